This design comes from an exercise in tuning for small area, a short achievable clock period and few clock cycles per item on the open sky130 flow, not from production work.
Function was checked by simulation only, so behaviour that the tests miss may differ from the original.
The runs stand in the order in which they began. Some may have run side by side, so a run need not build on the results above it, and the first need not be the original design.
The series may have gaps, and a smaller design here may also do less where the tests do not look.
Power and IR drop assume default switching activity.

## flow/run.sh

```bash
#!/bin/bash
# synth_recipe.tcl (not shown) runs the flow's synth.tcl, then flattens the netlist and writes it again
# the make line also repeats each setting of config.mk as NAME=value (left out here)
make -C /OpenROAD-flow-scripts/flow DESIGN_CONFIG=/design/flow/config.mk WORK_HOME=/design/flow/orfs CLKGATE_MAP_FILE= SYNTH_SCRIPT=/design/flow/synth_recipe.tcl finish
```

## flow/config.mk

```make
export PLATFORM = sky130hd
export DESIGN_NAME = drum_mixer
export DESIGN_NICKNAME = drum_mixer
export VERILOG_FILES = /design/flow/design.v
export SDC_FILE = /design/flow/constraint.sdc
export NUM_CORES = 4
export LEC_CHECK = 0
export CAP_MARGIN = 20
export CORE_MARGIN = 2
export CORE_UTILIZATION = 40
export SLEW_MARGIN = 20
```

## flow/constraint.sdc

```tcl
create_clock -name core_clock -period 26.0 [get_ports {clk}]
set_input_delay 5.2000 -clock core_clock [delete_from_list [all_inputs] [get_ports {clk}]]
set_output_delay 5.2000 -clock core_clock [all_outputs]
set_load 0.01 [all_outputs]
```

## flow/design.v

```verilog
module drum_mixer #(
    parameter N_VOICES       = 8,
    parameter NUM_DRUMS      = 16,
    parameter BUF_SIZE       = 256,
    parameter BASE_THRESHOLD = 100,
    parameter HARDEST_HIT    = 1200
) (
    input  wire        clk,
    input  wire        rst,
    input  wire        cmd_valid,
    output wire        cmd_ready,
    input  wire [47:0] cmd_word,
    input  wire        rf_valid,
    output wire        rf_ready,
    input  wire [15:0] rf_word,
    output reg         rf_done,
    output wire        srom_rd,
    output wire [7:0]  srom_drum,
    output wire [31:0] srom_pos,
    input  wire [15:0] srom_data,
    input  wire [31:0] srom_len,
    output reg         ob_we,
    output reg         ob_buf,
    output reg  [9:0]  ob_idx,
    output reg  [15:0] ob_data,
    output wire        idle,
    output reg         err,
    output reg  [7:0]  nactive,
    output reg  [31:0] sample_clk
);
    localparam VI_W = $clog2(N_VOICES);
    localparam S_IDLE = 3'd0,
               S_SCAN = 3'd1,
               S_WAIT = 3'd2,
               S_OUT  = 3'd3,
               S_DONE = 3'd4;
    reg [2:0] state;
    reg        v_active [0:N_VOICES-1];
    reg [7:0]  v_drum   [0:N_VOICES-1];
    reg [31:0] v_pos    [0:N_VOICES-1];
    reg [11:0] v_vel    [0:N_VOICES-1];
    reg        rf_b;
    reg [9:0]  rf_len;
    reg [9:0]  rf_k;
    reg [VI_W-1:0] vi;
    reg signed [31:0] acc;
    assign idle      = (state == S_IDLE);
    assign cmd_ready = idle;
    assign rf_ready  = idle;
    assign srom_rd   = (state == S_SCAN) && v_active[vi];
    assign srom_drum = v_drum[vi];
    assign srom_pos  = v_pos[vi];
    wire [3:0]  op  = cmd_word[47:44];
    wire [3:0]  z   = cmd_word[43:40];
    wire [7:0]  id  = cmd_word[39:32];
    wire [15:0] a   = cmd_word[31:16];
    wire [15:0] b   = cmd_word[15:0];
    wire is_nop   = (cmd_word == 48'd0);
    wire is_trig  = (z == 4'd0) && (op == 4'h1) && (b == 16'd0);
    wire is_trign = (z == 4'd0) && (op == 4'h2) && (b == 16'd0) && (a[15:12] == 4'd0);
    wire cmd_illegal = !(is_nop || is_trig || is_trign);
    wire [27:0] norm_num = (a - BASE_THRESHOLD) * 12'd4095;
    wire [27:0] norm_quo = norm_num / (HARDEST_HIT - BASE_THRESHOLD);
    reg  [11:0] norm_vel;
    always @(*) begin
        if (a <= BASE_THRESHOLD)
            norm_vel = 12'd0;
        else if (a >= HARDEST_HIT)
            norm_vel = 12'd4095;
        else
            norm_vel = norm_quo[11:0];
    end
    wire [11:0] new_vel = is_trig ? norm_vel : a[11:0];
    wire        do_alloc = cmd_valid && cmd_ready && (is_trig || is_trign) && (id < NUM_DRUMS);
    reg [VI_W-1:0] alloc_slot;
    reg            found_free;
    integer i;
    always @(*) begin
        found_free = 1'b0;
        alloc_slot = {VI_W{1'b0}};
        for (i = 0; i < N_VOICES; i = i + 1) begin
            if (!found_free && !v_active[i]) begin
                found_free = 1'b1;
                alloc_slot = i[VI_W-1:0];
            end
        end
        if (!found_free) begin
            alloc_slot = {VI_W{1'b0}};
            for (i = 1; i < N_VOICES; i = i + 1) begin
                if (v_pos[i] > v_pos[alloc_slot])
                    alloc_slot = i[VI_W-1:0];
            end
        end
    end
    wire       rw_b   = rf_word[15];
    wire [4:0] rw_zt  = rf_word[14:10];
    wire [9:0] rw_len = rf_word[9:0];
    wire       rf_illegal = (rw_zt != 5'd0) || (rw_len > BUF_SIZE);
    wire signed [15:0] smp     = srom_data;
    wire signed [28:0] prod    = smp * $signed({1'b0, v_vel[vi]});
    wire signed [31:0] contrib = prod >>> 12;
    wire signed [31:0] acc_nxt = acc + contrib;
    wire        [31:0] pos_nxt = v_pos[vi] + 32'd1;
    reg  [11:0] mix_off;
    always @(*) begin
        if (acc < -32'sd2048)
            mix_off = 12'd0;
        else if (acc > 32'sd2047)
            mix_off = 12'hFFF;
        else
            mix_off = acc[11:0] + 12'd2048;
    end
    integer j;
    always @(*) begin
        nactive = 8'd0;
        for (j = 0; j < N_VOICES; j = j + 1)
            nactive = nactive + {7'd0, v_active[j]};
    end
    integer k;
    always @(posedge clk) begin
        rf_done <= 1'b0;
        ob_we   <= 1'b0;
        if (rst) begin
            state      <= S_IDLE;
            err        <= 1'b0;
            sample_clk <= 32'd0;
            for (k = 0; k < N_VOICES; k = k + 1)
                v_active[k] <= 1'b0;
        end else begin
            case (state)
            S_IDLE: begin
                if (cmd_valid) begin
                    if (cmd_illegal)
                        err <= 1'b1;
                    if (do_alloc) begin
                        v_active[alloc_slot] <= 1'b1;
                        v_drum[alloc_slot]   <= id;
                        v_pos[alloc_slot]    <= 32'd0;
                        v_vel[alloc_slot]    <= new_vel;
                    end
                end else if (rf_valid) begin
                    rf_b   <= rw_b;
                    rf_len <= rw_len;
                    rf_k   <= 10'd0;
                    vi     <= {VI_W{1'b0}};
                    acc    <= 32'sd0;
                    if (rf_illegal) begin
                        err   <= 1'b1;
                        state <= S_DONE;
                    end else if (rw_len == 10'd0) begin
                        state <= S_DONE;
                    end else begin
                        state <= S_SCAN;
                    end
                end
            end
            S_SCAN: begin
                if (v_active[vi]) begin
                    state <= S_WAIT;
                end else if (vi == N_VOICES - 1) begin
                    state <= S_OUT;
                end else begin
                    vi <= vi + 1'b1;
                end
            end
            S_WAIT: begin
                acc       <= acc_nxt;
                v_pos[vi] <= pos_nxt;
                if (pos_nxt >= srom_len)
                    v_active[vi] <= 1'b0;
                if (vi == N_VOICES - 1) begin
                    state <= S_OUT;
                end else begin
                    vi    <= vi + 1'b1;
                    state <= S_SCAN;
                end
            end
            S_OUT: begin
                ob_we      <= 1'b1;
                ob_buf     <= rf_b;
                ob_idx     <= rf_k;
                ob_data    <= {4'b0011, mix_off};
                sample_clk <= sample_clk + 32'd1;
                acc        <= 32'sd0;
                vi         <= {VI_W{1'b0}};
                rf_k       <= rf_k + 10'd1;
                if (rf_k + 10'd1 == rf_len)
                    state <= S_DONE;
                else
                    state <= S_SCAN;
            end
            S_DONE: begin
                rf_done <= 1'b1;
                state   <= S_IDLE;
            end
            default: state <= S_IDLE;
            endcase
        end
    end
endmodule
```

==> run_results.csv, run 1 <==
group,metric,value,unit
setup_path,path_common_cell,"o21ai_4",
floorplan,fp.dieH,366,um
logic_synthesis,yosysTopAreaCell,"edfxtp_1",
setup_path,critPathMaxStageDelay,570,ps
drt,avgRoutedWirePerCell,20.8,um
drt,drtAntennaViolNets,0,
setup_path,cp-start-kind,"input pin",
sta,finalMaxSlewViolations,0,
floorplan,num_io_pins,230,
drt,vias_per_cell,5.65,
cells_and_area,regArea,0.0159,mm^2
sta,finalCritPeriodShare,97.4,%
clock_network,insertion_delay,670,ps
logic_synthesis,synth_edf_count,503,
clock_network,h-tree-depth,2,
logic_synthesis,synth.area.top_cells,"edfxtp_1 (29%), ha_1 (10%), fa_1 (9.6%), mux4_2 (4.6%), inv_1 (3.7%)",
global_route,grt_busiest_layer,"met2",
cells_and_area,multi_input_area,0.0348,mm^2
global_route,grt_max_degree,53,
setup_path,worstPathRequired,26360,ps
drt,drc,0,
cells_and_area,post-route-cell-area,0.0622,mm^2
clock_network,clk_root_buffer_cell,"clkbuf_16",
clock_network,clkSinkCount,544,
drt,vias,43214,
drt,wirelength,159000,um
cells_and_area,drive_gt1_share,14.9,%
clock_network,cts_tree,"built",
cells_and_area,num-nets-final,6653,
sta,fin_worst_skew,43.1,ps
global_route,grt_use_met3,2.20,%
place,place_area,0.0590,mm^2
setup_path,r2r_start,"v_pos[1][1]$_DFFE_PP_",
floorplan,start_util,40.4,%
logic_synthesis,yosysUniqueCellTypes,136,
sta,worst_pin_slew,1030,ps
setup_path,cp.arrival,25700,ps
clock_network,clk_pin_slew,60,ps
floorplan,placementRows,132,
flow_run,maxCapViolations,0,
setup_path,critPathKind,"input pin to flop",
global_route,grt_usage,23.0,%
global_route,grt.overflow.total,0,
logic_synthesis,ys_seq_elements,544,
floorplan,design.die.area,0.134,mm^2
logic_synthesis,ys_warn_count,1,
logic_synthesis,async_flop_share,0,%
place,gp_congestion,0.944,
global_route,met2_usage,38.9,%
floorplan,die_x,366,um
setup_path,worst_path_max_delay_cell,"or4_4",
logic_synthesis,postSynthCellCount,5425,
clock_network,cts_buffers,61,
logic_synthesis,syn_area,0.0525,mm^2
place,dpl_worst_slack,-456,ps
min_path,min_path_type,"flop to flop",
logic_synthesis,synth_top_area_share,28.7,%
clock_network,clockBufferDepth,3,
drt,drtPass1Iterations,6,
clock_network,cts_hold_buf,0,
sta,max_freq,39.5,MHz
setup_path,end_kind,"flop",
drt,drt_iter0_drc,3806,
logic_synthesis,synth-main-ff-cell,"edfxtp_1",
logic_synthesis,ys_seq_area_share,30.3,%
logic_synthesis,synth.avg_cell_area,9.68,um^2
setup_path,cp-startpoint,"cmd_word[25]",
run_status,status,"no timing/DRC/antenna violations",
setup_path,cp_max_fo,9,
setup_path,worst-path-buf-inv,8,
floorplan,core,0.130,mm^2
setup_path,critPathTopFamily,"compound AO/OA/AOI/OAI gates",
global_route,grt_pass1_wl,247000,um
sta,relSlewSlack,30.9,%
global_route,antenna_found_initial,7,
cells_and_area,fill_cells,12134,
global_route,met1_usage,31.9,%
cells_and_area,area_growth,18.3,%
sta,setup_viol,0,
sta,timing_hold_violations_final,0,
sta,final.min_clock_period,25340,ps
place,portBuffers,221,
min_path,hold_start,"rf_b$_DFFE_PP_",
sta,setup_ws,665,ps
global_route,grt_pass1_vias,42561,
place,hpwl,120000,um
layout by cell type (no fill, tap or decap), drive strengths merged, types with 108 or more instances in the layout:
cell	instances
nor3	108
ha	424
mux2i	155
edfxtp	503
fa	252
nor2	381
xnor2	201
nand2	470
clkdlybuf4s50	220
nor2b	165
o21ai	253
inv	521
a21oi	356
buf	376
per-layer routing:
layer	wire [um]	vias up
li1	-	20399
met1	70600	21308
met2	75900	1277
met3	9150	222
met4	3610	8
met5	45	-
kinds of logic (layout without fill, tap and decap cells):
group,after synthesis,after routing,synth area share [%]
adders and majority gates,683,683,19.8
muxes,297,297,8.36
AOI/OAI and AO/OA,1210,1210,15.5
other,2,11,0.0143
xor gates and xnor gates,283,283,4.80
and+or+nand+nor,1655,1655,15.6
DFF,544,544,30.3
buffers and inverters,751,1228,5.56
path summary, 6_finish.rpt:
kind	endpoint	slack, ps	depth (start not counted)
min reg2reg	ob_buf$_DFFE_PP_	450	0
min	ob_buf$_DFFE_PP_	450	0
max	v_vel[6][0]$_DFFE_PP_	660	77
max reg2reg	v_pos[4][6]$_DFFE_PP_	1600	118
cell usage after synthesis (107+ instances only):
cell type / count
a21oi_1: 344
clkbuf_1: 180
edfxtp_1: 503
fa_1: 252
ha_1: 424
inv_1: 517
mux2i_1: 152
mux4_2: 107
nand2_1: 468
nor2_1: 379
nor2b_1: 165
o21ai_0: 225
xnor2_1: 197
through the flow:
step	hold WS, ps	instances	TNS, ps	utilization (%)
floorplan	400	5431	0	-
global placement	403	7509	0	45.4
detailed placement	436	7509	-4120	45.4
CTS	447	7619	0	46.9
global route	454	7650	-1600	47.8
finish	445	7653	0	47.8
registers in the layout, indices dropped and copies added (netlist names), 3 cells and up, named ones only:
signal,flops
sample_clk,32
rf_k,10
ob_data,12
rf_len,10
v_drum,64
state,3
ob_idx,10
acc,32
vi,3
v_pos,256
v_vel,96
v_active,8
layout make-up:
cell class	instances	area share [%]
Clock inverter	32	0.491
Tap cell	1742	3.51
Inverter	522	3.15
Sequential cell	544	25.6
Antenna cell	3	0.0121
Multi-Input combinational cell	4136	56.0
Timing Repair Buffer	596	8.53
Clock buffer	78	2.64
repair_timing:
action | in CTS | in global routing
resized for setup | 0 | 182
endpoints found under the setup margin | 0 | 464
setup buffers | 0 | 29
Testbench counts, summed over its fixed seeds: cycles 344,169, items 24,576.
Power of run 1 is not shown: default switching activity piles up to over one toggle a cycle in this logic, so the estimate is an artifact.
==> run 2, diff against run 1 <==
==> flow/design.v (replaced) <==
module drum_mixer #(
    parameter N_VOICES       = 8,
    parameter NUM_DRUMS      = 16,
    parameter BUF_SIZE       = 256,
    parameter BASE_THRESHOLD = 100,
    parameter HARDEST_HIT    = 1200
) (
    input  wire        clk,
    input  wire        rst,
    input  wire        cmd_valid,
    output wire        cmd_ready,
    input  wire [47:0] cmd_word,
    input  wire        rf_valid,
    output wire        rf_ready,
    input  wire [15:0] rf_word,
    output reg         rf_done,
    output wire        srom_rd,
    output wire [7:0]  srom_drum,
    output wire [31:0] srom_pos,
    input  wire [15:0] srom_data,
    input  wire [31:0] srom_len,
    output reg         ob_we,
    output reg         ob_buf,
    output reg  [9:0]  ob_idx,
    output reg  [15:0] ob_data,
    output reg         idle,
    output reg         err,
    output wire [7:0]  nactive,
    output wire [31:0] sample_clk
);
    localparam DIV_STEPS = 2;                   
    localparam DIVISOR   = HARDEST_HIT - BASE_THRESHOLD;
    reg [7:0]  act;
    reg [3:0]  v_drum  [0:7];
    reg [11:0] v_vel   [0:7];
    reg [31:0] v_start [0:7];
    reg [7:0]  nz;                   
    reg [7:0]  ge [0:7];             
    reg [3:0]  nact_r;
    reg [31:0] S;                    
    assign sample_clk = S;
    assign nactive    = {4'd0, nact_r};
    reg        c_pend;               
    reg        c_trig;               
    reg        c_init;               
    reg [3:0]  c_cnt;                
    reg [3:0]  c_id;
    reg [15:0] c_l;                  
    reg [10:0] c_r;                  
    reg        c_sat0, c_sat1;
    wire [3:0]  op  = cmd_word[47:44];
    wire [3:0]  z   = cmd_word[43:40];
    wire [7:0]  id  = cmd_word[39:32];
    wire [15:0] a   = cmd_word[31:16];
    wire [15:0] b   = cmd_word[15:0];
    wire is_nop   = (cmd_word == 48'd0);
    wire is_trig  = (z == 4'd0) && (op == 4'h1) && (b == 16'd0);
    wire is_trign = (z == 4'd0) && (op == 4'h2) && (b == 16'd0) && (a[15:12] == 4'd0);
    wire cmd_illegal = !(is_nop || is_trig || is_trign);
    wire cmd_alloc   = (is_trig || is_trign) && (id[7:4] == 4'd0);
    assign cmd_ready = !c_pend;
    wire cmd_acc = cmd_valid && !c_pend;
    reg [10:0] dv_r;
    reg [11:0] dv_l;
    reg [11:0] dv_t;
    integer ds;
    always @(*) begin
        dv_r = c_r;
        dv_l = c_l[11:0];
        for (ds = 0; ds < DIV_STEPS; ds = ds + 1) begin
            dv_t = {dv_r, dv_l[11]};
            if (dv_t >= DIVISOR) begin
                dv_r = dv_t - DIVISOR;
                dv_l = {dv_l[10:0], 1'b1};
            end else begin
                dv_r = dv_t[10:0];
                dv_l = {dv_l[10:0], 1'b0};
            end
        end
    end
    wire [10:0] y0 = c_l[10:0] - (BASE_THRESHOLD + 1);
    wire        div_busy = c_init || (c_cnt != 4'd0);
    wire [11:0] new_vel = !c_trig ? c_l[11:0] :
                          c_sat0  ? 12'd0 :
                          c_sat1  ? 12'hFFF : c_l[11:0];
    reg        mixing;
    reg        open;                 
    reg [8:0]  left;                 
    reg        cur_b;
    reg [7:0]  done;                 
    reg        r_val, r_rd, r_first, r_emit, r_done, r_b;
    reg [2:0]  r_v;
    reg [3:0]  r_drum;
    reg [31:0] r_pos;
    reg        d_val, d_rd, d_first, d_emit, d_done, d_b;
    reg [2:0]  d_v;
    reg [31:0] d_p1;
    reg        m_val, m_rd, m_first, m_emit, m_done, m_b;
    reg [15:0] m_data;
    reg [11:0] m_vel;
    reg signed [18:0] acc;
    reg [9:0]  k;
    assign srom_rd   = r_rd;
    assign srom_drum = {4'd0, r_drum};
    assign srom_pos  = r_pos;
    assign rf_ready = !mixing && !c_pend;
    wire rf_acc = rf_valid && !mixing && !c_pend;
    wire       rw_b   = rf_word[15];
    wire [9:0] rw_len = rf_word[9:0];
    wire       rf_illegal = (rf_word[14:10] != 5'd0) || (rw_len > BUF_SIZE);
    wire       rf_run = !rf_illegal && (rw_len != 10'd0);
    wire [7:0] oh_r = r_rd ? (8'd1 << r_v) : 8'd0;
    wire [7:0] oh_d = d_rd ? (8'd1 << d_v) : 8'd0;
    wire [7:0] infl = oh_r | oh_d;
    wire [7:0] rem  = act & ~done;
    wire       samp_end = !open || (rem == 8'd0);
    wire [7:0] cand = (samp_end ? act : rem) & ~infl;
    reg [2:0] pick;
    integer pi;
    always @(*) begin
        pick = 3'd0;
        for (pi = 7; pi >= 0; pi = pi - 1)
            if (cand[pi]) pick = pi[2:0];
    end
    wire        f_new   = mixing && samp_end && (left != 9'd0) &&
                          ((cand != 8'd0) || (act == 8'd0));
    wire        f_rd    = mixing && (cand != 8'd0) && (!samp_end || (left != 9'd0));
    wire        f_flush = mixing && samp_end && (left == 9'd0);
    wire [31:0] f_pos   = S + ~v_start[pick] + {31'd0, samp_end};
    reg [7:0] is_max;
    integer ii, jj;
    always @(*) begin
        for (ii = 0; ii < 8; ii = ii + 1) begin
            is_max[ii] = 1'b1;
            for (jj = 0; jj < 8; jj = jj + 1) begin
                if (jj > ii && !ge[ii][jj]) is_max[ii] = 1'b0;
                if (jj < ii &&  ge[jj][ii]) is_max[ii] = 1'b0;
            end
        end
    end
    wire [7:0] slot_set = (act != 8'hFF) ? ~act : is_max;
    reg [2:0] slot;
    integer si;
    always @(*) begin
        slot = 3'd0;
        for (si = 7; si >= 0; si = si - 1)
            if (slot_set[si]) slot = si[2:0];
    end
    wire do_exec = c_pend && !div_busy && !mixing && (infl == 8'd0);
    wire kill = d_rd && (srom_len == d_p1);
    wire signed [28:0] prod    = $signed(m_data) * $signed({1'b0, m_vel});
    wire signed [18:0] contrib = {{2{prod[28]}}, prod[28:12]};
    wire signed [18:0] acc_in  = m_first ? 19'sd0 : acc;
    wire               sat_hi  = !acc[18] && (acc[17:11] != 7'h00);
    wire               sat_lo  =  acc[18] && (acc[17:11] != 7'h7F);
    wire [11:0]        mix     = sat_hi ? 12'h7FF : sat_lo ? 12'h800 : acc[11:0];
    integer q;
    always @(posedge clk) begin
        if (rst) begin
            mixing <= 1'b0;
            c_pend <= 1'b0;
            c_init <= 1'b0;
            c_cnt  <= 4'd0;
            err    <= 1'b0;
            S      <= 32'd0;
            act    <= 8'd0;
            r_val  <= 1'b0;
            r_rd   <= 1'b0;
        end else begin
            if ((cmd_acc && cmd_illegal) || (rf_acc && rf_illegal))
                err <= 1'b1;
            if (cmd_acc) begin
                c_pend <= cmd_alloc;
                c_trig <= is_trig;
                c_init <= cmd_alloc && is_trig;
                c_id   <= id[3:0];
                c_l    <= a;
            end else if (c_init) begin
                c_init <= 1'b0;
                c_cnt  <= 4'd12 / DIV_STEPS;
                c_sat0 <= (c_l <= BASE_THRESHOLD);
                c_sat1 <= (c_l >= HARDEST_HIT);
                c_r    <= y0;
                c_l    <= {4'd0, 1'b1, ~y0};
            end else if (c_cnt != 4'd0) begin
                c_cnt  <= c_cnt - 4'd1;
                c_r    <= dv_r;
                c_l    <= {4'd0, dv_l};
            end
            if (do_exec) begin
                c_pend <= 1'b0;
                act[slot]    <= 1'b1;
                nz[slot]     <= 1'b0;
                v_drum[slot] <= c_id;
                v_vel[slot]  <= new_vel;
                v_start[slot] <= S;
                for (q = 0; q < 8; q = q + 1) begin
                    if (q < slot) ge[q][slot] <= 1'b1;
                    if (q > slot) ge[slot][q] <= !nz[q];
                end
            end
            if (kill)
                act[d_v] <= 1'b0;
            if (rf_acc && rf_run) begin
                mixing <= 1'b1;
                open   <= 1'b0;
                left   <= rw_len[8:0];
                cur_b  <= rw_b;
            end
            r_val <= 1'b0;
            r_rd  <= 1'b0;
            if (rf_acc && !rf_run) begin
                r_val   <= 1'b1;
                r_first <= 1'b0;
                r_emit  <= 1'b0;
                r_done  <= 1'b1;
            end
            if (f_new) begin
                S    <= S + 32'd1;
                nz   <= 8'hFF;
                open <= 1'b1;
                left <= left - 9'd1;
                done <= 8'd0;
            end
            if (f_rd) begin
                if (!samp_end) done <= done | (8'd1 << pick);
                else           done <= (8'd1 << pick);
            end
            if (f_new || f_rd || f_flush) begin
                r_val   <= 1'b1;
                r_rd    <= f_rd;
                r_first <= f_new;
                r_emit  <= (f_new && open) || f_flush;
                r_done  <= f_flush;
                r_b     <= cur_b;
            end
            if (f_flush)
                mixing <= 1'b0;
        end
        r_v    <= pick;
        r_drum <= v_drum[pick];
        r_pos  <= f_pos;
        if (rst) begin
            d_val <= 1'b0;
            d_rd  <= 1'b0;
        end else begin
            d_val <= r_val;
            d_rd  <= r_rd;
        end
        d_first <= r_first;
        d_emit  <= r_emit;
        d_done  <= r_done;
        d_b     <= r_b;
        d_v     <= r_v;
        d_p1    <= r_pos + 32'd1;
        if (rst)
            m_val <= 1'b0;
        else
            m_val <= d_val;
        m_rd    <= d_rd;
        m_first <= d_first;
        m_emit  <= d_emit;
        m_done  <= d_done;
        m_b     <= d_b;
        m_data  <= srom_data;
        m_vel   <= v_vel[d_v];
        if (rst) begin
            ob_we   <= 1'b0;
            rf_done <= 1'b0;
            k       <= 10'd0;
        end else begin
            ob_we   <= m_val && m_emit;
            rf_done <= m_val && m_done;
            if (m_val && m_emit)
                k <= k + 10'd1;
            if (m_val && m_done)
                k <= 10'd0;
        end
        ob_buf  <= m_b;
        ob_idx  <= k;
        ob_data <= {4'b0011, ~mix[11], mix[10:0]};
        if (m_val && (m_first || m_rd))
            acc <= acc_in + (m_rd ? contrib : 19'sd0);
        nact_r <= act[0] + act[1] + act[2] + act[3] + act[4] + act[5] + act[6] + act[7];
        if (rst)
            idle <= 1'b0;
        else
            idle <= !mixing && !c_pend && !r_val && !d_val && !m_val &&
                    !cmd_acc && !rf_acc;
    end
endmodule
==> run 2 against run 1 <==
Critical endpoint is now acc[18]$_DFFE_PP_. Register-to-register slack gained 16000 ps. Count of clock-buffer cells in the layout grew 28. Final area shrank 30%. Die area shrank 28%. Still clean on timing, DRC and antenna. Maximum frequency grew to 3.0 times the previous value.
==> run_results.csv, run 2 <==
group,metric,value,unit
run_status,status,"no timing/DRC/antenna violations",
global_route,antenna_found_initial,0,
logic_synthesis,synth_edf_count,495,
floorplan,num_io_pins,230,
cells_and_area,regMostFlops,"v_start",
sta,finalCritPeriodShare,32.0,%
setup_path,r2r_start,"m_vel[6]$_DFF_P_",
setup_path,cp_max_fo,16,
drt,wirelength,93000,um
cells_and_area,num-nets-final,4044,
logic_synthesis,synth_top_area_share,39.6,%
floorplan,die_x,310,um
place,gp_congestion,0.864,
clock_network,cts_setup_buffers,0,
logic_synthesis,synthAdderAreaFrac,14.4,%
cells_and_area,fill_cells,8501,
global_route,grt_pass1_wl,147000,um
clock_network,clk_root_buffer_cell,"clkbuf_16",
sta,relSlewSlack,29.2,%
flow_run,maxCapViolations,0,
pwr,vdd.ir_drop.worst,0.0532,mV
cells_and_area,drive_gt1_share,6.27,%
floorplan,start_util,40.3,%
setup_path,cp-start-kind,"flop",
cells_and_area,instances_no_fill,4924,
logic_synthesis,yosys-top-cells-count,"nand2_1 (549), edfxtp_1 (495), inv_1 (304)",
drt,vias,25606,
logic_synthesis,synth_comb_area_leader,"simple AND/OR/NAND/NOR gates",
logic_synthesis,async_flop_share,0,%
logic_synthesis,ys_seq_area_share,50.4,%
setup_path,r2r_end,"acc[18]$_DFFE_PP_",
pwr,power.density,66.9,mW/mm^2
setup_path,critPathKind,"flop to flop",
sta,final.min_clock_period,8330,ps
min_path,min_path_type,"flop to flop",
place,place_area,0.0410,mm^2
setup_path,reg2regPathDepth,29,
sta,setup_viol,0,
sta,worst_pin_slew,1060,ps
logic_synthesis,synth.area.top_cells,"edfxtp_1 (40%), dfxtp_1 (11%), fa_1 (9.8%), nand2_1 (5.5%), ha_1 (4.6%)",
clock_network,insertion_delay,660,ps
setup_path,end_kind,"flop",
logic_synthesis,yosysMostFrequentCell,"nand2_1",
sta,final.setup.tns,0,ps
sta,max_freq,120,MHz
sta,timing_hold_violations_final,0,
sta,finalMaxSlewViolations,0,
drt,avgRoutedWirePerCell,18.9,um
setup_path,cp.arrival,8710,ps
floorplan,core,0.0932,mm^2
drt,drc,0,
logic_synthesis,synth_compound_area_share,8.12,%
floorplan,fp.dieH,310,um
setup_path,critPathMaxStageDelay,700,ps
sta,fin_hold_ws,334,ps
logic_synthesis,synth_xor_area_share,4.55,%
drt,drtPass1Iterations,5,
cells_and_area,post-route-cell-area,0.0436,mm^2
global_route,grt.overflow.total,0,
sta,fin_worst_skew,54.8,ps
clock_network,cts_tree,"built",
logic_synthesis,synth_mux_area_share,1.90,%
logic_synthesis,synth-main-ff-cell,"edfxtp_1",
pwr,p_leak,16.9,nW
clock_network,clkSinkCount,699,
logic_synthesis,syn_area,0.0376,mm^2
place,dp.cells,4780,
logic_synthesis,postSynthCellCount,3420,
drt,vias_per_cell,5.20,
setup_path,worst_path_max_delay_cell,"dfxtp_1",
clock_network,cts_hold_buf,0,
logic_synthesis,synth.avg_cell_area,11.0,um^2
min_path,holdPathEnd,"m_done$_DFF_P_",
logic_synthesis,ys_warn_count,1,
global_route,grt_max_degree,67,
global_route,grt_usage,19.6,%
cells_and_area,area_growth,16.1,%
drt,drt_iter0_drc,1689,
drt,drtAntennaViolNets,0,
setup_path,worstPathRequired,26380,ps
setup_path,cp-startpoint,"m_vel[6]$_DFF_P_",
floorplan,placementRows,112,
cells_and_area,largest_register_ffs,256,
place,portBuffers,217,
cells_and_area,final_cell_mix,"nand2_1 (549), edfxtp_1 (495), inv_1 (300), clkdlybuf4s50_1 (216), dfxtp_1 (203)",
logic_synthesis,yosys.area_share.simple,15.7,%
clock_network,clockBufferDepth,3,
min_path,hold_start,"d_done$_DFF_P_",
setup_path,rrSetupSlack,17670,ps
logic_synthesis,ys_seq_elements,699,
cells_and_area,largest_registers,"v_start: 256 flops, v_vel: 96 flops",
clock_network,cts_buffers,78,
global_route,grt_pass1_vias,25548,
place,hpwl,62500,um
clock_network,ctsResizeCount,0,
cells_and_area,layout_commonest_cell,"nand2_1",
clock_network,clk_pin_slew,60,ps
min_path,min_path_cells,0,
sta,rsz0062_at_grt,"false",
clock_network,h-tree-depth,3,
floorplan,design.die.area,0.0964,mm^2
logic_synthesis,yosysTopAreaCell,"edfxtp_1",
logic_synthesis,yosysUniqueCellTypes,87,
==> run 2: cell types whose count changed after synthesis, moves of 126 or more <==
cell     delta
a21oi_1   -234
dfxtp_1   +163
ha_1      -286
inv_1     -213
mux2i_1   -136
nor2_1    -238
o21ai_0   -126
==> run 2: final cells by class <==
class                   count  area (um^2)  share of cell area, %
diodes                      1         2.50                0.00574
clock buffers             106         2220                   5.10
clock inverters            37          402                  0.921
inverters                 311         1170                   2.68
multi-input cells        2265        16900                   38.7
flip-flops and latches    699        18900                   43.5
well taps                1254         1570                   3.60
repair buffers            251         2420                   5.55
==> run 2: cell families (layout without fill, tap and decap cells) <==
kind of cell,count (synthesis),after routing
fa+ha+maj,322,322
simple gates,1237,1237
buf+inv,466,705
flops,699,699
compound gates,458,458
mux,41,41
xor+xnor,195,195
other cells,2,13
==> run 2: metrics by stage <==
step           utilization (%)  total power [W]  setup slack, ps
3_3_place_gp              44.0          0.00183            17710
2_1_floorplan                -          0.00170            15270
5_1_grt                   46.8          0.00308            17080
6_report                  46.8          0.00292            17670
4_1_cts                   46.8          0.00295            17690
3_5_place_dp              44.0          0.00184            17680
==> run 2: power breakdown <==
| part | total [W] | internal (W) | switching, W |
|---|---|---|---|
| logic | 0.000564 | 0.000256 | 0.000308 |
| registers | 0.00124 | 0.00122 | 0.0000232 |
| clock network | 0.00111 | 0.000648 | 0.000465 |
==> run 2: how the worst max path moves through the flow <==
stage | end | slack [ps] | cells after the start
floorplan | v_drum[5][0]$_DFFE_PP_ | 15270 | 3
global placement | err$_SDFFE_PP0P_ | 17710 | 7
detailed placement | acc[18]$_DFFE_PP_ | 17680 | 29
CTS | acc[18]$_DFFE_PP_ | 17690 | 29
global route | acc[18]$_DFFE_PP_ | 17080 | 29
finish | acc[18]$_DFFE_PP_ | 17670 | 29
==> run 2: worst max-delay path: cells and delay by family (launching register included) <==
kind,cells,cell delay [ps]
xor gates and xnor gates,3,340
adders and majority gates,7,3130
buffers and inverters,4,190
and+or+nand+nor,3,710
DFF,1,700
AOI/OAI and AO/OA,12,2980
==> run 2: metal layers <==
| metal | routed length [um] | part of all wire, % | track usage, % |
|---|---|---|---|
| met1 | 40100 | 43 | 25.4 |
| met2 | 46200 | 50 | 33.9 |
| met5 | 0 | 0 | 0 |
| met3 | 4140 | 4.5 | 2.72 |
| met4 | 2540 | 2.7 | 6.11 |
Testbench counts for the RTL of run 2, summed over its fixed seeds: cycles 128,735, items 24,576.
==> run 3, diff against run 2 <==
--- a/flow/design.v
+++ b/flow/design.v
@@ -34,5 +34,5 @@
     reg [3:0]  v_drum  [0:7];
     reg [11:0] v_vel   [0:7];
-    reg [31:0] v_start [0:7];
+    reg [31:0] v_pos   [0:7];
     reg [7:0]  nz;                   
     reg [7:0]  ge [0:7];             
@@ -99,5 +99,4 @@
     reg [15:0] m_data;
     reg [11:0] m_vel;
-    reg signed [18:0] acc;
     reg [9:0]  k;
     assign srom_rd   = r_rd;
@@ -116,10 +115,17 @@
     wire       samp_end = !open || (rem == 8'd0);
     wire [7:0] cand = (samp_end ? act : rem) & ~infl;
-    reg [2:0] pick;
+    wire [7:0] pick_oh = cand & (~cand + 8'd1);
+    wire [2:0] pick = {|pick_oh[7:4], |{pick_oh[7:6], pick_oh[3:2]},
+                       |{pick_oh[7], pick_oh[5], pick_oh[3], pick_oh[1]}};
+    reg [31:0] pick_pos;
+    reg [3:0]  pick_drum;
     integer pi;
     always @(*) begin
-        pick = 3'd0;
-        for (pi = 7; pi >= 0; pi = pi - 1)
-            if (cand[pi]) pick = pi[2:0];
+        pick_pos  = 32'd0;
+        pick_drum = 4'd0;
+        for (pi = 0; pi < 8; pi = pi + 1) begin
+            pick_pos  = pick_pos  | (v_pos[pi]  & {32{pick_oh[pi]}});
+            pick_drum = pick_drum | (v_drum[pi] & {4{pick_oh[pi]}});
+        end
     end
     wire        f_new   = mixing && samp_end && (left != 9'd0) &&
@@ -127,5 +133,4 @@
     wire        f_rd    = mixing && (cand != 8'd0) && (!samp_end || (left != 9'd0));
     wire        f_flush = mixing && samp_end && (left == 9'd0);
-    wire [31:0] f_pos   = S + ~v_start[pick] + {31'd0, samp_end};
     reg [7:0] is_max;
     integer ii, jj;
@@ -148,11 +153,465 @@
     end
     wire do_exec = c_pend && !div_busy && !mixing && (infl == 8'd0);
+    reg [11:0] d_vel;
+    integer vi;
+    always @(*) begin
+        d_vel = 12'd0;
+        for (vi = 0; vi < 8; vi = vi + 1)
+            d_vel = d_vel | (v_vel[vi] & {12{d_v == vi}});
+    end
     wire kill = d_rd && (srom_len == d_p1);
-    wire signed [28:0] prod    = $signed(m_data) * $signed({1'b0, m_vel});
-    wire signed [18:0] contrib = {{2{prod[28]}}, prod[28:12]};
-    wire signed [18:0] acc_in  = m_first ? 19'sd0 : acc;
-    wire               sat_hi  = !acc[18] && (acc[17:11] != 7'h00);
-    wire               sat_lo  =  acc[18] && (acc[17:11] != 7'h7F);
-    wire [11:0]        mix     = sat_hi ? 12'h7FF : sat_lo ? 12'h800 : acc[11:0];
+    reg  [18:0] acc_s, acc_c;
+    reg         acc_i;
+    wire [15:0] s  = m_data;
+    wire [11:0] v  = m_vel;
+    wire [18:0] as = acc_s & {19{!m_first}};
+    wire [18:0] ac = acc_c & {19{!m_first}};
+    wire        ai = acc_i & !m_first;
+    wire [30:0] tx, ty;
+    wire t1 = (s[1] & v[11]) ^ (s[2] & v[10]) ^ (s[3] & v[9]);
+    wire t2 = ((s[1] & v[11]) & (s[2] & v[10])) | ((s[1] & v[11]) & (s[3] & v[9])) | ((s[2] & v[10]) & (s[3] & v[9]));
+    wire t3 = (s[2] & v[11]) ^ (s[3] & v[10]) ^ (s[4] & v[9]);
+    wire t4 = ((s[2] & v[11]) & (s[3] & v[10])) | ((s[2] & v[11]) & (s[4] & v[9])) | ((s[3] & v[10]) & (s[4] & v[9]));
+    wire t5 = (s[3] & v[11]) ^ (s[4] & v[10]) ^ (s[5] & v[9]);
+    wire t6 = ((s[3] & v[11]) & (s[4] & v[10])) | ((s[3] & v[11]) & (s[5] & v[9])) | ((s[4] & v[10]) & (s[5] & v[9]));
+    wire t7 = (s[4] & v[11]) ^ (s[5] & v[10]) ^ (s[6] & v[9]);
+    wire t8 = ((s[4] & v[11]) & (s[5] & v[10])) | ((s[4] & v[11]) & (s[6] & v[9])) | ((s[5] & v[10]) & (s[6] & v[9]));
+    wire t9 = (s[7] & v[8]) ^ (s[8] & v[7]);
+    wire t10 = (s[7] & v[8]) & (s[8] & v[7]);
+    wire t11 = (s[5] & v[11]) ^ (s[6] & v[10]) ^ (s[7] & v[9]);
+    wire t12 = ((s[5] & v[11]) & (s[6] & v[10])) | ((s[5] & v[11]) & (s[7] & v[9])) | ((s[6] & v[10]) & (s[7] & v[9]));
+    wire t13 = (s[0] & v[9]) ^ (s[1] & v[8]);
+    wire t14 = (s[0] & v[9]) & (s[1] & v[8]);
+    wire t15 = (s[0] & v[10]) ^ (s[1] & v[9]) ^ (s[2] & v[8]);
+    wire t16 = ((s[0] & v[10]) & (s[1] & v[9])) | ((s[0] & v[10]) & (s[2] & v[8])) | ((s[1] & v[9]) & (s[2] & v[8]));
+    wire t17 = (s[3] & v[7]) ^ (s[4] & v[6]);
+    wire t18 = (s[3] & v[7]) & (s[4] & v[6]);
+    wire t19 = (s[0] & v[11]) ^ (s[1] & v[10]) ^ (s[2] & v[9]);
+    wire t20 = ((s[0] & v[11]) & (s[1] & v[10])) | ((s[0] & v[11]) & (s[2] & v[9])) | ((s[1] & v[10]) & (s[2] & v[9]));
+    wire t21 = (s[3] & v[8]) ^ (s[4] & v[7]) ^ (s[5] & v[6]);
+    wire t22 = ((s[3] & v[8]) & (s[4] & v[7])) | ((s[3] & v[8]) & (s[5] & v[6])) | ((s[4] & v[7]) & (s[5] & v[6]));
+    wire t23 = (s[6] & v[5]) ^ (s[7] & v[4]);
+    wire t24 = (s[6] & v[5]) & (s[7] & v[4]);
+    wire t25 = (s[4] & v[8]) ^ (s[5] & v[7]) ^ (s[6] & v[6]);
+    wire t26 = ((s[4] & v[8]) & (s[5] & v[7])) | ((s[4] & v[8]) & (s[6] & v[6])) | ((s[5] & v[7]) & (s[6] & v[6]));
+    wire t27 = (s[7] & v[5]) ^ (s[8] & v[4]) ^ (s[9] & v[3]);
+    wire t28 = ((s[7] & v[5]) & (s[8] & v[4])) | ((s[7] & v[5]) & (s[9] & v[3])) | ((s[8] & v[4]) & (s[9] & v[3]));
+    wire t29 = (s[10] & v[2]) ^ (s[11] & v[1]) ^ (s[12] & v[0]);
+    wire t30 = ((s[10] & v[2]) & (s[11] & v[1])) | ((s[10] & v[2]) & (s[12] & v[0])) | ((s[11] & v[1]) & (s[12] & v[0]));
+    wire t31 = as[0] ^ ac[0];
+    wire t32 = as[0] & ac[0];
+    wire t33 = (s[5] & v[8]) ^ (s[6] & v[7]) ^ (s[7] & v[6]);
+    wire t34 = ((s[5] & v[8]) & (s[6] & v[7])) | ((s[5] & v[8]) & (s[7] & v[6])) | ((s[6] & v[7]) & (s[7] & v[6]));
+    wire t35 = (s[8] & v[5]) ^ (s[9] & v[4]) ^ (s[10] & v[3]);
+    wire t36 = ((s[8] & v[5]) & (s[9] & v[4])) | ((s[8] & v[5]) & (s[10] & v[3])) | ((s[9] & v[4]) & (s[10] & v[3]));
+    wire t37 = (s[11] & v[2]) ^ (s[12] & v[1]) ^ (s[13] & v[0]);
+    wire t38 = ((s[11] & v[2]) & (s[12] & v[1])) | ((s[11] & v[2]) & (s[13] & v[0])) | ((s[12] & v[1]) & (s[13] & v[0]));
+    wire t39 = as[1] ^ ac[1] ^ t2;
+    wire t40 = (as[1] & ac[1]) | (as[1] & t2) | (ac[1] & t2);
+    wire t41 = (s[6] & v[8]) ^ (s[7] & v[7]) ^ (s[8] & v[6]);
+    wire t42 = ((s[6] & v[8]) & (s[7] & v[7])) | ((s[6] & v[8]) & (s[8] & v[6])) | ((s[7] & v[7]) & (s[8] & v[6]));
+    wire t43 = (s[9] & v[5]) ^ (s[10] & v[4]) ^ (s[11] & v[3]);
+    wire t44 = ((s[9] & v[5]) & (s[10] & v[4])) | ((s[9] & v[5]) & (s[11] & v[3])) | ((s[10] & v[4]) & (s[11] & v[3]));
+    wire t45 = (s[12] & v[2]) ^ (s[13] & v[1]) ^ (s[14] & v[0]);
+    wire t46 = ((s[12] & v[2]) & (s[13] & v[1])) | ((s[12] & v[2]) & (s[14] & v[0])) | ((s[13] & v[1]) & (s[14] & v[0]));
+    wire t47 = as[2] ^ ac[2] ^ t4;
+    wire t48 = (as[2] & ac[2]) | (as[2] & t4) | (ac[2] & t4);
+    wire t49 = (s[9] & v[6]) ^ (s[10] & v[5]) ^ (s[11] & v[4]);
+    wire t50 = ((s[9] & v[6]) & (s[10] & v[5])) | ((s[9] & v[6]) & (s[11] & v[4])) | ((s[10] & v[5]) & (s[11] & v[4]));
+    wire t51 = (s[12] & v[3]) ^ (s[13] & v[2]) ^ (s[14] & v[1]);
+    wire t52 = ((s[12] & v[3]) & (s[13] & v[2])) | ((s[12] & v[3]) & (s[14] & v[1])) | ((s[13] & v[2]) & (s[14] & v[1]));
+    wire t53 = ~(s[15] & v[0]) ^ 1'b1 ^ as[3];
+    wire t54 = (~(s[15] & v[0]) & 1'b1) | (~(s[15] & v[0]) & as[3]) | (1'b1 & as[3]);
+    wire t55 = ac[3] ^ t6 ^ t7;
+    wire t56 = (ac[3] & t6) | (ac[3] & t7) | (t6 & t7);
+    wire t57 = (s[8] & v[8]) ^ (s[9] & v[7]) ^ (s[10] & v[6]);
+    wire t58 = ((s[8] & v[8]) & (s[9] & v[7])) | ((s[8] & v[8]) & (s[10] & v[6])) | ((s[9] & v[7]) & (s[10] & v[6]));
+    wire t59 = (s[11] & v[5]) ^ (s[12] & v[4]) ^ (s[13] & v[3]);
+    wire t60 = ((s[11] & v[5]) & (s[12] & v[4])) | ((s[11] & v[5]) & (s[13] & v[3])) | ((s[12] & v[4]) & (s[13] & v[3]));
+    wire t61 = (s[14] & v[2]) ^ ~(s[15] & v[1]) ^ as[4];
+    wire t62 = ((s[14] & v[2]) & ~(s[15] & v[1])) | ((s[14] & v[2]) & as[4]) | (~(s[15] & v[1]) & as[4]);
+    wire t63 = ac[4] ^ t8 ^ t10;
+    wire t64 = (ac[4] & t8) | (ac[4] & t10) | (t8 & t10);
+    wire t65 = (s[6] & v[11]) ^ (s[7] & v[10]) ^ (s[8] & v[9]);
+    wire t66 = ((s[6] & v[11]) & (s[7] & v[10])) | ((s[6] & v[11]) & (s[8] & v[9])) | ((s[7] & v[10]) & (s[8] & v[9]));
+    wire t67 = (s[9] & v[8]) ^ (s[10] & v[7]) ^ (s[11] & v[6]);
+    wire t68 = ((s[9] & v[8]) & (s[10] & v[7])) | ((s[9] & v[8]) & (s[11] & v[6])) | ((s[10] & v[7]) & (s[11] & v[6]));
+    wire t69 = (s[12] & v[5]) ^ (s[13] & v[4]) ^ (s[14] & v[3]);
+    wire t70 = ((s[12] & v[5]) & (s[13] & v[4])) | ((s[12] & v[5]) & (s[14] & v[3])) | ((s[13] & v[4]) & (s[14] & v[3]));
+    wire t71 = ~(s[15] & v[2]) ^ as[5] ^ ac[5];
+    wire t72 = (~(s[15] & v[2]) & as[5]) | (~(s[15] & v[2]) & ac[5]) | (as[5] & ac[5]);
+    wire t73 = (s[7] & v[11]) ^ (s[8] & v[10]) ^ (s[9] & v[9]);
+    wire t74 = ((s[7] & v[11]) & (s[8] & v[10])) | ((s[7] & v[11]) & (s[9] & v[9])) | ((s[8] & v[10]) & (s[9] & v[9]));
+    wire t75 = (s[10] & v[8]) ^ (s[11] & v[7]) ^ (s[12] & v[6]);
+    wire t76 = ((s[10] & v[8]) & (s[11] & v[7])) | ((s[10] & v[8]) & (s[12] & v[6])) | ((s[11] & v[7]) & (s[12] & v[6]));
+    wire t77 = (s[13] & v[5]) ^ (s[14] & v[4]) ^ ~(s[15] & v[3]);
+    wire t78 = ((s[13] & v[5]) & (s[14] & v[4])) | ((s[13] & v[5]) & ~(s[15] & v[3])) | ((s[14] & v[4]) & ~(s[15] & v[3]));
+    wire t79 = (s[8] & v[11]) ^ (s[9] & v[10]) ^ (s[10] & v[9]);
+    wire t80 = ((s[8] & v[11]) & (s[9] & v[10])) | ((s[8] & v[11]) & (s[10] & v[9])) | ((s[9] & v[10]) & (s[10] & v[9]));
+    wire t81 = (s[11] & v[8]) ^ (s[12] & v[7]) ^ (s[13] & v[6]);
+    wire t82 = ((s[11] & v[8]) & (s[12] & v[7])) | ((s[11] & v[8]) & (s[13] & v[6])) | ((s[12] & v[7]) & (s[13] & v[6]));
+    wire t83 = (s[9] & v[11]) ^ (s[10] & v[10]) ^ (s[11] & v[9]);
+    wire t84 = ((s[9] & v[11]) & (s[10] & v[10])) | ((s[9] & v[11]) & (s[11] & v[9])) | ((s[10] & v[10]) & (s[11] & v[9]));
+    wire t85 = (s[0] & v[6]) ^ (s[1] & v[5]);
+    wire t86 = (s[0] & v[6]) & (s[1] & v[5]);
+    wire t87 = (s[0] & v[7]) ^ (s[1] & v[6]) ^ (s[2] & v[5]);
+    wire t88 = ((s[0] & v[7]) & (s[1] & v[6])) | ((s[0] & v[7]) & (s[2] & v[5])) | ((s[1] & v[6]) & (s[2] & v[5]));
+    wire t89 = (s[3] & v[4]) ^ (s[4] & v[3]);
+    wire t90 = (s[3] & v[4]) & (s[4] & v[3]);
+    wire t91 = (s[0] & v[8]) ^ (s[1] & v[7]) ^ (s[2] & v[6]);
+    wire t92 = ((s[0] & v[8]) & (s[1] & v[7])) | ((s[0] & v[8]) & (s[2] & v[6])) | ((s[1] & v[7]) & (s[2] & v[6]));
+    wire t93 = (s[3] & v[5]) ^ (s[4] & v[4]) ^ (s[5] & v[3]);
+    wire t94 = ((s[3] & v[5]) & (s[4] & v[4])) | ((s[3] & v[5]) & (s[5] & v[3])) | ((s[4] & v[4]) & (s[5] & v[3]));
+    wire t95 = (s[6] & v[2]) ^ (s[7] & v[1]);
+    wire t96 = (s[6] & v[2]) & (s[7] & v[1]);
+    wire t97 = (s[2] & v[7]) ^ (s[3] & v[6]) ^ (s[4] & v[5]);
+    wire t98 = ((s[2] & v[7]) & (s[3] & v[6])) | ((s[2] & v[7]) & (s[4] & v[5])) | ((s[3] & v[6]) & (s[4] & v[5]));
+    wire t99 = (s[5] & v[4]) ^ (s[6] & v[3]) ^ (s[7] & v[2]);
+    wire t100 = ((s[5] & v[4]) & (s[6] & v[3])) | ((s[5] & v[4]) & (s[7] & v[2])) | ((s[6] & v[3]) & (s[7] & v[2]));
+    wire t101 = (s[8] & v[1]) ^ (s[9] & v[0]) ^ t13;
+    wire t102 = ((s[8] & v[1]) & (s[9] & v[0])) | ((s[8] & v[1]) & t13) | ((s[9] & v[0]) & t13);
+    wire t103 = (s[5] & v[5]) ^ (s[6] & v[4]) ^ (s[7] & v[3]);
+    wire t104 = ((s[5] & v[5]) & (s[6] & v[4])) | ((s[5] & v[5]) & (s[7] & v[3])) | ((s[6] & v[4]) & (s[7] & v[3]));
+    wire t105 = (s[8] & v[2]) ^ (s[9] & v[1]) ^ (s[10] & v[0]);
+    wire t106 = ((s[8] & v[2]) & (s[9] & v[1])) | ((s[8] & v[2]) & (s[10] & v[0])) | ((s[9] & v[1]) & (s[10] & v[0]));
+    wire t107 = t14 ^ t15 ^ t17;
+    wire t108 = (t14 & t15) | (t14 & t17) | (t15 & t17);
+    wire t109 = (s[8] & v[3]) ^ (s[9] & v[2]) ^ (s[10] & v[1]);
+    wire t110 = ((s[8] & v[3]) & (s[9] & v[2])) | ((s[8] & v[3]) & (s[10] & v[1])) | ((s[9] & v[2]) & (s[10] & v[1]));
+    wire t111 = (s[11] & v[0]) ^ t16 ^ t18;
+    wire t112 = ((s[11] & v[0]) & t16) | ((s[11] & v[0]) & t18) | (t16 & t18);
+    wire t113 = t19 ^ t21 ^ t23;
+    wire t114 = (t19 & t21) | (t19 & t23) | (t21 & t23);
+    wire t115 = ai ^ t1 ^ t20;
+    wire t116 = (ai & t1) | (ai & t20) | (t1 & t20);
+    wire t117 = t22 ^ t24 ^ t25;
+    wire t118 = (t22 & t24) | (t22 & t25) | (t24 & t25);
+    wire t119 = t27 ^ t29 ^ t31;
+    wire t120 = (t27 & t29) | (t27 & t31) | (t29 & t31);
+    wire t121 = t3 ^ t26 ^ t28;
+    wire t122 = (t3 & t26) | (t3 & t28) | (t26 & t28);
+    wire t123 = t30 ^ t32 ^ t33;
+    wire t124 = (t30 & t32) | (t30 & t33) | (t32 & t33);
+    wire t125 = t35 ^ t37 ^ t39;
+    wire t126 = (t35 & t37) | (t35 & t39) | (t37 & t39);
+    wire t127 = t5 ^ t34 ^ t36;
+    wire t128 = (t5 & t34) | (t5 & t36) | (t34 & t36);
+    wire t129 = t38 ^ t40 ^ t41;
+    wire t130 = (t38 & t40) | (t38 & t41) | (t40 & t41);
+    wire t131 = t43 ^ t45 ^ t47;
+    wire t132 = (t43 & t45) | (t43 & t47) | (t45 & t47);
+    wire t133 = t9 ^ t42 ^ t44;
+    wire t134 = (t9 & t42) | (t9 & t44) | (t42 & t44);
+    wire t135 = t46 ^ t48 ^ t49;
+    wire t136 = (t46 & t48) | (t46 & t49) | (t48 & t49);
+    wire t137 = t51 ^ t53 ^ t55;
+    wire t138 = (t51 & t53) | (t51 & t55) | (t53 & t55);
+    wire t139 = t11 ^ t50 ^ t52;
+    wire t140 = (t11 & t50) | (t11 & t52) | (t50 & t52);
+    wire t141 = t54 ^ t56 ^ t57;
+    wire t142 = (t54 & t56) | (t54 & t57) | (t56 & t57);
+    wire t143 = t59 ^ t61 ^ t63;
+    wire t144 = (t59 & t61) | (t59 & t63) | (t61 & t63);
+    wire t145 = t12 ^ t58 ^ t60;
+    wire t146 = (t12 & t58) | (t12 & t60) | (t58 & t60);
+    wire t147 = t62 ^ t64 ^ t65;
+    wire t148 = (t62 & t64) | (t62 & t65) | (t64 & t65);
+    wire t149 = t67 ^ t69 ^ t71;
+    wire t150 = (t67 & t69) | (t67 & t71) | (t69 & t71);
+    wire t151 = as[6] ^ ac[6] ^ t66;
+    wire t152 = (as[6] & ac[6]) | (as[6] & t66) | (ac[6] & t66);
+    wire t153 = t68 ^ t70 ^ t72;
+    wire t154 = (t68 & t70) | (t68 & t72) | (t70 & t72);
+    wire t155 = t73 ^ t75 ^ t77;
+    wire t156 = (t73 & t75) | (t73 & t77) | (t75 & t77);
+    wire t157 = (s[14] & v[5]) ^ ~(s[15] & v[4]) ^ as[7];
+    wire t158 = ((s[14] & v[5]) & ~(s[15] & v[4])) | ((s[14] & v[5]) & as[7]) | (~(s[15] & v[4]) & as[7]);
+    wire t159 = ac[7] ^ t74 ^ t76;
+    wire t160 = (ac[7] & t74) | (ac[7] & t76) | (t74 & t76);
+    wire t161 = t78 ^ t79 ^ t81;
+    wire t162 = (t78 & t79) | (t78 & t81) | (t79 & t81);
+    wire t163 = (s[12] & v[8]) ^ (s[13] & v[7]) ^ (s[14] & v[6]);
+    wire t164 = ((s[12] & v[8]) & (s[13] & v[7])) | ((s[12] & v[8]) & (s[14] & v[6])) | ((s[13] & v[7]) & (s[14] & v[6]));
+    wire t165 = ~(s[15] & v[5]) ^ as[8] ^ ac[8];
+    wire t166 = (~(s[15] & v[5]) & as[8]) | (~(s[15] & v[5]) & ac[8]) | (as[8] & ac[8]);
+    wire t167 = t80 ^ t82 ^ t83;
+    wire t168 = (t80 & t82) | (t80 & t83) | (t82 & t83);
+    wire t169 = (s[10] & v[11]) ^ (s[11] & v[10]) ^ (s[12] & v[9]);
+    wire t170 = ((s[10] & v[11]) & (s[11] & v[10])) | ((s[10] & v[11]) & (s[12] & v[9])) | ((s[11] & v[10]) & (s[12] & v[9]));
+    wire t171 = (s[13] & v[8]) ^ (s[14] & v[7]) ^ ~(s[15] & v[6]);
+    wire t172 = ((s[13] & v[8]) & (s[14] & v[7])) | ((s[13] & v[8]) & ~(s[15] & v[6])) | ((s[14] & v[7]) & ~(s[15] & v[6]));
+    wire t173 = as[9] ^ ac[9] ^ t84;
+    wire t174 = (as[9] & ac[9]) | (as[9] & t84) | (ac[9] & t84);
+    wire t175 = (s[11] & v[11]) ^ (s[12] & v[10]) ^ (s[13] & v[9]);
+    wire t176 = ((s[11] & v[11]) & (s[12] & v[10])) | ((s[11] & v[11]) & (s[13] & v[9])) | ((s[12] & v[10]) & (s[13] & v[9]));
+    wire t177 = (s[14] & v[8]) ^ ~(s[15] & v[7]) ^ as[10];
+    wire t178 = ((s[14] & v[8]) & ~(s[15] & v[7])) | ((s[14] & v[8]) & as[10]) | (~(s[15] & v[7]) & as[10]);
+    wire t179 = (s[12] & v[11]) ^ (s[13] & v[10]) ^ (s[14] & v[9]);
+    wire t180 = ((s[12] & v[11]) & (s[13] & v[10])) | ((s[12] & v[11]) & (s[14] & v[9])) | ((s[13] & v[10]) & (s[14] & v[9]));
+    wire t181 = (s[0] & v[4]) ^ (s[1] & v[3]);
+    wire t182 = (s[0] & v[4]) & (s[1] & v[3]);
+    wire t183 = (s[0] & v[5]) ^ (s[1] & v[4]) ^ (s[2] & v[3]);
+    wire t184 = ((s[0] & v[5]) & (s[1] & v[4])) | ((s[0] & v[5]) & (s[2] & v[3])) | ((s[1] & v[4]) & (s[2] & v[3]));
+    wire t185 = (s[3] & v[2]) ^ (s[4] & v[1]);
+    wire t186 = (s[3] & v[2]) & (s[4] & v[1]);
+    wire t187 = (s[2] & v[4]) ^ (s[3] & v[3]) ^ (s[4] & v[2]);
+    wire t188 = ((s[2] & v[4]) & (s[3] & v[3])) | ((s[2] & v[4]) & (s[4] & v[2])) | ((s[3] & v[3]) & (s[4] & v[2]));
+    wire t189 = (s[5] & v[1]) ^ (s[6] & v[0]) ^ t85;
+    wire t190 = ((s[5] & v[1]) & (s[6] & v[0])) | ((s[5] & v[1]) & t85) | ((s[6] & v[0]) & t85);
+    wire t191 = (s[5] & v[2]) ^ (s[6] & v[1]) ^ (s[7] & v[0]);
+    wire t192 = ((s[5] & v[2]) & (s[6] & v[1])) | ((s[5] & v[2]) & (s[7] & v[0])) | ((s[6] & v[1]) & (s[7] & v[0]));
+    wire t193 = t86 ^ t87 ^ t89;
+    wire t194 = (t86 & t87) | (t86 & t89) | (t87 & t89);
+    wire t195 = (s[8] & v[0]) ^ t88 ^ t90;
+    wire t196 = ((s[8] & v[0]) & t88) | ((s[8] & v[0]) & t90) | (t88 & t90);
+    wire t197 = t91 ^ t93 ^ t95;
+    wire t198 = (t91 & t93) | (t91 & t95) | (t93 & t95);
+    wire t199 = t92 ^ t94 ^ t96;
+    wire t200 = (t92 & t94) | (t92 & t96) | (t94 & t96);
+    wire t201 = t97 ^ t99 ^ t101;
+    wire t202 = (t97 & t99) | (t97 & t101) | (t99 & t101);
+    wire t203 = t98 ^ t100 ^ t102;
+    wire t204 = (t98 & t100) | (t98 & t102) | (t100 & t102);
+    wire t205 = t103 ^ t105 ^ t107;
+    wire t206 = (t103 & t105) | (t103 & t107) | (t105 & t107);
+    wire t207 = t104 ^ t106 ^ t108;
+    wire t208 = (t104 & t106) | (t104 & t108) | (t106 & t108);
+    wire t209 = t109 ^ t111 ^ t113;
+    wire t210 = (t109 & t111) | (t109 & t113) | (t111 & t113);
+    wire t211 = t110 ^ t112 ^ t114;
+    wire t212 = (t110 & t112) | (t110 & t114) | (t112 & t114);
+    wire t213 = t115 ^ t117 ^ t119;
+    wire t214 = (t115 & t117) | (t115 & t119) | (t117 & t119);
+    wire t215 = t116 ^ t118 ^ t120;
+    wire t216 = (t116 & t118) | (t116 & t120) | (t118 & t120);
+    wire t217 = t121 ^ t123 ^ t125;
+    wire t218 = (t121 & t123) | (t121 & t125) | (t123 & t125);
+    wire t219 = t122 ^ t124 ^ t126;
+    wire t220 = (t122 & t124) | (t122 & t126) | (t124 & t126);
+    wire t221 = t127 ^ t129 ^ t131;
+    wire t222 = (t127 & t129) | (t127 & t131) | (t129 & t131);
+    wire t223 = t128 ^ t130 ^ t132;
+    wire t224 = (t128 & t130) | (t128 & t132) | (t130 & t132);
+    wire t225 = t133 ^ t135 ^ t137;
+    wire t226 = (t133 & t135) | (t133 & t137) | (t135 & t137);
+    wire t227 = t134 ^ t136 ^ t138;
+    wire t228 = (t134 & t136) | (t134 & t138) | (t136 & t138);
+    wire t229 = t139 ^ t141 ^ t143;
+    wire t230 = (t139 & t141) | (t139 & t143) | (t141 & t143);
+    wire t231 = t140 ^ t142 ^ t144;
+    wire t232 = (t140 & t142) | (t140 & t144) | (t142 & t144);
+    wire t233 = t145 ^ t147 ^ t149;
+    wire t234 = (t145 & t147) | (t145 & t149) | (t147 & t149);
+    wire t235 = t146 ^ t148 ^ t150;
+    wire t236 = (t146 & t148) | (t146 & t150) | (t148 & t150);
+    wire t237 = t151 ^ t153 ^ t155;
+    wire t238 = (t151 & t153) | (t151 & t155) | (t153 & t155);
+    wire t239 = t152 ^ t154 ^ t156;
+    wire t240 = (t152 & t154) | (t152 & t156) | (t154 & t156);
+    wire t241 = t157 ^ t159 ^ t161;
+    wire t242 = (t157 & t159) | (t157 & t161) | (t159 & t161);
+    wire t243 = t158 ^ t160 ^ t162;
+    wire t244 = (t158 & t160) | (t158 & t162) | (t160 & t162);
+    wire t245 = t163 ^ t165 ^ t167;
+    wire t246 = (t163 & t165) | (t163 & t167) | (t165 & t167);
+    wire t247 = t164 ^ t166 ^ t168;
+    wire t248 = (t164 & t166) | (t164 & t168) | (t166 & t168);
+    wire t249 = t169 ^ t171 ^ t173;
+    wire t250 = (t169 & t171) | (t169 & t173) | (t171 & t173);
+    wire t251 = ac[10] ^ t170 ^ t172;
+    wire t252 = (ac[10] & t170) | (ac[10] & t172) | (t170 & t172);
+    wire t253 = t174 ^ t175 ^ t177;
+    wire t254 = (t174 & t175) | (t174 & t177) | (t175 & t177);
+    wire t255 = ~(s[15] & v[8]) ^ as[11] ^ ac[11];
+    wire t256 = (~(s[15] & v[8]) & as[11]) | (~(s[15] & v[8]) & ac[11]) | (as[11] & ac[11]);
+    wire t257 = t176 ^ t178 ^ t179;
+    wire t258 = (t176 & t178) | (t176 & t179) | (t178 & t179);
+    wire t259 = (s[13] & v[11]) ^ (s[14] & v[10]) ^ ~(s[15] & v[9]);
+    wire t260 = ((s[13] & v[11]) & (s[14] & v[10])) | ((s[13] & v[11]) & ~(s[15] & v[9])) | ((s[14] & v[10]) & ~(s[15] & v[9]));
+    wire t261 = as[12] ^ ac[12] ^ t180;
+    wire t262 = (as[12] & ac[12]) | (as[12] & t180) | (ac[12] & t180);
+    wire t263 = (s[14] & v[11]) ^ ~(s[15] & v[10]) ^ as[13];
+    wire t264 = ((s[14] & v[11]) & ~(s[15] & v[10])) | ((s[14] & v[11]) & as[13]) | (~(s[15] & v[10]) & as[13]);
+    wire t265 = (s[0] & v[3]) ^ (s[1] & v[2]);
+    wire t266 = (s[0] & v[3]) & (s[1] & v[2]);
+    wire t267 = (s[2] & v[2]) ^ (s[3] & v[1]) ^ (s[4] & v[0]);
+    wire t268 = ((s[2] & v[2]) & (s[3] & v[1])) | ((s[2] & v[2]) & (s[4] & v[0])) | ((s[3] & v[1]) & (s[4] & v[0]));
+    wire t269 = (s[5] & v[0]) ^ t182 ^ t183;
+    wire t270 = ((s[5] & v[0]) & t182) | ((s[5] & v[0]) & t183) | (t182 & t183);
+    wire t271 = t184 ^ t186 ^ t187;
+    wire t272 = (t184 & t186) | (t184 & t187) | (t186 & t187);
+    wire t273 = t188 ^ t190 ^ t191;
+    wire t274 = (t188 & t190) | (t188 & t191) | (t190 & t191);
+    wire t275 = t192 ^ t194 ^ t195;
+    wire t276 = (t192 & t194) | (t192 & t195) | (t194 & t195);
+    wire t277 = t196 ^ t198 ^ t199;
+    wire t278 = (t196 & t198) | (t196 & t199) | (t198 & t199);
+    wire t279 = t200 ^ t202 ^ t203;
+    wire t280 = (t200 & t202) | (t200 & t203) | (t202 & t203);
+    wire t281 = t204 ^ t206 ^ t207;
+    wire t282 = (t204 & t206) | (t204 & t207) | (t206 & t207);
+    wire t283 = t208 ^ t210 ^ t211;
+    wire t284 = (t208 & t210) | (t208 & t211) | (t210 & t211);
+    wire t285 = t212 ^ t214 ^ t215;
+    wire t286 = (t212 & t214) | (t212 & t215) | (t214 & t215);
+    wire t287 = t216 ^ t218 ^ t219;
+    wire t288 = (t216 & t218) | (t216 & t219) | (t218 & t219);
+    wire t289 = t220 ^ t222 ^ t223;
+    wire t290 = (t220 & t222) | (t220 & t223) | (t222 & t223);
+    wire t291 = t224 ^ t226 ^ t227;
+    wire t292 = (t224 & t226) | (t224 & t227) | (t226 & t227);
+    wire t293 = t228 ^ t230 ^ t231;
+    wire t294 = (t228 & t230) | (t228 & t231) | (t230 & t231);
+    wire t295 = t232 ^ t234 ^ t235;
+    wire t296 = (t232 & t234) | (t232 & t235) | (t234 & t235);
+    wire t297 = t236 ^ t238 ^ t239;
+    wire t298 = (t236 & t238) | (t236 & t239) | (t238 & t239);
+    wire t299 = t240 ^ t242 ^ t243;
+    wire t300 = (t240 & t242) | (t240 & t243) | (t242 & t243);
+    wire t301 = t244 ^ t246 ^ t247;
+    wire t302 = (t244 & t246) | (t244 & t247) | (t246 & t247);
+    wire t303 = t248 ^ t250 ^ t251;
+    wire t304 = (t248 & t250) | (t248 & t251) | (t250 & t251);
+    wire t305 = t252 ^ t254 ^ t255;
+    wire t306 = (t252 & t254) | (t252 & t255) | (t254 & t255);
+    wire t307 = t256 ^ t258 ^ t259;
+    wire t308 = (t256 & t258) | (t256 & t259) | (t258 & t259);
+    wire t309 = ac[13] ^ t260 ^ t262;
+    wire t310 = (ac[13] & t260) | (ac[13] & t262) | (t260 & t262);
+    wire t311 = ~(s[15] & v[11]) ^ as[14] ^ ac[14];
+    wire t312 = (~(s[15] & v[11]) & as[14]) | (~(s[15] & v[11]) & ac[14]) | (as[14] & ac[14]);
+    wire t313 = 1'b1 ^ as[15];
+    wire t314 = 1'b1 & as[15];
+    wire t315 = 1'b1 ^ as[16];
+    wire t316 = 1'b1 & as[16];
+    wire t317 = 1'b1 ^ as[17];
+    wire t318 = 1'b1 & as[17];
+    wire t319 = 1'b1 ^ as[18];
+    wire t320 = 1'b1 & as[18];
+    wire t321 = (s[0] & v[2]) ^ (s[1] & v[1]);
+    wire t322 = (s[0] & v[2]) & (s[1] & v[1]);
+    wire t323 = (s[2] & v[1]) ^ (s[3] & v[0]) ^ t265;
+    wire t324 = ((s[2] & v[1]) & (s[3] & v[0])) | ((s[2] & v[1]) & t265) | ((s[3] & v[0]) & t265);
+    wire t325 = t181 ^ t266 ^ t267;
+    wire t326 = (t181 & t266) | (t181 & t267) | (t266 & t267);
+    wire t327 = t185 ^ t268 ^ t269;
+    wire t328 = (t185 & t268) | (t185 & t269) | (t268 & t269);
+    wire t329 = t189 ^ t270 ^ t271;
+    wire t330 = (t189 & t270) | (t189 & t271) | (t270 & t271);
+    wire t331 = t193 ^ t272 ^ t273;
+    wire t332 = (t193 & t272) | (t193 & t273) | (t272 & t273);
+    wire t333 = t197 ^ t274 ^ t275;
+    wire t334 = (t197 & t274) | (t197 & t275) | (t274 & t275);
+    wire t335 = t201 ^ t276 ^ t277;
+    wire t336 = (t201 & t276) | (t201 & t277) | (t276 & t277);
+    wire t337 = t205 ^ t278 ^ t279;
+    wire t338 = (t205 & t278) | (t205 & t279) | (t278 & t279);
+    wire t339 = t209 ^ t280 ^ t281;
+    wire t340 = (t209 & t280) | (t209 & t281) | (t280 & t281);
+    wire t341 = t213 ^ t282 ^ t283;
+    wire t342 = (t213 & t282) | (t213 & t283) | (t282 & t283);
+    wire t343 = t217 ^ t284 ^ t285;
+    wire t344 = (t217 & t284) | (t217 & t285) | (t284 & t285);
+    wire t345 = t221 ^ t286 ^ t287;
+    wire t346 = (t221 & t286) | (t221 & t287) | (t286 & t287);
+    wire t347 = t225 ^ t288 ^ t289;
+    wire t348 = (t225 & t288) | (t225 & t289) | (t288 & t289);
+    wire t349 = t229 ^ t290 ^ t291;
+    wire t350 = (t229 & t290) | (t229 & t291) | (t290 & t291);
+    wire t351 = t233 ^ t292 ^ t293;
+    wire t352 = (t233 & t292) | (t233 & t293) | (t292 & t293);
+    wire t353 = t237 ^ t294 ^ t295;
+    wire t354 = (t237 & t294) | (t237 & t295) | (t294 & t295);
+    wire t355 = t241 ^ t296 ^ t297;
+    wire t356 = (t241 & t296) | (t241 & t297) | (t296 & t297);
+    wire t357 = t245 ^ t298 ^ t299;
+    wire t358 = (t245 & t298) | (t245 & t299) | (t298 & t299);
+    wire t359 = t249 ^ t300 ^ t301;
+    wire t360 = (t249 & t300) | (t249 & t301) | (t300 & t301);
+    wire t361 = t253 ^ t302 ^ t303;
+    wire t362 = (t253 & t302) | (t253 & t303) | (t302 & t303);
+    wire t363 = t257 ^ t304 ^ t305;
+    wire t364 = (t257 & t304) | (t257 & t305) | (t304 & t305);
+    wire t365 = t261 ^ t306 ^ t307;
+    wire t366 = (t261 & t306) | (t261 & t307) | (t306 & t307);
+    wire t367 = t263 ^ t308 ^ t309;
+    wire t368 = (t263 & t308) | (t263 & t309) | (t308 & t309);
+    wire t369 = t264 ^ t310 ^ t311;
+    wire t370 = (t264 & t310) | (t264 & t311) | (t310 & t311);
+    wire t371 = ac[15] ^ t312 ^ t313;
+    wire t372 = (ac[15] & t312) | (ac[15] & t313) | (t312 & t313);
+    wire t373 = ac[16] ^ t314 ^ t315;
+    wire t374 = (ac[16] & t314) | (ac[16] & t315) | (t314 & t315);
+    wire t375 = ac[17] ^ t316 ^ t317;
+    wire t376 = (ac[17] & t316) | (ac[17] & t317) | (t316 & t317);
+    wire t377 = ac[18] ^ t318 ^ t319;
+    wire t378 = (ac[18] & t318) | (ac[18] & t319) | (t318 & t319);
+    assign tx[0] = (s[0] & v[0]);
+    assign ty[0] = 1'b0;
+    assign tx[1] = (s[0] & v[1]);
+    assign ty[1] = (s[1] & v[0]);
+    assign tx[2] = (s[2] & v[0]);
+    assign ty[2] = t321;
+    assign tx[3] = t322;
+    assign ty[3] = t323;
+    assign tx[4] = t324;
+    assign ty[4] = t325;
+    assign tx[5] = t326;
+    assign ty[5] = t327;
+    assign tx[6] = t328;
+    assign ty[6] = t329;
+    assign tx[7] = t330;
+    assign ty[7] = t331;
+    assign tx[8] = t332;
+    assign ty[8] = t333;
+    assign tx[9] = t334;
+    assign ty[9] = t335;
+    assign tx[10] = t336;
+    assign ty[10] = t337;
+    assign tx[11] = t338;
+    assign ty[11] = t339;
+    assign tx[12] = t340;
+    assign ty[12] = t341;
+    assign tx[13] = t342;
+    assign ty[13] = t343;
+    assign tx[14] = t344;
+    assign ty[14] = t345;
+    assign tx[15] = t346;
+    assign ty[15] = t347;
+    assign tx[16] = t348;
+    assign ty[16] = t349;
+    assign tx[17] = t350;
+    assign ty[17] = t351;
+    assign tx[18] = t352;
+    assign ty[18] = t353;
+    assign tx[19] = t354;
+    assign ty[19] = t355;
+    assign tx[20] = t356;
+    assign ty[20] = t357;
+    assign tx[21] = t358;
+    assign ty[21] = t359;
+    assign tx[22] = t360;
+    assign ty[22] = t361;
+    assign tx[23] = t362;
+    assign ty[23] = t363;
+    assign tx[24] = t364;
+    assign ty[24] = t365;
+    assign tx[25] = t366;
+    assign ty[25] = t367;
+    assign tx[26] = t368;
+    assign ty[26] = t369;
+    assign tx[27] = t370;
+    assign ty[27] = t371;
+    assign tx[28] = t372;
+    assign ty[28] = t373;
+    assign tx[29] = t374;
+    assign ty[29] = t375;
+    assign tx[30] = t376;
+    assign ty[30] = t377;
+    wire        lo_c = ({1'b0, tx[11:0]} + {1'b0, ty[11:0]}) >> 12;
+    wire [18:0] acc  = acc_s + acc_c + {18'd0, acc_i};
+    wire        sat_hi  = !acc[18] && (acc[17:11] != 7'h00);
+    wire        sat_lo  =  acc[18] && (acc[17:11] != 7'h7F);
+    wire [11:0] mix     = sat_hi ? 12'h7FF : sat_lo ? 12'h800 : acc[11:0];
     integer q;
     always @(posedge clk) begin
@@ -194,5 +653,4 @@
                 v_drum[slot] <= c_id;
                 v_vel[slot]  <= new_vel;
-                v_start[slot] <= S;
                 for (q = 0; q < 8; q = q + 1) begin
                     if (q < slot) ge[q][slot] <= 1'b1;
@@ -202,4 +660,6 @@
             if (kill)
                 act[d_v] <= 1'b0;
+            if (d_rd)
+                nz[d_v] <= 1'b1;
             if (rf_acc && rf_run) begin
                 mixing <= 1'b1;
@@ -218,5 +678,4 @@
             if (f_new) begin
                 S    <= S + 32'd1;
-                nz   <= 8'hFF;
                 open <= 1'b1;
                 left <= left - 9'd1;
@@ -239,6 +698,9 @@
         end
         r_v    <= pick;
-        r_drum <= v_drum[pick];
-        r_pos  <= f_pos;
+        r_drum <= pick_drum;
+        r_pos  <= pick_pos;
+        for (q = 0; q < 8; q = q + 1)
+            if ((do_exec && slot == q) || (d_rd && d_v == q))
+                v_pos[q] <= d_rd ? d_p1 : 32'd0;
         if (rst) begin
             d_val <= 1'b0;
@@ -254,15 +716,18 @@
         d_v     <= r_v;
         d_p1    <= r_pos + 32'd1;
-        if (rst)
-            m_val <= 1'b0;
-        else
-            m_val <= d_val;
+        if (rst) begin
+            m_val   <= 1'b0;
+            m_first <= 1'b0;
+            m_vel   <= 12'd0;
+        end else begin
+            m_val   <= d_val;
+            m_first <= d_val && d_first;
+            m_vel   <= d_rd ? d_vel : 12'd0;
+        end
         m_rd    <= d_rd;
-        m_first <= d_first;
         m_emit  <= d_emit;
         m_done  <= d_done;
         m_b     <= d_b;
         m_data  <= srom_data;
-        m_vel   <= v_vel[d_v];
         if (rst) begin
             ob_we   <= 1'b0;
@@ -280,6 +745,7 @@
         ob_idx  <= k;
         ob_data <= {4'b0011, ~mix[11], mix[10:0]};
-        if (m_val && (m_first || m_rd))
-            acc <= acc_in + (m_rd ? contrib : 19'sd0);
+        acc_s <= tx[30:12];
+        acc_c <= ty[30:12];
+        acc_i <= lo_c;
         nact_r <= act[0] + act[1] + act[2] + act[3] + act[4] + act[5] + act[6] + act[7];
         if (rst)
==> run 3 against run 2 <==
Global-route usage up 0.54 points. Sequential share of layout area up 3.1 points. Clock skew down 12 ps. Area after synthesis down 6.6%. Cell count down 11%. Power up 2.7%. Routed wire length down 3.4%. Count of clock-buffer cells in the layout down 6. Register-to-register slack better by 3000 ps. Via count down 9.3%. First-iteration DRC count down 10%. Critical endpoint is now open$_SDFFCE_PP1P_. Highest routed layer unchanged.
==> run_results.csv, run 3 <==
group,metric,value,unit
sta,max_freq,132,MHz
logic_synthesis,synth.avg_cell_area,11.8,um^2
logic_synthesis,synth_top_area_share,40.8,%
logic_synthesis,postSynthCellCount,2966,
clock_network,cts_setup_buffers,0,
drt,vias_per_cell,5.31,
drt,wirelength,89900,um
logic_synthesis,yosys-top-cells-count,"edfxtp_1 (476), inv_1 (273), dfxtp_1 (242)",
drt,vias,23216,
logic_synthesis,yosysMostFrequentCell,"edfxtp_1",
sta,final.min_clock_period,7600,ps
place,hpwl,59400,um
cells_and_area,largest_registers,"v_pos: 256 flops, v_vel: 96 flops",
setup_path,cp-start-kind,"input pin",
clock_network,clkSinkCount,718,
pwr,swShare,27.4,%
clock_network,cts_tree,"built",
floorplan,die_x,300,um
sta,rsz0062_at_grt,"false",
global_route,antenna_found_initial,0,
global_route,grt_usage,20.1,%
setup_path,worstPathRequired,26270,ps
floorplan,fp.dieH,300,um
cells_and_area,num-nets-final,3519,
logic_synthesis,synth-main-ff-cell,"edfxtp_1",
sta,finalMaxSlewViolations,0,
logic_synthesis,yosysTopAreaCell,"edfxtp_1",
sta,worst_pin_slew,1070,ps
cells_and_area,fill_cells,7867,
logic_synthesis,yosysUniqueCellTypes,88,
place,portBuffers,217,
pwr,p_leak,15.1,nW
cells_and_area,post-route-cell-area,0.0411,mm^2
sta,finalCritPeriodShare,29.2,%
pwr,internal_power,0.00218,W
cells_and_area,regMostFlops,"v_pos",
clock_network,ctsResizeCount,0,
sta,relSlewSlack,28.8,%
clock_network,clockBufferDepth,3,
drt,drc,0,
cells_and_area,drive_gt1_share,6.74,%
global_route,grt_max_degree,50,
clock_network,cts_buffers,78,
global_route,grt_pass1_vias,23807,
clock_network,clk_pin_slew,60,ps
drt,drtAntennaViolNets,0,
pwr,seqPwrFrac,44.2,%
run_status,status,"no timing/DRC/antenna violations",
drt,dr_wl_met2,44200,um
pwr,p_switching,0.000822,W
setup_path,cp_max_fo,10,
min_path,min_path_type,"flop to flop",
logic_synthesis,ys_seq_area_share,54.6,%
flow_run,maxCapViolations,0,
drt,avgRoutedWirePerCell,20.5,um
place,dpl_worst_slack,17730,ps
setup_path,cp.arrival,7880,ps
global_route,grt_pass1_wl,140000,um
cells_and_area,largest_register_ffs,256,
sta,fin_worst_skew,43.1,ps
setup_path,end_kind,"flop",
place,place_area,0.0385,mm^2
floorplan,start_util,40.4,%
clock_network,cts_hold_buf,0,
sta,setup_viol,0,
drt,dr.max_layer_used,"met4",
drt,wl_met3,4670,um
cells_and_area,antenna_cells,0,
logic_synthesis,synth_edf_count,476,
pwr,vdd.ir_drop.worst,0.0463,mV
logic_synthesis,synth.area.top_cells,"edfxtp_1 (41%), dfxtp_1 (14%), fa_1 (10%), and2_1 (3.4%), inv_1 (2.9%)",
drt,drt_iter0_drc,1514,
logic_synthesis,ys_seq_elements,718,
clock_network,insertion_delay,640,ps
pwr,power.density,72.9,mW/mm^2
cells_and_area,final_cell_mix,"edfxtp_1 (476), inv_1 (273), dfxtp_1 (241), clkdlybuf4s50_1 (216), nand2_1 (211)",
floorplan,core,0.0868,mm^2
pwr,comb_power_share,18.6,%
pwr,p_clk_share,37.2,%
floorplan,num_io_pins,230,
logic_synthesis,async_flop_share,0,%
drt,met1_length,38800,um
floorplan,placementRows,108,
drt,drtPass1Iterations,8,
setup_path,critPathKind,"input pin to flop",
floorplan,design.die.area,0.0900,mm^2
clock_network,h-tree-depth,3,
logic_synthesis,ys_warn_count,2,
cells_and_area,layout_commonest_cell,"edfxtp_1",
clock_network,clk_root_buffer_cell,"clkbuf_16",
logic_synthesis,syn_area,0.0351,mm^2
sta,timing_hold_violations_final,0,
sta,setup_ws,18400,ps
global_route,grt.overflow.total,0,
cells_and_area,area_growth,17.2,%
place,gp_congestion,0.850,
sta,final.setup.tns,0,ps
run 3: worst max-delay path, cell delays in order:
cell,delay [ps]
clkdlybuf4s50_1,400
or4_1,510
a2111oi_0,530
o31ai_1,190
or2_2,350
a21oi_1,700
run 3: final timing paths:
| path | end | start | depth (start not counted) | slack (ps) |
|---|---|---|---|---|
| hold / removal | ob_buf$_DFF_P_ | m_b$_DFF_P_ | 0 | 330 |
| setup reg to reg | left[6]$_DFFE_PP_ | d_v[2]$_DFF_P_ | 11 | 20630 |
| hold reg to reg | ob_buf$_DFF_P_ | m_b$_DFF_P_ | 0 | 330 |
| setup / recovery | open$_SDFFCE_PP1P_ | rf_word[11] | 6 | 18400 |
run 3: metrics by stage:
step / cells / hold WS (ps) / util [%] / total power, W
after CTS: 4373 / 326 / 47.3 / 0.00303
after detailed placement: 4231 / 312 / 44.3 / 0.00190
final: 4374 / 326 / 47.4 / 0.00300
after global placement: 4231 / 311 / 44.3 / 0.00190
after floorplan: 2976 / 310 / - / 0.00174
after global routing: 4374 / 333 / 47.4 / 0.00316
run 3: logic make-up (layout without fill, tap and decap cells):
kind of cell	after synthesis	in the layout	share of synthesized area [%]
flops	718	718	54.6
buf+inv	423	666	4.74
mux	27	27	0.807
other cells	2	12	0.0214
xor+xnor	115	115	2.87
compound gates	534	534	10.7
simple gates	901	901	13.7
fa+ha+maj	246	246	12.6
run 3: layout make-up:
| class | instances | area (um^2) | share of cell area [%] |
|---|---|---|---|
| multi-input cells | 1835 | 14500 | 35.2 |
| inverters | 276 | 1050 | 2.54 |
| clock buffers | 100 | 2090 | 5.10 |
| well taps | 1155 | 1450 | 3.52 |
| flip-flops and latches | 718 | 19100 | 46.6 |
| repair buffers | 248 | 2420 | 5.89 |
| clock inverters | 42 | 499 | 1.21 |
run 3: power groups by stage:
stage          Combinational (W)  Sequential, W  Clock (W)
5_1_grt                 0.000638        0.00133    0.00119
3_5_place_dp            0.000554        0.00135          0
3_3_place_gp            0.000547        0.00135          0
2_1_floorplan           0.000403        0.00133          0
6_report                0.000557        0.00132    0.00112
4_1_cts                 0.000560        0.00133    0.00114
run 3: layer usage:
metal  vias up  GRT usage [%]
met5         -              0
met4         0           6.01
met3       140           3.09
met2       636           34.5
met1     11538           26.3
li1      10902              -
Testbench counts for the RTL of run 3, summed over its fixed seeds: cycles 128,735, items 24,576.
==> run 4, diff against run 3 <==
--- a/flow/design.v
+++ b/flow/design.v
@@ -43,4 +43,7 @@
     reg        c_pend;               
     reg        c_trig;               
+    reg        c_go;                 
+    reg [3:0]  c_op;
+    reg        c_z0, c_b0, c_idlo;   
     reg        c_init;               
     reg [3:0]  c_cnt;                
@@ -54,11 +57,12 @@
     wire [15:0] a   = cmd_word[31:16];
     wire [15:0] b   = cmd_word[15:0];
-    wire is_nop   = (cmd_word == 48'd0);
-    wire is_trig  = (z == 4'd0) && (op == 4'h1) && (b == 16'd0);
-    wire is_trign = (z == 4'd0) && (op == 4'h2) && (b == 16'd0) && (a[15:12] == 4'd0);
+    wire is_nop   = (c_op == 4'd0) && c_z0 && c_idlo && (c_id == 4'd0) &&
+                    (c_l == 16'd0) && c_b0;
+    wire is_trig  = c_z0 && (c_op == 4'h1) && c_b0;
+    wire is_trign = c_z0 && (c_op == 4'h2) && c_b0 && (c_l[15:12] == 4'd0);
     wire cmd_illegal = !(is_nop || is_trig || is_trign);
-    wire cmd_alloc   = (is_trig || is_trign) && (id[7:4] == 4'd0);
-    assign cmd_ready = !c_pend;
-    wire cmd_acc = cmd_valid && !c_pend;
+    wire cmd_alloc   = (is_trig || is_trign) && c_idlo;
+    assign cmd_ready = !c_pend && !c_go;
+    wire cmd_acc = cmd_valid && !c_pend && !c_go;
     reg [10:0] dv_r;
     reg [11:0] dv_l;
@@ -86,5 +90,7 @@
     reg        mixing;
     reg        open;                 
-    reg [8:0]  left;                 
+    reg [9:0]  left;                 
+    reg        rq_go;                
+    reg        rq_zt;                
     reg        cur_b;
     reg [7:0]  done;                 
@@ -99,14 +105,22 @@
     reg [15:0] m_data;
     reg [11:0] m_vel;
-    reg [9:0]  k;
+    reg        w_first;              
+    function [31:0] inc32(input [31:0] x);
+        reg [31:0] c;
+        integer n;
+        begin
+            c[0] = 1'b1;
+            for (n = 1; n < 32; n = n + 1)
+                c[n] = c[n-1] & x[n-1];
+            inc32 = x ^ c;
+        end
+    endfunction
     assign srom_rd   = r_rd;
     assign srom_drum = {4'd0, r_drum};
     assign srom_pos  = r_pos;
-    assign rf_ready = !mixing && !c_pend;
-    wire rf_acc = rf_valid && !mixing && !c_pend;
-    wire       rw_b   = rf_word[15];
-    wire [9:0] rw_len = rf_word[9:0];
-    wire       rf_illegal = (rf_word[14:10] != 5'd0) || (rw_len > BUF_SIZE);
-    wire       rf_run = !rf_illegal && (rw_len != 10'd0);
+    assign rf_ready = !mixing && !c_pend && !c_go && !rq_go;
+    wire rf_acc = rf_valid && !mixing && !c_pend && !c_go && !rq_go;
+    wire       rf_illegal = rq_zt || (left > BUF_SIZE);
+    wire       rf_run = !rf_illegal && (left != 10'd0);
     wire [7:0] oh_r = r_rd ? (8'd1 << r_v) : 8'd0;
     wire [7:0] oh_d = d_rd ? (8'd1 << d_v) : 8'd0;
@@ -129,8 +143,8 @@
         end
     end
-    wire        f_new   = mixing && samp_end && (left != 9'd0) &&
+    wire        f_new   = mixing && samp_end && (left != 10'd0) &&
                           ((cand != 8'd0) || (act == 8'd0));
-    wire        f_rd    = mixing && (cand != 8'd0) && (!samp_end || (left != 9'd0));
-    wire        f_flush = mixing && samp_end && (left == 9'd0);
+    wire        f_rd    = mixing && (cand != 8'd0) && (!samp_end || (left != 10'd0));
+    wire        f_flush = mixing && samp_end && (left == 10'd0);
     reg [7:0] is_max;
     integer ii, jj;
@@ -620,4 +634,6 @@
             c_pend <= 1'b0;
             c_init <= 1'b0;
+            c_go   <= 1'b0;
+            rq_go  <= 1'b0;
             c_cnt  <= 4'd0;
             err    <= 1'b0;
@@ -627,12 +643,19 @@
             r_rd   <= 1'b0;
         end else begin
-            if ((cmd_acc && cmd_illegal) || (rf_acc && rf_illegal))
+            if ((c_go && cmd_illegal) || (rq_go && rf_illegal))
                 err <= 1'b1;
+            c_go <= cmd_acc;
             if (cmd_acc) begin
+                c_op   <= op;
+                c_z0   <= (z == 4'd0);
+                c_b0   <= (b == 16'd0);
+                c_idlo <= (id[7:4] == 4'd0);
+                c_id   <= id[3:0];
+                c_l    <= a;
+            end
+            if (c_go) begin
                 c_pend <= cmd_alloc;
                 c_trig <= is_trig;
                 c_init <= cmd_alloc && is_trig;
-                c_id   <= id[3:0];
-                c_l    <= a;
             end else if (c_init) begin
                 c_init <= 1'b0;
@@ -662,22 +685,24 @@
             if (d_rd)
                 nz[d_v] <= 1'b1;
-            if (rf_acc && rf_run) begin
+            rq_go <= rf_acc;
+            if (rf_acc) begin
+                left  <= rf_word[9:0];
+                rq_zt <= (rf_word[14:10] != 5'd0);
+                cur_b <= rf_word[15];
+            end
+            if (rq_go && rf_run) begin
                 mixing <= 1'b1;
                 open   <= 1'b0;
-                left   <= rw_len[8:0];
-                cur_b  <= rw_b;
-            end
-            r_val <= 1'b0;
-            r_rd  <= 1'b0;
-            if (rf_acc && !rf_run) begin
-                r_val   <= 1'b1;
-                r_first <= 1'b0;
-                r_emit  <= 1'b0;
-                r_done  <= 1'b1;
             end
+            r_val   <= f_new || f_rd || f_flush || (rq_go && !rf_run);
+            r_rd    <= f_rd;
+            r_first <= f_new;
+            r_emit  <= (f_new && open) || f_flush;
+            r_done  <= f_flush || (rq_go && !rf_run);
+            r_b     <= cur_b;
             if (f_new) begin
-                S    <= S + 32'd1;
+                S    <= inc32(S);
                 open <= 1'b1;
-                left <= left - 9'd1;
+                left <= left - 10'd1;
                 done <= 8'd0;
             end
@@ -686,12 +711,4 @@
                 else           done <= (8'd1 << pick);
             end
-            if (f_new || f_rd || f_flush) begin
-                r_val   <= 1'b1;
-                r_rd    <= f_rd;
-                r_first <= f_new;
-                r_emit  <= (f_new && open) || f_flush;
-                r_done  <= f_flush;
-                r_b     <= cur_b;
-            end
             if (f_flush)
                 mixing <= 1'b0;
@@ -715,5 +732,5 @@
         d_b     <= r_b;
         d_v     <= r_v;
-        d_p1    <= r_pos + 32'd1;
+        d_p1    <= inc32(r_pos);
         if (rst) begin
             m_val   <= 1'b0;
@@ -733,15 +750,16 @@
             ob_we   <= 1'b0;
             rf_done <= 1'b0;
-            k       <= 10'd0;
+            w_first <= 1'b1;
         end else begin
             ob_we   <= m_val && m_emit;
             rf_done <= m_val && m_done;
-            if (m_val && m_emit)
-                k <= k + 10'd1;
+            if (m_val && m_emit) begin
+                ob_idx  <= w_first ? 10'd0 : inc32({22'd0, ob_idx});
+                w_first <= 1'b0;
+            end
             if (m_val && m_done)
-                k <= 10'd0;
+                w_first <= 1'b1;
         end
         ob_buf  <= m_b;
-        ob_idx  <= k;
         ob_data <= {4'b0011, ~mix[11], mix[10:0]};
         acc_s <= tx[30:12];
@@ -753,5 +771,5 @@
         else
             idle <= !mixing && !c_pend && !r_val && !d_val && !m_val &&
-                    !cmd_acc && !rf_acc;
+                    !cmd_acc && !rf_acc && !c_go && !rq_go;
     end
 endmodule
--- a/flow/config.mk
+++ b/flow/config.mk
@@ -8,4 +8,4 @@
 export CAP_MARGIN = 20
 export CORE_MARGIN = 2
-export CORE_UTILIZATION = 40
+export CORE_UTILIZATION = 60
 export SLEW_MARGIN = 20
==> run 4 against run 3 <==
Synthesized cell count shrank 5.8%. Highest routed layer unchanged. Clock power decreased by 5%. Area after synthesis fell by 0.52%. Still clean. Setup slack improved by 110 ps. Maximum frequency increased by 1.5%.
==> run_results.csv, run 4 <==
group,metric,value,unit
run_status,status,"no timing/DRC/antenna violations",
floorplan,fp.dieH,245,um
setup_path,reg2regPathDepth,31,
logic_synthesis,ys_warn_count,2,
setup_path,end_kind,"primary output",
place,portBuffers,217,
setup_path,worst-path-buf-inv,1,
logic_synthesis,synth_top_area_share,42.6,%
logic_synthesis,yosys-top-cells-count,"edfxtp_1 (495), inv_1 (239), dfxtp_1 (225)",
clock_network,clockBufferDepth,3,
sta,finalMaxSlewViolations,0,
drt,wirelength,83900,um
sta,rsz0062_at_grt,"false",
place,dpl_worst_slack,18160,ps
sta,worst_pin_slew,1040,ps
drt,drc,0,
sta,final.setup.tns,0,ps
setup_path,rrSetupSlack,19670,ps
cells_and_area,antenna_cells,0,
cells_and_area,largest_registers,"v_pos: 256 flops, v_vel: 96 flops",
clock_network,cts_tree,"built",
floorplan,start_util,60.6,%
setup_path,cp_max_fo,12,
drt,avgRoutedWirePerCell,22.0,um
drt,drt_iter0_drc,1771,
cells_and_area,post-route-cell-area,0.0403,mm^2
flow_run,maxCapViolations,0,
min_path,min_path_type,"flop to flop",
logic_synthesis,async_flop_share,0,%
cells_and_area,drive_gt1_share,6.76,%
drt,drtPass1Iterations,9,
global_route,grt_pass1_wl,131000,um
clock_network,cts_buffers,75,
setup_path,cp.arrival,2290,ps
floorplan,placementRows,88,
clock_network,clkSinkCount,720,
sta,setup_viol,0,
clock_network,h-tree-depth,3,
floorplan,die_x,245,um
logic_synthesis,ys_seq_elements,720,
drt,drtAntennaViolNets,0,
global_route,grt_usage,28.3,%
clock_network,cts_hold_buf,0,
setup_path,crit_path_cell_trace,"nor4_1, clkdlybuf4s50_1",
cells_and_area,regMostFlops,"v_pos",
setup_path,path_depth,2,
logic_synthesis,postSynthCellCount,2793,
global_route,grt_max_degree,64,
min_path,min_path_cells,0,
floorplan,core,0.0576,mm^2
setup_path,critPathTopFamily,"buffers and inverters",
sta,fin_worst_skew,37.7,ps
setup_path,critPathMaxStageDelay,660,ps
clock_network,ctsResizeCount,0,
global_route,grt.overflow.total,0,
setup_path,worst_path_max_delay_cell,"clkdlybuf4s50_1",
drt,vias,22769,
clock_network,cts_setup_buffers,0,
logic_synthesis,synth.area.top_cells,"edfxtp_1 (43%), dfxtp_1 (13%), fa_1 (10%), ha_1 (4.8%), and2_1 (3.1%)",
global_route,antenna_found_initial,1,
cells_and_area,area_growth,15.6,%
logic_synthesis,synth_edf_count,495,
logic_synthesis,ys_seq_area_share,55.5,%
pwr,power.density,77.8,mW/mm^2
clock_network,clk_root_buffer_cell,"clkbuf_16",
setup_path,critPathKind,"flop to primary output",
floorplan,design.die.area,0.0601,mm^2
pwr,p_leak,15.7,nW
logic_synthesis,yosysTopAreaCell,"edfxtp_1",
sta,relSlewSlack,30.1,%
drt,vias_per_cell,5.97,
place,gp_congestion,0.913,
sta,max_freq,134,MHz
logic_synthesis,yosysUniqueCellTypes,96,
setup_path,cp-start-kind,"flop",
global_route,grt_pass1_vias,23301,
place,place_area,0.0378,mm^2
logic_synthesis,syn_area,0.0349,mm^2
cells_and_area,layout_commonest_cell,"edfxtp_1",
cells_and_area,final_cell_mix,"edfxtp_1 (495), inv_1 (239), dfxtp_1 (223), clkdlybuf4s50_1 (216), fa_1 (177)",
sta,timing_hold_violations_final,0,
place,hpwl,55500,um
logic_synthesis,yosysMostFrequentCell,"edfxtp_1",
cells_and_area,largest_register_ffs,256,
floorplan,num_io_pins,230,
logic_synthesis,synth.avg_cell_area,12.5,um^2
setup_path,worstPathRequired,20800,ps
sta,finalCritPeriodShare,28.8,%
cells_and_area,num-nets-final,3412,
clock_network,insertion_delay,630,ps
sta,final.min_clock_period,7490,ps
sta,setup_ws,18510,ps
pwr,vdd.ir_drop.worst,0.104,mV
logic_synthesis,synth-main-ff-cell,"edfxtp_1",
clock_network,clk_pin_slew,60,ps
run 4: final cells by class:
class | instances | area, um^2
Clock inverter | 37 | 388
Tap cell | 765 | 957
Sequential cell | 720 | 19400
Timing Repair Buffer | 255 | 2450
Multi-Input combinational cell | 1693 | 14100
Fill cell | 4091 | 17300
Inverter | 241 | 907
Clock buffer | 102 | 2090
run 4: stage by stage:
| step | power, W | utilization [%] | cells | hold WS (ps) |
|---|---|---|---|---|
| after global placement | 0.00207 | 65.7 | 3674 | 312 |
| after detailed placement | 0.00209 | 65.7 | 3674 | 318 |
| after CTS | 0.00315 | 70.0 | 3813 | 331 |
| after global routing | 0.00329 | 70.0 | 3813 | 343 |
| final | 0.00314 | 70.0 | 3813 | 328 |
| after floorplan | 0.00189 | - | 2803 | 310 |
run 4: layer usage:
metal | global-route usage, % | routed length, um | up-vias
met4 | 9.15 | 2270 | 0
met1 | 37.6 | 34500 | 11417
met5 | 0 | 0 | -
li1 | - | - | 10367
met2 | 48.0 | 41800 | 825
met3 | 4.17 | 5380 | 160
run 4: final timing paths:
kind,start,endpoint
min reg2reg,d_emit$_DFF_P_,m_emit$_DFF_P_
min,d_emit$_DFF_P_,m_emit$_DFF_P_
max,c_go$_SDFF_PP0_,rf_ready
max reg2reg,r_pos[0]$_DFF_P_,d_p1[31]$_DFF_P_
run 4: kinds of logic (layout without fill, tap and decap cells):
| group | after synthesis | count (layout) | synth area share (%) |
|---|---|---|---|
| compound gates | 502 | 502 | 10.5 |
| mux | 43 | 43 | 1.25 |
| other cells | 2 | 12 | 0.0215 |
| flops | 720 | 720 | 55.5 |
| fa+ha+maj | 310 | 310 | 14.9 |
| buf+inv | 390 | 635 | 4.46 |
| simple gates | 744 | 744 | 11.2 |
| xor+xnor | 82 | 82 | 2.06 |
run 4: power breakdown:
part / total, W / internal [W] / switching, W
Clock: 0.00106 / 0.000605 / 0.000457
Sequential: 0.00140 / 0.00133 / 0.0000715
Combinational: 0.000676 / 0.000290 / 0.000386
Testbench counts for the RTL of run 4, summed over its fixed seeds: cycles 129,290, items 24,576.
==> run 5, diff against run 4 <==
--- a/flow/design.v
+++ b/flow/design.v
@@ -9,8 +9,8 @@
     input  wire        rst,
     input  wire        cmd_valid,
-    output wire        cmd_ready,
+    output reg         cmd_ready,
     input  wire [47:0] cmd_word,
     input  wire        rf_valid,
-    output wire        rf_ready,
+    output reg         rf_ready,
     input  wire [15:0] rf_word,
     output reg         rf_done,
@@ -31,30 +31,64 @@
     localparam DIV_STEPS = 2;                   
     localparam DIVISOR   = HARDEST_HIT - BASE_THRESHOLD;
+    function [31:0] inc32(input [31:0] x);
+        reg [31:0] c;
+        integer n;
+        begin
+            c[0]  = 1'b1;
+            for (n = 1; n < 16; n = n + 1)
+                c[n] = c[n-1] & x[n-1];
+            c[16] = &x[15:0];
+            for (n = 17; n < 32; n = n + 1)
+                c[n] = c[n-1] & x[n-1];
+            inc32 = x ^ c;
+        end
+    endfunction
     reg [7:0]  act;
-    reg [3:0]  v_drum  [0:7];
-    reg [11:0] v_vel   [0:7];
-    reg [31:0] v_pos   [0:7];
+    reg [3:0]  v_drum [0:7];
+    reg [11:0] v_vel  [0:7];
+    reg [31:0] v_pos  [0:7];
     reg [7:0]  nz;                   
     reg [7:0]  ge [0:7];             
     reg [3:0]  nact_r;
     reg [31:0] S;                    
-    assign sample_clk = S;
-    assign nactive    = {4'd0, nact_r};
+    reg        c_go;                 
     reg        c_pend;               
     reg        c_trig;               
-    reg        c_go;                 
-    reg [3:0]  c_op;
-    reg        c_z0, c_b0, c_idlo;   
     reg        c_init;               
     reg [3:0]  c_cnt;                
+    reg [3:0]  c_op;
+    reg        c_z0, c_b0, c_idlo;   
     reg [3:0]  c_id;
     reg [15:0] c_l;                  
     reg [10:0] c_r;                  
     reg        c_sat0, c_sat1;
-    wire [3:0]  op  = cmd_word[47:44];
-    wire [3:0]  z   = cmd_word[43:40];
-    wire [7:0]  id  = cmd_word[39:32];
-    wire [15:0] a   = cmd_word[31:16];
-    wire [15:0] b   = cmd_word[15:0];
+    reg        rq_go;                
+    reg        rq_zt;                
+    reg        mixing;
+    reg        open;                 
+    reg [9:0]  left;                 
+    reg        cur_b;
+    reg [7:0]  done;                 
+    reg        r_val, r_rd, r_first, r_emit, r_done, r_b;
+    reg [2:0]  r_v;
+    reg [3:0]  r_drum;
+    reg [31:0] r_pos;
+    reg        d_val, d_rd, d_first, d_emit, d_done, d_b;
+    reg [2:0]  d_v;
+    reg [31:0] d_p1;
+    reg        m_val, m_rd, m_first, m_emit, m_done, m_b;
+    reg [2:0]  m_v;
+    reg [7:0]  m_eq;                 
+    reg [15:0] m_data;
+    reg [11:0] m_vel;
+    reg [18:0] acc_s, acc_c;
+    reg        acc_i;
+    reg        w_first;              
+    assign sample_clk = S;
+    assign nactive    = {4'd0, nact_r};
+    assign srom_rd    = r_rd;
+    assign srom_drum  = {4'd0, r_drum};
+    assign srom_pos   = r_pos;
+    wire cmd_acc = cmd_valid && cmd_ready;
     wire is_nop   = (c_op == 4'd0) && c_z0 && c_idlo && (c_id == 4'd0) &&
                     (c_l == 16'd0) && c_b0;
@@ -63,6 +97,4 @@
     wire cmd_illegal = !(is_nop || is_trig || is_trign);
     wire cmd_alloc   = (is_trig || is_trign) && c_idlo;
-    assign cmd_ready = !c_pend && !c_go;
-    wire cmd_acc = cmd_valid && !c_pend && !c_go;
     reg [10:0] dv_r;
     reg [11:0] dv_l;
@@ -88,45 +120,16 @@
                           c_sat0  ? 12'd0 :
                           c_sat1  ? 12'hFFF : c_l[11:0];
-    reg        mixing;
-    reg        open;                 
-    reg [9:0]  left;                 
-    reg        rq_go;                
-    reg        rq_zt;                
-    reg        cur_b;
-    reg [7:0]  done;                 
-    reg        r_val, r_rd, r_first, r_emit, r_done, r_b;
-    reg [2:0]  r_v;
-    reg [3:0]  r_drum;
-    reg [31:0] r_pos;
-    reg        d_val, d_rd, d_first, d_emit, d_done, d_b;
-    reg [2:0]  d_v;
-    reg [31:0] d_p1;
-    reg        m_val, m_rd, m_first, m_emit, m_done, m_b;
-    reg [15:0] m_data;
-    reg [11:0] m_vel;
-    reg        w_first;              
-    function [31:0] inc32(input [31:0] x);
-        reg [31:0] c;
-        integer n;
-        begin
-            c[0] = 1'b1;
-            for (n = 1; n < 32; n = n + 1)
-                c[n] = c[n-1] & x[n-1];
-            inc32 = x ^ c;
-        end
-    endfunction
-    assign srom_rd   = r_rd;
-    assign srom_drum = {4'd0, r_drum};
-    assign srom_pos  = r_pos;
-    assign rf_ready = !mixing && !c_pend && !c_go && !rq_go;
-    wire rf_acc = rf_valid && !mixing && !c_pend && !c_go && !rq_go;
-    wire       rf_illegal = rq_zt || (left > BUF_SIZE);
-    wire       rf_run = !rf_illegal && (left != 10'd0);
+    wire rf_acc = rf_valid && rf_ready;
+    wire rf_illegal = rq_zt || (left > BUF_SIZE);
+    wire rf_run = !rf_illegal && (left != 10'd0);
+    wire       kill   = m_rd && (m_eq == 8'hFF);
+    wire [7:0] kill_v = kill ? (8'd1 << m_v) : 8'd0;
+    wire [7:0] act_e  = act & ~kill_v;
     wire [7:0] oh_r = r_rd ? (8'd1 << r_v) : 8'd0;
     wire [7:0] oh_d = d_rd ? (8'd1 << d_v) : 8'd0;
     wire [7:0] infl = oh_r | oh_d;
-    wire [7:0] rem  = act & ~done;
+    wire [7:0] rem  = act_e & ~done;
     wire       samp_end = !open || (rem == 8'd0);
-    wire [7:0] cand = (samp_end ? act : rem) & ~infl;
+    wire [7:0] cand = (samp_end ? act_e : rem) & ~infl;
     wire [7:0] pick_oh = cand & (~cand + 8'd1);
     wire [2:0] pick = {|pick_oh[7:4], |{pick_oh[7:6], pick_oh[3:2]},
@@ -143,8 +146,8 @@
         end
     end
-    wire        f_new   = mixing && samp_end && (left != 10'd0) &&
-                          ((cand != 8'd0) || (act == 8'd0));
-    wire        f_rd    = mixing && (cand != 8'd0) && (!samp_end || (left != 10'd0));
-    wire        f_flush = mixing && samp_end && (left == 10'd0);
+    wire f_new   = mixing && samp_end && (left != 10'd0) &&
+                   ((cand != 8'd0) || (act_e == 8'd0));
+    wire f_rd    = mixing && (cand != 8'd0) && (!samp_end || (left != 10'd0));
+    wire f_flush = mixing && samp_end && (left == 10'd0);
     reg [7:0] is_max;
     integer ii, jj;
@@ -158,5 +161,5 @@
         end
     end
-    wire [7:0] slot_set = (act != 8'hFF) ? ~act : is_max;
+    wire [7:0] slot_set = (act_e != 8'hFF) ? ~act_e : is_max;
     reg [2:0] slot;
     integer si;
@@ -167,4 +170,8 @@
     end
     wire do_exec = c_pend && !div_busy && !mixing && (infl == 8'd0);
+    wire c_go_n   = cmd_acc;
+    wire c_pend_n = c_go ? cmd_alloc : (c_pend && !do_exec);
+    wire rq_go_n  = rf_acc;
+    wire mixing_n = (rq_go && rf_run) || (mixing && !f_flush);
     reg [11:0] d_vel;
     integer vi;
@@ -174,7 +181,4 @@
             d_vel = d_vel | (v_vel[vi] & {12{d_v == vi}});
     end
-    wire kill = d_rd && (srom_len == d_p1);
-    reg  [18:0] acc_s, acc_c;
-    reg         acc_i;
     wire [15:0] s  = m_data;
     wire [11:0] v  = m_vel;
@@ -628,103 +632,131 @@
     wire        sat_lo  =  acc[18] && (acc[17:11] != 7'h7F);
     wire [11:0] mix     = sat_hi ? 12'h7FF : sat_lo ? 12'h800 : acc[11:0];
-    integer q;
     always @(posedge clk) begin
         if (rst) begin
-            mixing <= 1'b0;
-            c_pend <= 1'b0;
-            c_init <= 1'b0;
-            c_go   <= 1'b0;
-            rq_go  <= 1'b0;
-            c_cnt  <= 4'd0;
-            err    <= 1'b0;
-            S      <= 32'd0;
-            act    <= 8'd0;
-            r_val  <= 1'b0;
-            r_rd   <= 1'b0;
+            cmd_ready <= 1'b1;
+            rf_ready  <= 1'b1;
+            c_go      <= 1'b0;
+            c_pend    <= 1'b0;
+            c_init    <= 1'b0;
+            c_cnt     <= 4'd0;
+            rq_go     <= 1'b0;
+            mixing    <= 1'b0;
+            err       <= 1'b0;
+            S         <= 32'd0;
+            act       <= 8'd0;
+            r_val     <= 1'b0;
+            r_rd      <= 1'b0;
+            d_val     <= 1'b0;
+            d_rd      <= 1'b0;
+            m_val     <= 1'b0;
+            m_rd      <= 1'b0;
+            m_first   <= 1'b0;
+            m_vel     <= 12'd0;
+            ob_we     <= 1'b0;
+            rf_done   <= 1'b0;
+            w_first   <= 1'b1;
+            idle      <= 1'b0;
         end else begin
+            cmd_ready <= !c_pend_n && !c_go_n;
+            rf_ready  <= !mixing_n && !c_pend_n && !c_go_n && !rq_go_n;
+            c_go      <= c_go_n;
+            c_pend    <= c_pend_n;
+            rq_go     <= rq_go_n;
+            mixing    <= mixing_n;
             if ((c_go && cmd_illegal) || (rq_go && rf_illegal))
                 err <= 1'b1;
-            c_go <= cmd_acc;
-            if (cmd_acc) begin
-                c_op   <= op;
-                c_z0   <= (z == 4'd0);
-                c_b0   <= (b == 16'd0);
-                c_idlo <= (id[7:4] == 4'd0);
-                c_id   <= id[3:0];
-                c_l    <= a;
-            end
             if (c_go) begin
-                c_pend <= cmd_alloc;
-                c_trig <= is_trig;
                 c_init <= cmd_alloc && is_trig;
             end else if (c_init) begin
                 c_init <= 1'b0;
                 c_cnt  <= 4'd12 / DIV_STEPS;
-                c_sat0 <= (c_l <= BASE_THRESHOLD);
-                c_sat1 <= (c_l >= HARDEST_HIT);
-                c_r    <= y0;
-                c_l    <= {4'd0, 1'b1, ~y0};
             end else if (c_cnt != 4'd0) begin
                 c_cnt  <= c_cnt - 4'd1;
-                c_r    <= dv_r;
-                c_l    <= {4'd0, dv_l};
-            end
-            if (do_exec) begin
-                c_pend <= 1'b0;
-                act[slot]    <= 1'b1;
-                nz[slot]     <= 1'b0;
-                v_drum[slot] <= c_id;
-                v_vel[slot]  <= new_vel;
-                for (q = 0; q < 8; q = q + 1) begin
-                    if (q < slot) ge[q][slot] <= 1'b1;
-                    if (q > slot) ge[slot][q] <= !nz[q];
-                end
-            end
-            if (kill)
-                act[d_v] <= 1'b0;
-            if (d_rd)
-                nz[d_v] <= 1'b1;
-            rq_go <= rf_acc;
-            if (rf_acc) begin
-                left  <= rf_word[9:0];
-                rq_zt <= (rf_word[14:10] != 5'd0);
-                cur_b <= rf_word[15];
-            end
-            if (rq_go && rf_run) begin
-                mixing <= 1'b1;
-                open   <= 1'b0;
             end
+            if (f_new)
+                S <= inc32(S);
+            act <= act_e;
+            if (do_exec)
+                act[slot] <= 1'b1;
             r_val   <= f_new || f_rd || f_flush || (rq_go && !rf_run);
             r_rd    <= f_rd;
-            r_first <= f_new;
-            r_emit  <= (f_new && open) || f_flush;
-            r_done  <= f_flush || (rq_go && !rf_run);
-            r_b     <= cur_b;
-            if (f_new) begin
-                S    <= inc32(S);
-                open <= 1'b1;
-                left <= left - 10'd1;
-                done <= 8'd0;
-            end
-            if (f_rd) begin
-                if (!samp_end) done <= done | (8'd1 << pick);
-                else           done <= (8'd1 << pick);
-            end
-            if (f_flush)
-                mixing <= 1'b0;
+            d_val   <= r_val;
+            d_rd    <= r_rd;
+            m_val   <= d_val;
+            m_rd    <= d_rd;
+            m_first <= d_val && d_first;
+            m_vel   <= d_rd ? d_vel : 12'd0;
+            ob_we   <= m_val && m_emit;
+            rf_done <= m_val && m_done;
+            if (m_val && m_emit)
+                w_first <= 1'b0;
+            if (m_val && m_done)
+                w_first <= 1'b1;
+            idle <= !mixing && !c_pend && !c_go && !rq_go && !r_val && !d_val &&
+                    !m_val && !cmd_acc && !rf_acc;
         end
-        r_v    <= pick;
-        r_drum <= pick_drum;
-        r_pos  <= pick_pos;
+    end
+    integer q;
+    always @(posedge clk) begin
+        if (cmd_acc) begin
+            c_op   <= cmd_word[47:44];
+            c_z0   <= (cmd_word[43:40] == 4'd0);
+            c_idlo <= (cmd_word[39:36] == 4'd0);
+            c_id   <= cmd_word[35:32];
+            c_b0   <= (cmd_word[15:0] == 16'd0);
+        end
+        if (c_init) begin
+            c_sat0 <= (c_l <= BASE_THRESHOLD);
+            c_sat1 <= (c_l >= HARDEST_HIT);
+            c_r    <= y0;
+        end else if (c_cnt != 4'd0) begin
+            c_r    <= dv_r;
+        end
+        if (c_init)
+            c_l    <= {4'd0, 1'b1, ~y0};
+        else if (c_cnt != 4'd0)
+            c_l    <= {4'd0, dv_l};
+        else if (cmd_acc)
+            c_l    <= cmd_word[31:16];
+        if (c_go)
+            c_trig <= is_trig;
+        if (rf_acc) begin
+            left  <= rf_word[9:0];
+            rq_zt <= (rf_word[14:10] != 5'd0);
+            cur_b <= rf_word[15];
+        end
+        if (rq_go)
+            open <= 1'b0;
+        if (f_new) begin
+            open <= 1'b1;
+            left <= left - 10'd1;
+            done <= 8'd0;
+        end
+        if (f_rd) begin
+            if (!samp_end) done <= done | pick_oh;
+            else           done <= pick_oh;
+        end
+        if (d_rd)
+            nz[d_v] <= 1'b1;
         for (q = 0; q < 8; q = q + 1)
             if ((do_exec && slot == q) || (d_rd && d_v == q))
                 v_pos[q] <= d_rd ? d_p1 : 32'd0;
-        if (rst) begin
-            d_val <= 1'b0;
-            d_rd  <= 1'b0;
-        end else begin
-            d_val <= r_val;
-            d_rd  <= r_rd;
+        if (do_exec) begin
+            nz[slot]     <= 1'b0;
+            v_drum[slot] <= c_id;
+            v_vel[slot]  <= new_vel;
+            for (q = 0; q < 8; q = q + 1) begin
+                if (q < slot) ge[q][slot] <= 1'b1;
+                if (q > slot) ge[slot][q] <= !nz[q];
+            end
         end
+        nact_r <= act[0] + act[1] + act[2] + act[3] + act[4] + act[5] + act[6] + act[7];
+        r_first <= f_new;
+        r_emit  <= (f_new && open) || f_flush;
+        r_done  <= f_flush || (rq_go && !rf_run);
+        r_b     <= cur_b;
+        r_v     <= pick;
+        r_drum  <= pick_drum;
+        r_pos   <= pick_pos;
         d_first <= r_first;
         d_emit  <= r_emit;
@@ -733,43 +765,18 @@
         d_v     <= r_v;
         d_p1    <= inc32(r_pos);
-        if (rst) begin
-            m_val   <= 1'b0;
-            m_first <= 1'b0;
-            m_vel   <= 12'd0;
-        end else begin
-            m_val   <= d_val;
-            m_first <= d_val && d_first;
-            m_vel   <= d_rd ? d_vel : 12'd0;
-        end
-        m_rd    <= d_rd;
         m_emit  <= d_emit;
         m_done  <= d_done;
         m_b     <= d_b;
+        m_v     <= d_v;
         m_data  <= srom_data;
-        if (rst) begin
-            ob_we   <= 1'b0;
-            rf_done <= 1'b0;
-            w_first <= 1'b1;
-        end else begin
-            ob_we   <= m_val && m_emit;
-            rf_done <= m_val && m_done;
-            if (m_val && m_emit) begin
-                ob_idx  <= w_first ? 10'd0 : inc32({22'd0, ob_idx});
-                w_first <= 1'b0;
-            end
-            if (m_val && m_done)
-                w_first <= 1'b1;
-        end
+        for (q = 0; q < 8; q = q + 1)
+            m_eq[q] <= (srom_len[4*q +: 4] == d_p1[4*q +: 4]);
+        acc_s   <= tx[30:12];
+        acc_c   <= ty[30:12];
+        acc_i   <= lo_c;
         ob_buf  <= m_b;
         ob_data <= {4'b0011, ~mix[11], mix[10:0]};
-        acc_s <= tx[30:12];
-        acc_c <= ty[30:12];
-        acc_i <= lo_c;
-        nact_r <= act[0] + act[1] + act[2] + act[3] + act[4] + act[5] + act[6] + act[7];
-        if (rst)
-            idle <= 1'b0;
-        else
-            idle <= !mixing && !c_pend && !r_val && !d_val && !m_val &&
-                    !cmd_acc && !rf_acc && !c_go && !rq_go;
+        if (m_val && m_emit)
+            ob_idx <= w_first ? 10'd0 : inc32({22'd0, ob_idx});
     end
 endmodule
==> flow/flow/run.sh (new file) <==
#!/bin/bash
# The standard layout, with the port buffers made from buf_2 cells instead of
# the flow's default (a slow delay buffer).  Everything else is standard.sh.
set -euo pipefail
bash standard.sh "BUFFER_PORTS_ARGS=-buffer_cell sky130_fd_sc_hd__buf_2" finish > make_finish.log 2>&1
==> flow/standard.sh (new file) <==
#!/bin/bash
# synth_recipe.tcl (not shown) runs the flow's synth.tcl, then flattens the netlist and writes it again
# the make line also repeats each setting of config.mk as NAME=value (left out here)
make -C /OpenROAD-flow-scripts/flow DESIGN_CONFIG=/design/flow/config.mk WORK_HOME=/design/flow/orfs CLKGATE_MAP_FILE= SYNTH_SCRIPT=/design/flow/synth_recipe.tcl "${@:-finish}"
removed: flow/run.sh
==> run 5 against run 4 <==
Still clean on timing, DRC and antenna. Die area grew 2.7%. Final area shrank 0.11%. Global-route usage grew 0.43 points. Maximum frequency grew 12%. Non-clock buffer count grew 4. Cell count grew 3.9%. Clock power grew 8%. Synthesized cell count grew 5.3%. Via count grew 4.9%. Register-to-register slack gained 920 ps. Critical path type unchanged. Largest power group unchanged.
==> run_results.csv, run 5 <==
group,metric,value,unit
drt,drt_iter0_drc,2169,
floorplan,placementRows,89,
logic_synthesis,ys_warn_count,2,
clock_network,cts_hold_buf,0,
place,gp_congestion,0.875,
cells_and_area,final_util,68.2,%
sta,relSlewSlack,30.9,%
pwr,power.density,79.4,mW/mm^2
logic_synthesis,ys_seq_elements,734,
clock_network,cts_buffers,77,
global_route,grt_max_degree,66,
drt,vias,23894,
global_route,antenna_found_initial,0,
cells_and_area,largest_registers,"v_pos: 256 flops, v_vel: 96 flops",
logic_synthesis,synth_top_area_share,40.1,%
sta,finalCritPeriodShare,25.8,%
setup_path,cp-start-kind,"flop",
setup_path,worstPathRequired,20800,ps
min_path,hold_start,"d_b$_DFF_P_",
global_route,grt_usage,28.7,%
logic_synthesis,synthAdderAreaFrac,14.3,%
clock_network,cts_tree,"built",
clock_network,ctsResizeCount,0,
global_route,grt_pass1_vias,24095,
setup_path,end_kind,"primary output",
floorplan,fp.dieH,248,um
setup_path,r2r_start,"d_v[2]$_DFF_P_",
setup_path,cp_max_fo,8,
logic_synthesis,synth.avg_cell_area,12.2,um^2
setup_path,cp.arrival,1510,ps
sta,final.min_clock_period,6710,ps
logic_synthesis,synth_comb_area_leader,"adder cells",
logic_synthesis,synth_compound_area_share,10.5,%
sta,timing_hold_violations_final,0,
setup_path,critPathKind,"flop to primary output",
min_path,holdPathEnd,"m_b$_DFF_P_",
min_path,min_path_type,"flop to flop",
cells_and_area,antenna_cells,0,
floorplan,core,0.0590,mm^2
sta,setup_viol,0,
clock_network,h-tree-depth,3,
logic_synthesis,synth.area.top_cells,"edfxtp_1 (40%), dfxtp_1 (14%), fa_1 (9.9%), ha_1 (4.4%), and2_1 (3.1%)",
setup_path,rrSetupSlack,20590,ps
setup_path,critPathMaxStageDelay,650,ps
floorplan,start_util,60.7,%
cells_and_area,num-nets-final,3544,
setup_path,r2r_end,"v_vel[1][1]$_DFFE_PP_",
logic_synthesis,yosys.area_share.simple,12.5,%
floorplan,num_io_pins,230,
sta,worst_pin_slew,1030,ps
setup_path,critPathTopFamily,"flip-flops",
sta,max_freq,149,MHz
drt,avgRoutedWirePerCell,22.1,um
setup_path,worst-path-buf-inv,1,
logic_synthesis,yosysTopAreaCell,"edfxtp_1",
logic_synthesis,synth-main-ff-cell,"edfxtp_1",
logic_synthesis,postSynthCellCount,2940,
drt,vias_per_cell,6.03,
pwr,vdd.ir_drop.worst,0.0745,mV
place,hpwl,57300,um
logic_synthesis,synth_edf_count,478,
setup_path,crit_path_cell_trace,"buf_2",
pwr,power,0.00320,W
clock_network,insertion_delay,640,ps
logic_synthesis,synth_xor_area_share,2.03,%
cells_and_area,area_growth,12.4,%
global_route,grt_pass1_wl,136000,um
sta,rsz0062_at_grt,"false",
pwr,p_leak,15.6,nW
drt,drtAntennaViolNets,0,
floorplan,die_x,248,um
logic_synthesis,async_flop_share,0,%
run_status,status,"no timing/DRC/antenna violations",
global_route,grt.overflow.total,0,
sta,finalMaxSlewViolations,0,
setup_path,reg2regPathDepth,8,
cells_and_area,regMostFlops,"v_pos",
setup_path,worst_path_max_delay_cell,"dfxtp_1",
logic_synthesis,synth_mux_area_share,1.64,%
drt,wirelength,87400,um
logic_synthesis,ys_seq_area_share,54.4,%
clock_network,clk_pin_slew,60,ps
clock_network,clk_root_buffer_cell,"clkbuf_16",
logic_synthesis,syn_area,0.0358,mm^2
clock_network,clkSinkCount,734,
drt,drtPass1Iterations,6,
cells_and_area,layout_commonest_cell,"edfxtp_1",
logic_synthesis,yosys-top-cells-count,"edfxtp_1 (478), dfxtp_1 (256), inv_1 (235)",
clock_network,cts_setup_buffers,0,
min_path,min_path_cells,0,
sta,final.setup.tns,0,ps
flow_run,maxCapViolations,0,
place,portBuffers,217,
logic_synthesis,yosysUniqueCellTypes,92,
clock_network,clockBufferDepth,3,
floorplan,design.die.area,0.0617,mm^2
cells_and_area,drive_gt1_share,13.3,%
drt,drc,0,
logic_synthesis,yosysMostFrequentCell,"edfxtp_1",
sta,fin_worst_skew,28.8,ps
cells_and_area,final_cell_mix,"edfxtp_1 (478), dfxtp_1 (255), inv_1 (235), buf_2 (217), nand2_1 (191)",
cells_and_area,largest_register_ffs,256,
[run 5: final cells by class]
type                    instances  area, um^2
flip-flops and latches        734       19500
inverters                     239         900
multi-input cells            1813       14800
repair buffers                259        1400
clock inverters                38         504
well taps                     773         967
fillers                      4386       18700
clock buffers                 105        2170
[run 5: report_power, final]
| part | switching (W) | total [W] | internal (W) |
|---|---|---|---|
| Clock | 0.000467 | 0.00114 | 0.000673 |
| Sequential | 0.0000682 | 0.00141 | 0.00134 |
| Combinational | 0.000376 | 0.000649 | 0.000273 |
[run 5: through the flow]
stage,area (um^2),worst slack (ps),hold slack [ps],cells
global placement,37600,18960,310,3818
finish,40300,19290,327,3961
detailed placement,37600,18900,313,3818
floorplan,35900,19320,310,2950
global route,40300,19270,333,3961
CTS,40300,19280,327,3961
[run 5: how the worst max path moves through the flow]
| stage | from | end | slack (ps) | cells after the start |
|---|---|---|---|---|
| floorplan | cmd_valid | c_l[10]$_DFFE_PN_ | 19320 | 3 |
| global route | r_rd$_SDFF_PP0_ | srom_rd | 19270 | 1 |
| detailed placement | cmd_valid | c_l[8]$_DFFE_PN_ | 18900 | 4 |
| CTS | r_rd$_SDFF_PP0_ | srom_rd | 19280 | 1 |
| finish | r_rd$_SDFF_PP0_ | srom_rd | 19290 | 1 |
| global placement | cmd_valid | c_l[10]$_DFFE_PN_ | 18960 | 4 |
[run 5: kinds of logic (layout without fill, tap and decap cells)]
group                    after synthesis  after routing
XOR/XNOR                              83             83
adder cells (fa/ha/maj)              304            304
multiplexers                          54             54
AND/OR/NAND/NOR                      836            836
AO/OA/AOI/OAI                        524            524
buffers and inverters                403            641
flip-flops                           734            734
other                                  2             12
[run 5: routing by layer]
metal | GRT usage (%) | up-vias | routed length (um)
li1 | - | 10844 | -
met1 | 40.8 | 11961 | 37600
met2 | 46.0 | 936 | 41400
met3 | 4.97 | 153 | 6350
met4 | 7.74 | 0 | 2100
met5 | 0 | - | 0
Testbench counts for the RTL of run 5, summed over its fixed seeds: cycles 129,290, items 24,576.
==> run 6, diff against run 5 <==
--- a/flow/design.v
+++ b/flow/design.v
@@ -71,8 +71,9 @@
     reg [7:0]  done;                 
     reg        r_val, r_rd, r_first, r_emit, r_done, r_b;
-    reg [2:0]  r_v;
+    reg [7:0]  r_oh;                 
     reg [3:0]  r_drum;
     reg [31:0] r_pos;
     reg        d_val, d_rd, d_first, d_emit, d_done, d_b;
+    reg [7:0]  d_oh;
     reg [2:0]  d_v;
     reg [31:0] d_p1;
@@ -87,5 +88,6 @@
     assign sample_clk = S;
     assign nactive    = {4'd0, nact_r};
-    assign srom_rd    = r_rd;
+    reg        srom_rd_q;            
+    assign srom_rd    = srom_rd_q;
     assign srom_drum  = {4'd0, r_drum};
     assign srom_pos   = r_pos;
@@ -126,7 +128,5 @@
     wire [7:0] kill_v = kill ? (8'd1 << m_v) : 8'd0;
     wire [7:0] act_e  = act & ~kill_v;
-    wire [7:0] oh_r = r_rd ? (8'd1 << r_v) : 8'd0;
-    wire [7:0] oh_d = d_rd ? (8'd1 << d_v) : 8'd0;
-    wire [7:0] infl = oh_r | oh_d;
+    wire [7:0] infl = r_oh | d_oh;
     wire [7:0] rem  = act_e & ~done;
     wire       samp_end = !open || (rem == 8'd0);
@@ -179,5 +179,5 @@
         d_vel = 12'd0;
         for (vi = 0; vi < 8; vi = vi + 1)
-            d_vel = d_vel | (v_vel[vi] & {12{d_v == vi}});
+            d_vel = d_vel | (v_vel[vi] & {12{d_oh[vi]}});
     end
     wire [15:0] s  = m_data;
@@ -628,5 +628,6 @@
     assign ty[30] = t377;
     wire        lo_c = ({1'b0, tx[11:0]} + {1'b0, ty[11:0]}) >> 12;
-    wire [18:0] acc  = acc_s + acc_c + {18'd0, acc_i};
+    wire [19:0] acc_w = {acc_s, 1'b1} + {acc_c, acc_i};
+    wire [18:0] acc   = acc_w[19:1];
     wire        sat_hi  = !acc[18] && (acc[17:11] != 7'h00);
     wire        sat_lo  =  acc[18] && (acc[17:11] != 7'h7F);
@@ -647,10 +648,10 @@
             r_val     <= 1'b0;
             r_rd      <= 1'b0;
+            srom_rd_q <= 1'b0;
+            r_oh      <= 8'd0;
             d_val     <= 1'b0;
             d_rd      <= 1'b0;
+            d_oh      <= 8'd0;
             m_val     <= 1'b0;
-            m_rd      <= 1'b0;
-            m_first   <= 1'b0;
-            m_vel     <= 12'd0;
             ob_we     <= 1'b0;
             rf_done   <= 1'b0;
@@ -681,10 +682,10 @@
             r_val   <= f_new || f_rd || f_flush || (rq_go && !rf_run);
             r_rd    <= f_rd;
+            srom_rd_q <= f_rd;
+            r_oh    <= f_rd ? pick_oh : 8'd0;
             d_val   <= r_val;
             d_rd    <= r_rd;
+            d_oh    <= r_oh;
             m_val   <= d_val;
-            m_rd    <= d_rd;
-            m_first <= d_val && d_first;
-            m_vel   <= d_rd ? d_vel : 12'd0;
             ob_we   <= m_val && m_emit;
             rf_done <= m_val && m_done;
@@ -699,5 +700,5 @@
     integer q;
     always @(posedge clk) begin
-        if (cmd_acc) begin
+        if (cmd_ready) begin
             c_op   <= cmd_word[47:44];
             c_z0   <= (cmd_word[43:40] == 4'd0);
@@ -717,9 +718,9 @@
         else if (c_cnt != 4'd0)
             c_l    <= {4'd0, dv_l};
-        else if (cmd_acc)
+        else if (cmd_ready)
             c_l    <= cmd_word[31:16];
         if (c_go)
             c_trig <= is_trig;
-        if (rf_acc) begin
+        if (rf_ready) begin
             left  <= rf_word[9:0];
             rq_zt <= (rf_word[14:10] != 5'd0);
@@ -737,8 +738,7 @@
             else           done <= pick_oh;
         end
-        if (d_rd)
-            nz[d_v] <= 1'b1;
+        nz <= nz | d_oh;
         for (q = 0; q < 8; q = q + 1)
-            if ((do_exec && slot == q) || (d_rd && d_v == q))
+            if ((do_exec && slot == q) || d_oh[q])
                 v_pos[q] <= d_rd ? d_p1 : 32'd0;
         if (do_exec) begin
@@ -756,5 +756,4 @@
         r_done  <= f_flush || (rq_go && !rf_run);
         r_b     <= cur_b;
-        r_v     <= pick;
         r_drum  <= pick_drum;
         r_pos   <= pick_pos;
@@ -763,6 +762,10 @@
         d_done  <= r_done;
         d_b     <= r_b;
-        d_v     <= r_v;
+        d_v     <= {|r_oh[7:4], |{r_oh[7:6], r_oh[3:2]},
+                    |{r_oh[7], r_oh[5], r_oh[3], r_oh[1]}};
         d_p1    <= inc32(r_pos);
+        m_rd    <= d_rd;
+        m_first <= d_val && d_first;
+        m_vel   <= d_rd ? d_vel : 12'd0;
         m_emit  <= d_emit;
         m_done  <= d_done;
==> run 6 against run 5 <==
Critical path depth stayed put. Global-route usage is 0.58 points lower. Critical path type unchanged. Synthesized cell count down 3.5%. Utilization up 0.079 points. Setup slack better by 270 ps. Die area down 1.4%. Largest power group unchanged. Hold slack about the same.
==> run_results.csv, run 6 <==
group,metric,value,unit
global_route,grt_usage,28.1,%
sta,rsz0062_at_grt,"false",
setup_path,critPathTopFamily,"flip-flops",
min_path,min_path_type,"flop to flop",
sta,fin_hold_ws,327,ps
pwr,vdd.ir_drop.worst,0.0893,mV
clock_network,clk_root_buffer_cell,"clkbuf_16",
drt,vias,22995,
sta,setup_viol,0,
sta,setup_ws,19560,ps
floorplan,placementRows,88,
cells_and_area,area_growth,12.0,%
sta,finalMaxSlewViolations,0,
clock_network,cts_buffers,76,
clock_network,ctsResizeCount,0,
logic_synthesis,syn_area,0.0353,mm^2
clock_network,clk_pin_slew,60,ps
clock_network,cts_hold_buf,0,
logic_synthesis,synth_edf_count,478,
cells_and_area,regMostFlops,"v_pos",
sta,final.min_clock_period,6440,ps
pwr,p_leak,16.0,nW
clock_network,cts_setup_buffers,0,
cells_and_area,final_util,68.3,%
global_route,antenna_found_initial,4,
logic_synthesis,synth_top_area_share,40.6,%
place,dpl_worst_slack,19000,ps
drt,drtAntennaViolNets,0,
sta,max_freq,155,MHz
logic_synthesis,synth-main-ff-cell,"edfxtp_1",
global_route,grt_pass1_wl,131000,um
place,hpwl,54800,um
logic_synthesis,ys_seq_elements,747,
global_route,grt_busiest_layer,"met2",
floorplan,start_util,61.0,%
logic_synthesis,yosysUniqueCellTypes,84,
floorplan,design.die.area,0.0608,mm^2
drt,drc,0,
floorplan,die_x,247,um
drt,vias_per_cell,5.95,
floorplan,core,0.0579,mm^2
cells_and_area,fill_cells,4259,
sta,worst_pin_slew,1040,ps
cells_and_area,multi_input_area,0.0141,mm^2
cells_and_area,drive_gt1_share,12.9,%
setup_path,cp-start-kind,"flop",
logic_synthesis,yosysTopAreaCell,"edfxtp_1",
setup_path,end_kind,"primary output",
setup_path,cp.arrival,1240,ps
cells_and_area,largest_registers,"v_pos: 256 flops, v_vel: 96 flops",
logic_synthesis,ys_seq_area_share,55.9,%
logic_synthesis,yosys-top-cells-count,"edfxtp_1 (478), dfxtp_1 (269), inv_1 (268)",
logic_synthesis,yosysMostFrequentCell,"edfxtp_1",
sta,final.setup.tns,0,ps
logic_synthesis,async_flop_share,0,%
setup_path,critPathMaxStageDelay,450,ps
floorplan,fp.dieH,247,um
min_path,hold_start,"d_b$_DFF_P_",
floorplan,num_io_pins,230,
sta,relSlewSlack,30.7,%
setup_path,crit_path_cell_trace,"buf_2",
setup_path,worst_path_max_delay_cell,"dfxtp_1",
flow_run,maxCapViolations,0,
drt,wirelength,84300,um
setup_path,critPathKind,"flop to primary output",
clock_network,h-tree-depth,3,
global_route,grt.overflow.total,0,
drt,drtPass1Iterations,5,
place,place_area,0.0371,mm^2
global_route,met1_usage,38.4,%
cells_and_area,num-nets-final,3447,
global_route,grt_use_met3,4.94,%
logic_synthesis,postSynthCellCount,2838,
run_status,status,"no timing/DRC/antenna violations",
clock_network,clkSinkCount,747,
sta,finalCritPeriodShare,24.8,%
setup_path,cp-startpoint,"r_pos[9]$_DFF_P_",
place,gp_congestion,0.878,
cells_and_area,layout_commonest_cell,"edfxtp_1",
drt,drt_iter0_drc,1892,
global_route,grt_max_degree,66,
cells_and_area,final_cell_mix,"edfxtp_1 (478), dfxtp_1 (267), inv_1 (267), buf_2 (217), nand2_1 (189)",
logic_synthesis,ys_warn_count,2,
clock_network,insertion_delay,620,ps
setup_path,worst-path-buf-inv,1,
global_route,met2_usage,46.7,%
cells_and_area,largest_register_ffs,256,
drt,avgRoutedWirePerCell,21.8,um
sta,timing_hold_violations_final,0,
setup_path,cp_max_fo,3,
clock_network,cts_tree,"built",
cells_and_area,regArea,0.0197,mm^2
place,portBuffers,217,
cells_and_area,post-route-cell-area,0.0396,mm^2
pwr,power.density,78.6,mW/mm^2
setup_path,r2r_start,"m_eq[2]$_DFF_P_",
global_route,grt_pass1_vias,23429,
sta,fin_worst_skew,31.3,ps
setup_path,worstPathRequired,20800,ps
logic_synthesis,synth.avg_cell_area,12.4,um^2
logic_synthesis,synth.area.top_cells,"edfxtp_1 (41%), dfxtp_1 (15%), fa_1 (10%), ha_1 (4.3%), and2_1 (3.2%)",
clock_network,clockBufferDepth,3,
[run 6: logic make-up after synthesis]
family	share of synthesized area [%]
flops	55.9
buf+inv	4.64
fa+ha+maj	14.3
compound gates	10.0
other cells	0.0213
mux	1.75
simple gates	11.4
xor+xnor	1.98
[run 6: path summary, 6_finish.rpt]
path         slack (ps)                 to  cells past startpoint
min reg2reg         330        m_b$_DFF_P_                      0
max reg2reg       20500  left[9]$_DFFE_PP_                     10
min                 330        m_b$_DFF_P_                      0
max               19560        srom_pos[9]                      1
[run 6: layout make-up]
cell class              count  share of cell area [%]
repair buffers            246                    3.33
well taps                 765                    2.42
inverters                 270                    2.56
flip-flops and latches    747                    49.9
diodes                      1                 0.00633
clock buffers             112                    5.40
clock inverters            30                   0.816
multi-input cells        1693                    35.6
[run 6: through the flow]
step / total power, W / cells
CTS: 0.00312 / 3862
global placement: 0.00203 / 3720
floorplan: 0.00189 / 2848
detailed placement: 0.00205 / 3720
finish: 0.00311 / 3864
global route: 0.00327 / 3863
[run 6: worst register-to-register path: cells and delay by family (launching register included)]
| kind | cells | cell delay [ps] |
|---|---|---|
| simple gates | 5 | 1830 |
| flops | 1 | 410 |
| buf+inv | 1 | 530 |
| compound gates | 4 | 2350 |
[run 6: layer usage]
layer	part of all wire (%)	vias to the layer above
li1	-	10457
met1	42	11552
met2	48	835
met3	7.3	149
met4	2.2	2
met5	0.015	-
[run 6: power by group]
part           internal, W  switching [W]  leakage [nW]  total, W
sequential         0.00136      0.0000642          6.88   0.00142
combinational     0.000251       0.000363          7.90  0.000615
clock             0.000616       0.000458          1.19   0.00107
total              0.00222       0.000886          16.0   0.00311
Testbench counts for the RTL of run 6, summed over its fixed seeds: cycles 129,290, items 24,576.
==> run 7, diff against run 6 <==
--- a/flow/config.mk
+++ b/flow/config.mk
@@ -9,3 +9,4 @@
 export CORE_MARGIN = 2
 export CORE_UTILIZATION = 60
+export CTS_BUF_LIST = sky130_fd_sc_hd__clkbuf_8
 export SLEW_MARGIN = 20
==> run 7 against run 6 <==
Final area is 0.27% lower. Power is 3.1% lower. Hold slack got worse by 0.92 ps. Die area unchanged. Sequential cell count unchanged. Maximum frequency is 1.6% lower. Register-to-register slack better by 40 ps. Utilization fell by 0.18 points. Setup slack worse by 100 ps. Combinational power is essentially flat. Largest cell class unchanged.
==> run_results.csv, run 7 <==
group,metric,value,unit
setup_path,critPathTopFamily,"flip-flops",
cells_and_area,drive_gt1_share,14.2,%
sta,fin_hold_ws,326,ps
logic_synthesis,yosys.area_share.simple,11.4,%
logic_synthesis,synth_edf_count,478,
sta,setup_viol,0,
run_status,status,"no timing/DRC/antenna violations",
setup_path,r2r_start,"m_eq[2]$_DFF_P_",
cells_and_area,largest_register_ffs,256,
setup_path,critPathKind,"flop to primary output",
logic_synthesis,yosysMostFrequentCell,"edfxtp_1",
cells_and_area,final_util,68.1,%
drt,vias,23058,
sta,fin_worst_skew,31.2,ps
global_route,met2_usage,46.2,%
drt,drtPass1Iterations,7,
logic_synthesis,syn_area,0.0353,mm^2
logic_synthesis,postSynthCellCount,2838,
clock_network,cts_hold_buf,0,
clock_network,ctsResizeCount,0,
sta,finalMaxSlewViolations,0,
global_route,antenna_found_initial,5,
logic_synthesis,yosysTopAreaCell,"edfxtp_1",
sta,relSlewSlack,30.3,%
sta,max_freq,153,MHz
global_route,grt_busiest_layer,"met2",
setup_path,path_depth,1,
global_route,grt.overflow.total,0,
place,portBuffers,217,
clock_network,clkSinkCount,747,
drt,wirelength,84200,um
min_path,min_path_type,"flop to flop",
floorplan,core,0.0579,mm^2
sta,final.setup.tns,0,ps
flow_run,maxCapViolations,0,
cells_and_area,final_cell_mix,"edfxtp_1 (478), inv_1 (324), dfxtp_1 (267), buf_2 (217), nand2_1 (189)",
min_path,hold_start,"d_v[0]$_DFF_P_",
setup_path,worst_path_max_delay_cell,"dfxtp_1",
global_route,grt_pass1_wl,131000,um
setup_path,critPathMaxStageDelay,440,ps
logic_synthesis,synth_top_area_share,40.6,%
global_route,grt_use_met3,5.08,%
cells_and_area,regMostFlops,"v_pos",
clock_network,insertion_delay,730,ps
sta,final.min_clock_period,6540,ps
drt,vias_per_cell,5.85,
floorplan,design.die.area,0.0608,mm^2
setup_path,cp_max_fo,5,
logic_synthesis,yosys-top-cells-count,"edfxtp_1 (478), dfxtp_1 (269), inv_1 (268)",
floorplan,die_x,247,um
logic_synthesis,ys_seq_area_share,55.9,%
global_route,grt_max_degree,66,
clock_network,cts_tree,"built",
sta,timing_hold_violations_final,0,
logic_synthesis,synth_xor_area_share,1.98,%
logic_synthesis,ys_seq_elements,747,
sta,rsz0062_at_grt,"false",
global_route,met1_usage,38.4,%
setup_path,r2r_end,"left[4]$_DFFE_PP_",
setup_path,reg2regPathDepth,10,
pwr,p_leak,16.2,nW
floorplan,fp.dieH,247,um
clock_network,clockBufferDepth,3,
global_route,grt_usage,28.1,%
pwr,power.density,76.4,mW/mm^2
logic_synthesis,synth.avg_cell_area,12.4,um^2
clock_network,clk_root_buffer_cell,"clkbuf_8",
logic_synthesis,synth_compound_area_share,10.0,%
setup_path,end_kind,"primary output",
floorplan,start_util,61.0,%
setup_path,cp-startpoint,"rf_ready$_SDFF_PP1_",
logic_synthesis,synthAdderAreaFrac,14.3,%
place,gp_congestion,0.878,
setup_path,cp.arrival,1340,ps
logic_synthesis,synth-main-ff-cell,"edfxtp_1",
drt,drc,0,
setup_path,crit_path_cell_trace,"buf_2",
clock_network,clk_pin_slew,60,ps
global_route,grt_pass1_vias,23611,
clock_network,cts_buffers,116,
place,dp.cells,3720,
setup_path,worstSetupEndpoint,"rf_ready",
drt,avgRoutedWirePerCell,21.3,um
drt,drt_iter0_drc,1784,
logic_synthesis,synth_comb_area_leader,"adder cells",
drt,drtAntennaViolNets,0,
logic_synthesis,async_flop_share,0,%
cells_and_area,instances_no_fill,3944,
cells_and_area,layout_commonest_cell,"edfxtp_1",
cells_and_area,area_growth,11.7,%
cells_and_area,largest_registers,"v_pos: 256 flops, v_vel: 96 flops",
setup_path,rrSetupSlack,20540,ps
logic_synthesis,yosysUniqueCellTypes,84,
pwr,vdd.ir_drop.worst,0.105,mV
place,hpwl,54800,um
setup_path,cp-start-kind,"flop",
setup_path,worstPathRequired,20800,ps
clock_network,h-tree-depth,3,
pwr,power,0.00301,W
cells_and_area,num-nets-final,3486,
logic_synthesis,ys_warn_count,2,
setup_path,worst-path-buf-inv,1,
sta,worst_pin_slew,1050,ps
sta,finalCritPeriodShare,25.2,%
floorplan,placementRows,88,
floorplan,num_io_pins,230,
clock_network,cts_setup_buffers,0,
logic_synthesis,synth_mux_area_share,1.75,%
logic_synthesis,synth.area.top_cells,"edfxtp_1 (41%), dfxtp_1 (15%), fa_1 (10%), ha_1 (4.3%), and2_1 (3.2%)",
-- run 7: cell counts after synthesis --
No cell type changed its count.
-- run 7: logic make-up after synthesis --
logic type / Yosys count
flip-flops: 747
adder cells (fa/ha/maj): 297
AND/OR/NAND/NOR: 773
buffers and inverters: 408
multiplexers: 60
AO/OA/AOI/OAI: 471
other: 2
XOR/XNOR: 80
-- run 7: through the flow --
step,cell area (um^2),setup slack (ps)
after floorplan,35400,19790
after global placement,37100,19040
after detailed placement,37100,19000
after CTS,39400,19390
after global routing,39500,19360
final,39500,19460
-- run 7: how the worst min path moves through the flow --
| stage | cells past startpoint | end | slack [ps] |
|---|---|---|---|
| after floorplan | 0 | d_b$_DFF_P_ | 310 |
| after global placement | 0 | m_v[0]$_DFF_P_ | 310 |
| after detailed placement | 0 | ob_buf$_DFF_P_ | 310 |
| after CTS | 0 | m_v[0]$_DFF_P_ | 330 |
| after global routing | 0 | m_v[2]$_DFF_P_ | 330 |
| final | 0 | m_v[0]$_DFF_P_ | 330 |
-- run 7: where the power goes --
group | total [W] | switching, W | internal [W]
Clock | 0.000979 | 0.000457 | 0.000522
Sequential | 0.00142 | 0.0000639 | 0.00136
Combinational | 0.000613 | 0.000362 | 0.000252
Total | 0.00301 | 0.000883 | 0.00213
-- run 7: layout make-up --
cell class | instances | area [um^2]
Antenna cell | 2 | 5.00
Clock buffer | 138 | 1900
Clock inverter | 84 | 469
Fill cell | 4312 | 18500
Inverter | 270 | 1010
Multi-Input combinational cell | 1693 | 14100
Sequential cell | 747 | 19700
Tap cell | 765 | 957
Timing Repair Buffer | 245 | 1300
-- run 7: metal layers --
| metal | vias to the layer above | share of wire, % |
|---|---|---|
| met5 | - | 0.015 |
| met3 | 139 | 6.8 |
| met4 | 2 | 2.2 |
| met2 | 802 | 48 |
| li1 | 10544 | - |
| met1 | 11571 | 42 |
==> run 8, diff against run 7 <==
--- a/flow/design.v
+++ b/flow/design.v
@@ -64,8 +64,8 @@
     reg        c_sat0, c_sat1;
     reg        rq_go;                
-    reg        rq_zt;                
+    reg        rq_ill;               
     reg        mixing;
     reg        open;                 
-    reg [9:0]  left;                 
+    reg [8:0]  left;                 
     reg        cur_b;
     reg [7:0]  done;                 
@@ -123,6 +123,6 @@
                           c_sat1  ? 12'hFFF : c_l[11:0];
     wire rf_acc = rf_valid && rf_ready;
-    wire rf_illegal = rq_zt || (left > BUF_SIZE);
-    wire rf_run = !rf_illegal && (left != 10'd0);
+    wire rw_ill = (rf_word[14:10] != 5'd0) || (rf_word[9:0] > BUF_SIZE);
+    wire rw_run = !rw_ill && (rf_word[9:0] != 10'd0);
     wire       kill   = m_rd && (m_eq == 8'hFF);
     wire [7:0] kill_v = kill ? (8'd1 << m_v) : 8'd0;
@@ -146,8 +146,8 @@
         end
     end
-    wire f_new   = mixing && samp_end && (left != 10'd0) &&
+    wire f_new   = mixing && samp_end && (left != 9'd0) &&
                    ((cand != 8'd0) || (act_e == 8'd0));
-    wire f_rd    = mixing && (cand != 8'd0) && (!samp_end || (left != 10'd0));
-    wire f_flush = mixing && samp_end && (left == 10'd0);
+    wire f_rd    = mixing && (cand != 8'd0) && (!samp_end || (left != 9'd0));
+    wire f_flush = mixing && samp_end && (left == 9'd0);
     reg [7:0] is_max;
     integer ii, jj;
@@ -172,6 +172,8 @@
     wire c_go_n   = cmd_acc;
     wire c_pend_n = c_go ? cmd_alloc : (c_pend && !do_exec);
-    wire rq_go_n  = rf_acc;
-    wire mixing_n = (rq_go && rf_run) || (mixing && !f_flush);
+    wire rq_go_n  = rf_acc && !rw_run;
+    wire mixing_n = (rf_acc && rw_run) || (mixing && !f_flush);
+    wire cnt_z_n  = !(c_go && cmd_alloc && is_trig) && !c_init && (c_cnt <= 4'd1);
+    wire exec_n   = c_pend_n && cnt_z_n && !mixing && !mixing_n && !r_rd;
     reg [11:0] d_vel;
     integer vi;
@@ -659,11 +661,11 @@
             idle      <= 1'b0;
         end else begin
-            cmd_ready <= !c_pend_n && !c_go_n;
-            rf_ready  <= !mixing_n && !c_pend_n && !c_go_n && !rq_go_n;
+            cmd_ready <= !c_go_n && (!c_pend_n || exec_n);
+            rf_ready  <= !mixing_n && !c_go_n && !rq_go_n && (!c_pend_n || exec_n);
             c_go      <= c_go_n;
             c_pend    <= c_pend_n;
             rq_go     <= rq_go_n;
             mixing    <= mixing_n;
-            if ((c_go && cmd_illegal) || (rq_go && rf_illegal))
+            if ((c_go && cmd_illegal) || (rq_go && rq_ill))
                 err <= 1'b1;
             if (c_go) begin
@@ -680,5 +682,5 @@
             if (do_exec)
                 act[slot] <= 1'b1;
-            r_val   <= f_new || f_rd || f_flush || (rq_go && !rf_run);
+            r_val   <= f_new || f_rd || f_flush || rq_go;
             r_rd    <= f_rd;
             srom_rd_q <= f_rd;
@@ -723,13 +725,13 @@
             c_trig <= is_trig;
         if (rf_ready) begin
-            left  <= rf_word[9:0];
-            rq_zt <= (rf_word[14:10] != 5'd0);
+            left   <= rf_word[8:0];
+            rq_ill <= rw_ill;
             cur_b <= rf_word[15];
         end
-        if (rq_go)
+        if (rf_ready)
             open <= 1'b0;
         if (f_new) begin
             open <= 1'b1;
-            left <= left - 10'd1;
+            left <= left - 9'd1;
             done <= 8'd0;
         end
@@ -754,5 +756,5 @@
         r_first <= f_new;
         r_emit  <= (f_new && open) || f_flush;
-        r_done  <= f_flush || (rq_go && !rf_run);
+        r_done  <= f_flush || rq_go;
         r_b     <= cur_b;
         r_drum  <= pick_drum;
==> run 8 against run 7 <==
Synthesized cell count rose by 2.1%. Area after synthesis rose by 1.4%. Sequential share of layout area fell by 0.74 points. Critical endpoint is now cmd_ready. Hold slack improved by 0.93 ps. Non-clock buffer count rose by 5. Global-route usage fell by 0.13 points. Clock skew rose by 22 ps.
==> run_results.csv, run 8 <==
group,metric,value,unit
sta,finalCritPeriodShare,25.9,%
cells_and_area,area_growth,11.6,%
min_path,min_path_cells,0,
setup_path,end_kind,"primary output",
setup_path,worst_path_max_delay_cell,"dfxtp_1",
clock_network,clockBufferDepth,3,
clock_network,cts_hold_buf,0,
clock_network,h-tree-depth,3,
logic_synthesis,synth_top_area_share,40.0,%
logic_synthesis,yosysUniqueCellTypes,92,
cells_and_area,regMostFlops,"v_pos",
clock_network,cts_buffers,116,
sta,finalMaxSlewViolations,0,
logic_synthesis,synth-main-ff-cell,"edfxtp_1",
run_status,status,"no timing/DRC/antenna violations",
place,hpwl,54800,um
setup_path,r2r_start,"m_eq[5]$_DFF_P_",
logic_synthesis,yosysMostFrequentCell,"edfxtp_1",
sta,worst_pin_slew,1070,ps
global_route,grt_busiest_layer,"met2",
floorplan,fp.dieH,248,um
pwr,power.density,75.6,mW/mm^2
global_route,grt_max_degree,107,
min_path,holdPathEnd,"m_v[1]$_DFF_P_",
logic_synthesis,synth.area.top_cells,"edfxtp_1 (40%), dfxtp_1 (15%), fa_1 (9.8%), ha_1 (4.3%), and2_1 (3.1%)",
cells_and_area,num-nets-final,3534,
floorplan,design.die.area,0.0617,mm^2
setup_path,path_depth,2,
global_route,grt.overflow.total,0,
sta,fin_worst_skew,53.3,ps
setup_path,critPathKind,"flop to primary output",
global_route,met1_usage,37.3,%
setup_path,crit_path_cell_trace,"buf_4, buf_2",
cells_and_area,largest_register_ffs,256,
setup_path,cp.arrival,1530,ps
floorplan,start_util,60.7,%
global_route,met2_usage,47.4,%
drt,vias_per_cell,5.85,
setup_path,critPathTopFamily,"buffers and inverters",
clock_network,cts_tree,"built",
floorplan,core,0.0590,mm^2
cells_and_area,drive_gt1_share,14.3,%
setup_path,reg2regPathDepth,11,
setup_path,cp-start-kind,"flop",
global_route,grt_usage,27.9,%
sta,timing_hold_violations_final,0,
cells_and_area,final_cell_mix,"edfxtp_1 (477), inv_1 (273), dfxtp_1 (268), buf_2 (217)",
setup_path,worstPathRequired,20800,ps
logic_synthesis,ys_warn_count,2,
cells_and_area,post-route-cell-area,0.0400,mm^2
floorplan,die_x,248,um
sta,fin_hold_ws,327,ps
clock_network,insertion_delay,770,ps
flow_run,maxCapViolations,0,
pwr,vdd.ir_drop.worst,0.0844,mV
drt,vias,23396,
logic_synthesis,ys_seq_area_share,55.0,%
place,portBuffers,217,
global_route,grt_pass1_vias,23974,
drt,drt_iter0_drc,1798,
cells_and_area,fill_cells,4408,
clock_network,ctsResizeCount,0,
drt,wirelength,85300,um
pwr,power,0.00302,W
cells_and_area,final_util,67.8,%
floorplan,placementRows,89,
sta,final.min_clock_period,6730,ps
setup_path,critPathMaxStageDelay,310,ps
global_route,grt_pass1_wl,132000,um
logic_synthesis,ys_seq_elements,746,
drt,drc,0,
sta,max_freq,149,MHz
setup_path,worst-path-buf-inv,2,
clock_network,clk_pin_slew,60,ps
logic_synthesis,synth_edf_count,477,
cells_and_area,layout_commonest_cell,"edfxtp_1",
logic_synthesis,synth.avg_cell_area,12.4,um^2
min_path,min_path_type,"flop to flop",
pwr,p_leak,16.4,nW
floorplan,num_io_pins,230,
sta,relSlewSlack,28.4,%
setup_path,cp_max_fo,19,
clock_network,clk_root_buffer_cell,"clkbuf_8",
clock_network,cts_setup_buffers,0,
logic_synthesis,postSynthCellCount,2898,
cells_and_area,largest_registers,"v_pos: 256 flops, v_vel: 96 flops",
logic_synthesis,yosys-top-cells-count,"edfxtp_1 (477), dfxtp_1 (269), inv_1 (224)",
sta,setup_viol,0,
setup_path,rrSetupSlack,20800,ps
drt,drtPass1Iterations,6,
drt,drtAntennaViolNets,0,
drt,avgRoutedWirePerCell,21.4,um
logic_synthesis,yosysTopAreaCell,"edfxtp_1",
global_route,antenna_found_initial,1,
place,place_area,0.0375,mm^2
setup_path,r2r_end,"left[3]$_DFFE_PP_",
logic_synthesis,async_flop_share,0,%
place,gp_congestion,0.898,
clock_network,clkSinkCount,746,
sta,final.setup.tns,0,ps
logic_synthesis,syn_area,0.0358,mm^2
min_path,hold_start,"d_v[1]$_DFF_P_",
sta,rsz0062_at_grt,"false",
global_route,grt_use_met3,4.08,%
[run 8: kinds of logic after synthesis]
| logic type | Yosys count | synth area share [%] |
|---|---|---|
| buf+inv | 383 | 4.32 |
| mux | 53 | 1.51 |
| xor+xnor | 78 | 1.91 |
| fa+ha+maj | 298 | 14.1 |
| compound gates | 506 | 10.5 |
| flops | 746 | 55.0 |
| simple gates | 832 | 12.7 |
| other cells | 2 | 0.0210 |
[run 8: worst max path at each step]
stage	slack, ps	from	endpoint
global placement	18930	rf_word[4]	rf_ready$_SDFF_PP1_
global route	19150	cmd_ready$_SDFF_PP1_	cmd_ready
finish	19270	cmd_ready$_SDFF_PP1_	cmd_ready
detailed placement	18920	rf_word[4]	rf_ready$_SDFF_PP1_
floorplan	19230	rf_word[11]	rf_ready$_SDFF_PP1_
CTS	19200	cmd_ready$_SDFF_PP1_	cmd_ready
[run 8: where the power goes]
part / leakage, nW / switching, W / internal [W]
clock: 1.43 / 0.000467 / 0.000526
sequential: 6.75 / 0.0000631 / 0.00136
combinational: 8.23 / 0.000353 / 0.000257
total: 16.4 / 0.000883 / 0.00214
[run 8: metrics by stage]
stage               cells  setup slack (ps)
floorplan            2908             19230
global placement     3774             18930
detailed placement   3774             18920
CTS                  3993             19200
global route         3995             19150
finish               3996             19270
[run 8: area by class of cell]
class	count	area [um^2]	area share, %
Sequential cell	746	19700	49.3
Multi-Input combinational cell	1779	14700	36.7
Clock buffer	144	1980	4.96
Timing Repair Buffer	250	1330	3.34
Tap cell	773	967	2.42
Inverter	227	853	2.13
Clock inverter	75	458	1.15
Antenna cell	2	5.00	0.0125
[run 8: worst reg2reg max path, stage by stage (launching register included)]
cell and delay [ps]:
dfxtp_1 400, nand4_4 320, o41ai_2 850, o22ai_1 240, or3_1 460, o211ai_2 160
buf_4 490, o2bb2ai_4 250, nor4b_2 170, or3_1 550, clkinv_2 620, mux2_1 400
[run 8: routing by layer]
layer | part of all wire (%) | vias to the layer above | wire length [um]
li1 | - | 10771 | -
met1 | 43 | 11720 | 36300
met2 | 49 | 733 | 42100
met3 | 5.4 | 172 | 4590
met4 | 2.7 | 0 | 2320
met5 | 0 | - | 0
Testbench counts for the RTL of run 8, summed over its fixed seeds: cycles 128,467, items 24,576.
==> run 9, diff against run 8 <==
--- a/flow/config.mk
+++ b/flow/config.mk
@@ -9,4 +9,3 @@
 export CORE_MARGIN = 2
 export CORE_UTILIZATION = 60
-export CTS_BUF_LIST = sky130_fd_sc_hd__clkbuf_8
 export SLEW_MARGIN = 20
==> run 9 against run 8 <==
Largest cell class unchanged. Hold slack is essentially flat. Critical path type unchanged. Final area grew 0.64%. Clock skew shrank 30 ps. Still clean. Sequential power is essentially flat. Area after synthesis is the same. Non-clock buffer count is the same. Power grew 5.5%. Maximum frequency grew 1.6%. Critical path depth is the same. Sequential cell count is the same.
==> run_results.csv, run 9 <==
group,metric,value,unit
run_status,status,"no timing/DRC/antenna violations",
setup_path,worstPathRequired,20800,ps
logic_synthesis,ys_seq_elements,746,
floorplan,core,0.0590,mm^2
clock_network,clk_pin_slew,60,ps
setup_path,cp.arrival,1420,ps
clock_network,h-tree-depth,3,
drt,avgRoutedWirePerCell,21.8,um
clock_network,clkSinkCount,746,
place,dpl_worst_slack,18920,ps
logic_synthesis,synth_xor_area_share,1.91,%
sta,rsz0062_at_grt,"false",
logic_synthesis,synth_comb_area_leader,"adder cells",
pwr,p_leak,16.3,nW
sta,finalMaxSlewViolations,0,
cells_and_area,drive_gt1_share,13.4,%
logic_synthesis,yosys-top-cells-count,"edfxtp_1 (477), dfxtp_1 (269), inv_1 (224)",
clock_network,clk_root_buffer_cell,"clkbuf_16",
logic_synthesis,synth.area.top_cells,"edfxtp_1 (40%), dfxtp_1 (15%), fa_1 (9.8%), ha_1 (4.3%), and2_1 (3.1%)",
clock_network,cts_tree,"built",
floorplan,num_io_pins,230,
drt,vias,23360,
logic_synthesis,async_flop_share,0,%
logic_synthesis,ys_warn_count,2,
sta,setup_ws,19380,ps
cells_and_area,antenna_cells,0,
floorplan,fp.dieH,248,um
logic_synthesis,synth-main-ff-cell,"edfxtp_1",
global_route,grt_max_degree,107,
logic_synthesis,synth_top_area_share,40.0,%
cells_and_area,area_growth,12.3,%
clock_network,insertion_delay,630,ps
logic_synthesis,synth_compound_area_share,10.5,%
clock_network,cts_setup_buffers,0,
drt,vias_per_cell,5.96,
setup_path,worst_path_max_delay_cell,"dfxtp_1",
sta,setup_viol,0,
global_route,grt_pass1_wl,131000,um
cells_and_area,layout_commonest_cell,"edfxtp_1",
logic_synthesis,ys_seq_area_share,55.0,%
logic_synthesis,yosysUniqueCellTypes,92,
sta,worst_pin_slew,1080,ps
setup_path,critPathTopFamily,"buffers and inverters",
logic_synthesis,synthAdderAreaFrac,14.1,%
logic_synthesis,yosysMostFrequentCell,"edfxtp_1",
setup_path,cp_max_fo,19,
pwr,vdd.ir_drop.worst,0.0818,mV
drt,drt_iter0_drc,1893,
cells_and_area,largest_registers,"v_pos: 256 flops, v_vel: 96 flops",
global_route,antenna_found_initial,1,
sta,relSlewSlack,28.1,%
pwr,power,0.00319,W
setup_path,critPathMaxStageDelay,310,ps
global_route,grt.overflow.total,0,
sta,max_freq,151,MHz
clock_network,ctsResizeCount,0,
pwr,power.density,79.2,mW/mm^2
place,portBuffers,217,
cells_and_area,post-route-cell-area,0.0402,mm^2
floorplan,start_util,60.7,%
sta,finalCritPeriodShare,25.5,%
cells_and_area,fill_cells,4328,
sta,final.min_clock_period,6620,ps
setup_path,crit_path_cell_trace,"buf_4, buf_2",
place,place_area,0.0375,mm^2
logic_synthesis,synth_edf_count,477,
logic_synthesis,synth.avg_cell_area,12.4,um^2
setup_path,worst-path-buf-inv,2,
cells_and_area,final_cell_mix,"edfxtp_1 (477), dfxtp_1 (268), inv_1 (224), buf_2 (217)",
sta,timing_hold_violations_final,0,
cells_and_area,num-nets-final,3496,
floorplan,die_x,248,um
place,gp_congestion,0.898,
logic_synthesis,yosysTopAreaCell,"edfxtp_1",
cells_and_area,largest_register_ffs,256,
logic_synthesis,postSynthCellCount,2898,
place,hpwl,54800,um
sta,final.setup.tns,0,ps
clock_network,cts_hold_buf,0,
cells_and_area,regMostFlops,"v_pos",
global_route,grt_usage,27.9,%
global_route,grt_pass1_vias,23658,
drt,drtAntennaViolNets,0,
drt,drc,0,
setup_path,cp-start-kind,"flop",
clock_network,clockBufferDepth,3,
setup_path,end_kind,"primary output",
drt,wirelength,85300,um
logic_synthesis,syn_area,0.0358,mm^2
setup_path,critPathKind,"flop to primary output",
drt,drtPass1Iterations,5,
clock_network,cts_buffers,78,
min_path,min_path_type,"flop to flop",
sta,fin_worst_skew,23.6,ps
floorplan,placementRows,89,
cells_and_area,final_util,68.2,%
flow_run,maxCapViolations,0,
logic_synthesis,yosys.area_share.simple,12.7,%
floorplan,design.die.area,0.0617,mm^2
logic_synthesis,synth_mux_area_share,1.51,%
-- run 9: cell counts after synthesis --
Identical to the previous run, type by type.
-- run 9: routing by layer --
metal,routed length (um),track usage [%],vias to the layer above
li1,-,-,10665
met1,36300,37.7,11812
met2,42100,47.4,718
met3,4440,3.52,165
met4,2420,8.81,0
met5,0,0,-
-- run 9: metrics by stage --
step / hold WS, ps / std cells
6_report: 327 / 3919
5_1_grt: 329 / 3919
4_1_cts: 326 / 3918
3_5_place_dp: 314 / 3774
3_3_place_gp: 310 / 3774
2_1_floorplan: 310 / 2908
-- run 9: where the power goes --
part,switching (W),leakage [nW],internal (W),total [W]
combinational,0.000353,8.23,0.000258,0.000610
sequential,0.0000627,6.75,0.00136,0.00142
clock,0.000468,1.32,0.000691,0.00116
-- run 9: layout make-up --
class / instances / area (um^2) / share of cell area [%]
clock buffers: 107 / 2170 / 5.39
clock inverters: 37 / 528 / 1.31
inverters: 227 / 853 / 2.12
multi-input cells: 1779 / 14700 / 36.5
flip-flops and latches: 746 / 19700 / 49.0
well taps: 773 / 967 / 2.40
repair buffers: 250 / 1330 / 3.31
-- run 9: path summary, 6_finish.rpt --
| kind | from | end | slack (ps) | cells past startpoint |
|---|---|---|---|---|
| setup / recovery | cmd_ready$_SDFF_PP1_ | cmd_ready | 19380 | 2 |
| hold / removal | d_v[0]$_DFF_P_ | m_v[0]$_DFF_P_ | 330 | 0 |
| setup reg to reg | m_eq[2]$_DFF_P_ | left[7]$_DFFE_PP_ | 20880 | 11 |
| hold reg to reg | d_v[0]$_DFF_P_ | m_v[0]$_DFF_P_ | 330 | 0 |
-- run 9: kinds of logic (layout without fill, tap and decap cells) --
| group | Yosys count | in the layout |
|---|---|---|
| compound gates | 506 | 506 |
| xor+xnor | 78 | 78 |
| simple gates | 832 | 832 |
| fa+ha+maj | 298 | 298 |
| flops | 746 | 746 |
| mux | 53 | 53 |
| buf+inv | 383 | 621 |
| other cells | 2 | 12 |
==> run 10, diff against run 9 <==
--- a/flow/design.v
+++ b/flow/design.v
@@ -53,4 +53,5 @@
     reg [31:0] S;                    
     reg        c_go;                 
+    reg        c_cap;                
     reg        c_pend;               
     reg        c_trig;               
@@ -64,4 +65,5 @@
     reg        c_sat0, c_sat1;
     reg        rq_go;                
+    reg        rq_cap;               
     reg        rq_ill;               
     reg        mixing;
@@ -637,6 +639,8 @@
     always @(posedge clk) begin
         if (rst) begin
-            cmd_ready <= 1'b1;
-            rf_ready  <= 1'b1;
+            cmd_ready <= 1'b0;
+            rf_ready  <= 1'b0;
+            c_cap     <= 1'b1;
+            rq_cap    <= 1'b1;
             c_go      <= 1'b0;
             c_pend    <= 1'b0;
@@ -663,4 +667,6 @@
             cmd_ready <= !c_go_n && (!c_pend_n || exec_n);
             rf_ready  <= !mixing_n && !c_go_n && !rq_go_n && (!c_pend_n || exec_n);
+            c_cap     <= !c_go_n && (!c_pend_n || exec_n);
+            rq_cap    <= !mixing_n && !c_go_n && !rq_go_n && (!c_pend_n || exec_n);
             c_go      <= c_go_n;
             c_pend    <= c_pend_n;
@@ -702,5 +708,5 @@
     integer q;
     always @(posedge clk) begin
-        if (cmd_ready) begin
+        if (c_cap) begin
             c_op   <= cmd_word[47:44];
             c_z0   <= (cmd_word[43:40] == 4'd0);
@@ -720,14 +726,14 @@
         else if (c_cnt != 4'd0)
             c_l    <= {4'd0, dv_l};
-        else if (cmd_ready)
+        else if (c_cap)
             c_l    <= cmd_word[31:16];
         if (c_go)
             c_trig <= is_trig;
-        if (rf_ready) begin
+        if (rq_cap) begin
             left   <= rf_word[8:0];
             rq_ill <= rw_ill;
             cur_b <= rf_word[15];
         end
-        if (rf_ready)
+        if (rq_cap)
             open <= 1'b0;
         if (f_new) begin
==> flow/flow/run.sh (replaced) <==
#!/bin/bash
# The standard layout, with two changes: the port buffers are buf_2 cells
# instead of the flow's default (a slow delay buffer), and clock tree
# synthesis uses clkbuf_8 cells without dummy loads.  Everything else is
# standard.sh.
set -euo pipefail
bash standard.sh \
  "BUFFER_PORTS_ARGS=-buffer_cell sky130_fd_sc_hd__buf_2" \
  "CTS_ARGS=-sink_clustering_enable -repair_clock_nets -buf_list sky130_fd_sc_hd__clkbuf_8 -dont_use_dummy_load" \
  finish > make_finish.log 2>&1
==> run 10 against run 9 <==
Count of clock-buffer cells in the layout rose by 8. Final area fell by 3.8%. First-iteration DRC count fell by 11%.
==> run_results.csv, run 10 <==
group,metric,value,unit
run_status,status,"no timing/DRC/antenna violations",
drt,drtPass1Iterations,7,
clock_network,h-tree-depth,3,
logic_synthesis,yosysTopAreaCell,"edfxtp_1",
pwr,comb_power_share,21.3,%
clock_network,cts_buffers,115,
min_path,min_path_type,"flop to flop",
cells_and_area,largest_registers,"v_pos: 256 flops, v_vel: 96 flops",
logic_synthesis,synth_top_area_share,40.4,%
clock_network,insertion_delay,760,ps
sta,worst_pin_slew,1120,ps
logic_synthesis,yosysUniqueCellTypes,97,
sta,rsz0062_at_grt,"false",
setup_path,worst-path-buf-inv,2,
logic_synthesis,synth.area.top_cells,"edfxtp_1 (40%), dfxtp_1 (15%), fa_1 (9.9%), ha_1 (4.3%), and2_1 (3.1%)",
drt,vias,23076,
cells_and_area,drive_gt1_share,14.1,%
pwr,power,0.00279,W
floorplan,start_util,60.4,%
global_route,grt_usage,27.7,%
logic_synthesis,synth.avg_cell_area,12.4,um^2
place,hpwl,54700,um
pwr,internal_power,0.00199,W
global_route,grt_pass1_wl,130000,um
sta,fin_worst_skew,110,ps
logic_synthesis,ys_seq_area_share,55.7,%
cells_and_area,regArea,0.0198,mm^2
floorplan,fp.dieH,247,um
drt,wirelength,83900,um
cells_and_area,multi_input_area,0.0142,mm^2
drt,drt_iter0_drc,1688,
cells_and_area,final_cell_mix,"edfxtp_1 (477), dfxtp_1 (270), inv_1 (230), buf_2 (217)",
setup_path,worst_path_max_delay_cell,"or4_1",
clock_network,clk_root_buffer_cell,"clkbuf_8",
cells_and_area,num-nets-final,3509,
setup_path,critPathKind,"input pin to flop",
drt,drtAntennaViolNets,0,
logic_synthesis,ys_warn_count,2,
sta,relSlewSlack,25.7,%
pwr,vdd.ir_drop.worst,0.0857,mV
clock_network,clk_pin_slew,60,ps
cells_and_area,largest_register_ffs,256,
setup_path,cp.arrival,7630,ps
logic_synthesis,postSynthCellCount,2866,
clock_network,clockBufferDepth,3,
pwr,swShare,28.8,%
clock_network,clkSinkCount,748,
global_route,grt_max_degree,80,
floorplan,placementRows,89,
global_route,grt_pass1_vias,23097,
cells_and_area,fill_cells,4492,
sta,finalCritPeriodShare,27.3,%
setup_path,critPathMaxStageDelay,530,ps
place,dpl_worst_slack,18300,ps
place,gp_congestion,0.871,
drt,vias_per_cell,5.97,
setup_path,critPathTopFamily,"simple AND/OR/NAND/NOR gates",
setup_path,r2r_end,"v_pos[6][11]$_DFFE_PP_",
sta,setup_viol,0,
logic_synthesis,yosys-top-cells-count,"edfxtp_1 (477), dfxtp_1 (271), inv_1 (230)",
logic_synthesis,ys_seq_elements,748,
clock_network,cts_setup_buffers,0,
setup_path,cp_max_fo,2,
logic_synthesis,yosysMostFrequentCell,"edfxtp_1",
flow_run,maxCapViolations,0,
setup_path,rrSetupSlack,21290,ps
sta,finalMaxSlewViolations,0,
global_route,grt.overflow.total,0,
place,portBuffers,217,
pwr,p_leak,15.0,nW
drt,avgRoutedWirePerCell,21.7,um
pwr,power.density,72.1,mW/mm^2
cells_and_area,regMostFlops,"v_pos",
setup_path,r2r_start,"m_eq[5]$_DFF_P_",
setup_path,reg2regPathDepth,12,
sta,final.min_clock_period,7090,ps
sta,timing_hold_violations_final,0,
drt,drc,0,
logic_synthesis,syn_area,0.0355,mm^2
setup_path,worstPathRequired,26540,ps
setup_path,end_kind,"flop",
floorplan,die_x,247,um
logic_synthesis,async_flop_share,0,%
pwr,p_clk_share,28.0,%
clock_network,cts_hold_buf,0,
global_route,antenna_found_initial,2,
floorplan,core,0.0587,mm^2
floorplan,num_io_pins,230,
logic_synthesis,synth-main-ff-cell,"edfxtp_1",
min_path,holdPathEnd,"d_emit$_DFF_P_",
setup_path,crit_path_cell_trace,"buf_2, or4_1, a2111oi_0, inv_1, nor2_1, nand3_1, a41oi_1, and4bb_2, or2_2",
cells_and_area,area_growth,9.21,%
min_path,min_path_cells,0,
clock_network,cts_tree,"built",
pwr,p_switching,0.000806,W
clock_network,ctsResizeCount,0,
logic_synthesis,synth_edf_count,477,
cells_and_area,layout_commonest_cell,"edfxtp_1",
sta,final.setup.tns,0,ps
floorplan,design.die.area,0.0611,mm^2
sta,setup_ws,18910,ps
setup_path,cp-start-kind,"input pin",
sta,max_freq,141,MHz
pwr,seqPwrFrac,50.7,%
min_path,hold_start,"r_emit$_DFF_P_",
[run 10: cell types whose count changed after synthesis, moves of 22 or more]
cell and change:
a21oi_1 +22, nand2b_1 -52, mux2i_1 -27, a311oi_1 -36, a221oi_1 +36, and3_1 -31, nand3_1 +38, clkbuf_1 -35
[run 10: power by group through the flow]
stage                     clock, W  combinational, W  sequential, W
final                     0.000782          0.000594        0.00142
after global routing      0.000845          0.000678        0.00142
after CTS                 0.000800          0.000597        0.00142
after detailed placement         0          0.000594        0.00144
after global placement           0          0.000575        0.00144
after floorplan                  0          0.000454        0.00142
[run 10: per-layer routing]
| layer | global-route usage [%] | vias to the layer above | part of all wire (%) |
|---|---|---|---|
| met4 | 7.71 | 2 | 2.2 |
| met5 | 0 | - | 0.013 |
| li1 | - | 10561 | - |
| met1 | 39.2 | 11546 | 44 |
| met3 | 4.55 | 148 | 6.6 |
| met2 | 44.6 | 819 | 47 |
[run 10: area by class of cell]
type                    instances  share of cell area [%]
flip-flops and latches        748                    51.0
multi-input cells            1748                    36.7
clock buffers                 115                    4.09
repair buffers                249                    3.42
well taps                     773                    2.50
inverters                     233                    2.26
diodes                          2                  0.0129
[run 10: stage by stage]
step | area, um^2 | std cells | util (%) | hold WS, ps
6_report | 38700 | 3868 | 66.0 | 326
5_1_grt | 38700 | 3867 | 66.0 | 330
4_1_cts | 38700 | 3866 | 66.0 | 316
3_5_place_dp | 37100 | 3751 | 63.3 | 312
3_3_place_gp | 37100 | 3751 | 63.3 | 311
2_1_floorplan | 35500 | 2876 | - | 310
[run 10: logic make-up after synthesis]
family                     count (synthesis)  synth area share (%)
and+or+nand+nor                          805                  12.2
DFF                                      748                  55.7
AOI/OAI and AO/OA                        534                  10.8
buffers and inverters                    380                  4.48
adders and majority gates                298                  14.2
xor gates and xnor gates                  80                  1.98
muxes                                     19                 0.565
other                                      2                0.0212
[run 10: worst max path at each step]
stage / startpoint / to / cells past startpoint
6_report: rf_word[11] / rq_cap$_SDFF_PP1_ / 9
5_1_grt: rf_word[11] / rq_cap$_SDFF_PP1_ / 9
4_1_cts: rf_word[11] / rq_cap$_SDFF_PP1_ / 9
3_5_place_dp: rf_word[11] / rq_cap$_SDFF_PP1_ / 9
3_3_place_gp: rf_word[11] / rq_cap$_SDFF_PP1_ / 9
2_1_floorplan: rf_word[11] / rq_cap$_SDFF_PP1_ / 8
Testbench counts for the RTL of run 10, summed over its fixed seeds: cycles 128,467, items 24,576.
==> run 11, diff against run 10 <==
--- a/flow/design.v
+++ b/flow/design.v
@@ -78,11 +78,9 @@
     reg        d_val, d_rd, d_first, d_emit, d_done, d_b;
     reg [7:0]  d_oh;
-    reg [2:0]  d_v;
     reg [31:0] d_p1;
     reg        m_val, m_rd, m_first, m_emit, m_done, m_b;
-    reg [2:0]  m_v;
+    reg [7:0]  m_oh;                 
     reg [7:0]  m_eq;                 
     reg [15:0] m_data;
-    reg [11:0] m_vel;
     reg [18:0] acc_s, acc_c;
     reg        acc_i;
@@ -128,5 +126,5 @@
     wire rw_run = !rw_ill && (rf_word[9:0] != 10'd0);
     wire       kill   = m_rd && (m_eq == 8'hFF);
-    wire [7:0] kill_v = kill ? (8'd1 << m_v) : 8'd0;
+    wire [7:0] kill_v = kill ? m_oh : 8'd0;
     wire [7:0] act_e  = act & ~kill_v;
     wire [7:0] infl = r_oh | d_oh;
@@ -135,6 +133,4 @@
     wire [7:0] cand = (samp_end ? act_e : rem) & ~infl;
     wire [7:0] pick_oh = cand & (~cand + 8'd1);
-    wire [2:0] pick = {|pick_oh[7:4], |{pick_oh[7:6], pick_oh[3:2]},
-                       |{pick_oh[7], pick_oh[5], pick_oh[3], pick_oh[1]}};
     reg [31:0] pick_pos;
     reg [3:0]  pick_drum;
@@ -177,11 +173,13 @@
     wire mixing_n = (rf_acc && rw_run) || (mixing && !f_flush);
     wire cnt_z_n  = !(c_go && cmd_alloc && is_trig) && !c_init && (c_cnt <= 4'd1);
-    wire exec_n   = c_pend_n && cnt_z_n && !mixing && !mixing_n && !r_rd;
-    reg [11:0] d_vel;
+    wire exec_n   = c_pend_n && cnt_z_n && !mixing && !r_rd;
+    wire rdy_n    = !cmd_acc && !rf_acc && (!c_pend_n || exec_n);
+    wire mix_stay = mixing && !f_flush;
+    reg [11:0] m_vel;
     integer vi;
     always @(*) begin
-        d_vel = 12'd0;
+        m_vel = 12'd0;
         for (vi = 0; vi < 8; vi = vi + 1)
-            d_vel = d_vel | (v_vel[vi] & {12{d_oh[vi]}});
+            m_vel = m_vel | (v_vel[vi] & {12{m_oh[vi]}});
     end
     wire [15:0] s  = m_data;
@@ -665,8 +663,8 @@
             idle      <= 1'b0;
         end else begin
-            cmd_ready <= !c_go_n && (!c_pend_n || exec_n);
-            rf_ready  <= !mixing_n && !c_go_n && !rq_go_n && (!c_pend_n || exec_n);
-            c_cap     <= !c_go_n && (!c_pend_n || exec_n);
-            rq_cap    <= !mixing_n && !c_go_n && !rq_go_n && (!c_pend_n || exec_n);
+            cmd_ready <= rdy_n;
+            rf_ready  <= rdy_n && !mix_stay;
+            c_cap     <= rdy_n;
+            rq_cap    <= rdy_n && !mix_stay;
             c_go      <= c_go_n;
             c_pend    <= c_pend_n;
@@ -770,14 +768,11 @@
         d_done  <= r_done;
         d_b     <= r_b;
-        d_v     <= {|r_oh[7:4], |{r_oh[7:6], r_oh[3:2]},
-                    |{r_oh[7], r_oh[5], r_oh[3], r_oh[1]}};
         d_p1    <= inc32(r_pos);
         m_rd    <= d_rd;
         m_first <= d_val && d_first;
-        m_vel   <= d_rd ? d_vel : 12'd0;
         m_emit  <= d_emit;
         m_done  <= d_done;
         m_b     <= d_b;
-        m_v     <= d_v;
+        m_oh    <= d_oh;
         m_data  <= srom_data;
         for (q = 0; q < 8; q = q + 1)
==> flow/flow/run.sh (replaced) <==
#!/bin/bash
# The standard layout, with two changes: the port buffers are buf_2 cells
# instead of the flow's default (a slow delay buffer), and clock tree
# synthesis inserts no dummy loads.  Everything else is standard.sh.
set -euo pipefail
bash standard.sh \
  "BUFFER_PORTS_ARGS=-buffer_cell sky130_fd_sc_hd__buf_2" \
  "CTS_ARGS=-sink_clustering_enable -repair_clock_nets -buf_list sky130_fd_sc_hd__clkbuf_16 -dont_use_dummy_load" \
  finish > make_finish.log 2>&1
==> run 11 against run 10 <==
Still clean. Hold slack got worse by 19 ps. Cell count decreased by 1.2%. Sequential cell count decreased by 10. Via count down 0.13%. Power up 4.5%. Count of clock-buffer cells in the layout is 38 lower. Clock power grew 18%. Final area grew 0.30%. First-iteration DRC count shrank 1.1%. Utilization increased by 1.2 points. Critical endpoint is now srom_rd. Largest power group unchanged. Highest routed layer is now met4.
==> run_results.csv, run 11 <==
group,metric,value,unit
floorplan,start_util,60.7,%
logic_synthesis,synth_comb_area_leader,"adder cells",
place,dpl_worst_slack,18990,ps
drt,vias,23046,
logic_synthesis,yosysMostFrequentCell,"edfxtp_1",
logic_synthesis,yosys-top-cells-count,"edfxtp_1 (477), dfxtp_1 (261), inv_1 (209)",
place,portBuffers,217,
cells_and_area,final_cell_mix,"edfxtp_1 (477), dfxtp_1 (260), buf_2 (217), inv_1 (209), nand2_1 (208)",
logic_synthesis,synth_edf_count,477,
setup_path,worst_path_max_delay_cell,"dfxtp_1",
place,hpwl,54300,um
setup_path,end_kind,"primary output",
clock_network,clk_root_buffer_cell,"clkbuf_16",
setup_path,cp_max_fo,3,
logic_synthesis,synth.avg_cell_area,12.2,um^2
drt,drc,0,
sta,finalCritPeriodShare,25.1,%
drt,drtAntennaViolNets,0,
cells_and_area,drive_gt1_share,12.2,%
cells_and_area,layout_commonest_cell,"edfxtp_1",
setup_path,worstPathRequired,20800,ps
global_route,grt_pass1_wl,133000,um
cells_and_area,area_growth,10.7,%
global_route,grt_max_degree,77,
pwr,power,0.00292,W
clock_network,cts_tree,"built",
logic_synthesis,postSynthCellCount,2867,
setup_path,critPathKind,"flop to primary output",
logic_synthesis,ys_seq_area_share,55.7,%
floorplan,placementRows,88,
logic_synthesis,synth_xor_area_share,2.10,%
floorplan,core,0.0578,mm^2
setup_path,worst-path-buf-inv,1,
floorplan,die_x,246,um
clock_network,clk_pin_slew,60,ps
setup_path,cp-start-kind,"flop",
floorplan,num_io_pins,230,
logic_synthesis,synth.area.top_cells,"edfxtp_1 (41%), dfxtp_1 (15%), fa_1 (10%), ha_1 (4.4%), a22oi_1 (2.7%)",
clock_network,ctsResizeCount,0,
logic_synthesis,syn_area,0.0351,mm^2
global_route,grt_pass1_vias,23607,
floorplan,design.die.area,0.0604,mm^2
clock_network,cts_setup_buffers,0,
logic_synthesis,async_flop_share,0,%
min_path,min_path_type,"flop to flop",
sta,final.setup.tns,0,ps
pwr,p_leak,15.0,nW
sta,final.min_clock_period,6520,ps
global_route,antenna_found_initial,1,
logic_synthesis,synth_compound_area_share,8.93,%
setup_path,crit_path_cell_trace,"buf_2",
sta,worst_pin_slew,1100,ps
cells_and_area,num-nets-final,3476,
logic_synthesis,yosys.area_share.simple,13.4,%
setup_path,critPathMaxStageDelay,500,ps
cells_and_area,regMostFlops,"v_pos",
cells_and_area,final_util,67.2,%
clock_network,insertion_delay,640,ps
pwr,power.density,75.2,mW/mm^2
flow_run,maxCapViolations,0,
sta,timing_hold_violations_final,0,
sta,finalMaxSlewViolations,0,
clock_network,clkSinkCount,738,
sta,fin_hold_ws,307,ps
clock_network,cts_hold_buf,0,
setup_path,cp.arrival,1320,ps
sta,relSlewSlack,26.8,%
place,gp_congestion,0.882,
clock_network,clockBufferDepth,3,
logic_synthesis,ys_warn_count,2,
sta,max_freq,153,MHz
clock_network,cts_buffers,77,
cells_and_area,largest_registers,"v_pos: 256 flops, v_vel: 96 flops",
pwr,vdd.ir_drop.worst,0.0722,mV
drt,vias_per_cell,6.03,
logic_synthesis,synthAdderAreaFrac,14.5,%
cells_and_area,antenna_cells,0,
drt,drt_iter0_drc,1669,
sta,fin_worst_skew,81.7,ps
logic_synthesis,synth_mux_area_share,1.27,%
logic_synthesis,ys_seq_elements,738,
floorplan,fp.dieH,246,um
global_route,grt_usage,28.6,%
logic_synthesis,yosysTopAreaCell,"edfxtp_1",
sta,rsz0062_at_grt,"false",
logic_synthesis,synth_top_area_share,40.8,%
logic_synthesis,yosysUniqueCellTypes,86,
clock_network,h-tree-depth,3,
global_route,grt.overflow.total,0,
drt,wirelength,85100,um
logic_synthesis,synth-main-ff-cell,"edfxtp_1",
setup_path,critPathTopFamily,"flip-flops",
sta,setup_viol,0,
run_status,status,"no timing/DRC/antenna violations",
cells_and_area,largest_register_ffs,256,
sta,setup_ws,19480,ps
drt,avgRoutedWirePerCell,22.3,um
drt,drtPass1Iterations,5,
-- run 11: final timing paths --
| path | start | to | slack (ps) | depth (start not counted) |
|---|---|---|---|---|
| max reg2reg | m_oh[1]$_DFF_P_ | done[0]$_SDFFCE_PN0P_ | 20220 | 10 |
| min reg2reg | r_first$_DFF_P_ | d_first$_DFF_P_ | 310 | 0 |
| min | r_first$_DFF_P_ | d_first$_DFF_P_ | 310 | 0 |
| max | r_rd$_SDFF_PP0_ | srom_rd | 19480 | 1 |
-- run 11: cell families after synthesis --
logic type,count (synthesis)
AOI/OAI and AO/OA,446
xor gates and xnor gates,84
adders and majority gates,300
buffers and inverters,360
DFF,738
muxes,44
other,2
and+or+nand+nor,893
-- run 11: worst register-to-register path: cells and delay by family, from the launching register on --
kind                   cells  cell delay [ps]
flip-flops                 1              810
AO/OA/AOI/OAI              5             2390
buffers and inverters      3             1310
AND/OR/NAND/NOR            2              890
-- run 11: final cells by class --
type                       count  area, um^2
timing repair buffer         250        1340
multi-input combinational   1779       14300
clock buffer                  77        1930
inverter                     214         803
tap                          765         957
fill                        4349       19000
sequential                   738       19600
-- run 11: through the flow --
step / cell area, um^2 / instances
after floorplan: 35100 / 2877
after global placement: 36900 / 3745
after detailed placement: 36900 / 3745
after CTS: 38800 / 3822
after global routing: 38800 / 3823
final: 38800 / 3823
-- run 11: report_power, final --
part           internal (W)  switching, W
Combinational      0.000246      0.000342
Sequential          0.00134     0.0000673
Clock              0.000518      0.000406
Total               0.00210      0.000815
-- run 11: routing by layer --
| layer | part of all wire (%) | track usage, % |
|---|---|---|
| met5 | 0 | 0 |
| met4 | 2.9 | 8.91 |
| met3 | 5.8 | 4.26 |
| met2 | 50 | 48.9 |
| met1 | 41 | 37.8 |
Testbench counts for the RTL of run 11, summed over its fixed seeds: cycles 128,467, items 24,576.
==> run 12, diff against run 11 <==
--- a/flow/design.v
+++ b/flow/design.v
@@ -72,5 +72,5 @@
     reg        cur_b;
     reg [7:0]  done;                 
-    reg        r_val, r_rd, r_first, r_emit, r_done, r_b;
+    reg        r_val, r_first, r_emit, r_done, r_b;
     reg [7:0]  r_oh;                 
     reg [3:0]  r_drum;
@@ -173,5 +173,5 @@
     wire mixing_n = (rf_acc && rw_run) || (mixing && !f_flush);
     wire cnt_z_n  = !(c_go && cmd_alloc && is_trig) && !c_init && (c_cnt <= 4'd1);
-    wire exec_n   = c_pend_n && cnt_z_n && !mixing && !r_rd;
+    wire exec_n   = c_pend_n && cnt_z_n && !mixing && (r_oh == 8'd0);
     wire rdy_n    = !cmd_acc && !rf_acc && (!c_pend_n || exec_n);
     wire mix_stay = mixing && !f_flush;
@@ -651,5 +651,4 @@
             act       <= 8'd0;
             r_val     <= 1'b0;
-            r_rd      <= 1'b0;
             srom_rd_q <= 1'b0;
             r_oh      <= 8'd0;
@@ -687,9 +686,8 @@
                 act[slot] <= 1'b1;
             r_val   <= f_new || f_rd || f_flush || rq_go;
-            r_rd    <= f_rd;
             srom_rd_q <= f_rd;
             r_oh    <= f_rd ? pick_oh : 8'd0;
             d_val   <= r_val;
-            d_rd    <= r_rd;
+            d_rd    <= |r_oh;
             d_oh    <= r_oh;
             m_val   <= d_val;
==> run 12 against run 11 <==
Via count grew 4.8%. Hold slack better by 16 ps. Cell count up 2.5%. Clock skew grew 1.1 ps. Final area up 1.8%. Global-route usage increased by 0.32 points. Maximum frequency is 2.7% lower. Power rose by 0.74%.
==> run_results.csv, run 12 <==
group,metric,value,unit
run_status,status,"no timing/DRC/antenna violations",
setup_path,critPathKind,"input pin to flop",
sta,timing_hold_violations_final,0,
global_route,antenna_found_initial,3,
logic_synthesis,ys_seq_area_share,54.5,%
clock_network,clk_root_buffer_cell,"clkbuf_16",
drt,drc,0,
logic_synthesis,ys_warn_count,2,
global_route,met1_usage,38.4,%
setup_path,worstPathRequired,26520,ps
place,hpwl,58400,um
drt,vias,24159,
logic_synthesis,synth_edf_count,477,
sta,setup_ws,19300,ps
place,portBuffers,217,
logic_synthesis,yosysUniqueCellTypes,82,
drt,drtPass1Iterations,5,
pwr,seqPwrFrac,48.1,%
clock_network,insertion_delay,650,ps
cells_and_area,num-nets-final,3560,
setup_path,cp-startpoint,"rst",
drt,wirelength,89700,um
pwr,p_switching,0.000825,W
sta,final.min_clock_period,6700,ps
setup_path,cp-start-kind,"input pin",
sta,max_freq,149,MHz
floorplan,start_util,60.8,%
global_route,grt_use_met3,4.13,%
global_route,grt.overflow.total,0,
flow_run,maxCapViolations,0,
cells_and_area,multi_input_area,0.0149,mm^2
global_route,grt_pass1_vias,24607,
global_route,grt_pass1_wl,140000,um
clock_network,h-tree-depth,3,
floorplan,die_x,249,um
place,gp_congestion,0.886,
clock_network,cts_buffers,77,
place,dpl_worst_slack,18760,ps
sta,fin_hold_ws,323,ps
cells_and_area,largest_register_ffs,256,
sta,relSlewSlack,27.8,%
cells_and_area,drive_gt1_share,12.0,%
cells_and_area,layout_commonest_cell,"edfxtp_1",
setup_path,rrSetupSlack,20330,ps
floorplan,design.die.area,0.0618,mm^2
cells_and_area,largest_registers,"v_pos: 256 flops, v_vel: 96 flops",
cells_and_area,regMostFlops,"v_pos",
logic_synthesis,async_flop_share,0,%
drt,drt_iter0_drc,2114,
logic_synthesis,yosys-top-cells-count,"edfxtp_1 (477), dfxtp_1 (261), nand2_1 (231)",
drt,vias_per_cell,6.17,
cells_and_area,area_growth,10.2,%
setup_path,r2r_start,"m_oh[3]$_DFF_P_",
logic_synthesis,yosysTopAreaCell,"edfxtp_1",
pwr,comb_power_share,20.5,%
global_route,met2_usage,49.9,%
drt,drtAntennaViolNets,0,
clock_network,ctsResizeCount,0,
floorplan,fp.dieH,249,um
clock_network,clkSinkCount,738,
sta,worst_pin_slew,1080,ps
setup_path,cp_max_fo,69,
drt,avgRoutedWirePerCell,22.9,um
logic_synthesis,syn_area,0.0359,mm^2
pwr,swShare,28.1,%
logic_synthesis,ys_seq_elements,738,
pwr,internal_power,0.00212,W
floorplan,num_io_pins,230,
sta,final.setup.tns,0,ps
global_route,grt_busiest_layer,"met2",
pwr,p_leak,15.1,nW
sta,setup_viol,0,
clock_network,cts_setup_buffers,0,
floorplan,core,0.0590,mm^2
setup_path,r2r_end,"acc_i$_DFF_P_",
setup_path,cp.arrival,7220,ps
logic_synthesis,synth.avg_cell_area,12.1,um^2
pwr,power.density,74.4,mW/mm^2
cells_and_area,final_cell_mix,"edfxtp_1 (477), dfxtp_1 (261), nand2_1 (230), buf_2 (217), inv_1 (209)",
clock_network,clk_pin_slew,60,ps
setup_path,worstSetupEndpoint,"r_oh[3]$_SDFF_PP0_",
clock_network,clockBufferDepth,3,
clock_network,cts_hold_buf,0,
setup_path,reg2regPathDepth,17,
logic_synthesis,postSynthCellCount,2963,
cells_and_area,fill_cells,4374,
clock_network,cts_tree,"built",
logic_synthesis,yosysMostFrequentCell,"edfxtp_1",
floorplan,placementRows,89,
setup_path,end_kind,"flop",
logic_synthesis,synth.area.top_cells,"edfxtp_1 (40%), dfxtp_1 (15%), fa_1 (9.8%), ha_1 (4.3%), nand2_1 (2.4%)",
sta,finalMaxSlewViolations,0,
sta,finalCritPeriodShare,25.8,%
global_route,grt_max_degree,70,
global_route,grt_usage,28.9,%
cells_and_area,regArea,0.0195,mm^2
sta,fin_worst_skew,82.9,ps
pwr,p_clk_share,31.4,%
logic_synthesis,synth_top_area_share,39.9,%
pwr,vdd.ir_drop.worst,0.0902,mV
logic_synthesis,synth-main-ff-cell,"edfxtp_1",
sta,rsz0062_at_grt,"false",
min_path,min_path_type,"flop to flop",
run 12: cell types whose count changed after synthesis, sizes merged, moves of 31 or more:
cell    before  now
a21oi      125   82
o211ai       4   43
nand3      135   58
a32o         1   36
a22oi      124   84
nand4       34   97
nand3b      72    4
o21ai       49   80
a32oi        0   37
nor2       136   90
a31oi        8   41
and3         6   38
run 12: kinds of logic (layout without fill, tap and decap cells):
| kind of cell | count (synthesis) | in the layout | share of synthesized area (%) |
|---|---|---|---|
| AOI/OAI and AO/OA | 527 | 527 | 10.4 |
| xor gates and xnor gates | 82 | 82 | 2.00 |
| adders and majority gates | 300 | 300 | 14.1 |
| buffers and inverters | 384 | 553 | 4.31 |
| DFF | 738 | 738 | 54.5 |
| muxes | 56 | 56 | 1.59 |
| other | 2 | 14 | 0.0209 |
| and+or+nand+nor | 874 | 874 | 13.0 |
run 12: critical path: stages:
cell	delay, ps
buf_2	90
buf_4	330
inv_2	110
buf_4	580
nand2b_1	280
or2_1	360
inv_2	90
and2_1	110
run 12: layer usage:
layer	part of all wire, %	vias up
li1	-	10991
met5	0.012	-
met1	41	12135
met2	50	861
met4	2.6	2
met3	6.1	170
run 12: power by group through the flow:
stage | Combinational [W] | Sequential, W | Clock (W)
2_1_floorplan | 0.000456 | 0.00141 | 0
3_3_place_gp | 0.000579 | 0.00143 | 0
3_5_place_dp | 0.000601 | 0.00144 | 0
4_1_cts | 0.000605 | 0.00141 | 0.000935
5_1_grt | 0.000684 | 0.00142 | 0.000979
6_report | 0.000602 | 0.00141 | 0.000925
run 12: area by class of cell:
cell class / instances / area share [%]
antenna: 2 / 0.0127
tap: 773 / 2.45
clock buffer: 77 / 4.87
inverter: 217 / 2.06
multi-input combinational: 1851 / 37.6
sequential: 738 / 49.4
timing repair buffer: 259 / 3.55
run 12: worst min path at each step:
stage | cells after the start | from | to | slack (ps)
detailed placement | 0 | d_done$_DFF_P_ | m_done$_DFF_P_ | 310
global route | 0 | m_b$_DFF_P_ | ob_buf$_DFF_P_ | 340
floorplan | 0 | r_b$_DFF_P_ | d_b$_DFF_P_ | 310
global placement | 0 | d_done$_DFF_P_ | m_done$_DFF_P_ | 310
finish | 0 | m_b$_DFF_P_ | ob_buf$_DFF_P_ | 320
CTS | 0 | m_b$_DFF_P_ | ob_buf$_DFF_P_ | 320
run 12: stage by stage:
step                power, W  instances  cell area (um^2)  utilization [%]
detailed placement   0.00204       3836             37600             63.7
floorplan            0.00187       2973             35900                -
finish               0.00294       3917             39500             67.0
global placement     0.00201       3836             37600             63.7
global route         0.00309       3917             39500             67.0
CTS                  0.00295       3913             39500             67.0
Testbench counts for the RTL of run 12, summed over its fixed seeds: cycles 128,467, items 24,576.
==> run 13, diff against run 12 <==
--- a/flow/config.mk
+++ b/flow/config.mk
@@ -8,4 +8,4 @@
 export CAP_MARGIN = 20
 export CORE_MARGIN = 2
-export CORE_UTILIZATION = 60
+export CORE_UTILIZATION = 70
 export SLEW_MARGIN = 20
==> run 13 against run 12 <==
First-iteration DRC count up 23%. Cell count down 2.8%. Hold slack better by 1.3 ps. Critical path type unchanged. Critical endpoint unchanged.
==> run_results.csv, run 13 <==
group,metric,value,unit
clock_network,clkSinkCount,738,
logic_synthesis,ys_seq_elements,738,
drt,wirelength,90000,um
clock_network,insertion_delay,650,ps
clock_network,cts_buffers,75,
pwr,swShare,28.3,%
logic_synthesis,async_flop_share,0,%
setup_path,cp-start-kind,"input pin",
logic_synthesis,yosysTopAreaCell,"edfxtp_1",
sta,relSlewSlack,21.7,%
sta,timing_hold_violations_final,0,
global_route,grt.overflow.total,0,
logic_synthesis,yosysMostFrequentCell,"edfxtp_1",
setup_path,critPathKind,"input pin to flop",
drt,avgRoutedWirePerCell,23.6,um
clock_network,clockBufferDepth,3,
clock_network,clk_root_buffer_cell,"clkbuf_16",
sta,final.min_clock_period,6690,ps
global_route,antenna_found_initial,1,
cells_and_area,drive_gt1_share,11.8,%
floorplan,die_x,230,um
logic_synthesis,yosys-top-cells-count,"edfxtp_1 (477), dfxtp_1 (261), nand2_1 (231)",
floorplan,fp.dieH,230,um
pwr,p_switching,0.000830,W
cells_and_area,antenna_cells,0,
sta,worst_pin_slew,1170,ps
global_route,grt_pass1_wl,141000,um
logic_synthesis,synth-main-ff-cell,"edfxtp_1",
pwr,p_clk_share,31.0,%
place,dpl_worst_slack,18790,ps
cells_and_area,num-nets-final,3553,
drt,drtPass1Iterations,5,
drt,drtAntennaViolNets,0,
place,gp_congestion,0.896,
floorplan,core,0.0504,mm^2
place,hpwl,58500,um
clock_network,h-tree-depth,3,
clock_network,clk_pin_slew,60,ps
clock_network,cts_setup_buffers,0,
sta,finalCritPeriodShare,25.7,%
drt,drc,0,
floorplan,placementRows,82,
logic_synthesis,ys_warn_count,2,
floorplan,num_io_pins,230,
cells_and_area,final_cell_mix,"edfxtp_1 (477), dfxtp_1 (261), nand2_1 (230), buf_2 (217), inv_1 (209)",
logic_synthesis,ys_seq_area_share,54.5,%
pwr,comb_power_share,20.7,%
pwr,p_leak,15.0,nW
setup_path,end_kind,"flop",
drt,drt_iter0_drc,2591,
clock_network,cts_tree,"built",
setup_path,cp.arrival,7230,ps
sta,fin_worst_skew,75.9,ps
sta,rsz0062_at_grt,"false",
cells_and_area,layout_commonest_cell,"edfxtp_1",
logic_synthesis,syn_area,0.0359,mm^2
floorplan,start_util,71.2,%
logic_synthesis,synth.avg_cell_area,12.1,um^2
sta,setup_ws,19310,ps
place,portBuffers,217,
clock_network,cts_hold_buf,0,
setup_path,rrSetupSlack,20330,ps
logic_synthesis,postSynthCellCount,2963,
pwr,power,0.00294,W
setup_path,worstPathRequired,26540,ps
logic_synthesis,synth_edf_count,477,
cells_and_area,area_growth,9.67,%
global_route,grt_usage,34.3,%
logic_synthesis,synth_top_area_share,39.9,%
pwr,power.density,74.6,mW/mm^2
sta,setup_viol,0,
pwr,seqPwrFrac,48.2,%
global_route,grt_max_degree,73,
sta,max_freq,150,MHz
cells_and_area,largest_register_ffs,256,
global_route,grt_pass1_vias,25466,
logic_synthesis,synth.area.top_cells,"edfxtp_1 (40%), dfxtp_1 (15%), fa_1 (9.8%), ha_1 (4.3%), nand2_1 (2.4%)",
drt,vias,24660,
logic_synthesis,yosysUniqueCellTypes,82,
drt,vias_per_cell,6.48,
pwr,internal_power,0.00210,W
pwr,vdd.ir_drop.worst,0.0925,mV
min_path,min_path_type,"flop to flop",
sta,final.setup.tns,0,ps
setup_path,cp_max_fo,69,
run_status,status,"no timing/DRC/antenna violations",
floorplan,design.die.area,0.0531,mm^2
cells_and_area,regMostFlops,"v_pos",
flow_run,maxCapViolations,0,
cells_and_area,largest_registers,"v_pos: 256 flops, v_vel: 96 flops",
sta,finalMaxSlewViolations,0,
clock_network,ctsResizeCount,0,
==> run 13: cell type report <==
type	count	area [um^2]
clock buffer	75	1880
fill	3150	11000
inverter	217	815
multi-input combinational	1851	14900
sequential	738	19500
tap	672	841
timing repair buffer	254	1370
==> run 13: path summary, 6_finish.rpt <==
path                         from                  to  depth (start not counted)
hold reg to reg    d_emit$_DFF_P_      m_emit$_DFF_P_                          0
setup / recovery              rst  r_oh[3]$_SDFF_PP0_                          8
setup reg to reg  m_oh[2]$_DFF_P_       acc_i$_DFF_P_                         17
hold / removal     d_emit$_DFF_P_      m_emit$_DFF_P_                          0
==> run 13: worst max-delay path, cell delays in order <==
cell	delay [ps]
buf_2	100
buf_4	350
inv_2	110
buf_4	580
nand2b_1	290
or2_1	350
inv_2	90
and2_1	110
==> run 13: kinds of logic after synthesis <==
| kind of cell | share of synthesized area (%) |
|---|---|
| compound gates | 10.4 |
| buf+inv | 4.31 |
| xor+xnor | 2.00 |
| fa+ha+maj | 14.1 |
| simple gates | 13.0 |
| flops | 54.5 |
| mux | 1.59 |
| other cells | 0.0209 |
==> run 13: through the flow <==
step,cell area [um^2],hold WS [ps],cells,util [%]
floorplan,35900,310,2973,-
global placement,37400,311,3730,74.3
detailed placement,37400,312,3730,74.3
CTS,39300,325,3805,78.0
global route,39300,332,3807,78.1
finish,39300,325,3807,78.1
==> run 13: power groups by stage <==
stage / registers, W / logic (W) / clock network [W]
6_report: 0.00142 / 0.000609 / 0.000910
5_1_grt: 0.00142 / 0.000693 / 0.000957
4_1_cts: 0.00141 / 0.000609 / 0.000915
3_5_place_dp: 0.00144 / 0.000601 / 0
3_3_place_gp: 0.00143 / 0.000575 / 0
2_1_floorplan: 0.00141 / 0.000456 / 0
==> run 13: routing by layer <==
metal / global-route usage, % / share of wire (%) / vias up
li1: - / - / 10967
met1: 45.2 / 39 / 12312
met2: 57.4 / 49 / 1145
met3: 5.62 / 7.8 / 234
met4: 14.0 / 3.8 / 2
met5: 0 / 0.014 / -
==> run 14, diff against run 13 <==
--- a/flow/design.v
+++ b/flow/design.v
@@ -652,8 +652,5 @@
             r_val     <= 1'b0;
             srom_rd_q <= 1'b0;
-            r_oh      <= 8'd0;
             d_val     <= 1'b0;
-            d_rd      <= 1'b0;
-            d_oh      <= 8'd0;
             m_val     <= 1'b0;
             ob_we     <= 1'b0;
@@ -687,8 +684,5 @@
             r_val   <= f_new || f_rd || f_flush || rq_go;
             srom_rd_q <= f_rd;
-            r_oh    <= f_rd ? pick_oh : 8'd0;
             d_val   <= r_val;
-            d_rd    <= |r_oh;
-            d_oh    <= r_oh;
             m_val   <= d_val;
             ob_we   <= m_val && m_emit;
@@ -756,4 +750,5 @@
         end
         nact_r <= act[0] + act[1] + act[2] + act[3] + act[4] + act[5] + act[6] + act[7];
+        r_oh    <= f_rd ? pick_oh : 8'd0;
         r_first <= f_new;
         r_emit  <= (f_new && open) || f_flush;
@@ -762,4 +757,6 @@
         r_drum  <= pick_drum;
         r_pos   <= pick_pos;
+        d_rd    <= |r_oh;
+        d_oh    <= r_oh;
         d_first <= r_first;
         d_emit  <= r_emit;
--- a/flow/config.mk
+++ b/flow/config.mk
@@ -8,4 +8,4 @@
 export CAP_MARGIN = 20
 export CORE_MARGIN = 2
-export CORE_UTILIZATION = 70
+export CORE_UTILIZATION = 60
 export SLEW_MARGIN = 20
==> run 14 against run 13 <==
Global-route usage down 6.9 points. Utilization down 11 points. Register-to-register slack better by 550 ps. First-iteration DRC count down 44%. Critical path type unchanged. Highest routed layer is now met4.
==> run_results.csv, run 14 <==
group,metric,value,unit
sta,timing_hold_violations_final,0,
sta,fin_worst_skew,95.6,ps
floorplan,die_x,244,um
clock_network,insertion_delay,630,ps
drt,avgRoutedWirePerCell,21.7,um
clock_network,clockBufferDepth,3,
clock_network,cts_setup_buffers,0,
place,gp_congestion,0.912,
pwr,comb_power_share,20.3,%
logic_synthesis,yosys-top-cells-count,"edfxtp_1 (477), nand2_1 (271), dfxtp_1 (261)",
sta,rsz0062_at_grt,"false",
flow_run,maxCapViolations,0,
global_route,antenna_found_initial,0,
pwr,vdd.ir_drop.worst,0.0707,mV
clock_network,cts_hold_buf,0,
setup_path,end_kind,"flop",
floorplan,fp.dieH,244,um
pwr,power,0.00291,W
logic_synthesis,async_flop_share,0,%
logic_synthesis,yosysTopAreaCell,"edfxtp_1",
cells_and_area,drive_gt1_share,12.8,%
setup_path,worstPathRequired,26530,ps
clock_network,clk_pin_slew,60,ps
cells_and_area,layout_commonest_cell,"edfxtp_1",
logic_synthesis,synth_top_area_share,41.5,%
pwr,power.density,76.1,mW/mm^2
floorplan,placementRows,87,
setup_path,rrSetupSlack,20880,ps
logic_synthesis,synth-main-ff-cell,"edfxtp_1",
clock_network,ctsResizeCount,0,
pwr,swShare,27.8,%
cells_and_area,final_cell_mix,"edfxtp_1 (477), nand2_1 (271), dfxtp_1 (261), buf_2 (216), inv_1 (209)",
clock_network,clkSinkCount,738,
setup_path,cp-start-kind,"input pin",
cells_and_area,num-nets-final,3386,
global_route,grt.overflow.total,0,
pwr,p_clk_share,31.0,%
clock_network,cts_buffers,75,
cells_and_area,regMostFlops,"v_pos",
clock_network,clk_root_buffer_cell,"clkbuf_16",
cells_and_area,final_util,67.4,%
drt,wirelength,80800,um
logic_synthesis,ys_seq_area_share,56.6,%
setup_path,r2r_start,"m_oh[5]$_DFF_P_",
setup_path,crit_path_cell_trace,"buf_2, nor4_1, a21oi_1, or4_1, a31oi_1, nand3_1, a21oi_1",
sta,setup_viol,0,
sta,finalMaxSlewViolations,0,
sta,worst_pin_slew,1090,ps
sta,relSlewSlack,27.1,%
logic_synthesis,yosysMostFrequentCell,"edfxtp_1",
setup_path,critPathKind,"input pin to flop",
sta,max_freq,154,MHz
cells_and_area,largest_registers,"v_pos: 256 flops, v_vel: 96 flops",
logic_synthesis,synth_edf_count,477,
setup_path,cp_max_fo,2,
setup_path,r2r_end,"acc_i$_DFF_P_",
sta,final.min_clock_period,6500,ps
drt,vias,21959,
min_path,hold_start,"r_first$_DFF_P_",
logic_synthesis,syn_area,0.0345,mm^2
logic_synthesis,yosysUniqueCellTypes,79,
setup_path,cp.arrival,7030,ps
global_route,grt_usage,27.5,%
setup_path,critPathMaxStageDelay,620,ps
global_route,grt_pass1_vias,22807,
cells_and_area,instances_no_fill,3724,
pwr,seqPwrFrac,48.7,%
logic_synthesis,ys_warn_count,2,
drt,drtAntennaViolNets,0,
logic_synthesis,synth.area.top_cells,"edfxtp_1 (41%), dfxtp_1 (15%), fa_1 (10%), ha_1 (4.5%), nand2_1 (2.9%)",
global_route,grt_pass1_wl,126000,um
place,portBuffers,217,
place,hpwl,53500,um
cells_and_area,antenna_cells,0,
drt,drtPass1Iterations,5,
floorplan,core,0.0566,mm^2
run_status,status,"no timing/DRC/antenna violations",
min_path,holdPathEnd,"d_first$_DFF_P_",
pwr,p_leak,15.4,nW
logic_synthesis,postSynthCellCount,2768,
cells_and_area,fill_cells,4241,
floorplan,num_io_pins,230,
floorplan,design.die.area,0.0595,mm^2
logic_synthesis,ys_seq_elements,738,
drt,drc,0,
min_path,min_path_cells,0,
setup_path,reg2regPathDepth,18,
logic_synthesis,synth.avg_cell_area,12.5,um^2
min_path,min_path_type,"flop to flop",
place,place_area,0.0363,mm^2
drt,vias_per_cell,5.90,
cells_and_area,largest_register_ffs,256,
setup_path,worst_path_max_delay_cell,"nor4_1",
place,dp.cells,3649,
pwr,internal_power,0.00210,W
sta,finalCritPeriodShare,25.0,%
global_route,grt_max_degree,63,
drt,drt_iter0_drc,1458,
sta,final.setup.tns,0,ps
floorplan,start_util,61.0,%
pwr,p_switching,0.000808,W
cells_and_area,area_growth,10.6,%
cells_and_area,post-route-cell-area,0.0382,mm^2
clock_network,h-tree-depth,3,
setup_path,path_common_cell,"a21oi_1",
clock_network,cts_tree,"built",
-- run 14: worst max path at each step --
stage / start / cells after the start / end
2_1_floorplan: rf_word[11] / 5 / mixing$_SDFF_PP0_
3_3_place_gp: rf_word[0] / 7 / mixing$_SDFF_PP0_
3_5_place_dp: rf_word[0] / 7 / mixing$_SDFF_PP0_
4_1_cts: rf_word[0] / 7 / mixing$_SDFF_PP0_
5_1_grt: rf_word[0] / 7 / mixing$_SDFF_PP0_
6_report: rf_word[0] / 7 / mixing$_SDFF_PP0_
-- run 14: area by class of cell --
type	count	area [um^2]	area share, %
flip-flops and latches	738	19500	51.2
repair buffers	250	1340	3.50
inverters	211	792	2.07
multi-input cells	1694	13700	35.8
well taps	756	946	2.48
clock buffers	75	1880	4.92
-- run 14: worst max-delay path: cells and delay by family --
kind	cells	cell delay, ps
AND/OR/NAND/NOR	3	1220
AO/OA/AOI/OAI	3	490
buffers and inverters	1	100
-- run 14: cell families (layout without fill, tap and decap cells) --
family | count (synthesis) | count (layout) | share of synthesized area [%]
mux | 52 | 52 | 1.54
xor+xnor | 85 | 85 | 2.16
simple gates | 758 | 758 | 10.9
buf+inv | 346 | 536 | 4.16
flops | 738 | 738 | 56.6
compound gates | 487 | 487 | 9.92
fa+ha+maj | 300 | 300 | 14.7
other cells | 2 | 12 | 0.0218
-- run 14: layer usage --
metal  share of wire, %  vias up  track usage (%)
met5                  0        -                0
met4                2.8        0             8.50
met3                6.4      142             4.78
met2                 50      694             47.2
met1                 41    10984             35.7
li1                   -    10139                -
-- run 14: power by group through the flow --
stage | clock (W) | combinational (W) | sequential, W
floorplan | 0 | 0.000450 | 0.00141
global placement | 0 | 0.000565 | 0.00143
detailed placement | 0 | 0.000590 | 0.00144
CTS | 0.000917 | 0.000594 | 0.00141
global route | 0.000954 | 0.000674 | 0.00142
finish | 0.000902 | 0.000590 | 0.00141
-- run 14: metrics by stage --
step / setup WS, ps / hold slack, ps
after floorplan: 19430 / 310
after global placement: 18900 / 312
after detailed placement: 18840 / 313
after CTS: 19480 / 315
after global routing: 19430 / 324
final: 19500 / 311
Testbench counts for the RTL of run 14, summed over its fixed seeds: cycles 128,467, items 24,576.
==> run 15, diff against run 14 <==
--- a/flow/config.mk
+++ b/flow/config.mk
@@ -8,4 +8,4 @@
 export CAP_MARGIN = 20
 export CORE_MARGIN = 2
-export CORE_UTILIZATION = 60
+export CORE_UTILIZATION = 50
 export SLEW_MARGIN = 20
==> run 15 against run 14 <==
Still clean. Via count is essentially flat. Count of clock-buffer cells in the layout grew 3. Maximum frequency shrank 0.94%. Synthesized cell count is the same. Setup slack lost 62 ps. Final area grew 0.68%. Sequential share of layout area shrank 0.34 points. Power grew 0.44%. Non-clock buffer count grew 4. Routed wire length grew 3.1%. Utilization shrank 11 points. First-iteration DRC count grew 23%. Critical path type unchanged. Largest cell class unchanged. Highest routed layer is now met5.
==> run_results.csv, run 15 <==
group,metric,value,unit
setup_path,critPathMaxStageDelay,620,ps
floorplan,core,0.0685,mm^2
drt,drc,0,
global_route,grt_pass1_vias,22716,
global_route,grt_pass1_wl,129000,um
sta,fin_worst_skew,96.9,ps
cells_and_area,layout_commonest_cell,"edfxtp_1",
setup_path,crit_path_cell_trace,"buf_2, nor4_1, a21oi_1, or4_1, a31oi_1, nand3_1, a21oi_1",
drt,wl_met3,5100,um
cells_and_area,regMostFlops,"v_pos",
floorplan,placementRows,96,
drt,wirelength,83400,um
logic_synthesis,yosysUniqueCellTypes,79,
logic_synthesis,synth_top_area_share,41.5,%
sta,setup_viol,0,
sta,timing_hold_violations_final,0,
pwr,vdd.ir_drop.worst,0.0589,mV
global_route,grt_usage,23.7,%
logic_synthesis,ys_warn_count,2,
logic_synthesis,yosysTopAreaCell,"edfxtp_1",
logic_synthesis,synth-main-ff-cell,"edfxtp_1",
clock_network,clk_pin_slew,60,ps
logic_synthesis,ys_seq_elements,738,
setup_path,cp.arrival,7110,ps
floorplan,num_io_pins,230,
global_route,grt_max_degree,75,
sta,rsz0062_at_grt,"false",
logic_synthesis,ys_seq_area_share,56.6,%
setup_path,r2r_start,"m_oh[2]$_DFF_P_",
sta,final.min_clock_period,6570,ps
logic_synthesis,synth.avg_cell_area,12.5,um^2
clock_network,cts_setup_buffers,0,
clock_network,insertion_delay,650,ps
drt,drt_iter0_drc,1799,
logic_synthesis,async_flop_share,0,%
cells_and_area,largest_register_ffs,256,
clock_network,cts_tree,"built",
pwr,p_leak,15.4,nW
setup_path,cp_max_fo,2,
clock_network,h-tree-depth,3,
clock_network,clkSinkCount,738,
sta,finalCritPeriodShare,25.3,%
sta,worst_pin_slew,1060,ps
cells_and_area,final_cell_mix,"edfxtp_1 (477), nand2_1 (271), dfxtp_1 (260), buf_2 (217), inv_1 (209)",
global_route,grt.overflow.total,0,
setup_path,r2r_end,"done[5]$_SDFFCE_PN0P_",
min_path,hold_start,"r_done$_DFF_P_",
min_path,min_path_cells,0,
place,dp.cells,3779,
sta,relSlewSlack,29.3,%
logic_synthesis,postSynthCellCount,2768,
setup_path,worst_path_max_delay_cell,"nor4_1",
logic_synthesis,synth_edf_count,477,
clock_network,clk_root_buffer_cell,"clkbuf_16",
sta,final.setup.tns,0,ps
floorplan,start_util,50.4,%
setup_path,critPathKind,"input pin to flop",
pwr,power.density,75.9,mW/mm^2
logic_synthesis,yosys-top-cells-count,"edfxtp_1 (477), nand2_1 (271), dfxtp_1 (261)",
logic_synthesis,synth.area.top_cells,"edfxtp_1 (41%), dfxtp_1 (15%), fa_1 (10%), ha_1 (4.5%), nand2_1 (2.9%)",
setup_path,cp-start-kind,"input pin",
clock_network,clockBufferDepth,3,
floorplan,die_x,267,um
cells_and_area,num-nets-final,3393,
run_status,status,"no timing/DRC/antenna violations",
cells_and_area,drive_gt1_share,13.0,%
clock_network,cts_buffers,78,
drt,vias,21963,
cells_and_area,instances_no_fill,3857,
drt,avgRoutedWirePerCell,21.6,um
drt,vias_per_cell,5.69,
setup_path,worstPathRequired,26540,ps
drt,dr_wl_met2,40800,um
min_path,min_path_type,"flop to flop",
place,portBuffers,217,
drt,drtAntennaViolNets,0,
place,gp_congestion,0.876,
sta,finalMaxSlewViolations,0,
setup_path,end_kind,"flop",
sta,max_freq,152,MHz
floorplan,design.die.area,0.0712,mm^2
drt,met1_length,35100,um
drt,drtPass1Iterations,8,
min_path,holdPathEnd,"d_done$_DFF_P_",
place,hpwl,54800,um
flow_run,maxCapViolations,0,
global_route,antenna_found_initial,1,
cells_and_area,largest_registers,"v_pos: 256 flops, v_vel: 96 flops",
logic_synthesis,syn_area,0.0345,mm^2
setup_path,path_common_cell,"a21oi_1",
cells_and_area,antenna_cells,0,
setup_path,reg2regPathDepth,10,
logic_synthesis,yosysMostFrequentCell,"edfxtp_1",
setup_path,rrSetupSlack,20680,ps
drt,dr.max_layer_used,"met5",
clock_network,cts_hold_buf,0,
cells_and_area,area_growth,11.3,%
floorplan,fp.dieH,267,um
clock_network,ctsResizeCount,0,
run 15: where the power goes:
| part | switching, W | total (W) | internal (W) | leakage [nW] |
|---|---|---|---|---|
| logic | 0.000333 | 0.000575 | 0.000242 | 7.52 |
| clock network | 0.000406 | 0.000930 | 0.000524 | 0.961 |
| registers | 0.0000645 | 0.00141 | 0.00135 | 6.94 |
run 15: metal layers:
metal	vias up	global-route usage [%]
met5	-	0
met4	2	7.35
met3	150	3.93
met2	675	40.0
met1	10982	31.3
li1	10154	-
run 15: worst max path at each step:
stage,depth (start not counted),endpoint,from
3_5_place_dp,7,mixing$_SDFF_PP0_,rf_word[4]
3_3_place_gp,7,mixing$_SDFF_PP0_,rf_word[4]
2_1_floorplan,5,mixing$_SDFF_PP0_,rf_word[11]
5_1_grt,7,mixing$_SDFF_PP0_,rf_word[4]
6_report,7,mixing$_SDFF_PP0_,rf_word[4]
4_1_cts,7,mixing$_SDFF_PP0_,rf_word[4]
run 15: per-stage QoR:
stage          instance area (um^2)  worst slack [ps]  hold WS, ps  utilization (%)  total power [W]
2_1_floorplan                 34600             19430          310                -          0.00186
6_report                      38400             19430          318             56.1          0.00292
3_3_place_gp                  36500             18800          310             53.3          0.00199
5_1_grt                       38400             19240          329             56.1          0.00309
3_5_place_dp                  36500             18760          312             53.3          0.00202
4_1_cts                       38400             19400          320             56.1          0.00295
run 15: logic make-up (layout without fill, tap and decap cells):
logic type	count (synthesis)	count (layout)	share of synthesized area [%]
and+or+nand+nor	758	758	10.9
DFF	738	738	56.6
AOI/OAI and AO/OA	487	487	9.92
buffers and inverters	346	543	4.16
adders and majority gates	300	300	14.7
xor gates and xnor gates	85	85	2.16
muxes	52	52	1.54
other	2	12	0.0218
run 15: critical path: cells and delay by family:
kind / cells / cell delay [ps]
AO/OA/AOI/OAI: 3 / 540
AND/OR/NAND/NOR: 3 / 1250
buffers and inverters: 1 / 110
run 15: area by class of cell:
cell class,instances,area [um^2]
clock buffer,78,1950
fill,5707,30000
inverter,211,792
tap,882,1100
multi-input combinational,1694,13700
timing repair buffer,254,1360
sequential,738,19600
==> run 16, diff against run 15 <==
--- a/flow/design.v
+++ b/flow/design.v
@@ -65,4 +65,5 @@
     reg        c_sat0, c_sat1;
     reg        rq_go;                
+    reg        rq_run;               
     reg        rq_cap;               
     reg        rq_ill;               
@@ -170,10 +171,9 @@
     wire c_go_n   = cmd_acc;
     wire c_pend_n = c_go ? cmd_alloc : (c_pend && !do_exec);
-    wire rq_go_n  = rf_acc && !rw_run;
-    wire mixing_n = (rf_acc && rw_run) || (mixing && !f_flush);
+    wire rq_go_n  = rf_acc;
+    wire mixing_n = (rq_go && rq_run) || (mixing && !f_flush);
     wire cnt_z_n  = !(c_go && cmd_alloc && is_trig) && !c_init && (c_cnt <= 4'd1);
-    wire exec_n   = c_pend_n && cnt_z_n && !mixing && (r_oh == 8'd0);
+    wire exec_n   = c_pend_n && cnt_z_n && !mixing && !mixing_n && (r_oh == 8'd0);
     wire rdy_n    = !cmd_acc && !rf_acc && (!c_pend_n || exec_n);
-    wire mix_stay = mixing && !f_flush;
     reg [11:0] m_vel;
     integer vi;
@@ -660,7 +660,7 @@
         end else begin
             cmd_ready <= rdy_n;
-            rf_ready  <= rdy_n && !mix_stay;
+            rf_ready  <= rdy_n && !mixing_n;
             c_cap     <= rdy_n;
-            rq_cap    <= rdy_n && !mix_stay;
+            rq_cap    <= rdy_n && !mixing_n;
             c_go      <= c_go_n;
             c_pend    <= c_pend_n;
@@ -682,5 +682,5 @@
             if (do_exec)
                 act[slot] <= 1'b1;
-            r_val   <= f_new || f_rd || f_flush || rq_go;
+            r_val   <= f_new || f_rd || f_flush || (rq_go && !rq_run);
             srom_rd_q <= f_rd;
             d_val   <= r_val;
@@ -723,4 +723,5 @@
             left   <= rf_word[8:0];
             rq_ill <= rw_ill;
+            rq_run <= rw_run;
             cur_b <= rf_word[15];
         end
@@ -753,5 +754,5 @@
         r_first <= f_new;
         r_emit  <= (f_new && open) || f_flush;
-        r_done  <= f_flush || rq_go;
+        r_done  <= f_flush || (rq_go && !rq_run);
         r_b     <= cur_b;
         r_drum  <= pick_drum;
--- a/flow/config.mk
+++ b/flow/config.mk
@@ -8,4 +8,4 @@
 export CAP_MARGIN = 20
 export CORE_MARGIN = 2
-export CORE_UTILIZATION = 50
+export CORE_UTILIZATION = 60
 export SLEW_MARGIN = 20
==> run 16 against run 15 <==
First-iteration DRC count decreased by 7.7%. Final area increased by 0.89%. Utilization increased by 11 points. Sequential power about the same. Hold slack improved by 7.4 ps. Via count increased by 1.8%. Area after synthesis increased by 1.4%. Setup slack improved by 160 ps. Cell count decreased by 1.1%. Register-to-register slack improved by 520 ps.
==> run_results.csv, run 16 <==
group,metric,value,unit
pwr,power.density,75.5,mW/mm^2
cells_and_area,fill_cells,4338,
cells_and_area,num-nets-final,3468,
clock_network,clockBufferDepth,3,
pwr,internal_power,0.00212,W
logic_synthesis,synth_top_area_share,41.0,%
global_route,grt_pass1_wl,127000,um
drt,drtAntennaViolNets,0,
drt,drt_iter0_drc,1660,
sta,relSlewSlack,25.9,%
floorplan,num_io_pins,230,
min_path,min_path_type,"flop to flop",
setup_path,path_depth,1,
logic_synthesis,synth-main-ff-cell,"edfxtp_1",
place,dp.cells,3738,
clock_network,ctsResizeCount,0,
floorplan,core,0.0577,mm^2
global_route,grt_usage,27.1,%
logic_synthesis,ys_seq_elements,739,
setup_path,critPathMaxStageDelay,410,ps
setup_path,cp-startpoint,"S[12]$_SDFFE_PP0P_",
logic_synthesis,postSynthCellCount,2849,
global_route,grt.overflow.total,0,
setup_path,r2r_end,"v_vel[0][8]$_DFFE_PP_",
place,gp_congestion,0.881,
pwr,p_leak,15.6,nW
cells_and_area,largest_register_ffs,256,
clock_network,insertion_delay,630,ps
clock_network,cts_tree,"built",
clock_network,clk_root_buffer_cell,"clkbuf_16",
drt,drtPass1Iterations,8,
place,portBuffers,217,
setup_path,crit_path_cell_trace,"buf_2",
logic_synthesis,synth.area.top_cells,"edfxtp_1 (41%), dfxtp_1 (15%), fa_1 (10%), ha_1 (4.4%), nand2_1 (3.5%)",
drt,wirelength,80400,um
setup_path,cp_max_fo,4,
logic_synthesis,yosys-top-cells-count,"edfxtp_1 (478), nand2_1 (330), dfxtp_1 (261)",
logic_synthesis,async_flop_share,0,%
sta,setup_viol,0,
logic_synthesis,yosysMostFrequentCell,"edfxtp_1",
cells_and_area,drive_gt1_share,12.6,%
global_route,grt_max_degree,75,
sta,timing_hold_violations_final,0,
setup_path,cp-start-kind,"flop",
pwr,vdd.ir_drop.worst,0.0984,mV
pwr,comb_power_share,20.5,%
setup_path,critPathTopFamily,"flip-flops",
sta,final.setup.tns,0,ps
clock_network,clkSinkCount,739,
drt,avgRoutedWirePerCell,21.1,um
setup_path,worstPathRequired,20800,ps
pwr,swShare,27.7,%
pwr,p_switching,0.000812,W
global_route,grt_pass1_vias,22887,
setup_path,end_kind,"primary output",
cells_and_area,area_growth,10.7,%
clock_network,clk_pin_slew,60,ps
pwr,p_clk_share,31.4,%
sta,fin_worst_skew,73.1,ps
floorplan,die_x,246,um
cells_and_area,largest_registers,"v_pos: 256 flops, v_vel: 96 flops",
setup_path,worst-path-buf-inv,1,
floorplan,start_util,60.7,%
logic_synthesis,yosysTopAreaCell,"edfxtp_1",
logic_synthesis,ys_warn_count,2,
logic_synthesis,synth_edf_count,478,
drt,vias,22363,
setup_path,worst_path_max_delay_cell,"dfxtp_1",
cells_and_area,instances_no_fill,3815,
cells_and_area,regMostFlops,"v_pos",
logic_synthesis,ys_seq_area_share,55.9,%
cells_and_area,final_cell_mix,"edfxtp_1 (478), nand2_1 (330), dfxtp_1 (259), inv_1 (257), buf_2 (217)",
drt,drc,0,
min_path,holdPathEnd,"d_done$_DFF_P_",
drt,vias_per_cell,5.86,
min_path,min_path_cells,0,
setup_path,critPathKind,"flop to primary output",
sta,rsz0062_at_grt,"false",
pwr,power,0.00293,W
pwr,seqPwrFrac,48.1,%
cells_and_area,layout_commonest_cell,"edfxtp_1",
setup_path,reg2regPathDepth,8,
floorplan,fp.dieH,246,um
run_status,status,"no timing/DRC/antenna violations",
setup_path,rrSetupSlack,21200,ps
clock_network,cts_buffers,77,
sta,worst_pin_slew,1110,ps
sta,final.min_clock_period,6400,ps
logic_synthesis,yosysUniqueCellTypes,87,
clock_network,cts_hold_buf,0,
min_path,hold_start,"r_done$_DFF_P_",
clock_network,h-tree-depth,3,
sta,finalMaxSlewViolations,0,
logic_synthesis,synth.avg_cell_area,12.3,um^2
setup_path,cp.arrival,1200,ps
sta,finalCritPeriodShare,24.6,%
cells_and_area,antenna_cells,0,
place,hpwl,53800,um
clock_network,cts_setup_buffers,0,
global_route,antenna_found_initial,0,
logic_synthesis,syn_area,0.0350,mm^2
setup_path,r2r_start,"m_oh[5]$_DFF_P_",
floorplan,design.die.area,0.0603,mm^2
floorplan,placementRows,88,
sta,max_freq,156,MHz
flow_run,maxCapViolations,0,
run 16: cell count changes after synthesis, moves of 12 or more:
cell and delta:
nand2_1 +59, o21ai_0 -56, inv_1 +48, a221oi_1 -37, o211a_1 +37, o2bb2a_1 +36, nor2_1 -32, mux2i_1 -28
o21ai_1 +17, nor3_1 +12
run 16: how the worst max path moves through the flow:
stage	slack, ps	to
final	19600	sample_clk[12]
after global routing	19530	sample_clk[12]
after CTS	19560	sample_clk[12]
after detailed placement	19550	rf_ready$_SDFF_PP0_
after global placement	19610	rf_ready$_SDFF_PP0_
after floorplan	20040	rq_run$_DFFE_PP_
run 16: power groups by stage:
| stage | registers, W | logic [W] | clock network, W |
|---|---|---|---|
| floorplan | 0.00141 | 0.000467 | 0 |
| global placement | 0.00143 | 0.000577 | 0 |
| detailed placement | 0.00143 | 0.000596 | 0 |
| CTS | 0.00141 | 0.000602 | 0.000938 |
| global route | 0.00142 | 0.000689 | 0.000977 |
| finish | 0.00141 | 0.000599 | 0.000920 |
run 16: layout make-up:
class,count,area [um^2],area share (%)
flip-flops and latches,739,19600,50.5
multi-input cells,1724,14000,36.0
clock buffers,77,1930,4.97
repair buffers,250,1360,3.51
inverters,260,976,2.52
well taps,765,957,2.47
run 16: through the flow:
stage          cell area, um^2  hold WS, ps  worst slack (ps)  util [%]
2_1_floorplan            35100          310             20040         -
3_3_place_gp             36800          311             19610      63.8
3_5_place_dp             36800          315             19550      63.9
4_1_cts                  38800          325             19560      67.2
5_1_grt                  38800          336             19530      67.2
6_report                 38800          326             19600      67.2
run 16: cell families after synthesis:
group,Yosys count,synth area share (%)
mux,16,0.461
compound gates,512,11.2
flops,739,55.9
buf+inv,396,4.57
xor+xnor,83,2.08
fa+ha+maj,300,14.5
simple gates,801,11.3
other cells,2,0.0214
run 16: per-layer routing:
layer	GRT usage [%]	up-vias	part of all wire, %
met1	37.5	11115	43
li1	-	10410	-
met3	5.77	121	7.1
met5	0	-	0
met4	7.22	0	2.1
met2	43.7	717	47
Testbench counts for the RTL of run 16, summed over its fixed seeds: cycles 128,851, items 24,576.

==> static timing again, ports no longer ideal <==
How much do the figures lean on ideal ports? The routed layouts below were timed once more, with nothing changed but the port constraints.
Step 1 (the two cells are an assumption about what drives the block):
set clk [get_ports {clk}]
set_driving_cell -lib_cell sky130_fd_sc_hd__clkbuf_16 $clk
set_driving_cell -lib_cell sky130_fd_sc_hd__buf_2 [delete_from_list [all_inputs] $clk]
Step 2, shift: input delay + t, output delay - t, t = (earliest + latest rising clock arrival at the registers) / 2. This alone moves slack from input paths to output paths.
Three values: ideal, step 1, step 2; two values: the first two.
run	t, ns	setup slack, ns	slew at the worst register clock pin (ns)
run 1	0.706	0.665 / 0.702 / -0.003	0.07 / 0.07
run 2	0.699	17.672 / 17.672 / 17.672	0.07 / 0.07
run 3	0.694	18.397 / 18.446 / 17.752	0.06 / 0.06
run 4	0.686	18.510 / 18.443 / 18.159	0.07 / 0.07
run 5	0.683	19.292 / 19.230 / 18.916	0.06 / 0.06
run 6	0.671	19.560 / 19.498 / 19.034	0.06 / 0.06
run 7	0.767	19.456 / 19.401 / 19.030	0.07 / 0.07
run 8	0.798	19.269 / 19.205 / 18.940	0.07 / 0.07
run 9	0.684	19.376 / 19.309 / 18.935	0.07 / 0.07
run 10	0.752	18.911 / 18.945 / 18.193	0.07 / 0.07
run 11	0.661	19.485 / 19.421 / 18.919	0.06 / 0.06
run 12	0.666	19.302 / 19.344 / 18.678	0.06 / 0.06
run 13	0.668	19.311 / 19.356 / 18.687	0.07 / 0.07
run 14	0.649	19.495 / 19.493 / 18.893	0.06 / 0.06
run 15	0.662	19.434 / 19.477 / 18.816	0.06 / 0.06
run 16	0.658	19.596 / 19.531 / 19.537	0.06 / 0.06
Met with ideal ports but missed after step 2: setup timing in run 1. For run 10, which loses most, drivers alone change the setup slack by +0.034 ns; drivers and shift together by -0.718 ns.
